Background: an optimization exercise with open tools, aiming at small area, a short achievable clock period and few clock cycles. Do not read the settings as production practice.
RTL that was checked went through simulation tests only; none was proved equivalent to the original.
The runs stand in the order in which they began. Some may have run side by side, so a run need not build on the results above it, and the first need not be the original design.
Not every run is shown, and edits may drop behaviour that the tests do not exercise.
Function not checked in runs 4 and 5: the RTL went through the layout flow alone.
No activity file was given, so power comes from the tool's default toggle rates.

==> flow/design.v <==
module rle_encoder (
    input  wire       clk,
    input  wire       rst,           
    input  wire       in_valid,
    output wire       in_ready,
    input  wire [7:0] in_data,
    input  wire       in_last,
    output wire       out_valid,
    input  wire       out_ready,
    output reg  [7:0] out_data,
    output reg        out_last
);
    localparam S_IN      = 3'd0;    
    localparam S_FIN     = 3'd1;    
    localparam S_LIT_TAG = 3'd2;
    localparam S_LIT_LEN = 3'd3;
    localparam S_LIT_DAT = 3'd4;
    localparam S_RUN_TAG = 3'd5;
    localparam S_RUN_LEN = 3'd6;
    localparam S_RUN_VAL = 3'd7;
    localparam A_IN   = 2'd0;       
    localparam A_FIN  = 2'd1;
    localparam A_RUN  = 2'd2;
    localparam A_DONE = 2'd3;
    reg  [2:0] state;
    reg  [1:0] after;
    reg        fin;                 
    reg  [7:0] v;                   
    reg  [8:0] k;                   
    reg  [7:0] rv;                  
    reg  [7:0] rk;
    reg  [7:0] lit [0:254];         
    reg  [7:0] lit_len;
    reg  [7:0] rd_idx;
    assign in_ready  = (state == S_IN);
    assign out_valid = (state == S_LIT_TAG) || (state == S_LIT_LEN) || (state == S_LIT_DAT) ||
                       (state == S_RUN_TAG) || (state == S_RUN_LEN) || (state == S_RUN_VAL);
    always @(*) begin
        out_data = 8'd0;
        out_last = 1'b0;
        case (state)
            S_LIT_TAG: out_data = 8'h00;
            S_LIT_LEN: out_data = lit_len;
            S_LIT_DAT: begin
                out_data = lit[rd_idx];
                out_last = (rd_idx == lit_len - 8'd1) && (after == A_DONE);
            end
            S_RUN_TAG: out_data = 8'h01;
            S_RUN_LEN: out_data = rk;
            S_RUN_VAL: begin
                out_data = rv;
                out_last = fin && (k == 9'd0);
            end
            default: ;
        endcase
    end
    always @(posedge clk) begin
        if (rst) begin
            state   <= S_IN;
            after   <= A_IN;
            fin     <= 1'b0;
            k       <= 9'd0;
            lit_len <= 8'd0;
            rd_idx  <= 8'd0;
        end else begin
            case (state)
                S_IN: begin
                    if (in_valid) begin
                        fin <= in_last;
                        if (k == 9'd0) begin
                            v <= in_data;
                            k <= 9'd1;
                            if (in_last) state <= S_FIN;
                        end else if (in_data == v && k < 9'd255) begin
                            k <= k + 9'd1;
                            if (in_last) state <= S_FIN;
                        end else if (k == 9'd1) begin
                            lit[lit_len] <= v;
                            lit_len      <= lit_len + 8'd1;
                            v            <= in_data;
                            if (lit_len == 8'd254) begin
                                after <= in_last ? A_FIN : A_IN;
                                state <= S_LIT_TAG;
                            end else if (in_last) begin
                                state <= S_FIN;
                            end
                        end else begin
                            rv <= v;
                            rk <= k[7:0];
                            v  <= in_data;
                            k  <= 9'd1;
                            if (lit_len != 8'd0) begin
                                after <= A_RUN;
                                state <= S_LIT_TAG;
                            end else begin
                                state <= S_RUN_TAG;
                            end
                        end
                    end
                end
                S_FIN: begin
                    if (k >= 9'd2) begin
                        rv <= v;
                        rk <= k[7:0];
                        k  <= 9'd0;
                        if (lit_len != 8'd0) begin
                            after <= A_RUN;
                            state <= S_LIT_TAG;
                        end else begin
                            state <= S_RUN_TAG;
                        end
                    end else if (k == 9'd1) begin
                        lit[lit_len] <= v;
                        lit_len      <= lit_len + 8'd1;
                        k            <= 9'd0;
                        after        <= A_DONE;
                        state        <= S_LIT_TAG;
                    end else begin
                        fin   <= 1'b0;
                        state <= S_IN;
                    end
                end
                S_LIT_TAG: if (out_ready) state <= S_LIT_LEN;
                S_LIT_LEN: if (out_ready) begin
                    rd_idx <= 8'd0;
                    state  <= S_LIT_DAT;
                end
                S_LIT_DAT: if (out_ready) begin
                    rd_idx <= rd_idx + 8'd1;
                    if (rd_idx == lit_len - 8'd1) begin
                        lit_len <= 8'd0;
                        case (after)
                            A_IN:    state <= S_IN;
                            A_FIN:   state <= S_FIN;
                            A_RUN:   state <= S_RUN_TAG;
                            default: begin
                                fin   <= 1'b0;
                                state <= S_IN;
                            end
                        endcase
                    end
                end
                S_RUN_TAG: if (out_ready) state <= S_RUN_LEN;
                S_RUN_LEN: if (out_ready) state <= S_RUN_VAL;
                S_RUN_VAL: if (out_ready) state <= fin ? S_FIN : S_IN;
                default: state <= S_IN;
            endcase
        end
    end
endmodule
==> flow/run.sh <==
#!/bin/bash
# synth_recipe.tcl (not shown) runs the flow's synth.tcl, then flattens the netlist and writes it again
# the make line also repeats each setting of config.mk as NAME=value (left out here)
make -C /OpenROAD-flow-scripts/flow DESIGN_CONFIG=/design/flow/config.mk WORK_HOME=/design/flow/orfs CLKGATE_MAP_FILE= SYNTH_SCRIPT=/design/flow/synth_recipe.tcl finish
==> flow/config.mk <==
export PLATFORM = sky130hd
export DESIGN_NAME = rle_encoder
export DESIGN_NICKNAME = rle_encoder
export VERILOG_FILES = /design/flow/design.v
export SDC_FILE = /design/flow/constraint.sdc
export NUM_CORES = 4
export LEC_CHECK = 0
export CAP_MARGIN = 20
export CORE_MARGIN = 2
export CORE_UTILIZATION = 40
export SLEW_MARGIN = 20
==> flow/constraint.sdc <==
create_clock -name core_clock -period 10.0 [get_ports {clk}]
set_input_delay 2.0000 -clock core_clock [delete_from_list [all_inputs] [get_ports {clk}]]
set_output_delay 2.0000 -clock core_clock [all_outputs]
set_load 0.01 [all_outputs]
==> results of run 1 <==
## flip-flops by register name, summed over array words and instances (netlist names), named ones only
| register | cells |
|---|---|
| v | 8 |
| fin | 1 |
| rd_idx | 8 |
| rv | 8 |
| lit | 2040 |
| k | 9 |
| state | 3 |
| after | 2 |
| lit_len | 8 |
| rk | 8 |
## layer usage
layer | track usage, % | vias up | share of wire (%)
li1 | - | 17600 | -
met1 | 30.6 | 22800 | 41
met2 | 31.7 | 2194 | 45
met3 | 4.98 | 418 | 9.8
met4 | 8.37 | 4 | 4.1
met5 | 0 | - | 0.012
## layout by cell type, fill, tap and decap left out, types with 43 or more instances in the layout
master	instances
edfxtp_1	2064
mux4_2	447
nor2_1	290
clkbuf_16	214
nand2_1	196
mux2i_1	191
buf_4	99
a21oi_1	81
nand3_1	63
clkinv_1	60
clkbuf_1	59
o221ai_1	57
o21ai_0	53
nor3_1	47
o22ai_1	43
## cell type report
cell class                      count  area (sq um)
Tap cell                         2788          3490
Multi-Input combinational cell   1836         19100
Timing Repair Buffer              140          1330
Clock inverter                    121          1120
Clock buffer                      276          5620
Antenna cell                        4          10.0
Sequential cell                  2103         62800
Fill cell                       17400        114000
Inverter                           21          87.6
## metrics by stage
| stage | setup slack (ps) | std cells |
|---|---|---|
| floorplan | 4330 | 4218 |
| global placement | 2530 | 6885 |
| detailed placement | 2820 | 6885 |
| CTS | 1880 | 7282 |
| global route | 1780 | 7286 |
| finish | 1640 | 7289 |
## report_power, final
part	leakage [nW]	internal, W	switching [W]
Sequential	18.9	0.0100	0.0000648
Clock	3.26	0.00431	0.00339
Combinational	5.73	0.000634	0.00118
## cell families (layout without fill, tap and decap cells)
family | Yosys count | after routing | share of synthesized area [%]
other | 0 | 4 | 0
adders and majority gates | 11 | 11 | 0.165
buffers and inverters | 279 | 558 | 2.18
and+or+nand+nor | 739 | 739 | 3.97
DFF | 2103 | 2103 | 75.1
xor gates and xnor gates | 23 | 23 | 0.241
muxes | 675 | 675 | 15.1
AOI/OAI and AO/OA | 388 | 388 | 3.24
## worst max-delay path by stage
stage / from / end / slack (ps) / cells after the start
6_report: flip-flop / out_data[6] / 1640 / 11
4_1_cts: flip-flop / out_data[6] / 1880 / 11
2_1_floorplan: v[7] / lit[104][0] / 4330 / 8
3_3_place_gp: flip-flop / out_data[4] / 2530 / 8
5_1_grt: flip-flop / out_data[6] / 1780 / 11
3_5_place_dp: flip-flop / out_data[6] / 2820 / 11
## worst max-delay path, stage by stage (launching register included)
cell and delay (ps):
dfxtp_4 1000, buf_12 340, buf_4 260, mux2i_1 120, o22ai_1 300, nor4_1 100, o41ai_1 840, nand3_1 160
nor4b_1 1170, buf_4 260, or3_1 220, clkdlybuf4s50_1 580
==> flow_summary.yaml, run 1 <==
synthesis:
  ys_ff_latch: 2103
  ys_types: 92
  synth_edf_count: 2064
  yosys_warnings: 1
  synth_commonest_cells: "2064 x edfxtp_1, 447 x mux4_2, 291 x nor2_1, 198 x nand2_1, 191 x mux2i_1"
  synth.most_common_cell: "edfxtp_1"
  yosysTopAreaCellShare_pct: 74.1
  netlist_instances: 4218
  synthArstFlopShare_pct: 0
  yosysSeqAreaShare_pct: 75.1
  avgSynthCellArea_sq_um: 19.8
  synth_fp_nets: 4242
  yosys-top-cells-area: "edfxtp_1 74%, mux4_2 12%, mux2i_1 2.3%"
  synth-main-ff-cell: "edfxtp_1"
  syn_area_sq_mm: 0.0836
  yosys.area.top_type: "edfxtp_1"
sta:
  period_minus_slack_ps: 8360
  slew_headroom_pct: 5.79
  fin_tns_setup_ps: 0
  fmax_ghz: 0.120
  worstMarginPinSlew_ps: 1390
  rsz0062_at_grt: "false"
  setup_violations: 0
  skew_ps: 45.7
  hold_slack_ps: 498
  fin_crit_sh_pct: 83.6
  slew_viol_final: 0
  hold_violations: 0
setup_path:
  r2r-end: "lit[149][1]"
  endpoint_kind: "output pin"
  cp.arrival_ps: 6360
  worstPathRequired_ps: 8000
  r2r_setup_slack_ps: 5230
  start_kind: "flip-flop"
  r2r_cells: 9
  rr_startpoint: "v[7]"
  path_class: "flip-flop to output pin"
  path_max_fanout: 43
cells_and_area:
  fin_nets: 4339
  area_growth_pct: 11.9
  final_util_pct: 45.1
  finish.instance_area_sq_mm: 0.0935
  drive_gt1_share_pct: 20.2
min_path:
  hp-start: "fin"
  worstHoldEndpoint: "fin"
  hold_path_class: "flip-flop to flip-flop"
  min_path_cells: 2
clocking:
  cts_buffer_depth: 3
  cts_resized: 0
  clk_pin_slew_worst_paths_ps: 60
  cts_tree: "done"
  clockRootBuffer: "clkbuf_16"
  clock_latency_ps: 880
  cts_inserted_buffers: 213
  ctsHoldBuffers: 0
  cts.sinks: 2103
  postCtsSetupBuffers: 0
  h-tree-depth: 4
global_route:
  grt_usage_pct: 21.4
  grt_pass1_vias: 42400
  grt_max_degree: 200
  grt_first_pass_wirelength_um: 323000
  antenna_found_initial: 8
  grt_overflow: 0
flow_run:
  cap_violations: 0
floorplan:
  die_w_um: 461
  die-area_sq_mm: 0.213
  core-area_sq_mm: 0.207
  fp.dieH_um: 461
  ios: 24
  num_rows: 167
  start_util_pct: 40.3
route:
  routed_wl_um: 227000
  drtPass1Iterations: 6
  initialDrtViolationCount: 5664
  vias: 43000
  ant_nets: 0
  wl_per_cell_um: 31.2
  avgViaCountPerCell: 5.90
  drcViolationCount: 0
placement:
  placed_area_sq_mm: 0.0867
  gp_congestion: 0.886
  numPortBuffers: 23
  dp_hpwl_um: 136000
power_and_ir_drop:
  p_per_area_mw_per_mm2: 209
  power_leakage_nw: 27.9
  power_w: 0.0196
  ir_drop_uv: 164
outcome:
  status: "no timing/DRC/antenna violations"
Testbench counts, summed over its fixed seeds: cycles 58,530.
==> run 2, diff against run 1 <==
==> flow/design.v (replaced) <==
module rle_encoder (
    input  wire       clk,
    input  wire       rst,           
    input  wire       in_valid,
    output wire       in_ready,
    input  wire [7:0] in_data,
    input  wire       in_last,
    output wire       out_valid,
    input  wire       out_ready,
    output reg  [7:0] out_data,
    output reg        out_last
);
    localparam N   = 264;           
    localparam AW  = 9;             
    localparam QD  = 8;             
    localparam QW  = 3;
    localparam SM  = 4;             
    reg        f0_v, f1_v;
    reg  [7:0] f0_b, f1_b;
    reg        f0_l, f1_l;
    wire       fe_take;              
    assign in_ready = ~f1_v;
    wire       in_fire = in_valid & ~f1_v;
    always @(posedge clk) begin
        if (rst) begin
            f0_v <= 1'b0;
            f1_v <= 1'b0;
        end else begin
            if (fe_take) begin
                if (f1_v) begin
                    f0_b <= f1_b; f0_l <= f1_l;
                    if (in_fire) begin f1_b <= in_data; f1_l <= in_last; end
                    else f1_v <= 1'b0;
                end else begin
                    f0_v <= in_fire;
                    f0_b <= in_data; f0_l <= in_last;
                end
            end else if (in_fire) begin
                if (f0_v) begin f1_v <= 1'b1; f1_b <= in_data; f1_l <= in_last; end
                else begin f0_v <= 1'b1; f0_b <= in_data; f0_l <= in_last; end
            end
        end
    end
    reg  [AW-1:0]  c;                
    reg  [8*N-1:0] ring;
    wire           we;
    reg  [7:0]     v;                
    always @(posedge clk) begin
        ring <= {ring[8*(N-1)-1:0], we ? v : ring[8*N-1 -: 8]};
        if (rst || c == N - 1) c <= {AW{1'b0}};
        else                   c <= c + 1'b1;
    end
    reg  [QD-1:0] q_lit, q_last;
    reg  [7:0]    q_len [0:QD-1];
    reg  [AW-1:0] q_val [0:QD-1];
    reg  [QD-1:0] q_vld;
    reg  [QW-1:0] q_wp, q_rp;
    reg  [QW:0]   q_cnt;
    wire          q_push, q_pop;
    reg           p_lit, p_last;
    reg  [7:0]    p_len;
    reg  [AW-1:0] p_val;
    always @(posedge clk) begin
        if (q_push) begin
            q_lit[q_wp]  <= p_lit;
            q_last[q_wp] <= p_last;
            q_len[q_wp]  <= p_len;
            q_val[q_wp]  <= p_val;
        end
        if (rst) begin
            q_wp  <= {QW{1'b0}};
            q_rp  <= {QW{1'b0}};
            q_cnt <= {(QW+1){1'b0}};
            q_vld <= {QD{1'b0}};
        end else begin
            if (q_push) q_wp <= q_wp + 1'b1;
            if (q_pop)  q_rp <= q_rp + 1'b1;
            q_cnt <= q_cnt + {{QW{1'b0}}, q_push} - {{QW{1'b0}}, q_pop};
            if (q_push) q_vld[q_wp] <= 1'b1;
            if (q_pop)  q_vld[q_rp] <= 1'b0;
        end
    end
    wire q_room = (q_cnt != QD);
    reg q_danger;
    reg q_anylit;
    integer qi;
    always @(*) begin
        q_danger = 1'b0;
        q_anylit = 1'b0;
        for (qi = 0; qi < QD; qi = qi + 1) begin
            if (q_vld[qi] && q_lit[qi]) begin
                q_anylit = 1'b1;
                if (q_val[qi] == c) q_danger = 1'b1;
            end
        end
    end
    localparam R_IDLE = 3'd0, R_TAG = 3'd1, R_LEN = 3'd2, R_DAT = 3'd3, R_VAL = 3'd4;
    reg  [2:0]    rs;
    reg           r_lit, r_last;
    reg  [7:0]    r_len, r_val, r_cnt;
    reg  [AW-1:0] s;                 
    wire          rd_ready;
    wire          rd_valid = (rs != R_IDLE);
    wire [7:0]    ring_rd  = ring[8*s +: 8];
    reg  [7:0]    rd_data;
    reg           rd_last;
    always @(*) begin
        rd_data = 8'd0;
        rd_last = 1'b0;
        case (rs)
            R_TAG: rd_data = {7'd0, ~r_lit};
            R_LEN: rd_data = r_len;
            R_DAT: begin rd_data = ring_rd; rd_last = r_last && (r_cnt == 8'd1); end
            R_VAL: begin rd_data = r_val;   rd_last = r_last; end
            default: ;
        endcase
    end
    wire rd_fire = rd_valid & rd_ready;
    wire r_done  = rd_fire && ((rs == R_VAL) || (rs == R_DAT && r_cnt == 8'd1));
    assign q_pop = (q_cnt != 0) && (rs == R_IDLE || r_done);
    wire r_inlit = (rs != R_IDLE) && r_lit;
    wire [AW-1:0] hv = q_val[q_rp];
    wire [AW:0]   sd = {1'b0, c} - {1'b0, hv};
    wire [AW-1:0] s_new = sd[AW] ? sd[AW-1:0] + N[AW-1:0] : sd[AW-1:0];
    wire [AW-1:0] s_inc = (s == N - 1) ? {AW{1'b0}} : s + 1'b1;
    always @(posedge clk) begin
        if (rst) begin
            rs <= R_IDLE;
        end else begin
            if (q_pop) begin
                rs    <= R_TAG;
                r_lit <= q_lit[q_rp];
                r_last<= q_last[q_rp];
                r_len <= q_len[q_rp];
                r_cnt <= q_len[q_rp];
                r_val <= hv[7:0];
                s     <= s_new;
            end else begin
                if (!(rs == R_DAT && rd_fire)) s <= s_inc;
                if (rd_fire) begin
                    case (rs)
                        R_TAG: rs <= R_LEN;
                        R_LEN: rs <= r_lit ? R_DAT : R_VAL;
                        R_DAT: begin
                            r_cnt <= r_cnt - 8'd1;
                            if (r_cnt == 8'd1) rs <= R_IDLE;
                        end
                        R_VAL: rs <= R_IDLE;
                        default: ;
                    endcase
                end
            end
        end
    end
    reg        o_v, k_v;
    reg  [7:0] k_d;
    reg        k_l;
    assign out_valid = o_v;
    assign rd_ready  = ~k_v;
    always @(posedge clk) begin
        if (rst) begin
            o_v <= 1'b0;
            k_v <= 1'b0;
        end else if (out_ready || !o_v) begin
            if (k_v) begin
                out_data <= k_d; out_last <= k_l; o_v <= 1'b1; k_v <= 1'b0;
            end else begin
                out_data <= rd_data; out_last <= rd_last; o_v <= rd_valid;
            end
        end else if (rd_valid && !k_v) begin
            k_d <= rd_data; k_l <= rd_last; k_v <= 1'b1;
        end
    end
    reg  [8:0]    k;                 
    reg           fin;               
    reg  [7:0]    lit_len;           
    reg  [AW-1:0] a0;                
    reg  [AW-1:0] wr_next;           
    reg           wrapped;           
    reg           sticky;            
    reg  [10:0]   bl;                
    wire span_open = (lit_len != 8'd0);
    wire k1        = (k == 9'd1);
    wire r_danger  = r_inlit && (s == N - 1) && !(rs == R_DAT && rd_fire);
    wire wr_ok     = !sticky && !r_danger && !q_danger;
    wire contig    = (c == wr_next);
    wire bl_high   = (bl >= N - SM);
    wire wr_allow  = wr_ok && (span_open ? contig : !bl_high);
    wire eq        = (f0_b == v) && (k != 9'd255);
    wire fin_go    = fin && q_room && (!k1 || wr_allow);
    wire norm_go   = !fin && f0_v && q_room && (!k1 || wr_allow);
    assign fe_take = f0_v && (fin ? fin_go : norm_go);
    wire do_write  = k1 && (fin_go || (norm_go && !eq));
    wire run_push  = !k1 && k != 9'd0 && (fin_go || (norm_go && !eq));
    wire lit_close_run = norm_go && k1 && eq && span_open;
    wire [7:0] ll1 = lit_len + 8'd1;
    wire lit_close_w = do_write && (fin || ll1 == 8'd255);
    assign we      = do_write;
    assign q_push  = run_push || lit_close_run || lit_close_w;
    always @(*) begin
        p_lit  = !run_push;
        p_last = fin;
        p_len  = run_push ? k[7:0] : (lit_close_run ? lit_len : ll1);
        p_val  = run_push ? {1'b0, v} : ((span_open || lit_close_run) ? a0 : c);
    end
    wire [10:0] p_size = run_push ? 11'd3 : {3'd0, p_len} + 11'd2;
    always @(posedge clk) begin
        if (rst) begin
            k       <= 9'd0;
            fin     <= 1'b0;
            lit_len <= 8'd0;
            wrapped <= 1'b0;
            sticky  <= 1'b0;
            bl      <= 11'd0;
        end else begin
            bl <= bl + (q_push ? p_size : 11'd0) - {10'd0, rd_fire};
            if (do_write) wr_next <= (c == N - 1) ? {AW{1'b0}} : c + 1'b1;
            if (do_write && !span_open) a0 <= c;
            if (lit_close_run || lit_close_w) begin
                lit_len <= 8'd0;
                wrapped <= 1'b0;
            end else begin
                if (do_write) lit_len <= ll1;
                if (span_open && c == a0) wrapped <= 1'b1;
            end
            if (r_danger || q_danger || ((lit_close_run || lit_close_w) && (wrapped || (span_open && c == a0))))
                sticky <= 1'b1;
            else if (!r_inlit && !q_anylit)
                sticky <= 1'b0;
            if (fin) begin
                if (fin_go) begin
                    if (f0_v) begin
                        v   <= f0_b;
                        k   <= 9'd1;
                        fin <= f0_l;
                    end else begin
                        k   <= 9'd0;
                        fin <= 1'b0;
                    end
                end
            end else if (norm_go) begin
                fin <= f0_l;
                if (k == 9'd0) begin
                    v <= f0_b;
                    k <= 9'd1;
                end else if (eq) begin
                    k <= k + 9'd1;
                end else begin
                    v <= f0_b;
                    k <= 9'd1;
                end
            end
        end
    end
endmodule
==> flow_summary.yaml, run 2 <==
outcome:
  status: "no timing/DRC/antenna violations"
placement:
  dp_slack_ps: 3440
  gp_congestion: 0.837
  dp.cells: 7028
  dp_hpwl_um: 87700
  numPortBuffers: 23
synthesis:
  ys_ff_latch: 2429
  yosys.area.top_type: "dfxtp_1"
  ys_types: 72
  synth_commonest_cells: "2180 x dfxtp_1, 587 x mux4_2, 249 x edfxtp_1, 180 x mux2i_1, 144 x nor2_1"
  synth-main-ff-cell: "dfxtp_1"
  synth_fp_nets: 4789
  avgSynthCellArea_sq_um: 16.0
  yosys_warnings: 1
  yosys-top-cells-area: "dfxtp_1 58%, mux4_2 18%, edfxtp_1 9.9%"
  netlist_instances: 4716
  syn_area_sq_mm: 0.0754
  synth_edf_count: 249
  synth.most_common_cell: "dfxtp_1"
  yosysTopAreaCellShare_pct: 57.8
  yosysSeqAreaShare_pct: 67.8
  synthArstFlopShare_pct: 0
route:
  routed_wl_um: 147000
  avgViaCountPerCell: 5.05
  wl_per_cell_um: 19.7
  vias: 37700
  drcViolationCount: 0
  ant_nets: 0
  initialDrtViolationCount: 2461
  drtPass1Iterations: 5
min_path:
  hold_path_class: "flip-flop to flip-flop"
floorplan:
  ios: 24
  start_util_pct: 40.2
  core-area_sq_mm: 0.188
  die-area_sq_mm: 0.192
  fp.dieH_um: 438
  die_w_um: 438
  num_rows: 159
power_and_ir_drop:
  p_per_area_mw_per_mm2: 278
  power_leakage_nw: 31.5
  p_int_w: 0.0171
  p_switching_w: 0.00689
  pwr-share-seq_pct: 42.8
  ir_drop_uv: 215
  clock_power_share_pct: 36.7
  p_sw_share_pct: 28.7
  power_frac_comb_pct: 20.5
clocking:
  postCtsSetupBuffers: 0
  clock_latency_ps: 880
  cts_buffer_depth: 3
  cts.sinks: 2429
  ctsHoldBuffers: 0
  cts_tree: "done"
  clockRootBuffer: "clkbuf_16"
  clk_pin_slew_worst_paths_ps: 70
  cts_inserted_buffers: 228
  h-tree-depth: 4
  cts_resized: 0
setup_path:
  critPathLaunch: "s[5]"
  worstPathRequired_ps: 10700
  endpoint_kind: "flip-flop"
  r2r-end: "bl[10]"
  start_kind: "flip-flop"
  r2r_setup_slack_ps: 3340
  path_max_fanout: 26
  rr_startpoint: "s[5]"
  crit_end: "bl[10]"
  r2r_cells: 24
  path_class: "flip-flop to flip-flop"
  cp.arrival_ps: 7370
flow_run:
  cap_violations: 0
cells_and_area:
  final_util_pct: 45.9
  n_fill_cell: 16100
  fin_nets: 4836
  drive_gt1_share_pct: 22.1
  final_cells: 7452
  largest_reg_flops: 2112
  mostFrequentLayoutCells: "2179 x dfxtp_1, 587 x mux4_2, 249 x edfxtp_1, 232 x clkbuf_16, 180 x mux2i_1"
  area_growth_pct: 14.2
  regMostFlops: "ring"
  mostFrequentLayoutCell: "dfxtp_1"
  top_regs: "ring: 2112 flops, q_val: 72 flops, q_len: 64 flops"
global_route:
  grt_overflow: 0
  grt_usage_pct: 15.4
  antenna_found_initial: 5
  grt_first_pass_wirelength_um: 234000
  grt_max_degree: 115
  grt_pass1_vias: 39500
sta:
  period_minus_slack_ps: 6660
  fin_crit_sh_pct: 66.6
  slew_headroom_pct: 30.0
  rsz0062_at_grt: "false"
  fmax_ghz: 0.150
  hold_violations: 0
  setup_violations: 0
  setup_slack_ps: 3340
  fin_tns_setup_ps: 0
  skew_ps: 83.7
  slew_viol_final: 0
  worstMarginPinSlew_ps: 1050
-- run 2: cell type report --
class                   count  area [sq um]  share of cell area [%]
diodes                      1          2.50                 0.00290
repair buffers             80           743                   0.862
well taps                2495          3120                    3.62
clock inverters            73          1080                    1.26
flip-flops and latches   2429         51100                    59.3
inverters                  84           324                   0.376
clock buffers             350          6860                    7.96
multi-input cells        1940         22900                    26.6
-- run 2: cells by family after synthesis --
family / after synthesis / share of synthesized area [%]
AND/OR/NAND/NOR: 502 / 3.17
flip-flops: 2429 / 67.8
buffers and inverters: 347 / 1.99
XOR/XNOR: 162 / 1.88
multiplexers: 816 / 20.6
AO/OA/AOI/OAI: 400 / 3.54
adder cells (fa/ha/maj): 60 / 1.02
-- run 2: metrics by stage --
step / hold WS, ps / power, W / cell area (sq um)
after floorplan: 326 / 0.0141 / 75400
after global placement: 328 / 0.0155 / 78200
after detailed placement: 331 / 0.0155 / 78200
after CTS: 269 / 0.0243 / 86200
after global routing: 268 / 0.0250 / 86200
final: 268 / 0.0240 / 86200
-- run 2: worst min path at each step --
stage / cells past startpoint / from / slack (ps) / to
3_3_place_gp: 0 / ring[944] / 330 / ring[952]
6_report: 0 / ring[1813] / 270 / ring[1821]
3_5_place_dp: 0 / ring[1555] / 330 / ring[1563]
4_1_cts: 0 / ring[1813] / 270 / ring[1821]
5_1_grt: 0 / ring[1813] / 270 / ring[1821]
2_1_floorplan: 0 / ring[1008] / 330 / ring[1016]
-- run 2: worst max-delay path: stages (launching register included) --
cell      delay (ps)
edfxtp_1         320
buf_4            320
inv_2            430
nand3_1          450
nor2_1           190
a311o_1          460
nor4_4           650
mux2_2           320
nor2_1            40
a21oi_1          520
ha_1             340
nand2_1           70
ha_1             230
inv_1             60
ha_1             240
nor2b_1          150
o21ai_0          190
a21boi_0         150
o21ai_0          250
a21boi_0         170
o21ai_0          190
nand2b_1         110
a21o_1           180
a21oi_1          140
mux2_2           340
-- run 2: power groups by stage --
stage	combinational (W)	clock (W)	sequential (W)
finish	0.00491	0.00880	0.0103
global route	0.00534	0.00942	0.0103
CTS	0.00503	0.00900	0.0103
detailed placement	0.00502	0	0.0105
global placement	0.00502	0	0.0105
floorplan	0.00369	0	0.0104
-- run 2: metal layers --
| layer | track usage [%] | wire, um |
|---|---|---|
| met5 | 0 | 14 |
| met4 | 4.57 | 3060 |
| met3 | 2.72 | 6050 |
| met2 | 23.6 | 66600 |
| met1 | 22.4 | 71400 |
Testbench counts for the RTL of run 2, summed over its fixed seeds: cycles 39,390.
==> run 3, diff against run 2 <==
--- a/flow/design.v
+++ b/flow/design.v
@@ -12,3 +12,3 @@
 );
-    localparam N   = 264;           
+    localparam N   = 260;           
     localparam AW  = 9;             
@@ -83,2 +83,4 @@
     wire q_room = (q_cnt != QD);
+    wire [AW-1:0] c1 = (c == N - 1) ? {AW{1'b0}} : c + 1'b1;
+    reg  [QD-1:0] q_hit;
     reg q_danger;
@@ -86,2 +88,6 @@
     integer qi;
+    always @(posedge clk) begin
+        for (qi = 0; qi < QD; qi = qi + 1)
+            q_hit[qi] <= (q_val[qi] == c1) && !(q_push && q_wp == qi);
+    end
     always @(*) begin
@@ -92,3 +98,3 @@
                 q_anylit = 1'b1;
-                if (q_val[qi] == c) q_danger = 1'b1;
+                if (q_hit[qi]) q_danger = 1'b1;
             end
@@ -102,4 +108,21 @@
     wire          rd_ready;
-    wire          rd_valid = (rs != R_IDLE);
-    wire [7:0]    ring_rd  = ring[8*s +: 8];
+    wire          dat_ok;
+    wire          rd_valid = (rs != R_IDLE) && (rs != R_DAT || dat_ok);
+    reg  [6:0]    csel;              
+    reg  [1:0]    since;             
+    wire [7:0]    tap      = ring[32*csel +: 8];
+    reg  [7:0]    fd1, fd2, fd3;
+    always @(posedge clk) begin
+        fd1 <= tap; fd2 <= fd1; fd3 <= fd2;
+    end
+    reg  [7:0]    ring_rd;
+    always @(*) begin
+        case (s[1:0])
+            2'd0: ring_rd = tap;
+            2'd1: ring_rd = fd1;
+            2'd2: ring_rd = fd2;
+            default: ring_rd = fd3;
+        endcase
+    end
+    assign        dat_ok   = (s[1:0] <= since);
     reg  [7:0]    rd_data;
@@ -137,4 +160,10 @@
                 s     <= s_new;
+                csel  <= s_new[AW-1:2];
+                since <= 2'd0;
             end else begin
-                if (!(rs == R_DAT && rd_fire)) s <= s_inc;
+                if (since != 2'd3) since <= since + 2'd1;
+                if (!(rs == R_DAT && rd_fire)) begin
+                    s    <= s_inc;
+                    csel <= s_inc[AW-1:2];
+                end
                 if (rd_fire) begin
@@ -181,2 +210,3 @@
     reg  [10:0]   bl;                
+    reg           contig;            
     wire span_open = (lit_len != 8'd0);
@@ -185,4 +215,2 @@
     wire wr_ok     = !sticky && !r_danger && !q_danger;
-    wire contig    = (c == wr_next);
-    wire bl_high   = (bl >= N - SM);
     wire wr_allow  = wr_ok && (span_open ? contig : !bl_high);
@@ -205,3 +233,7 @@
     end
-    wire [10:0] p_size = run_push ? 11'd3 : {3'd0, p_len} + 11'd2;
+    wire [10:0] bl_base = bl - {10'd0, rd_fire};
+    wire [10:0] bl_run  = bl_base + 11'd3;
+    wire [10:0] bl_lr   = bl_base + {3'd0, lit_len} + 11'd2;
+    wire [10:0] bl_lw   = bl_base + {3'd0, lit_len} + 11'd3;
+    wire        bl_high = (bl >= N - SM);
     always @(posedge clk) begin
@@ -214,5 +246,7 @@
             bl      <= 11'd0;
-        end else begin
-            bl <= bl + (q_push ? p_size : 11'd0) - {10'd0, rd_fire};
-            if (do_write) wr_next <= (c == N - 1) ? {AW{1'b0}} : c + 1'b1;
+            contig  <= 1'b0;
+        end else begin
+            bl      <= run_push ? bl_run : lit_close_run ? bl_lr : lit_close_w ? bl_lw : bl_base;
+            if (do_write) wr_next <= c1;
+            contig  <= do_write || (c1 == wr_next);
             if (do_write && !span_open) a0 <= c;
@@ -225,3 +259,3 @@
             end
-            if (r_danger || q_danger || ((lit_close_run || lit_close_w) && (wrapped || (span_open && c == a0))))
+            if (r_danger || q_danger || ((lit_close_run || lit_close_w) && (wrapped || (span_open && (c == a0 || c1 == a0)))))
                 sticky <= 1'b1;
==> flow_summary.yaml, run 3 <==
clocking:
  h-tree-depth: 4
  postCtsSetupBuffers: 0
  cts_tree: "done"
  cts.sinks: 2432
  cts_buffer_depth: 3
  clock_latency_ps: 810
  ctsHoldBuffers: 0
  clk_pin_slew_worst_paths_ps: 60
  clockRootBuffer: "clkbuf_16"
  cts_resized: 0
  cts_inserted_buffers: 208
synthesis:
  synth_commonest_cells: "2181 x dfxtp_1, 251 x edfxtp_1, 193 x mux4_2, 127 x xnor2_1, 113 x nand2_1"
  yosys.area.top_type: "dfxtp_1"
  synthMuxAreaShare_pct: 8.12
  synth-main-ff-cell: "dfxtp_1"
  yosys_warnings: 1
  yosys.area_share.simple_pct: 3.47
  synthArstFlopShare_pct: 0
  synth_edf_count: 251
  synth_fp_nets: 3947
  synth_comb_area_leader: "multiplexers"
  avgSynthCellArea_sq_um: 16.5
  ys_types: 83
  synth_compound_area_share_pct: 3.03
  syn_area_sq_mm: 0.0639
  ys_ff_latch: 2432
  netlist_instances: 3872
  synthXorXnorAreaFrac_pct: 2.66
  yosysSeqAreaShare_pct: 80.2
  yosys-top-cells-area: "dfxtp_1 68%, edfxtp_1 12%, mux4_2 6.8%"
  yosysTopAreaCellShare_pct: 68.4
  synthAdderAreaFrac_pct: 1.25
  synth.most_common_cell: "dfxtp_1"
cells_and_area:
  top_regs: "ring: 2080 flops, q_val: 72 flops, q_len: 64 flops"
  largest_reg_flops: 2080
  mostFrequentLayoutCells: "2180 x dfxtp_1, 251 x edfxtp_1, 214 x clkbuf_16, 193 x mux4_2, 127 x xnor2_1"
  final_cells: 6269
  area_growth_pct: 15.6
  fin_nets: 4100
  drive_gt1_share_pct: 15.7
  mostFrequentLayoutCell: "dfxtp_1"
  multi_input_area_sq_mm: 0.0119
  final_util_pct: 46.6
  seq_area_sq_mm: 0.0512
  n_fill_cell: 13400
  regMostFlops: "ring"
power_and_ir_drop:
  ir_drop_uv: 187
  p_per_area_mw_per_mm2: 290
  power_leakage_nw: 27.9
sta:
  rsz0062_at_grt: "false"
  fin_tns_setup_ps: 0
  slew_headroom_pct: 27.3
  hold_violations: 0
  slew_viol_final: 0
  setup_violations: 0
  fin_crit_sh_pct: 58.7
  worstMarginPinSlew_ps: 1080
  period_minus_slack_ps: 5870
  fmax_ghz: 0.170
  hold_slack_ps: 300
  skew_ps: 48.0
placement:
  numPortBuffers: 23
  dp.cells: 5886
  gp_congestion: 0.811
  dp_hpwl_um: 65300
setup_path:
  r2r-end: "bl[8]"
  worstPathRequired_ps: 10700
  crit_path_cell_trace: "ha_1 > nor2b_1 > o2111ai_1 > a21oi_1 > nor2_1 > ha_1 > nor3b_1 > nand2_1 > xor2_1 > inv_1 > ha_1 > or3_1 > o31ai_1 > xnor2_1 > or3_1 > xor2_1 > o22ai_1 > o32ai_1"
  crit_buf_inv: 1
  rr_startpoint: "s[1]"
  slowest_delay_ps: 530
  cp.arrival_ps: 6570
  cp_top_family: "simple AND/OR/NAND/NOR gates"
  path_max_fanout: 7
  path_class: "flip-flop to flip-flop"
  endpoint_kind: "flip-flop"
  r2r_setup_slack_ps: 4130
  start_kind: "flip-flop"
  r2r_cells: 18
  cpMaxStageDelayCell: "nor3b_1"
  cpMostUsedCell: "ha_1"
  cp.depth: 18
route:
  routed_wl_um: 107000
  wl_per_cell_um: 17.1
  drtPass1Iterations: 5
  vias: 28400
  initialDrtViolationCount: 1710
  ant_nets: 0
  drcViolationCount: 0
  avgViaCountPerCell: 4.54
global_route:
  antenna_found_initial: 1
  grt_overflow: 0
  grt_usage_pct: 13.3
  grt_max_degree: 91
  grt_first_pass_wirelength_um: 168000
  grt_pass1_vias: 28900
min_path:
  hp-start: "ring[1176]"
  hold_path_class: "flip-flop to flip-flop"
  worstHoldEndpoint: "ring[1184]"
  min_path_cells: 0
floorplan:
  num_rows: 146
  die_w_um: 404
  core-area_sq_mm: 0.159
  ios: 24
  fp.dieH_um: 404
  start_util_pct: 40.3
  die-area_sq_mm: 0.163
outcome:
  status: "no timing/DRC/antenna violations"
flow_run:
  cap_violations: 0
## run 3: worst max-delay path by stage
stage          from     end  slack (ps)
6_report       s[1]   bl[8]        4130
3_5_place_dp   s[1]  bl[10]        4150
4_1_cts        s[1]  bl[10]        4180
2_1_floorplan  s[1]  bl[10]        5230
5_1_grt        s[1]  bl[10]        3610
3_3_place_gp   s[1]  bl[10]        4210
## run 3: cells by family after synthesis
family	count (synthesis)
DFF	2432
and+or+nand+nor	436
AOI/OAI and AO/OA	290
muxes	271
xor gates and xnor gates	194
buffers and inverters	187
adders and majority gates	62
## run 3: through the flow
stage	instance area, sq um	total power, W	worst slack [ps]
finish	73800	0.0214	4130
detailed placement	66500	0.0133	4150
global placement	66500	0.0133	4210
CTS	73800	0.0217	4180
floorplan	63900	0.0126	5230
global route	73800	0.0223	3610
## run 3: layer usage
layer  wire length, um  global-route usage (%)  part of all wire (%)  vias up
li1                  -                       -                     -    13700
met1             54200                    19.5                    51    14100
met2             46200                    19.5                    43      513
met3              4580                    2.65                   4.3      163
met4              2160                    4.59                   2.0        0
met5                 0                       0                     0        -
## run 3: worst register-to-register path, delay by kind of cell (launching register included)
family	cells	cell delay [ps]
buf+inv	1	140
xor+xnor	3	910
fa+ha+maj	3	910
flops	1	450
simple gates	6	2180
compound gates	5	1200
## run 3: layout make-up
type / instances / share of cell area (%)
Sequential cell: 2432 / 69.3
Multi-Input combinational cell: 1253 / 16.1
Clock buffer: 302 / 8.38
Tap cell: 2072 / 3.51
Clock inverter: 79 / 1.53
Timing Repair Buffer: 62 / 0.756
Inverter: 68 / 0.346
Antenna cell: 1 / 0.00339
## run 3: report_power, final
part	internal, W	leakage [nW]	switching, W	total [W]
Sequential	0.0102	19.9	0.000228	0.0104
Combinational	0.00107	4.42	0.00163	0.00270
Clock	0.00486	3.57	0.00345	0.00831
Testbench counts for the RTL of run 3, summed over its fixed seeds: cycles 39,807.
==> run 4, diff against run 3 <==
==> flow/design.v (replaced) <==
module rle_encoder (
    input  wire       clk,
    input  wire       rst,           
    input  wire       in_valid,
    output wire       in_ready,
    input  wire [7:0] in_data,
    input  wire       in_last,
    output wire       out_valid,
    input  wire       out_ready,
    output reg  [7:0] out_data,
    output reg        out_last
);
    localparam N   = 260;            
    localparam AW  = 9;              
    localparam QD  = 8;              
    localparam SM  = 4;              
    integer i;
    reg  [AW-1:0] c, c1;
    always @(posedge clk) begin
        if (rst) begin
            c  <= {AW{1'b0}};
            c1 <= {{(AW-1){1'b0}}, 1'b1};
        end else begin
            c  <= c1;
            c1 <= (c1 == N - 1) ? {AW{1'b0}} : c1 + 1'b1;
        end
    end
    reg        f0_v, f1_v, f0_l, f1_l, f0_e, f1_e;
    reg  [7:0] f0_b, f1_b, prev_in;
    reg        in_rdy;
    wire       fe_take;
    assign in_ready = in_rdy;
    wire       in_fire = in_valid & in_rdy;
    wire       in_eq   = (in_data == prev_in);
    wire       f1_v_n  = fe_take ? (f1_v & in_fire) : (f1_v | (f0_v & in_fire));
    always @(posedge clk) begin
        if (in_fire) prev_in <= in_data;
        if (fe_take) begin
            if (f1_v) begin
                f0_b <= f1_b; f0_l <= f1_l; f0_e <= f1_e;
                f1_b <= in_data; f1_l <= in_last; f1_e <= in_eq;
            end else begin
                f0_b <= in_data; f0_l <= in_last; f0_e <= in_eq;
            end
        end else if (!f0_v) begin
            f0_b <= in_data; f0_l <= in_last; f0_e <= in_eq;
        end else if (!f1_v) begin
            f1_b <= in_data; f1_l <= in_last; f1_e <= in_eq;
        end
        if (rst) begin
            f0_v   <= 1'b0;
            f1_v   <= 1'b0;
            in_rdy <= 1'b1;
        end else begin
            f0_v   <= fe_take ? (f1_v | in_fire) : (f0_v | in_fire);
            f1_v   <= f1_v_n;
            in_rdy <= ~f1_v_n;
        end
    end
    reg  [8*N-1:0] ring;
    wire           we;
    reg  [7:0]     v;                
    always @(posedge clk)
        ring <= {ring[8*(N-1)-1:0], we ? v : ring[8*N-1 -: 8]};
    reg  [QD-1:0] q_vld, q_lit, q_last;
    reg  [7:0]    q_len [0:QD-1];
    reg  [AW-1:0] q_val [0:QD-1];
    wire          q_push, q_pop;
    reg           p_lit, p_last;
    reg  [7:0]    p_len;
    reg  [AW-1:0] p_val;
    wire          q_room = ~q_vld[QD-1];
    always @(posedge clk) begin
        for (i = 0; i < QD; i = i + 1) begin
            if (q_pop) begin
                if (q_push && q_vld[i] && (i == QD - 1 || !q_vld[i+1])) begin
                    q_lit[i] <= p_lit; q_last[i] <= p_last; q_len[i] <= p_len; q_val[i] <= p_val;
                end else if (i < QD - 1) begin
                    q_lit[i] <= q_lit[(i+1)%QD]; q_last[i] <= q_last[(i+1)%QD];
                    q_len[i] <= q_len[(i+1)%QD]; q_val[i] <= q_val[(i+1)%QD];
                end
            end else if (q_push && !q_vld[i] && (i == 0 || q_vld[(i+QD-1)%QD])) begin
                q_lit[i] <= p_lit; q_last[i] <= p_last; q_len[i] <= p_len; q_val[i] <= p_val;
            end
        end
        if (rst)
            q_vld <= {QD{1'b0}};
        else if (q_pop && !q_push)
            q_vld <= {1'b0, q_vld[QD-1:1]};
        else if (q_push && !q_pop)
            q_vld <= {q_vld[QD-2:0], 1'b1};
    end
    reg q_danger, q_anylit;
    reg qd_n, qa_n;
    always @(*) begin
        qd_n = 1'b0;
        qa_n = 1'b0;
        for (i = 0; i < QD; i = i + 1) begin
            if (q_vld[i] && q_lit[i]) begin
                qa_n = 1'b1;
                if (q_val[i] == c1) qd_n = 1'b1;
            end
        end
    end
    always @(posedge clk) begin
        q_danger <= qd_n & ~rst;
        q_anylit <= qa_n;
    end
    reg           st_idle, st_tag, st_len, st_dat, st_val;
    reg           r_lit, r_last;
    reg  [7:0]    r_len, r_val, r_cnt;
    reg           r_cnt1;            
    reg  [AW-1:0] s;                 
    reg  [6:0]    csel;              
    reg  [1:0]    since;             
    reg           dat_ok;            
    reg           r_dx;              
    wire          rd_ready;
    wire [7:0]    tap = ring[32*csel +: 8];
    reg  [7:0]    fd1, fd2, fd3;
    always @(posedge clk) begin
        fd1 <= tap; fd2 <= fd1; fd3 <= fd2;
    end
    reg  [7:0]    ring_rd;
    always @(*) begin
        case (s[1:0])
            2'd0: ring_rd = tap;
            2'd1: ring_rd = fd1;
            2'd2: ring_rd = fd2;
            default: ring_rd = fd3;
        endcase
    end
    wire rd_valid = ~st_idle & (~st_dat | dat_ok);
    reg  [7:0]    rd_data;
    reg           rd_last;
    always @(*) begin
        rd_data = 8'd0;
        rd_last = 1'b0;
        if (st_tag) rd_data = {7'd0, ~r_lit};
        if (st_len) rd_data = r_len;
        if (st_dat) begin rd_data = ring_rd; rd_last = r_last & r_cnt1; end
        if (st_val) begin rd_data = r_val;   rd_last = r_last; end
    end
    wire rd_fire  = rd_valid & rd_ready;
    wire r_take   = st_dat & dat_ok & rd_ready;
    wire r_done   = rd_ready & (st_val | (st_dat & dat_ok & r_cnt1));
    assign q_pop  = q_vld[0] & (st_idle | r_done);
    wire r_inlit  = ~st_idle & r_lit;
    wire r_danger = r_dx & ~r_take;
    wire [AW:0]   sd     = {1'b0, c} - {1'b0, q_val[0]};
    wire [AW-1:0] s_head = sd[AW] ? sd[AW-1:0] + N[AW-1:0] : sd[AW-1:0];
    wire [1:0]    sh_lo  = c[1:0] - q_val[0][1:0];       
    wire [AW-1:0] s_inc  = (s == N - 1) ? {AW{1'b0}} : s + 1'b1;
    wire [1:0]    since_n = (since == 2'd3) ? 2'd3 : since + 2'd1;
    wire [1:0]    s_lo_n  = r_take ? s[1:0] : s[1:0] + 2'd1;
    always @(posedge clk) begin
        if (rst) begin
            st_idle <= 1'b1;
            st_tag  <= 1'b0;
            st_len  <= 1'b0;
            st_dat  <= 1'b0;
            st_val  <= 1'b0;
            r_dx    <= 1'b0;
        end else begin
            r_dx <= ~q_pop & r_inlit & ~r_done & (r_take ? (s == N - 1) : (s == N - 2));
            if (q_pop) begin
                st_idle <= 1'b0;
                st_tag  <= 1'b1;
                st_len  <= 1'b0;
                st_dat  <= 1'b0;
                st_val  <= 1'b0;
            end else begin
                if (rd_ready) begin
                    if (st_tag) begin st_tag <= 1'b0; st_len <= 1'b1; end
                    if (st_len) begin st_len <= 1'b0; st_dat <= r_lit; st_val <= ~r_lit; end
                    if (st_val) begin st_val <= 1'b0; st_idle <= 1'b1; end
                    if (st_dat && dat_ok && r_cnt1) begin st_dat <= 1'b0; st_idle <= 1'b1; end
                end
            end
        end
    end
    always @(posedge clk) begin
        if (q_pop) begin
            r_lit  <= q_lit[0];
            r_last <= q_last[0];
            r_len  <= q_len[0];
            r_cnt  <= q_len[0];
            r_cnt1 <= (q_len[0] == 8'd1);
            r_val  <= q_val[0][7:0];
            s      <= s_head;
            csel   <= s_head[AW-1:2];
            since  <= 2'd0;
            dat_ok <= (sh_lo == 2'd0);
        end else begin
            since  <= since_n;
            dat_ok <= (s_lo_n <= since_n);
            if (!r_take) begin
                s    <= s_inc;
                csel <= s_inc[AW-1:2];
            end
            if (r_take) begin
                r_cnt  <= r_cnt - 8'd1;
                r_cnt1 <= (r_cnt == 8'd2);
            end
        end
    end
    reg        o_v, k_v;
    reg  [7:0] k_d;
    reg        k_l;
    assign out_valid = o_v;
    assign rd_ready  = ~k_v;
    always @(posedge clk) begin
        if (rst) begin
            o_v <= 1'b0;
            k_v <= 1'b0;
        end else if (out_ready || !o_v) begin
            if (k_v) begin
                out_data <= k_d; out_last <= k_l; o_v <= 1'b1; k_v <= 1'b0;
            end else begin
                out_data <= rd_data; out_last <= rd_last; o_v <= rd_valid;
            end
        end else if (rd_valid && !k_v) begin
            k_d <= rd_data; k_l <= rd_last; k_v <= 1'b1;
        end
    end
    reg  [8:0]    k;                 
    reg           k0, k1, kmax;      
    reg           fin;               
    reg  [7:0]    lit_len;           
    reg           span_open;         
    reg           lit254;            
    reg  [AW-1:0] a0;                
    reg  [AW-1:0] wr_next;           
    reg           contig;            
    reg           wrapped;           
    reg           sticky;            
    reg  [10:0]   bl;                
    reg           bl_high;           
    wire wr_ok    = ~sticky & ~r_danger & ~q_danger;
    wire wr_allow = wr_ok & (span_open ? contig : ~bl_high);
    wire eq       = f0_e & ~kmax;
    wire fin_go   = fin & q_room & (~k1 | wr_allow);
    wire norm_go  = ~fin & f0_v & q_room & (~k1 | wr_allow);
    assign fe_take = f0_v & (fin ? fin_go : norm_go);
    wire act           = fin_go | (norm_go & ~k0 & ~eq);    
    wire do_write      = k1 & act;
    wire run_push      = ~k1 & act;
    wire lit_close_run = norm_go & k1 & eq & span_open;
    wire lit_close_w   = do_write & (fin | lit254);
    wire lit_close     = lit_close_run | lit_close_w;
    assign we     = do_write;
    assign q_push = run_push | lit_close;
    wire [7:0] ll1 = lit_len + 8'd1;
    always @(*) begin
        p_lit  = ~run_push;
        p_last = fin;
        p_len  = run_push ? k[7:0] : (lit_close_run ? lit_len : ll1);
        p_val  = run_push ? {1'b0, v} : (span_open ? a0 : c);
    end
    reg         bl_sub;              
    wire [10:0] bl_base = bl - {10'd0, bl_sub};
    wire [10:0] bl_run  = bl_base + 11'd3;
    wire [10:0] bl_lr   = bl_base + {3'd0, lit_len} + 11'd2;
    wire [10:0] bl_lw   = bl_base + {3'd0, lit_len} + 11'd3;
    wire [10:0] bl_n    = run_push ? bl_run : lit_close_run ? bl_lr : lit_close_w ? bl_lw : bl_base;
    wire        bh_n    = run_push ? (bl_run >= N - SM) : lit_close_run ? (bl_lr >= N - SM) :
                          lit_close_w ? (bl_lw >= N - SM) : (bl_base >= N - SM);
    wire [8:0] k_inc = k + 9'd1;
    always @(posedge clk) begin
        if (fe_take) v <= f0_b;
        if (do_write) wr_next <= c1;
        if (do_write & ~span_open) a0 <= c;
    end
    always @(posedge clk) begin
        if (rst) begin
            k         <= 9'd0;
            k0        <= 1'b1;
            k1        <= 1'b0;
            kmax      <= 1'b0;
            fin       <= 1'b0;
            lit_len   <= 8'd0;
            span_open <= 1'b0;
            lit254    <= 1'b0;
            wrapped   <= 1'b0;
            sticky    <= 1'b0;
            contig    <= 1'b0;
            bl        <= 11'd0;
            bl_sub    <= 1'b0;
            bl_high   <= 1'b0;
        end else begin
            bl      <= bl_n;
            bl_sub  <= rd_fire;
            bl_high <= bh_n;
            contig  <= do_write | (c1 == wr_next);
            if (lit_close) begin
                lit_len   <= 8'd0;
                span_open <= 1'b0;
                lit254    <= 1'b0;
                wrapped   <= 1'b0;
            end else begin
                if (do_write) begin
                    lit_len   <= ll1;
                    span_open <= 1'b1;
                    lit254    <= (lit_len == 8'd253);
                end
                if (span_open && c == a0) wrapped <= 1'b1;
            end
            if (r_danger | q_danger | (lit_close & (wrapped | (span_open & ((c == a0) | (c1 == a0))))))
                sticky <= 1'b1;
            else if (!r_inlit && !q_anylit)
                sticky <= 1'b0;
            if (fin) begin
                if (fin_go) begin
                    k    <= {8'd0, f0_v};
                    k0   <= ~f0_v;
                    k1   <= f0_v;
                    kmax <= 1'b0;
                    fin  <= f0_v & f0_l;
                end
            end else if (norm_go) begin
                fin <= f0_l;
                if (!k0 && eq) begin
                    k    <= k_inc;
                    k1   <= 1'b0;
                    kmax <= (k == 9'd254);
                end else begin
                    k    <= 9'd1;
                    k1   <= 1'b1;
                    kmax <= 1'b0;
                end
                k0 <= 1'b0;
            end
        end
    end
endmodule
--- a/flow/config.mk
+++ b/flow/config.mk
@@ -10,2 +10,3 @@
 export CORE_UTILIZATION = 40
+export CTS_BUF_LIST = sky130_fd_sc_hd__clkbuf_4 sky130_fd_sc_hd__clkbuf_8
 export SLEW_MARGIN = 20
==> flow_summary.yaml, run 4 <==
power_and_ir_drop:
  ir_drop_uv: 157
  p_per_area_mw_per_mm2: 273
  power_leakage_nw: 28.5
synthesis:
  synthArstFlopShare_pct: 0
  yosysTopAreaCellShare_pct: 68.7
  yosys_warnings: 4
  netlist_instances: 3984
  avgSynthCellArea_sq_um: 16.0
  ys_ff_latch: 2445
  yosysSeqAreaShare_pct: 81.0
  ys_types: 67
  synth_commonest_cells: "2185 x dfxtp_1, 260 x edfxtp_1, 228 x nand2_1, 160 x mux4_2, 127 x nor2_1"
  yosys.area.top_type: "dfxtp_1"
  synth.most_common_cell: "dfxtp_1"
  syn_area_sq_mm: 0.0637
  yosys-top-cells-area: "dfxtp_1 69%, edfxtp_1 12%, mux4_2 5.7%"
  synth_edf_count: 260
  synth_fp_nets: 4042
  synth-main-ff-cell: "dfxtp_1"
setup_path:
  path_class: "flip-flop to flip-flop"
  worstPathRequired_ps: 10660
  endpoint_kind: "flip-flop"
  r2r_setup_slack_ps: 5220
  path_max_fanout: 21
  start_kind: "flip-flop"
  cp.arrival_ps: 5440
placement:
  dp_hpwl_um: 64400
  placed_area_sq_mm: 0.0663
  numPortBuffers: 23
  gp_congestion: 0.814
floorplan:
  num_rows: 146
  die-area_sq_mm: 0.162
  die_w_um: 403
  ios: 24
  core-area_sq_mm: 0.158
  fp.dieH_um: 403
  start_util_pct: 40.2
route:
  initialDrtViolationCount: 1665
  ant_nets: 0
  drcViolationCount: 0
  wl_per_cell_um: 16.5
  drtPass1Iterations: 6
  vias: 29400
  routed_wl_um: 110000
  avgViaCountPerCell: 4.43
sta:
  slew_headroom_pct: 22.6
  rsz0062_at_grt: "false"
  fin_crit_sh_pct: 47.8
  skew_ps: 65.5
  fin_tns_setup_ps: 0
  slew_viol_final: 0
  fmax_ghz: 0.209
  hold_violations: 0
  worstMarginPinSlew_ps: 1160
  period_minus_slack_ps: 4780
  setup_violations: 0
clocking:
  cts.sinks: 2445
  cts_inserted_buffers: 367
  h-tree-depth: 5
  clk_pin_slew_worst_paths_ps: 60
  clock_latency_ps: 960
  clockRootBuffer: "clkbuf_8"
  ctsHoldBuffers: 0
  cts_buffer_depth: 4
  cts_resized: 0
  postCtsSetupBuffers: 0
  cts_tree: "done"
cells_and_area:
  drive_gt1_share_pct: 20.5
  finish.instance_area_sq_mm: 0.0739
  final_util_pct: 46.7
  regMostFlops: "ring"
  top_regs: "ring: 2080 flops, q_val: 72 flops, q_len: 64 flops"
  mostFrequentLayoutCell: "dfxtp_1"
  fin_nets: 4342
  area_growth_pct: 16.1
  mostFrequentLayoutCells: "2185 x dfxtp_1, 461 x clkbuf_8, 260 x edfxtp_1, 228 x nand2_1, 160 x mux4_2"
  largest_reg_flops: 2080
outcome:
  status: "no timing/DRC/antenna violations"
global_route:
  grt_usage_pct: 13.5
  grt_first_pass_wirelength_um: 171000
  grt_pass1_vias: 30200
  grt_max_degree: 133
  grt_overflow: 0
  antenna_found_initial: 3
min_path:
  hold_path_class: "flip-flop to flip-flop"
flow_run:
  cap_violations: 0
-- run 4: worst paths after layout --
| path | startpoint | endpoint | cells past startpoint |
|---|---|---|---|
| hold / removal | ring[1970] | ring[1978] | 0 |
| setup reg to reg | st_dat | q_len[3][4] | 12 |
| hold reg to reg | ring[1970] | ring[1978] | 0 |
| setup / recovery | st_dat | q_len[3][4] | 12 |
-- run 4: per-stage QoR --
step | hold slack [ps] | power (W) | instances | setup WS, ps
2_1_floorplan | 310 | 0.0118 | 3984 | 6210
3_3_place_gp | 310 | 0.0123 | 5985 | 5480
3_5_place_dp | 312 | 0.0123 | 5985 | 5360
4_1_cts | 271 | 0.0205 | 6621 | 5300
5_1_grt | 270 | 0.0211 | 6624 | 4920
6_report | 270 | 0.0202 | 6626 | 5220
-- run 4: final cells by class --
class	count	area, sq um
fill	13600	84300
multi-input combinational	1354	11400
clock inverter	66	453
sequential	2445	51500
inverter	56	210
timing repair buffer	60	519
clock buffer	570	7160
antenna	3	7.51
tap	2072	2590
-- run 4: critical path, stage by stage, from the launching register on --
cell,delay [ps]
dfxtp_1,660
nand3b_1,450
a21oi_1,540
nand3_1,250
nor3_1,930
nor2_1,120
buf_4,230
nand2_1,210
inv_2,160
nor3b_1,310
nor2_2,150
buf_6,210
mux2_2,280
-- run 4: kinds of logic after synthesis --
| kind of cell | synth area share [%] |
|---|---|
| DFF | 81.0 |
| buffers and inverters | 1.17 |
| adders and majority gates | 0.908 |
| and+or+nand+nor | 4.03 |
| AOI/OAI and AO/OA | 2.98 |
| xor gates and xnor gates | 2.63 |
| muxes | 7.31 |
-- run 4: routing by layer --
| layer | part of all wire, % | up-vias | track usage, % |
|---|---|---|---|
| li1 | - | 14300 | - |
| met1 | 51 | 14200 | 19.7 |
| met2 | 42 | 621 | 19.2 |
| met3 | 4.6 | 246 | 3.13 |
| met4 | 3.1 | 0 | 6.07 |
| met5 | 0 | - | 0 |
-- run 4: report_power, final --
part / total [W] / leakage, nW / switching, W / internal [W]
clock network: 0.00814 / 4.07 / 0.00350 / 0.00464
logic: 0.00169 / 4.33 / 0.00106 / 0.000634
registers: 0.0104 / 20.1 / 0.000173 / 0.0102
total: 0.0202 / 28.5 / 0.00473 / 0.0155
==> run 5, diff against run 4 <==
--- a/flow/design.v
+++ b/flow/design.v
@@ -237,3 +237,2 @@
     reg  [10:0]   bl;                
-    reg           bl_high;           
     wire wr_ok    = ~sticky & ~r_danger & ~q_danger;
@@ -259,10 +258,16 @@
     end
-    reg         bl_sub;              
-    wire [10:0] bl_base = bl - {10'd0, bl_sub};
-    wire [10:0] bl_run  = bl_base + 11'd3;
-    wire [10:0] bl_lr   = bl_base + {3'd0, lit_len} + 11'd2;
-    wire [10:0] bl_lw   = bl_base + {3'd0, lit_len} + 11'd3;
-    wire [10:0] bl_n    = run_push ? bl_run : lit_close_run ? bl_lr : lit_close_w ? bl_lw : bl_base;
-    wire        bh_n    = run_push ? (bl_run >= N - SM) : lit_close_run ? (bl_lr >= N - SM) :
-                          lit_close_w ? (bl_lw >= N - SM) : (bl_base >= N - SM);
+    wire       add3 = run_push | (do_write & ~span_open);
+    wire       add1 = do_write & span_open;
+    reg  [2:0]  bl_d;                
+    wire [2:0]  bl_dn = {1'b0, add3, add3 | add1} - {2'd0, rd_fire};
+    reg         bl_high;             
+    always @(*) begin
+        case (bl_d)
+            3'd1:    bl_high = (bl >= N - SM - 1);
+            3'd2:    bl_high = (bl >= N - SM - 2);
+            3'd3:    bl_high = (bl >= N - SM - 3);
+            3'd7:    bl_high = (bl >= N - SM + 1);
+            default: bl_high = (bl >= N - SM);
+        endcase
+    end
     wire [8:0] k_inc = k + 9'd1;
@@ -287,8 +292,6 @@
             bl        <= 11'd0;
-            bl_sub    <= 1'b0;
-            bl_high   <= 1'b0;
+            bl_d      <= 3'd0;
         end else begin
-            bl      <= bl_n;
-            bl_sub  <= rd_fire;
-            bl_high <= bh_n;
+            bl      <= bl + {{8{bl_d[2]}}, bl_d};
+            bl_d    <= bl_dn;
             contig  <= do_write | (c1 == wr_next);
--- a/flow/config.mk
+++ b/flow/config.mk
@@ -10,3 +10,5 @@
 export CORE_UTILIZATION = 40
-export CTS_BUF_LIST = sky130_fd_sc_hd__clkbuf_4 sky130_fd_sc_hd__clkbuf_8
+export CTS_BUF_LIST = sky130_fd_sc_hd__clkbuf_8
+export CTS_CLUSTER_DIAMETER = 60
+export CTS_CLUSTER_SIZE = 20
 export SLEW_MARGIN = 20
==> flow_summary.yaml, run 5 <==
power_and_ir_drop:
  power_leakage_nw: 26.0
  ir_drop_uv: 128
  p_per_area_mw_per_mm2: 247
setup_path:
  r2r_setup_slack_ps: 5790
  cpMaxStageDelayCell: "a221oi_1"
  start_kind: "flip-flop"
  crit_end: "out_data[7]"
  endpoint_kind: "flip-flop"
  cp.depth: 9
  worstPathRequired_ps: 10670
  slowest_delay_ps: 750
  rr_startpoint: "s[2]"
  crit_buf_inv: 2
  crit_path_cell_trace: "buf_4 > buf_4 > mux4_2 > a22o_1 > a221oi_1 > o211a_1 > a21oi_1 > o22a_1 > mux2_2"
  cp_top_family: "compound AO/OA/AOI/OAI gates"
  r2r_cells: 9
  critPathLaunch: "s[2]"
  path_max_fanout: 36
  r2r-end: "out_data[7]"
  path_class: "flip-flop to flip-flop"
  cp.arrival_ps: 4890
  cpMostUsedCell: "buf_4"
global_route:
  grt_max_degree: 58
  grt_overflow: 0
  grt_usage_pct: 12.8
  antenna_found_initial: 3
  grt_first_pass_wirelength_um: 161000
  grt_pass1_vias: 27600
flow_run:
  cap_violations: 0
synthesis:
  yosysSeqAreaShare_pct: 81.2
  netlist_instances: 3889
  ys_types: 78
  yosysTopAreaCellShare_pct: 68.9
  synth_edf_count: 260
  synth_commonest_cells: "2186 x dfxtp_1, 260 x edfxtp_1, 191 x mux2_2, 124 x nand2_1, 113 x mux4_2"
  yosys.area.top_type: "dfxtp_1"
  yosys_warnings: 4
  synthArstFlopShare_pct: 0
  avgSynthCellArea_sq_um: 16.3
  synth-main-ff-cell: "dfxtp_1"
  synth.most_common_cell: "dfxtp_1"
  synth_fp_nets: 3941
  yosys-top-cells-area: "dfxtp_1 69%, edfxtp_1 12%, mux4_2 4.0%"
  ys_ff_latch: 2446
  syn_area_sq_mm: 0.0635
sta:
  skew_ps: 43.7
  setup_violations: 0
  slew_headroom_pct: 24.6
  fin_tns_setup_ps: 0
  rsz0062_at_grt: "false"
  setup_slack_ps: 5790
  hold_violations: 0
  slew_viol_final: 0
  worstMarginPinSlew_ps: 1130
  fmax_ghz: 0.237
  period_minus_slack_ps: 4210
  fin_crit_sh_pct: 42.1
route:
  avgViaCountPerCell: 4.51
  wl_per_cell_um: 16.9
  vias: 27700
  drtPass1Iterations: 5
  drcViolationCount: 0
  initialDrtViolationCount: 1616
  ant_nets: 0
  routed_wl_um: 104000
placement:
  dp_hpwl_um: 65200
  placed_area_sq_mm: 0.0661
  numPortBuffers: 23
  dp_slack_ps: 5790
  gp_congestion: 0.777
cells_and_area:
  largest_reg_flops: 2080
  n_fill_cell: 13800
  seq_area_sq_mm: 0.0516
  drive_gt1_share_pct: 14.5
  area_growth_pct: 8.71
  multi_input_area_sq_mm: 0.0113
  top_regs: "ring: 2080 flops, q_val: 72 flops, q_len: 64 flops"
  regMostFlops: "ring"
  mostFrequentLayoutCells: "2186 x dfxtp_1, 260 x edfxtp_1, 191 x mux2_2, 164 x clkbuf_8, 124 x nand2_1"
  finish.instance_area_sq_mm: 0.0690
  mostFrequentLayoutCell: "dfxtp_1"
  fin_nets: 4044
clocking:
  cts_buffer_depth: 3
  h-tree-depth: 4
  clk_pin_slew_worst_paths_ps: 110
  cts_tree: "done"
  ctsHoldBuffers: 0
  clockRootBuffer: "clkbuf_8"
  clock_latency_ps: 910
  cts_inserted_buffers: 157
  cts_resized: 0
  postCtsSetupBuffers: 0
  cts.sinks: 2446
floorplan:
  fp.dieH_um: 402
  start_util_pct: 40.2
  core-area_sq_mm: 0.158
  num_rows: 146
  die-area_sq_mm: 0.162
  die_w_um: 402
  ios: 24
min_path:
  min_path_cells: 0
  hold_path_class: "flip-flop to flip-flop"
outcome:
  status: "no timing/DRC/antenna violations"
## run 5: kinds of logic after synthesis
logic type                 Yosys count  share of synthesized area, %
adders and majority gates           39                         0.792
and+or+nand+nor                    430                          3.39
buffers and inverters              164                          1.10
muxes                              337                          7.92
AOI/OAI and AO/OA                  328                          3.56
DFF                               2446                          81.2
xor gates and xnor gates           145                          2.00
## run 5: worst min path at each step
stage	start	endpoint	slack [ps]
6_report	ring[46]	ring[54]	310
5_1_grt	ring[86]	ring[94]	310
2_1_floorplan	ring[1000]	ring[1008]	310
3_5_place_dp	ring[1070]	ring[1078]	310
4_1_cts	ring[46]	ring[54]	290
3_3_place_gp	ring[776]	ring[784]	310
## run 5: stage by stage
step                      hold slack, ps  power [W]  util [%]  std cells
final                                306     0.0170      43.7       6130
after floorplan                      310     0.0120         -       3889
after CTS                            287     0.0173      43.7       6129
after global routing                 308     0.0178      43.7       6130
after detailed placement             312     0.0126      41.8       5905
after global placement               310     0.0126      41.8       5904
## run 5: cell type report
type                            instances  area share (%)
Multi-Input combinational cell       1279            16.3
Inverter                               45           0.248
Clock inverter                         60           0.899
Sequential cell                      2446            74.7
Clock buffer                          164            3.27
Tap cell                             2072            3.76
Antenna cell                            1         0.00363
Timing Repair Buffer                   63           0.790
## run 5: metal layers
metal	vias to the layer above	part of all wire (%)	global-route usage [%]
met4	0	2.4	4.27
met2	436	43	19.2
met1	13500	50	18.5
met3	179	4.3	2.72
met5	-	0	0
li1	13500	-	-
## run 5: where the power goes
part | internal, W | switching, W | leakage, nW
clock network | 0.00168 | 0.00296 | 1.51
logic | 0.000735 | 0.00119 | 4.38
registers | 0.0103 | 0.000195 | 20.1
==> run 6, diff against run 5 <==
--- a/flow/design.v
+++ b/flow/design.v
@@ -71,8 +71,15 @@
     reg  [AW-1:0] p_val;
-    wire          q_room = ~q_vld[QD-1];
+    reg           pd_v, pd_lit, pd_last;
+    reg  [7:0]    pd_len;
+    reg  [AW-1:0] pd_val;
+    reg           pop_d;
+    wire          q_room = pd_v ? ~q_vld[QD-2] : ~q_vld[QD-1];
     always @(posedge clk) begin
+        if (q_push) begin
+            pd_lit <= p_lit; pd_last <= p_last; pd_len <= p_len; pd_val <= p_val;
+        end
         for (i = 0; i < QD; i = i + 1) begin
-            if (q_pop) begin
-                if (q_push && q_vld[i] && (i == QD - 1 || !q_vld[i+1])) begin
-                    q_lit[i] <= p_lit; q_last[i] <= p_last; q_len[i] <= p_len; q_val[i] <= p_val;
+            if (pop_d) begin
+                if (pd_v && q_vld[i] && (i == QD - 1 || !q_vld[(i+1)%QD])) begin
+                    q_lit[i] <= pd_lit; q_last[i] <= pd_last; q_len[i] <= pd_len; q_val[i] <= pd_val;
                 end else if (i < QD - 1) begin
@@ -81,12 +88,18 @@
                 end
-            end else if (q_push && !q_vld[i] && (i == 0 || q_vld[(i+QD-1)%QD])) begin
-                q_lit[i] <= p_lit; q_last[i] <= p_last; q_len[i] <= p_len; q_val[i] <= p_val;
+            end else if (pd_v && !q_vld[i] && (i == 0 || q_vld[(i+QD-1)%QD])) begin
+                q_lit[i] <= pd_lit; q_last[i] <= pd_last; q_len[i] <= pd_len; q_val[i] <= pd_val;
             end
         end
-        if (rst)
+        if (rst) begin
             q_vld <= {QD{1'b0}};
-        else if (q_pop && !q_push)
-            q_vld <= {1'b0, q_vld[QD-1:1]};
-        else if (q_push && !q_pop)
-            q_vld <= {q_vld[QD-2:0], 1'b1};
+            pd_v  <= 1'b0;
+            pop_d <= 1'b0;
+        end else begin
+            pd_v  <= q_push;
+            pop_d <= q_pop;
+            if (pop_d && !pd_v)
+                q_vld <= {1'b0, q_vld[QD-1:1]};
+            else if (pd_v && !pop_d)
+                q_vld <= {q_vld[QD-2:0], 1'b1};
+        end
     end
@@ -95,4 +108,4 @@
     always @(*) begin
-        qd_n = 1'b0;
-        qa_n = 1'b0;
+        qd_n = pd_v & pd_lit & (pd_val == c1);
+        qa_n = pd_v & pd_lit;
         for (i = 0; i < QD; i = i + 1) begin
@@ -133,12 +146,6 @@
     wire rd_valid = ~st_idle & (~st_dat | dat_ok);
-    reg  [7:0]    rd_data;
-    reg           rd_last;
-    always @(*) begin
-        rd_data = 8'd0;
-        rd_last = 1'b0;
-        if (st_tag) rd_data = {7'd0, ~r_lit};
-        if (st_len) rd_data = r_len;
-        if (st_dat) begin rd_data = ring_rd; rd_last = r_last & r_cnt1; end
-        if (st_val) begin rd_data = r_val;   rd_last = r_last; end
-    end
+    reg  [7:0]    hdr_b;             
+    reg           hdr_l;
+    wire [7:0]    rd_data = st_dat ? ring_rd : hdr_b;
+    wire          rd_last = st_dat ? (r_last & r_cnt1) : hdr_l;
     wire rd_fire  = rd_valid & rd_ready;
@@ -146,3 +153,3 @@
     wire r_done   = rd_ready & (st_val | (st_dat & dat_ok & r_cnt1));
-    assign q_pop  = q_vld[0] & (st_idle | r_done);
+    assign q_pop  = q_vld[0] & ~pop_d & (st_idle | r_done);
     wire r_inlit  = ~st_idle & r_lit;
@@ -189,2 +196,4 @@
             r_val  <= q_val[0][7:0];
+            hdr_b  <= {7'd0, ~q_lit[0]};
+            hdr_l  <= 1'b0;
             s      <= s_head;
@@ -204,2 +213,4 @@
             end
+            if (rd_ready && st_tag) hdr_b <= r_len;
+            if (rd_ready && st_len) begin hdr_b <= r_val; hdr_l <= r_last; end
         end
--- a/flow/config.mk
+++ b/flow/config.mk
@@ -7,3 +7,3 @@
 export LEC_CHECK = 0
-export CAP_MARGIN = 20
+export CAP_MARGIN = 60
 export CORE_MARGIN = 2
@@ -13,2 +13,2 @@
 export CTS_CLUSTER_SIZE = 20
-export SLEW_MARGIN = 20
+export SLEW_MARGIN = 60
==> flow_summary.yaml, run 6 <==
outcome:
  status: "no timing/DRC/antenna violations"
setup_path:
  path_max_fanout: 1
  r2r_setup_slack_ps: 6390
  cp.arrival_ps: 2090
  cp_top_family: "buffers and inverters"
  cp.depth: 1
  slowest_delay_ps: 820
  endpoint_kind: "output pin"
  path_class: "flip-flop to output pin"
  crit_path_cell_trace: "clkdlybuf4s50_1"
  worstPathRequired_ps: 8000
  crit_buf_inv: 1
  r2r-end: "out_data[7]"
  cpMaxStageDelayCell: "clkdlybuf4s50_1"
  r2r_cells: 10
  rr_startpoint: "csel[0]"
  start_kind: "flip-flop"
cells_and_area:
  final_util_pct: 43.7
  mostFrequentLayoutCell: "dfxtp_1"
  n_fill_cell: 14300
  regMostFlops: "ring"
  drive_gt1_share_pct: 14.6
  mostFrequentLayoutCells: "2190 x dfxtp_1, 280 x edfxtp_1, 171 x mux2_2, 165 x clkbuf_8, 124 x mux4_2"
  finish.instance_area_sq_mm: 0.0701
  largest_reg_flops: 2080
  area_growth_pct: 8.76
  top_regs: "ring: 2080 flops, q_val: 72 flops, q_len: 64 flops"
  fin_nets: 4077
floorplan:
  die-area_sq_mm: 0.164
  core-area_sq_mm: 0.160
  fp.dieH_um: 405
  num_rows: 147
  die_w_um: 405
  start_util_pct: 40.2
  ios: 24
clocking:
  cts_buffer_depth: 3
  cts.sinks: 2476
  clk_pin_slew_worst_paths_ps: 110
  postCtsSetupBuffers: 0
  h-tree-depth: 4
  ctsHoldBuffers: 0
  clock_latency_ps: 890
  clockRootBuffer: "clkbuf_8"
  cts_tree: "done"
  cts_resized: 0
  cts_inserted_buffers: 155
synthesis:
  yosys_warnings: 3
  netlist_instances: 3925
  ys_types: 72
  avgSynthCellArea_sq_um: 16.4
  yosys.area_share.simple_pct: 3.32
  yosysSeqAreaShare_pct: 81.2
  syn_area_sq_mm: 0.0645
  ys_ff_latch: 2476
  yosys.area.top_type: "dfxtp_1"
  synthXorXnorAreaFrac_pct: 2.02
  synth.most_common_cell: "dfxtp_1"
  synth-main-ff-cell: "dfxtp_1"
  synthAdderAreaFrac_pct: 0.780
  yosysTopAreaCellShare_pct: 68.2
  synthMuxAreaShare_pct: 8.03
  synthArstFlopShare_pct: 0
  synth_comb_area_leader: "multiplexers"
  synth_compound_area_share_pct: 3.35
  synth_fp_nets: 3977
  synth_edf_count: 280
  synth_commonest_cells: "2196 x dfxtp_1, 280 x edfxtp_1, 171 x mux2_2, 124 x mux4_2, 96 x nand2_1"
  yosys-top-cells-area: "dfxtp_1 68%, edfxtp_1 13%, mux4_2 4.3%"
power_and_ir_drop:
  p_per_area_mw_per_mm2: 235
  power_leakage_nw: 26.1
  power_w: 0.0164
  ir_drop_uv: 186
min_path:
  min_path_cells: 0
  hold_path_class: "flip-flop to flip-flop"
  worstHoldEndpoint: "ring[534]"
  hp-start: "ring[526]"
sta:
  fin_tns_setup_ps: 0
  rsz0062_at_grt: "false"
  slew_viol_final: 0
  fmax_ghz: 0.244
  slew_headroom_pct: 62.1
  fin_crit_sh_pct: 40.9
  skew_ps: 41.0
  setup_violations: 0
  worstMarginPinSlew_ps: 568
  hold_slack_ps: 313
  period_minus_slack_ps: 4090
  hold_violations: 0
route:
  avgViaCountPerCell: 4.48
  ant_nets: 0
  drtPass1Iterations: 5
  routed_wl_um: 104000
  wl_per_cell_um: 16.7
  initialDrtViolationCount: 1440
  vias: 28000
  drcViolationCount: 0
placement:
  placed_area_sq_mm: 0.0673
  dp_hpwl_um: 65900
  numPortBuffers: 23
  gp_congestion: 0.803
global_route:
  grt_first_pass_wirelength_um: 162000
  grt_overflow: 0
  grt_max_degree: 61
  grt_pass1_vias: 27900
  antenna_found_initial: 2
  grt_usage_pct: 12.8
flow_run:
  cap_violations: 0
-- run 6: cell count changes in the layout (fill, tap and decap cells not counted), moves of 12 or more --
cell and change:
a22oi_1 +23, a221oi_1 -15, mux2i_1 +13, nand2_2 +14, a31oi_1 -12, a211oi_1 +13
mux2_2 -20, edfxtp_1 +20, nand2_1 -43
-- run 6: worst max path at each step --
| stage | slack, ps | to | from |
|---|---|---|---|
| after floorplan | 6400 | k_d[0] | rst |
| after global placement | 5370 | out_data[7] | csel[0] |
| after detailed placement | 6070 | out_data[7] | csel[0] |
| after CTS | 5820 | out_data[0] | out_data[0] |
| after global routing | 5840 | out_data[0] | out_data[0] |
| final | 5910 | out_data[0] | out_data[0] |
-- run 6: power breakdown --
part | switching, W | leakage [nW] | internal [W] | total, W
Clock | 0.00293 | 1.44 | 0.00162 | 0.00455
Sequential | 0.000131 | 20.3 | 0.0102 | 0.0103
Combinational | 0.000958 | 4.40 | 0.000597 | 0.00155
-- run 6: cells by family (layout without fill, tap and decap cells) --
logic type / Yosys count / in the layout
multiplexers: 341 / 341
XOR/XNOR: 149 / 149
flip-flops: 2476 / 2476
AO/OA/AOI/OAI: 318 / 318
AND/OR/NAND/NOR: 421 / 421
other: 0 / 1
adder cells (fa/ha/maj): 39 / 39
buffers and inverters: 181 / 338
-- run 6: cell type report --
type                            instances  area (sq um)  share of cell area [%]
Sequential cell                      2476         52400                    74.7
Tap cell                             2160          2700                    3.86
Timing Repair Buffer                   68           649                   0.926
Inverter                               56           211                   0.302
Clock inverter                         50           472                   0.673
Clock buffer                          164          2260                    3.22
Multi-Input combinational cell       1268         11400                    16.3
Antenna cell                            1          2.50                 0.00357
-- run 6: routing by layer --
metal / wire length (um) / up-vias / global-route usage (%)
li1: - / 13600 / -
met1: 52300 / 13700 / 18.4
met3: 3980 / 190 / 2.36
met4: 2810 / 0 / 4.40
met2: 45200 / 418 / 19.3
met5: 0 / - / 0
-- run 6: stage by stage --
stage | worst slack, ps | std cells
finish | 5910 | 6243
global route | 5840 | 6243
CTS | 5820 | 6240
detailed placement | 6070 | 6026
global placement | 5370 | 6011
floorplan | 6400 | 3925
Testbench counts for the RTL of run 6, summed over its fixed seeds: cycles 39,809.
==> run 7, diff against run 6 <==
--- a/flow/design.v
+++ b/flow/design.v
@@ -123,3 +123,3 @@
     reg           r_lit, r_last;
-    reg  [7:0]    r_len, r_val, r_cnt;
+    reg  [7:0]    r_val, r_cnt;
     reg           r_cnt1;            
@@ -192,3 +192,2 @@
             r_last <= q_last[0];
-            r_len  <= q_len[0];
             r_cnt  <= q_len[0];
@@ -213,3 +212,3 @@
             end
-            if (rd_ready && st_tag) hdr_b <= r_len;
+            if (rd_ready && st_tag) hdr_b <= r_cnt;
             if (rd_ready && st_len) begin hdr_b <= r_val; hdr_l <= r_last; end
@@ -217,19 +216,31 @@
     end
-    reg        o_v, k_v;
-    reg  [7:0] k_d;
-    reg        k_l;
+    reg        p_v, o_v, k_v;
+    reg  [7:0] p_d, k_d;
+    reg        p_l, k_l;
     assign out_valid = o_v;
-    assign rd_ready  = ~k_v;
+    assign rd_ready  = ~k_v;         
+    wire       o_take = out_ready | ~o_v;
     always @(posedge clk) begin
+        if (rd_fire) begin
+            p_d <= rd_data; p_l <= rd_last;
+        end
+        if (o_take) begin
+            if (k_v) begin out_data <= k_d; out_last <= k_l; end
+            else     begin out_data <= p_d; out_last <= p_l; end
+        end
+        if (k_v ? o_take : ~o_take) begin
+            k_d <= p_d; k_l <= p_l;
+        end
         if (rst) begin
+            p_v <= 1'b0;
             o_v <= 1'b0;
             k_v <= 1'b0;
-        end else if (out_ready || !o_v) begin
+        end else begin
+            p_v <= rd_fire | (p_v & k_v & ~o_take);
+            if (o_take) o_v <= k_v | p_v;
             if (k_v) begin
-                out_data <= k_d; out_last <= k_l; o_v <= 1'b1; k_v <= 1'b0;
+                if (o_take) k_v <= p_v;
             end else begin
-                out_data <= rd_data; out_last <= rd_last; o_v <= rd_valid;
+                if (!o_take) k_v <= p_v;
             end
-        end else if (rd_valid && !k_v) begin
-            k_d <= rd_data; k_l <= rd_last; k_v <= 1'b1;
         end
==> flow_summary.yaml, run 7 <==
setup_path:
  path_max_fanout: 2
  cp.arrival_ps: 1870
  path_class: "flip-flop to output pin"
  r2r_setup_slack_ps: 6380
  start_kind: "flip-flop"
  cp_top_family: "buffers and inverters"
  crit_path_cell_trace: "clkdlybuf4s50_1"
  worstPathRequired_ps: 8000
  endpoint_kind: "output pin"
  crit_buf_inv: 1
  cpMaxStageDelayCell: "clkdlybuf4s50_1"
  slowest_delay_ps: 560
cells_and_area:
  largest_reg_flops: 2080
  drive_gt1_share_pct: 14.8
  top_regs: "ring: 2080 flops, q_val: 72 flops, q_len: 64 flops"
  multi_input_area_sq_mm: 0.0115
  n_fill_cell: 14000
  regMostFlops: "ring"
  fin_nets: 4016
  mostFrequentLayoutCell: "dfxtp_1"
  mostFrequentLayoutCells: "2191 x dfxtp_1, 281 x edfxtp_1, 160 x clkbuf_8, 155 x mux2_2, 144 x mux4_2"
  area_growth_pct: 8.98
  seq_area_sq_mm: 0.0524
power_and_ir_drop:
  p_int_w: 0.0123
  power_w: 0.0162
  pwr-share-seq_pct: 63.6
  p_sw_share_pct: 23.7
  clock_power_share_pct: 28.1
  power_leakage_nw: 26.0
  p_per_area_mw_per_mm2: 231
  ir_drop_uv: 125
  power_frac_comb_pct: 8.3
  p_switching_w: 0.00384
synthesis:
  synth-main-ff-cell: "dfxtp_1"
  yosysSeqAreaShare_pct: 81.4
  ys_types: 72
  yosys.area.top_type: "dfxtp_1"
  netlist_instances: 3861
  yosysTopAreaCellShare_pct: 68.3
  synthArstFlopShare_pct: 0
  synth_edf_count: 281
  yosys-top-cells-area: "dfxtp_1 68%, edfxtp_1 13%, mux4_2 5.0%"
  synth.most_common_cell: "dfxtp_1"
  synth_fp_nets: 3913
  ys_ff_latch: 2478
  yosys_warnings: 3
  syn_area_sq_mm: 0.0644
  avgSynthCellArea_sq_um: 16.7
  synth_commonest_cells: "2197 x dfxtp_1, 281 x edfxtp_1, 155 x mux2_2, 144 x mux4_2, 99 x nor2_1"
clocking:
  postCtsSetupBuffers: 0
  cts_tree: "done"
  clk_pin_slew_worst_paths_ps: 110
  clockRootBuffer: "clkbuf_8"
  cts_buffer_depth: 3
  cts_resized: 0
  cts.sinks: 2478
  cts_inserted_buffers: 155
  clock_latency_ps: 910
  h-tree-depth: 4
  ctsHoldBuffers: 0
route:
  m1WireLength_um: 52800
  routed_wl_um: 103000
  top_layer_used: "met5"
  ant_nets: 0
  initialDrtViolationCount: 1867
  drcViolationCount: 0
  route.met2.wl_um: 43700
  wl_per_cell_um: 16.7
  vias: 27600
  avgViaCountPerCell: 4.46
  drtPass1Iterations: 5
  dr_wl_met3_um: 4310
global_route:
  grt_max_degree: 52
  grt_overflow: 0
  antenna_found_initial: 7
  grt_pass1_vias: 27600
  grt_first_pass_wirelength_um: 162000
  grt_usage_pct: 12.7
floorplan:
  die-area_sq_mm: 0.164
  die_w_um: 405
  num_rows: 147
  core-area_sq_mm: 0.160
  start_util_pct: 40.2
  ios: 24
  fp.dieH_um: 405
placement:
  numPortBuffers: 23
  gp_congestion: 0.782
  dp_hpwl_um: 65100
sta:
  hold_violations: 0
  slew_viol_final: 0
  skew_ps: 56.4
  setup_violations: 0
  fin_crit_sh_pct: 38.7
  period_minus_slack_ps: 3870
  rsz0062_at_grt: "false"
  worstMarginPinSlew_ps: 596
  fin_tns_setup_ps: 0
  fmax_ghz: 0.259
  slew_headroom_pct: 60.3
flow_run:
  cap_violations: 0
outcome:
  status: "no timing/DRC/antenna violations"
min_path:
  hold_path_class: "flip-flop to flip-flop"
==> run 7: cell types whose count changed after synthesis, moves of 14 or more <==
cell      before  now
a22oi_1       39   10
mux2_1         0   20
mux4_2       124  144
a21oi_1       70   52
mux2_2       171  155
clkbuf_1      85   71
==> run 7: logic make-up (layout without fill, tap and decap cells) <==
kind of cell,count (synthesis),count (layout),share of synthesized area (%)
flip-flops,2478,2478,81.4
AND/OR/NAND/NOR,417,417,3.29
multiplexers,370,370,8.88
AO/OA/AOI/OAI,231,231,2.41
buffers and inverters,165,327,1.10
XOR/XNOR,161,161,2.19
adder cells (fa/ha/maj),39,39,0.781
other,0,3,0
==> run 7: routing by layer <==
layer,GRT usage [%],up-vias
li1,-,13400
met1,18.9,13500
met2,18.5,451
met3,2.49,169
met4,4.01,4
met5,0,-
==> run 7: layout make-up <==
| type | count | area share (%) |
|---|---|---|
| flip-flops and latches | 2478 | 74.7 |
| multi-input cells | 1218 | 16.4 |
| well taps | 2160 | 3.85 |
| clock buffers | 159 | 3.12 |
| repair buffers | 65 | 0.941 |
| clock inverters | 57 | 0.791 |
| inverters | 46 | 0.246 |
| diodes | 3 | 0.0107 |
==> run 7: power groups by stage <==
| stage | clock (W) | combinational (W) | sequential [W] |
|---|---|---|---|
| 4_1_cts | 0.00474 | 0.00136 | 0.0103 |
| 6_report | 0.00455 | 0.00135 | 0.0103 |
| 5_1_grt | 0.00509 | 0.00145 | 0.0103 |
| 2_1_floorplan | 0 | 0.000932 | 0.0105 |
| 3_5_place_dp | 0 | 0.00135 | 0.0105 |
| 3_3_place_gp | 0 | 0.00126 | 0.0105 |
==> run 7: worst paths after layout <==
path	start	endpoint	cells past startpoint
setup / recovery	o_v	out_valid	1
hold / removal	ring[433]	ring[441]	0
setup reg to reg	s[2]	p_d[0]	9
hold reg to reg	ring[433]	ring[441]	0
==> run 7: through the flow <==
stage               instance area [sq um]  utilization, %  setup slack (ps)  std cells  hold slack [ps]
floorplan                           64400               -              6820       3861              310
global placement                    67100            41.9              6020       5954              310
detailed placement                  67400            42.1              6290       5965              312
CTS                                 70100            43.8              6000       6181              295
global route                        70200            43.8              6020       6185              299
finish                              70200            43.8              6130       6186              301
Testbench counts for the RTL of run 7, summed over its fixed seeds: cycles 39,817.
==> run 8, diff against run 7 <==
==> flow/flow/run.sh (new file) <==
#!/bin/bash
# The standard layout (standard.sh), with the port buffers that ORFS inserts
# before global placement made of sky130_fd_sc_hd__buf_4 cells instead of the
# cell buffer_ports picks by itself. Everything else is the standard flow's own flow.
set -euo pipefail
export BUFFER_PORTS_ARGS="-buffer_cell sky130_fd_sc_hd__buf_4"
bash standard.sh > standard.log 2>&1
==> flow/standard.sh (new file) <==
#!/bin/bash
# synth_recipe.tcl (not shown) runs the flow's synth.tcl, then flattens the netlist and writes it again
# the make line also repeats each setting of config.mk as NAME=value (left out here)
make -C /OpenROAD-flow-scripts/flow DESIGN_CONFIG=/design/flow/config.mk WORK_HOME=/design/flow/orfs CLKGATE_MAP_FILE= SYNTH_SCRIPT=/design/flow/synth_recipe.tcl "${@:-finish}"
removed: flow/run.sh
==> flow_summary.yaml, run 8 <==
outcome:
  status: "no timing/DRC/antenna violations"
power_and_ir_drop:
  power_leakage_nw: 26.1
  p_int_w: 0.0123
  p_switching_w: 0.00385
  power_frac_comb_pct: 8.2
  pwr-share-seq_pct: 63.6
  p_sw_share_pct: 23.8
  p_per_area_mw_per_mm2: 231
  clock_power_share_pct: 28.2
  ir_drop_uv: 207
cells_and_area:
  regMostFlops: "ring"
  mostFrequentLayoutCells: "2192 x dfxtp_1, 281 x edfxtp_1, 159 x clkbuf_8, 155 x mux2_2, 144 x mux4_2"
  top_regs: "ring: 2080 flops, q_val: 72 flops, q_len: 64 flops"
  mostFrequentLayoutCell: "dfxtp_1"
  fin_nets: 4015
  largest_reg_flops: 2080
  area_growth_pct: 8.84
  drive_gt1_share_pct: 15.2
placement:
  gp_congestion: 0.762
  dp_slack_ps: 5950
  numPortBuffers: 23
  dp_hpwl_um: 64000
clocking:
  cts.sinks: 2478
  clk_pin_slew_worst_paths_ps: 120
  cts_inserted_buffers: 155
  postCtsSetupBuffers: 0
  clockRootBuffer: "clkbuf_8"
  clock_latency_ps: 890
  cts_resized: 0
  ctsHoldBuffers: 0
  h-tree-depth: 4
  cts_buffer_depth: 3
  cts_tree: "done"
synthesis:
  yosys_warnings: 3
  yosys-top-cells-area: "dfxtp_1 68%, edfxtp_1 13%, mux4_2 5.0%"
  netlist_instances: 3861
  ys_types: 72
  avgSynthCellArea_sq_um: 16.7
  synth_commonest_cells: "2197 x dfxtp_1, 281 x edfxtp_1, 155 x mux2_2, 144 x mux4_2, 99 x nor2_1"
  yosysTopAreaCellShare_pct: 68.3
  synth-main-ff-cell: "dfxtp_1"
  yosys.area.top_type: "dfxtp_1"
  synth.most_common_cell: "dfxtp_1"
  syn_area_sq_mm: 0.0644
  yosysSeqAreaShare_pct: 81.4
  synthArstFlopShare_pct: 0
  synth_fp_nets: 3913
  ys_ff_latch: 2478
  synth_edf_count: 281
floorplan:
  ios: 24
  fp.dieH_um: 405
  start_util_pct: 40.2
  die-area_sq_mm: 0.164
  die_w_um: 405
  core-area_sq_mm: 0.160
  num_rows: 147
route:
  drcViolationCount: 0
  wl_per_cell_um: 16.7
  ant_nets: 0
  avgViaCountPerCell: 4.46
  routed_wl_um: 103000
  vias: 27600
  drtPass1Iterations: 5
  initialDrtViolationCount: 1805
setup_path:
  path_max_fanout: 36
  slowest_delay_ps: 560
  cp.arrival_ps: 4630
  start_kind: "flip-flop"
  cpMaxStageDelayCell: "mux4_2"
  path_class: "flip-flop to flip-flop"
  endpoint_kind: "flip-flop"
  crit_path_cell_trace: "buf_12 > buf_16 > buf_6 > mux4_2 > mux4_2 > a22oi_1 > nand4_1 > a221o_1"
  cpMostUsedCell: "mux4_2"
  worstPathRequired_ps: 10640
sta:
  period_minus_slack_ps: 3990
  hold_slack_ps: 294
  fin_tns_setup_ps: 0
  slew_headroom_pct: 60.4
  fmax_ghz: 0.251
  setup_violations: 0
  rsz0062_at_grt: "false"
  setup_slack_ps: 6010
  skew_ps: 45.5
  worstMarginPinSlew_ps: 594
  hold_violations: 0
  fin_crit_sh_pct: 39.9
  slew_viol_final: 0
min_path:
  hold_path_class: "flip-flop to flip-flop"
global_route:
  grt_pass1_vias: 27800
  grt_first_pass_wirelength_um: 161000
  grt_usage_pct: 12.6
  antenna_found_initial: 4
  grt_overflow: 0
  grt_max_degree: 72
flow_run:
  cap_violations: 0
[run 8: changes by cell type in the layout (fill, tap and decap cells not counted), moves of 2 or more]
cell / previous run / this run
inv_6: 9 / 6
buf_6: 1 / 3
clkdlybuf4s50_1: 22 / 0
clkinvlp_4: 7 / 2
clkinv_2: 1 / 5
buf_4: 33 / 53
buf_8: 0 / 2
buf_12: 4 / 2
inv_4: 1 / 3
[run 8: power groups by stage]
stage	sequential (W)	combinational [W]	clock [W]
3_5_place_dp	0.0105	0.00135	0
5_1_grt	0.0103	0.00143	0.00510
4_1_cts	0.0103	0.00136	0.00474
2_1_floorplan	0.0105	0.000932	0
6_report	0.0103	0.00133	0.00456
3_3_place_gp	0.0105	0.00129	0
[run 8: cell families (layout without fill, tap and decap cells)]
| logic type | after synthesis | after routing | share of synthesized area [%] |
|---|---|---|---|
| buffers and inverters | 165 | 327 | 1.10 |
| other | 0 | 2 | 0 |
| flip-flops | 2478 | 2478 | 81.4 |
| XOR/XNOR | 161 | 161 | 2.19 |
| AO/OA/AOI/OAI | 231 | 231 | 2.41 |
| adder cells (fa/ha/maj) | 39 | 39 | 0.781 |
| multiplexers | 370 | 370 | 8.88 |
| AND/OR/NAND/NOR | 417 | 417 | 3.29 |
[run 8: routing by layer]
metal / global-route usage, % / share of wire (%)
met4: 3.84 / 2.0
met1: 18.3 / 51
met3: 2.73 / 3.9
met2: 18.8 / 43
met5: 0 / 0.038
[run 8: cell type report]
type / count / area, sq um
fill: 14100 / 90100
sequential: 2478 / 52400
multi-input combinational: 1218 / 11500
tap: 2160 / 2700
clock buffer: 159 / 2190
timing repair buffer: 64 / 589
clock inverter: 58 / 561
inverter: 46 / 174
antenna: 2 / 5.00
[run 8: final timing paths]
path	depth (start not counted)	startpoint	to	slack, ps
setup / recovery	8	s[2]	p_d[4]	6010
hold / removal	0	ring[370]	ring[378]	290
setup reg to reg	8	s[2]	p_d[4]	6010
hold reg to reg	0	ring[370]	ring[378]	290
[run 8: critical path, delay by kind of cell (launching register included)]
kind,cells,cell delay (ps)
buf+inv,3,1090
flops,1,440
compound gates,2,660
simple gates,1,380
mux,2,1060
[run 8: stage by stage]
stage	power (W)	cells	instance area, sq um	util, %
after detailed placement	0.0119	5964	67300	42.0
after CTS	0.0164	6181	70100	43.7
final	0.0162	6185	70100	43.8
after global placement	0.0118	5956	67100	41.9
after global routing	0.0169	6184	70100	43.8
after floorplan	0.0114	3861	64400	-
==> run 9, diff against run 8 <==
--- a/flow/design.v
+++ b/flow/design.v
@@ -14,3 +14,3 @@
     localparam AW  = 9;              
-    localparam QD  = 8;              
+    localparam QD  = 6;              
     localparam SM  = 4;              
@@ -126,3 +126,4 @@
     reg  [AW-1:0] s;                 
-    reg  [6:0]    csel;              
+    localparam NG = N / 4;           
+    reg  [NG-1:0] tsel;              
     reg  [1:0]    since;             
@@ -131,3 +132,9 @@
     wire          rd_ready;
-    wire [7:0]    tap = ring[32*csel +: 8];
+    reg  [7:0]    tap;
+    integer       m;
+    always @(*) begin
+        tap = 8'd0;
+        for (m = 0; m < NG; m = m + 1)
+            tap = tap | ({8{tsel[m]}} & ring[32*m +: 8]);
+    end
     reg  [7:0]    fd1, fd2, fd3;
@@ -156,5 +163,13 @@
     wire r_danger = r_dx & ~r_take;
-    wire [AW:0]   sd     = {1'b0, c} - {1'b0, q_val[0]};
-    wire [AW-1:0] s_head = sd[AW] ? sd[AW-1:0] + N[AW-1:0] : sd[AW-1:0];
-    wire [1:0]    sh_lo  = c[1:0] - q_val[0][1:0];       
+    reg  [AW-1:0] hs;
+    wire [AW:0]   sd1    = {1'b0, c1} - {1'b0, q_val[1]};
+    wire [AW:0]   sdp    = {1'b0, c1} - {1'b0, pd_val};
+    wire [AW-1:0] hs_q1  = sd1[AW] ? sd1[AW-1:0] + N[AW-1:0] : sd1[AW-1:0];
+    wire [AW-1:0] hs_pd  = sdp[AW] ? sdp[AW-1:0] + N[AW-1:0] : sdp[AW-1:0];
+    wire [AW-1:0] hs_inc = (hs == N - 1) ? {AW{1'b0}} : hs + 1'b1;
+    wire          q0_pd  = pd_v & (pop_d ? (q_vld[0] & ~q_vld[1]) : ~q_vld[0]);
+    always @(posedge clk)
+        hs <= q0_pd ? hs_pd : pop_d ? hs_q1 : hs_inc;
+    wire [AW-1:0] s_head = hs;
+    wire [1:0]    sh_lo  = hs[1:0];
     wire [AW-1:0] s_inc  = (s == N - 1) ? {AW{1'b0}} : s + 1'b1;
@@ -198,3 +213,3 @@
             s      <= s_head;
-            csel   <= s_head[AW-1:2];
+            tsel   <= {{(NG-1){1'b0}}, 1'b1} << s_head[AW-1:2];
             since  <= 2'd0;
@@ -206,3 +221,3 @@
                 s    <= s_inc;
-                csel <= s_inc[AW-1:2];
+                if (s[1:0] == 2'd3) tsel <= {tsel[NG-2:0], tsel[NG-1]};
             end
@@ -247,3 +262,3 @@
     end
-    reg  [8:0]    k;                 
+    reg  [7:0]    k;                 
     reg           k0, k1, kmax;      
@@ -277,3 +292,3 @@
         p_last = fin;
-        p_len  = run_push ? k[7:0] : (lit_close_run ? lit_len : ll1);
+        p_len  = run_push ? k : (lit_close_run ? lit_len : ll1);
         p_val  = run_push ? {1'b0, v} : (span_open ? a0 : c);
@@ -294,3 +309,3 @@
     end
-    wire [8:0] k_inc = k + 9'd1;
+    wire [7:0] k_inc = k + 8'd1;
     always @(posedge clk) begin
@@ -302,3 +317,3 @@
         if (rst) begin
-            k         <= 9'd0;
+            k         <= 8'd0;
             k0        <= 1'b1;
@@ -338,3 +353,3 @@
                 if (fin_go) begin
-                    k    <= {8'd0, f0_v};
+                    k    <= {7'd0, f0_v};
                     k0   <= ~f0_v;
@@ -349,5 +364,5 @@
                     k1   <= 1'b0;
-                    kmax <= (k == 9'd254);
+                    kmax <= (k == 8'd254);
                 end else begin
-                    k    <= 9'd1;
+                    k    <= 8'd1;
                     k1   <= 1'b1;
==> flow/run.sh (new file) <==
#!/bin/bash
# synth_recipe.tcl (not shown) runs the flow's synth.tcl, then flattens the netlist and writes it again
# the make line also repeats each setting of config.mk as NAME=value (left out here)
make -C /OpenROAD-flow-scripts/flow DESIGN_CONFIG=/design/flow/config.mk WORK_HOME=/design/flow/orfs CLKGATE_MAP_FILE= SYNTH_SCRIPT=/design/flow/synth_recipe.tcl finish
--- a/flow/config.mk
+++ b/flow/config.mk
@@ -11,4 +11,4 @@
 export CTS_BUF_LIST = sky130_fd_sc_hd__clkbuf_8
-export CTS_CLUSTER_DIAMETER = 60
-export CTS_CLUSTER_SIZE = 20
+export CTS_CLUSTER_DIAMETER = 50
+export CTS_CLUSTER_SIZE = 16
 export SLEW_MARGIN = 60
removed: flow/flow/run.sh
removed: flow/standard.sh
==> flow_summary.yaml, run 9 <==
power_and_ir_drop:
  ir_drop_uv: 140
  p_per_area_mw_per_mm2: 250
  power_leakage_nw: 27.0
clocking:
  clockRootBuffer: "clkbuf_8"
  clock_latency_ps: 970
  h-tree-depth: 4
  cts_tree: "done"
  postCtsSetupBuffers: 0
  clk_pin_slew_worst_paths_ps: 90
  cts_resized: 0
  ctsHoldBuffers: 0
  cts_buffer_depth: 3
  cts.sinks: 2511
  cts_inserted_buffers: 191
sta:
  rsz0062_at_grt: "false"
  worstMarginPinSlew_ps: 614
  setup_slack_ps: 6140
  period_minus_slack_ps: 3860
  fmax_ghz: 0.259
  slew_viol_final: 0
  fin_tns_setup_ps: 0
  setup_violations: 0
  skew_ps: 82.7
  hold_violations: 0
  fin_crit_sh_pct: 38.6
  slew_headroom_pct: 59.1
synthesis:
  yosys-top-cells-area: "dfxtp_1 68%, edfxtp_1 14%, mux2_2 2.2%"
  ys_ff_latch: 2511
  synthArstFlopShare_pct: 0
  yosysSeqAreaShare_pct: 82.6
  synth-main-ff-cell: "dfxtp_1"
  synth_commonest_cells: "2203 x dfxtp_1, 308 x edfxtp_1, 171 x nand2_1, 135 x clkbuf_1"
  yosys.area.top_type: "dfxtp_1"
  yosysTopAreaCellShare_pct: 68.3
  avgSynthCellArea_sq_um: 15.5
  ys_types: 73
  yosys_warnings: 3
  synth.most_common_cell: "dfxtp_1"
  synth_fp_nets: 4243
  netlist_instances: 4178
  synth_edf_count: 308
  syn_area_sq_mm: 0.0646
setup_path:
  cpMaxStageDelayCell: "clkdlybuf4s50_1"
  crit_buf_inv: 1
  endpoint_kind: "output pin"
  slowest_delay_ps: 550
  path_max_fanout: 2
  cp.arrival_ps: 1860
  crit_path_cell_trace: "clkdlybuf4s50_1"
  cp_top_family: "buffers and inverters"
  path_class: "flip-flop to output pin"
  worstPathRequired_ps: 8000
  start_kind: "flip-flop"
cells_and_area:
  mostFrequentLayoutCell: "dfxtp_1"
  top_regs: "ring: 2080 flops, tsel: 65 flops, q_val: 54 flops"
  fin_nets: 4413
  n_fill_cell: 14200
  regMostFlops: "ring"
  drive_gt1_share_pct: 12.4
  largest_reg_flops: 2080
  area_growth_pct: 10.5
  mostFrequentLayoutCells: "2194 x dfxtp_1, 308 x edfxtp_1, 201 x clkbuf_8, 161 x nand2_1, 126 x a22oi_1"
placement:
  dp_hpwl_um: 99200
  dp_slack_ps: 6250
  numPortBuffers: 23
  gp_congestion: 0.839
floorplan:
  die_w_um: 406
  start_util_pct: 40.2
  num_rows: 147
  core-area_sq_mm: 0.161
  die-area_sq_mm: 0.165
  ios: 24
  fp.dieH_um: 406
global_route:
  grt_overflow: 0
  grt_usage_pct: 17.6
  antenna_found_initial: 4
  grt_pass1_vias: 30600
  grt_first_pass_wirelength_um: 209000
  grt_max_degree: 66
flow_run:
  cap_violations: 0
route:
  drcViolationCount: 0
  drtPass1Iterations: 6
  routed_wl_um: 147000
  ant_nets: 0
  wl_per_cell_um: 22.3
  vias: 31400
  initialDrtViolationCount: 2722
  avgViaCountPerCell: 4.77
outcome:
  status: "no timing/DRC/antenna violations"
min_path:
  hold_path_class: "flip-flop to flip-flop"
-- run 9: changes by cell type after synthesis, sizes merged, moves of 64 or more --
cell    delta
clkbuf    +64
a221oi    +73
mux4     -144
nand2     +80
a22o      +64
a22oi    +116
-- run 9: per-layer routing --
metal / wire length, um / part of all wire, % / GRT usage (%) / vias up
met5: 0 / 0 / 0 / -
li1: - / - / - / 14700
met3: 8930 / 6.1 / 3.38 / 263
met1: 65700 / 45 / 24.0 / 15500
met4: 4750 / 3.2 / 6.16 / 0
met2: 67300 / 46 / 28.2 / 888
-- run 9: worst paths after layout --
path | from | to | slack, ps | cells past startpoint
max | in_rdy | in_ready | 6140 | 1
min | ring[1013] | ring[1021] | 290 | 0
max reg2reg | k_v | tsel[40] | 6700 | 9
min reg2reg | ring[1013] | ring[1021] | 290 | 0
-- run 9: power by group --
part           switching (W)  internal, W  total [W]
sequential          0.000448       0.0105     0.0110
combinational        0.00125     0.000485    0.00173
clock                0.00315      0.00199    0.00514
total                0.00484       0.0130     0.0178
-- run 9: final cells by class --
| type | instances | area [sq um] | area share, % |
|---|---|---|---|
| diodes | 4 | 10.0 | 0.0140 |
| clock buffers | 199 | 2740 | 3.84 |
| clock inverters | 62 | 638 | 0.894 |
| inverters | 58 | 220 | 0.308 |
| multi-input cells | 1458 | 10600 | 14.9 |
| flip-flops and latches | 2511 | 53400 | 74.7 |
| well taps | 2160 | 2700 | 3.79 |
| repair buffers | 128 | 1100 | 1.54 |
-- run 9: cells by family after synthesis --
family / count (synthesis) / share of synthesized area [%]
mux: 158 / 2.75
flops: 2511 / 82.6
fa+ha+maj: 52 / 1.04
simple gates: 556 / 4.24
compound gates: 542 / 6.08
buf+inv: 209 / 1.28
xor+xnor: 150 / 2.03
-- run 9: per-stage QoR --
| stage | util, % | area, sq um | std cells | hold slack [ps] | power, W |
|---|---|---|---|---|---|
| 2_1_floorplan | - | 64600 | 4178 | 310 | 0.0117 |
| 3_3_place_gp | 42.0 | 67500 | 6277 | 310 | 0.0128 |
| 3_5_place_dp | 42.3 | 67900 | 6315 | 312 | 0.0129 |
| 4_1_cts | 44.4 | 71300 | 6576 | 286 | 0.0179 |
| 5_1_grt | 44.5 | 71400 | 6579 | 280 | 0.0184 |
| 6_report | 44.5 | 71400 | 6580 | 292 | 0.0178 |
Testbench counts for the RTL of run 9, summed over its fixed seeds: cycles 40,244.
==> run 10, diff against run 9 <==
==> flow/flow/run.sh (new file) <==
#!/bin/bash
# The standard layout (standard.sh), with the port buffers that ORFS inserts
# before global placement made of sky130_fd_sc_hd__buf_4 cells instead of the
# cell buffer_ports picks by itself. Everything else is the standard flow's own flow.
set -euo pipefail
export BUFFER_PORTS_ARGS="-buffer_cell sky130_fd_sc_hd__buf_4"
bash standard.sh > standard.log 2>&1
==> flow/standard.sh (new file) <==
#!/bin/bash
# synth_recipe.tcl (not shown) runs the flow's synth.tcl, then flattens the netlist and writes it again
# the make line also repeats each setting of config.mk as NAME=value (left out here)
make -C /OpenROAD-flow-scripts/flow DESIGN_CONFIG=/design/flow/config.mk WORK_HOME=/design/flow/orfs CLKGATE_MAP_FILE= SYNTH_SCRIPT=/design/flow/synth_recipe.tcl "${@:-finish}"
--- a/flow/config.mk
+++ b/flow/config.mk
@@ -10,3 +10,3 @@
 export CORE_UTILIZATION = 40
-export CTS_BUF_LIST = sky130_fd_sc_hd__clkbuf_8
+export CTS_BUF_LIST = sky130_fd_sc_hd__clkbuf_16
 export CTS_CLUSTER_DIAMETER = 50
removed: flow/run.sh
==> flow_summary.yaml, run 10 <==
outcome:
  status: "no timing/DRC/antenna violations"
setup_path:
  cp.arrival_ps: 4050
  worstPathRequired_ps: 10660
  start_kind: "flip-flop"
  path_class: "flip-flop to flip-flop"
  rr_startpoint: "k_v"
  path_max_fanout: 23
  critPathLaunch: "k_v"
  endpoint_kind: "flip-flop"
synthesis:
  netlist_instances: 4178
  synth_commonest_cells: "2203 x dfxtp_1, 308 x edfxtp_1, 171 x nand2_1, 135 x clkbuf_1"
  yosysSeqAreaShare_pct: 82.6
  synth_edf_count: 308
  yosysTopAreaCellShare_pct: 68.3
  yosys_warnings: 3
  synth-main-ff-cell: "dfxtp_1"
  synth.most_common_cell: "dfxtp_1"
  ys_ff_latch: 2511
  synthArstFlopShare_pct: 0
  yosys-top-cells-area: "dfxtp_1 68%, edfxtp_1 14%, mux2_2 2.2%"
  synth_fp_nets: 4243
  ys_types: 73
  yosys.area.top_type: "dfxtp_1"
  syn_area_sq_mm: 0.0646
  avgSynthCellArea_sq_um: 15.5
cells_and_area:
  mostFrequentLayoutCells: "2196 x dfxtp_1, 308 x edfxtp_1, 193 x clkbuf_16, 161 x nand2_1, 126 x a22oi_1"
  regMostFlops: "ring"
  area_growth_pct: 13.6
  mostFrequentLayoutCell: "dfxtp_1"
  fin_nets: 4404
  seq_area_sq_mm: 0.0534
  multi_input_area_sq_mm: 0.0106
  antennaDiodeCount: 0
  drive_gt1_share_pct: 12.5
  largest_reg_flops: 2080
  top_regs: "ring: 2080 flops, tsel: 65 flops, q_val: 54 flops"
  n_fill_cell: 13900
clocking:
  postCtsSetupBuffers: 0
  cts.sinks: 2511
  cts_inserted_buffers: 190
  h-tree-depth: 4
  clock_latency_ps: 830
  cts_buffer_depth: 3
  clockRootBuffer: "clkbuf_16"
  cts_resized: 0
  ctsHoldBuffers: 0
  clk_pin_slew_worst_paths_ps: 60
  cts_tree: "done"
min_path:
  hold_path_class: "flip-flop to flip-flop"
  hp-start: "ring[1045]"
floorplan:
  ios: 24
  num_rows: 147
  start_util_pct: 40.2
  die_w_um: 406
  core-area_sq_mm: 0.161
  die-area_sq_mm: 0.165
  fp.dieH_um: 406
sta:
  fin_tns_setup_ps: 0
  worstMarginPinSlew_ps: 641
  fin_crit_sh_pct: 33.9
  setup_violations: 0
  slew_headroom_pct: 57.2
  skew_ps: 73.5
  hold_slack_ps: 289
  slew_viol_final: 0
  rsz0062_at_grt: "false"
  period_minus_slack_ps: 3390
  fmax_ghz: 0.295
  hold_violations: 0
  setup_slack_ps: 6610
route:
  ant_nets: 0
  vias: 31400
  wl_per_cell_um: 22.3
  initialDrtViolationCount: 3071
  drtPass1Iterations: 7
  avgViaCountPerCell: 4.79
  routed_wl_um: 146000
  drcViolationCount: 0
global_route:
  grt_max_degree: 66
  grt_overflow: 0
  antenna_found_initial: 3
  grt_usage_pct: 17.6
  grt_pass1_vias: 30700
  grt_first_pass_wirelength_um: 210000
power_and_ir_drop:
  ir_drop_uv: 167
  power_leakage_nw: 27.9
  p_per_area_mw_per_mm2: 267
flow_run:
  cap_violations: 0
placement:
  dp_hpwl_um: 98800
  numPortBuffers: 23
  gp_congestion: 0.840
  dp_slack_ps: 6160
## run 10: cell count changes in the layout (fill, tap and decap cells not counted), sizes merged, moves of 5 or more
cell / before / now
clkinv: 12 / 33
clkdlybuf4s50: 22 / 0
clkinvlp: 6 / 1
inv: 98 / 89
clkbuf: 201 / 194
buf: 104 / 119
## run 10: layout make-up
type | instances | area share (%)
clock buffers | 193 | 6.58
flip-flops and latches | 2511 | 72.7
clock inverters | 65 | 1.01
inverters | 58 | 0.300
repair buffers | 120 | 1.32
well taps | 2160 | 3.68
multi-input cells | 1458 | 14.4
## run 10: path summary, 6_finish.rpt
check | depth (start not counted) | end | slack (ps)
worst max-delay path | 9 | bl_d[1] | 6610
worst min-delay path | 0 | ring[1053] | 290
worst max register to register | 9 | bl_d[1] | 6610
worst min register to register | 0 | ring[1053] | 290
## run 10: where the power goes
| part | internal, W | leakage (nW) | switching [W] |
|---|---|---|---|
| logic | 0.000465 | 4.55 | 0.00121 |
| registers | 0.0105 | 20.6 | 0.000432 |
| clock network | 0.00353 | 2.76 | 0.00344 |
## run 10: kinds of logic after synthesis
| kind of cell | after synthesis | synth area share, % |
|---|---|---|
| compound gates | 542 | 6.08 |
| xor+xnor | 150 | 2.03 |
| fa+ha+maj | 52 | 1.04 |
| buf+inv | 209 | 1.28 |
| flops | 2511 | 82.6 |
| mux | 158 | 2.75 |
| simple gates | 556 | 4.24 |
## run 10: per-layer routing
layer	part of all wire, %	vias to the layer above	routed length [um]	global-route usage, %
met5	0	-	0	0
met3	6.9	268	10000	3.78
met4	3.4	0	4910	6.22
met2	46	977	66700	27.9
li1	-	14700	-	-
met1	44	15500	64400	24.0
## run 10: metrics by stage
step	utilization, %	std cells	cell area [sq um]	power (W)
global placement	42.0	6281	67400	0.0127
CTS	45.7	6563	73300	0.0197
floorplan	-	4178	64600	0.0117
detailed placement	42.2	6305	67800	0.0128
global route	45.7	6565	73400	0.0202
finish	45.7	6565	73400	0.0196
## run 10: critical path: stages, from the launching register on
cell and delay [ps]:
dfxtp_2 470, nand3b_1 400, a21oi_1 540, nand2b_1 220, nor4_4 370, buf_4 410
and2b_1 450, nor2_1 100, ha_1 290, nor2_1 40
==> run 11, diff against run 10 <==
--- a/flow/config.mk
+++ b/flow/config.mk
@@ -10,3 +10,3 @@
 export CORE_UTILIZATION = 40
-export CTS_BUF_LIST = sky130_fd_sc_hd__clkbuf_16
+export CTS_BUF_LIST = sky130_fd_sc_hd__clkbuf_8
 export CTS_CLUSTER_DIAMETER = 50
==> flow_summary.yaml, run 11 <==
clocking:
  cts.sinks: 2511
  ctsHoldBuffers: 0
  cts_buffer_depth: 3
  cts_resized: 0
  cts_tree: "done"
  clock_latency_ps: 970
  postCtsSetupBuffers: 0
  clockRootBuffer: "clkbuf_8"
  cts_inserted_buffers: 190
  h-tree-depth: 4
  clk_pin_slew_worst_paths_ps: 90
setup_path:
  cp.arrival_ps: 1450
  worstPathRequired_ps: 8000
  endpoint_kind: "output pin"
  start_kind: "flip-flop"
  r2r_cells: 9
  crit_buf_inv: 1
  cp.depth: 1
  crit_path_cell_trace: "buf_4"
  cpMaxStageDelayCell: "edfxtp_1"
  path_max_fanout: 1
  cp_top_family: "flip-flops"
  slowest_delay_ps: 380
  path_class: "flip-flop to output pin"
cells_and_area:
  mostFrequentLayoutCells: "2196 x dfxtp_1, 308 x edfxtp_1, 199 x clkbuf_8, 161 x nand2_1, 126 x a22oi_1"
  largest_reg_flops: 2080
  drive_gt1_share_pct: 12.6
  top_regs: "ring: 2080 flops, tsel: 65 flops, q_val: 54 flops"
  final_util_pct: 44.4
  regMostFlops: "ring"
  final_cells: 6570
  n_fill_cell: 14100
  area_growth_pct: 10.2
  fin_nets: 4404
  mostFrequentLayoutCell: "dfxtp_1"
floorplan:
  fp.dieH_um: 406
  start_util_pct: 40.2
  die-area_sq_mm: 0.165
  ios: 24
  num_rows: 147
  core-area_sq_mm: 0.161
  die_w_um: 406
synthesis:
  synthArstFlopShare_pct: 0
  synth_edf_count: 308
  yosys-top-cells-area: "dfxtp_1 68%, edfxtp_1 14%, mux2_2 2.2%"
  avgSynthCellArea_sq_um: 15.5
  synth.most_common_cell: "dfxtp_1"
  synth_commonest_cells: "2203 x dfxtp_1, 308 x edfxtp_1, 171 x nand2_1, 135 x clkbuf_1"
  netlist_instances: 4178
  syn_area_sq_mm: 0.0646
  synth_fp_nets: 4243
  yosys_warnings: 3
  yosysTopAreaCellShare_pct: 68.3
  yosysSeqAreaShare_pct: 82.6
  yosys.area.top_type: "dfxtp_1"
  ys_types: 73
  ys_ff_latch: 2511
  synth-main-ff-cell: "dfxtp_1"
power_and_ir_drop:
  p_per_area_mw_per_mm2: 249
  pwr-share-seq_pct: 61.8
  p_sw_share_pct: 27.0
  power_w: 0.0177
  power_leakage_nw: 27.0
  p_int_w: 0.0129
  ir_drop_uv: 148
  power_frac_comb_pct: 9.4
  clock_power_share_pct: 28.7
  p_switching_w: 0.00478
placement:
  dp_hpwl_um: 98800
  numPortBuffers: 23
  dp.cells: 6305
  gp_congestion: 0.840
  dp_slack_ps: 6160
global_route:
  grt_usage_pct: 17.5
  grt_overflow: 0
  grt_pass1_vias: 30400
  grt_first_pass_wirelength_um: 208000
  antenna_found_initial: 6
  grt_max_degree: 66
outcome:
  status: "no timing/DRC/antenna violations"
sta:
  fmax_ghz: 0.290
  hold_violations: 0
  rsz0062_at_grt: "false"
  setup_slack_ps: 6550
  setup_violations: 0
  worstMarginPinSlew_ps: 639
  skew_ps: 75.7
  period_minus_slack_ps: 3450
  slew_headroom_pct: 57.4
  slew_viol_final: 0
  fin_tns_setup_ps: 0
  fin_crit_sh_pct: 34.5
min_path:
  hold_path_class: "flip-flop to flip-flop"
  min_path_cells: 0
route:
  vias: 31300
  dr_wl_met3_um: 9400
  initialDrtViolationCount: 2951
  drcViolationCount: 0
  wl_per_cell_um: 22.2
  ant_nets: 0
  avgViaCountPerCell: 4.76
  routed_wl_um: 146000
  route.met2.wl_um: 66500
  top_layer_used: "met5"
  m1WireLength_um: 64900
  drtPass1Iterations: 8
flow_run:
  cap_violations: 0
run 11: changes by cell type in the layout (fill, tap and decap cells not counted), sizes merged:
cell | previous run | this run
bufinv | 0 | 2
diode | 0 | 5
clkinv | 33 | 19
clkinvlp | 1 | 2
clkbuf | 194 | 199
inv | 89 | 95
run 11: cells by family (layout without fill, tap and decap cells):
logic type / after synthesis / count (layout) / share of synthesized area (%)
XOR/XNOR: 150 / 150 / 2.03
adder cells (fa/ha/maj): 52 / 52 / 1.04
AO/OA/AOI/OAI: 542 / 542 / 6.08
buffers and inverters: 209 / 436 / 1.28
flip-flops: 2511 / 2511 / 82.6
other: 0 / 5 / 0
multiplexers: 158 / 158 / 2.75
AND/OR/NAND/NOR: 556 / 556 / 4.24
run 11: final timing paths:
kind | from | endpoint | slack, ps
worst min-delay path | ring[787] | ring[795] | 290
worst min register to register | ring[787] | ring[795] | 290
worst max-delay path | out_data[4] | out_data[4] | 6550
worst max register to register | k_v | bl_d[1] | 6580
run 11: layout make-up:
cell class | count | area (sq um) | area share (%)
Clock buffer | 198 | 2730 | 3.83
Inverter | 58 | 220 | 0.309
Antenna cell | 5 | 12.5 | 0.0176
Sequential cell | 2511 | 53400 | 74.9
Clock inverter | 60 | 621 | 0.871
Tap cell | 2160 | 2700 | 3.79
Timing Repair Buffer | 120 | 972 | 1.37
Multi-Input combinational cell | 1458 | 10600 | 14.9
run 11: metal layers:
metal  GRT usage, %  up-vias
met4           6.23        2
met1           24.0    15400
met2           27.8      971
met5              0        -
met3           3.47      250
li1               -    14700
run 11: power groups by stage:
stage / Clock (W) / Combinational [W] / Sequential (W)
global placement: 0 / 0.00146 / 0.0113
floorplan: 0 / 0.000813 / 0.0108
CTS: 0.00522 / 0.00162 / 0.0109
detailed placement: 0 / 0.00162 / 0.0112
finish: 0.00509 / 0.00167 / 0.0109
global route: 0.00560 / 0.00171 / 0.0110
run 11: metrics by stage:
stage / hold WS, ps / area [sq um]
2_1_floorplan: 310 / 64600
3_3_place_gp: 310 / 67400
3_5_place_dp: 312 / 67800
4_1_cts: 297 / 71100
5_1_grt: 293 / 71200
6_report: 287 / 71200
==> run 12, diff against run 11 <==
--- a/flow/config.mk
+++ b/flow/config.mk
@@ -9,3 +9,3 @@
 export CORE_MARGIN = 2
-export CORE_UTILIZATION = 40
+export CORE_UTILIZATION = 55
 export CTS_BUF_LIST = sky130_fd_sc_hd__clkbuf_8
==> flow_summary.yaml, run 12 <==
outcome:
  status: "no timing/DRC/antenna violations"
route:
  drcViolationCount: 0
  routed_wl_um: 145000
  ant_nets: 0
  initialDrtViolationCount: 2610
  vias: 31500
  avgViaCountPerCell: 5.29
  drtPass1Iterations: 6
  wl_per_cell_um: 24.3
cells_and_area:
  fin_nets: 4419
  mostFrequentLayoutCells: "2199 x dfxtp_1, 308 x edfxtp_1, 197 x clkbuf_8, 161 x nand2_1, 126 x a22oi_1"
  mostFrequentLayoutCell: "dfxtp_1"
  final_util_pct: 60.5
  largest_reg_flops: 2080
  top_regs: "ring: 2080 flops, tsel: 65 flops, q_val: 54 flops"
  regMostFlops: "ring"
  drive_gt1_share_pct: 12.8
  area_growth_pct: 8.94
sta:
  setup_violations: 0
  setup_slack_ps: 6530
  period_minus_slack_ps: 3470
  fmax_ghz: 0.288
  fin_crit_sh_pct: 34.7
  fin_tns_setup_ps: 0
  worstMarginPinSlew_ps: 645
  skew_ps: 70.3
  rsz0062_at_grt: "false"
  slew_headroom_pct: 57.0
  slew_viol_final: 0
  hold_violations: 0
setup_path:
  cpMaxStageDelayCell: "edfxtp_1"
  r2r-end: "f1_e"
  cp.arrival_ps: 1470
  cp.depth: 1
  rr_startpoint: "k_v"
  crit_path_cell_trace: "buf_4"
  slowest_delay_ps: 380
  start_kind: "flip-flop"
  endpoint_kind: "output pin"
  r2r_cells: 8
  crit_end: "out_data[2]"
  crit_buf_inv: 1
  cp_top_family: "flip-flops"
  critPathLaunch: "out_data[2]"
  path_max_fanout: 1
  r2r_setup_slack_ps: 6550
  path_class: "flip-flop to output pin"
  worstPathRequired_ps: 8000
power_and_ir_drop:
  power_w: 0.0177
  p_per_area_mw_per_mm2: 251
  ir_drop_uv: 186
  power_leakage_nw: 27.0
synthesis:
  yosysSeqAreaShare_pct: 82.6
  netlist_instances: 4178
  synth_commonest_cells: "2203 x dfxtp_1, 308 x edfxtp_1, 171 x nand2_1, 135 x clkbuf_1"
  yosys-top-cells-area: "dfxtp_1 68%, edfxtp_1 14%, mux2_2 2.2%"
  synthArstFlopShare_pct: 0
  synth_edf_count: 308
  synth-main-ff-cell: "dfxtp_1"
  yosys.area.top_type: "dfxtp_1"
  ys_ff_latch: 2511
  synth.most_common_cell: "dfxtp_1"
  yosys_warnings: 3
  ys_types: 73
  syn_area_sq_mm: 0.0646
  avgSynthCellArea_sq_um: 15.5
  yosysTopAreaCellShare_pct: 68.3
  synth_fp_nets: 4243
clocking:
  cts_resized: 0
  ctsHoldBuffers: 0
  clock_latency_ps: 980
  cts.sinks: 2511
  cts_tree: "done"
  cts_inserted_buffers: 192
  h-tree-depth: 4
  clockRootBuffer: "clkbuf_8"
  cts_buffer_depth: 3
  clk_pin_slew_worst_paths_ps: 100
  postCtsSetupBuffers: 0
floorplan:
  die_w_um: 347
  fp.dieH_um: 347
  core-area_sq_mm: 0.116
  die-area_sq_mm: 0.120
  ios: 24
  start_util_pct: 55.5
  num_rows: 125
global_route:
  grt_first_pass_wirelength_um: 208000
  grt_pass1_vias: 30400
  grt_usage_pct: 24.1
  antenna_found_initial: 8
  grt_max_degree: 66
  grt_overflow: 0
placement:
  gp_congestion: 0.864
  dp_hpwl_um: 99300
  numPortBuffers: 23
  dp_slack_ps: 6500
min_path:
  min_path_cells: 0
  hold_path_class: "flip-flop to flip-flop"
flow_run:
  cap_violations: 0
==> run 12: cell count changes in the layout (fill, tap and decap cells not counted), sizes merged <==
| cell | change |
|---|---|
| inv | +7 |
| clkinvlp | +2 |
| buf | +13 |
| bufinv | -1 |
| diode | +2 |
| clkinv | -2 |
| clkbuf | -2 |
==> run 12: worst min path at each step <==
stage          startpoint  slack [ps]    endpoint
6_report       ring[1071]         280  ring[1079]
5_1_grt        ring[1071]         280  ring[1079]
4_1_cts        ring[1071]         270  ring[1079]
3_5_place_dp   ring[1087]         310  ring[1095]
3_3_place_gp   ring[1583]         310  ring[1591]
2_1_floorplan  ring[1000]         310  ring[1008]
==> run 12: stage by stage <==
| stage | instance area [sq um] | cells | hold slack, ps |
|---|---|---|---|
| after floorplan | 64600 | 4178 | 310 |
| after global placement | 66600 | 5642 | 310 |
| after detailed placement | 67100 | 5684 | 312 |
| after CTS | 70300 | 5946 | 266 |
| after global routing | 70400 | 5949 | 284 |
| final | 70400 | 5953 | 279 |
==> run 12: cell type report <==
type	count	area, sq um
timing repair buffer	133	1060
clock inverter	66	547
fill	8994	46000
multi-input combinational	1458	10600
inverter	58	220
antenna	7	17.5
sequential	2511	53400
tap	1524	1910
clock buffer	196	2700
==> run 12: routing by layer <==
layer / GRT usage (%) / wire, um / vias up
li1: - / - / 14700
met1: 32.8 / 64500 / 15600
met2: 37.6 / 65600 / 970
met3: 4.67 / 8640 / 272
met4: 10.8 / 6120 / 0
met5: 0 / 0 / -
==> run 12: logic make-up (layout without fill, tap and decap cells) <==
| group | Yosys count | after routing | synth area share, % |
|---|---|---|---|
| XOR/XNOR | 150 | 150 | 2.03 |
| buffers and inverters | 209 | 453 | 1.28 |
| AO/OA/AOI/OAI | 542 | 542 | 6.08 |
| other | 0 | 7 | 0 |
| multiplexers | 158 | 158 | 2.75 |
| flip-flops | 2511 | 2511 | 82.6 |
| AND/OR/NAND/NOR | 556 | 556 | 4.24 |
| adder cells (fa/ha/maj) | 52 | 52 | 1.04 |
==> run 12: report_power, final <==
group / internal (W) / switching, W / total, W
registers: 0.0105 / 0.000434 / 0.0109
logic: 0.000477 / 0.00124 / 0.00172
clock network: 0.00188 / 0.00313 / 0.00501
total: 0.0129 / 0.00480 / 0.0177
==> run 13, diff against run 12 <==
--- a/flow/design.v
+++ b/flow/design.v
@@ -28,3 +28,3 @@
     reg        f0_v, f1_v, f0_l, f1_l, f0_e, f1_e;
-    reg  [7:0] f0_b, f1_b, prev_in;
+    reg  [7:0] f0_b, f1_b;
     reg        in_rdy;
@@ -33,6 +33,5 @@
     wire       in_fire = in_valid & in_rdy;
-    wire       in_eq   = (in_data == prev_in);
+    wire       in_eq;                 
     wire       f1_v_n  = fe_take ? (f1_v & in_fire) : (f1_v | (f0_v & in_fire));
     always @(posedge clk) begin
-        if (in_fire) prev_in <= in_data;
         if (fe_take) begin
@@ -310,2 +309,3 @@
     wire [7:0] k_inc = k + 8'd1;
+    assign in_eq = (in_data == (f1_v ? f1_b : f0_v ? f0_b : v));
     always @(posedge clk) begin
--- a/flow/config.mk
+++ b/flow/config.mk
@@ -9,3 +9,3 @@
 export CORE_MARGIN = 2
-export CORE_UTILIZATION = 55
+export CORE_UTILIZATION = 40
 export CTS_BUF_LIST = sky130_fd_sc_hd__clkbuf_8
==> flow_summary.yaml, run 13 <==
route:
  drtPass1Iterations: 6
  vias: 32100
  avgViaCountPerCell: 4.85
  routed_wl_um: 150000
  wl_per_cell_um: 22.6
  initialDrtViolationCount: 3354
  ant_nets: 0
  drcViolationCount: 0
power_and_ir_drop:
  p_per_area_mw_per_mm2: 246
  ir_drop_uv: 182
  power_leakage_nw: 27.0
floorplan:
  fp.dieH_um: 406
  ios: 24
  num_rows: 147
  die_w_um: 406
  start_util_pct: 40.3
  core-area_sq_mm: 0.161
  die-area_sq_mm: 0.165
setup_path:
  start_kind: "flip-flop"
  cpMaxStageDelayCell: "dfxtp_1"
  path_class: "flip-flop to output pin"
  worstPathRequired_ps: 8000
  r2r-end: "f0_b[5]"
  crit_buf_inv: 1
  rr_startpoint: "st_dat"
  crit_path_cell_trace: "buf_4"
  endpoint_kind: "output pin"
  slowest_delay_ps: 400
  path_max_fanout: 4
  cp.depth: 1
  cp.arrival_ps: 1470
  cp_top_family: "flip-flops"
  r2r_cells: 8
  r2r_setup_slack_ps: 6610
sta:
  fin_tns_setup_ps: 0
  skew_ps: 66.1
  period_minus_slack_ps: 3470
  rsz0062_at_grt: "false"
  slew_headroom_pct: 58.6
  worstMarginPinSlew_ps: 620
  setup_violations: 0
  fmax_ghz: 0.288
  fin_crit_sh_pct: 34.7
  hold_violations: 0
  slew_viol_final: 0
  setup_slack_ps: 6530
synthesis:
  yosys-top-cells-area: "dfxtp_1 68%, edfxtp_1 14%, mux2_2 2.0%"
  synth_edf_count: 300
  synth_fp_nets: 4291
  syn_area_sq_mm: 0.0647
  ys_types: 72
  yosys_warnings: 3
  synth_commonest_cells: "2203 x dfxtp_1, 300 x edfxtp_1, 189 x nand2_1, 139 x clkbuf_1, 115 x mux2_2"
  synthArstFlopShare_pct: 0
  synth-main-ff-cell: "dfxtp_1"
  netlist_instances: 4226
  synth.most_common_cell: "dfxtp_1"
  yosys.area.top_type: "dfxtp_1"
  ys_ff_latch: 2503
  yosysSeqAreaShare_pct: 82.1
  avgSynthCellArea_sq_um: 15.3
  yosysTopAreaCellShare_pct: 68.2
clocking:
  cts_buffer_depth: 3
  clk_pin_slew_worst_paths_ps: 100
  cts_resized: 0
  cts_inserted_buffers: 186
  clockRootBuffer: "clkbuf_8"
  h-tree-depth: 4
  ctsHoldBuffers: 0
  postCtsSetupBuffers: 0
  clock_latency_ps: 960
  cts.sinks: 2503
  cts_tree: "done"
global_route:
  grt_first_pass_wirelength_um: 214000
  grt_usage_pct: 18.0
  grt_overflow: 0
  antenna_found_initial: 4
  grt_pass1_vias: 31000
  grt_max_degree: 66
min_path:
  worstHoldEndpoint: "ring[1820]"
  hp-start: "ring[1812]"
  hold_path_class: "flip-flop to flip-flop"
  min_path_cells: 0
cells_and_area:
  largest_reg_flops: 2080
  fin_nets: 4466
  n_fill_cell: 14200
  top_regs: "ring: 2080 flops, tsel: 65 flops, q_val: 54 flops"
  mostFrequentLayoutCell: "dfxtp_1"
  drive_gt1_share_pct: 12.2
  regMostFlops: "ring"
  mostFrequentLayoutCells: "2193 x dfxtp_1, 300 x edfxtp_1, 191 x clkbuf_8, 179 x nand2_1, 120 x buf_4"
  area_growth_pct: 10.4
outcome:
  status: "no timing/DRC/antenna violations"
placement:
  dp_slack_ps: 6390
  gp_congestion: 0.846
  dp_hpwl_um: 104000
  numPortBuffers: 23
flow_run:
  cap_violations: 0
[run 13: cell types whose count changed after synthesis, sizes merged, moves of 9 or more]
cell,before,now
nand3,47,38
nor3,18,28
a22o,64,74
nand4,70,59
o21ai,90,103
nor2,127,113
a22oi,126,103
and3,10,21
and4,0,17
nand2,173,189
mux2,134,125
[run 13: worst max path at each step]
stage,from,to,slack [ps]
2_1_floorplan,s[0],tsel[0],3640
3_3_place_gp,k_v,tsel[53],5630
3_5_place_dp,st_dat,f0_b[0],6390
4_1_cts,st_dat,f0_b[5],6350
5_1_grt,bl_d[2],f0_b[5],6340
6_report,in_rdy,in_ready,6530
[run 13: through the flow]
stage               area, sq um  power [W]  hold WS [ps]  utilization (%)  instances
floorplan                 64700     0.0115           310                -       4226
global placement          67500     0.0125           310             42.0       6322
detailed placement        68000     0.0126           312             42.4       6371
CTS                       71300     0.0176           247             44.4       6622
global route              71400     0.0181           252             44.5       6627
finish                    71400     0.0176           262             44.5       6628
[run 13: area by class of cell]
cell class	count	area (sq um)	area share, %
Antenna cell	4	10.0	0.0140
Clock buffer	190	2620	3.66
Clock inverter	61	674	0.945
Inverter	58	220	0.308
Multi-Input combinational cell	1512	10900	15.3
Sequential cell	2503	53100	74.4
Tap cell	2160	2700	3.79
Timing Repair Buffer	140	1160	1.62
[run 13: routing by layer]
metal  share of wire (%)  global-route usage, %
met1                  46                   25.1
met2                  45                   28.3
met3                 6.3                   3.40
met4                 2.9                   5.38
met5               0.012                      0
[run 13: kinds of logic (layout without fill, tap and decap cells)]
| logic type | count (synthesis) | in the layout | share of synthesized area, % |
|---|---|---|---|
| adders and majority gates | 52 | 52 | 1.04 |
| buffers and inverters | 211 | 449 | 1.23 |
| xor gates and xnor gates | 145 | 145 | 1.96 |
| DFF | 2503 | 2503 | 82.1 |
| other | 0 | 4 | 0 |
| and+or+nand+nor | 584 | 584 | 4.52 |
| AOI/OAI and AO/OA | 574 | 574 | 6.42 |
| muxes | 157 | 157 | 2.67 |
[run 13: where the power goes]
part / internal [W] / switching [W] / total [W]
combinational: 0.000472 / 0.00116 / 0.00163
clock: 0.00197 / 0.00314 / 0.00511
sequential: 0.0104 / 0.000419 / 0.0109
total: 0.0129 / 0.00472 / 0.0176
Testbench counts for the RTL of run 13, summed over its fixed seeds: cycles 40,244.
==> run 14, diff against run 13 <==
--- a/flow/config.mk
+++ b/flow/config.mk
@@ -10,3 +10,3 @@
 export CORE_UTILIZATION = 40
-export CTS_BUF_LIST = sky130_fd_sc_hd__clkbuf_8
+export CTS_BUF_LIST = sky130_fd_sc_hd__clkbuf_8 sky130_fd_sc_hd__clkbuf_16
 export CTS_CLUSTER_DIAMETER = 50
==> flow_summary.yaml, run 14 <==
setup_path:
  cpMaxStageDelayCell: "dfxtp_2"
  worstPathRequired_ps: 10510
  slowest_delay_ps: 520
  crit_path_cell_trace: "nand3b_1 > a21oi_1 > o211a_1 > o21ai_1 > a21boi_1 > buf_4 > and3_1 > mux2_1"
  r2r-end: "f0_b[5]"
  start_kind: "flip-flop"
  path_max_fanout: 14
  r2r_cells: 8
  rr_startpoint: "st_dat"
  path_class: "flip-flop to flip-flop"
  endpoint_kind: "flip-flop"
  cp.arrival_ps: 3870
  r2r_setup_slack_ps: 6640
floorplan:
  start_util_pct: 40.3
  ios: 24
  core-area_sq_mm: 0.161
  fp.dieH_um: 406
  die_w_um: 406
  num_rows: 147
  die-area_sq_mm: 0.165
global_route:
  grt_overflow: 0
  grt_first_pass_wirelength_um: 216000
  grt_usage_pct: 18.1
  grt_pass1_vias: 31400
  antenna_found_initial: 3
  grt_max_degree: 66
clocking:
  cts.sinks: 2503
  postCtsSetupBuffers: 0
  cts_resized: 0
  cts_tree: "done"
  ctsHoldBuffers: 0
  clockRootBuffer: "clkbuf_16"
  clock_latency_ps: 830
  cts_buffer_depth: 3
  cts_inserted_buffers: 186
  h-tree-depth: 4
  clk_pin_slew_worst_paths_ps: 70
synthesis:
  synth.most_common_cell: "dfxtp_1"
  synth-main-ff-cell: "dfxtp_1"
  synth_fp_nets: 4291
  ys_ff_latch: 2503
  avgSynthCellArea_sq_um: 15.3
  synthArstFlopShare_pct: 0
  yosys-top-cells-area: "dfxtp_1 68%, edfxtp_1 14%, mux2_2 2.0%"
  yosys.area.top_type: "dfxtp_1"
  yosysSeqAreaShare_pct: 82.1
  synth_edf_count: 300
  ys_types: 72
  netlist_instances: 4226
  yosys_warnings: 3
  syn_area_sq_mm: 0.0647
  synth_commonest_cells: "2203 x dfxtp_1, 300 x edfxtp_1, 189 x nand2_1, 139 x clkbuf_1, 115 x mux2_2"
  yosysTopAreaCellShare_pct: 68.2
route:
  avgViaCountPerCell: 4.84
  drtPass1Iterations: 6
  wl_per_cell_um: 22.6
  initialDrtViolationCount: 3180
  drcViolationCount: 0
  ant_nets: 0
  vias: 32000
  routed_wl_um: 150000
sta:
  fin_crit_sh_pct: 33.6
  setup_violations: 0
  worstMarginPinSlew_ps: 658
  skew_ps: 65.0
  slew_headroom_pct: 56.1
  hold_violations: 0
  fmax_ghz: 0.298
  hold_slack_ps: 273
  period_minus_slack_ps: 3360
  rsz0062_at_grt: "false"
  fin_tns_setup_ps: 0
  slew_viol_final: 0
outcome:
  status: "no timing/DRC/antenna violations"
cells_and_area:
  mostFrequentLayoutCells: "2192 x dfxtp_1, 300 x edfxtp_1, 192 x clkbuf_16, 179 x nand2_1, 120 x buf_4"
  top_regs: "ring: 2080 flops, tsel: 65 flops, q_val: 54 flops"
  final_util_pct: 45.9
  fin_nets: 4465
  mostFrequentLayoutCell: "dfxtp_1"
  drive_gt1_share_pct: 12.2
  largest_reg_flops: 2080
  finish.instance_area_sq_mm: 0.0736
  regMostFlops: "ring"
  area_growth_pct: 13.9
  final_cells: 6625
placement:
  dp.cells: 6371
  numPortBuffers: 23
  placed_area_sq_mm: 0.0680
  dp_hpwl_um: 104000
  gp_congestion: 0.846
power_and_ir_drop:
  p_sw_share_pct: 25.7
  p_per_area_mw_per_mm2: 264
  power_leakage_nw: 28.0
  p_switching_w: 0.00500
  power_frac_comb_pct: 8.3
  clock_power_share_pct: 35.8
  pwr-share-seq_pct: 55.8
  ir_drop_uv: 208
  p_int_w: 0.0145
min_path:
  hp-start: "ring[1812]"
  hold_path_class: "flip-flop to flip-flop"
  worstHoldEndpoint: "ring[1820]"
  min_path_cells: 0
flow_run:
  cap_violations: 0
-- run 14: cell counts after synthesis --
Identical to the previous run, type by type.
-- run 14: per-stage QoR --
stage | total power [W] | worst slack (ps)
final | 0.0195 | 6640
after global placement | 0.0125 | 5630
after detailed placement | 0.0126 | 6390
after global routing | 0.0200 | 6350
after CTS | 0.0195 | 6350
after floorplan | 0.0115 | 3640
-- run 14: metal layers --
layer | track usage [%] | part of all wire (%) | vias up
li1 | - | - | 14900
met1 | 24.8 | 45 | 15800
met2 | 28.3 | 45 | 1011
met3 | 4.01 | 7.2 | 253
met4 | 6.01 | 3.2 | 4
met5 | 0 | 0.017 | -
-- run 14: how the worst max path moves through the flow --
| stage | start | endpoint | slack [ps] | depth (start not counted) |
|---|---|---|---|---|
| 2_1_floorplan | s[0] | tsel[0] | 3640 | 5 |
| 3_3_place_gp | k_v | tsel[53] | 5630 | 7 |
| 3_5_place_dp | st_dat | f0_b[0] | 6390 | 8 |
| 4_1_cts | st_dat | f0_b[5] | 6350 | 8 |
| 5_1_grt | bl_d[2] | f0_b[5] | 6350 | 8 |
| 6_report | st_dat | f0_b[5] | 6640 | 8 |
-- run 14: cells by family after synthesis --
group                    after synthesis  share of synthesized area, %
flip-flops                          2503                          82.1
AND/OR/NAND/NOR                      584                          4.52
AO/OA/AOI/OAI                        574                          6.42
buffers and inverters                211                          1.23
multiplexers                         157                          2.67
XOR/XNOR                             145                          1.96
adder cells (fa/ha/maj)               52                          1.04
-- run 14: final cells by class --
type,instances,area [sq um]
clock inverter,56,684
multi-input combinational,1512,10900
sequential,2503,53100
inverter,58,220
fill,13900,86900
clock buffer,195,4850
antenna,2,5.00
timing repair buffer,139,1140
tap,2160,2700
-- run 14: worst max-delay path: cells and delay by family, from the launching register on --
family	cells	cell delay, ps
flip-flops	1	520
AND/OR/NAND/NOR	2	820
multiplexers	1	380
buffers and inverters	1	210
AO/OA/AOI/OAI	4	1120
-- run 14: power groups by stage --
| stage | clock, W | combinational (W) | sequential, W |
|---|---|---|---|
| finish | 0.00697 | 0.00162 | 0.0109 |
| global route | 0.00750 | 0.00165 | 0.0109 |
| CTS | 0.00710 | 0.00157 | 0.0109 |
| detailed placement | 0 | 0.00157 | 0.0111 |
| global placement | 0 | 0.00124 | 0.0113 |
| floorplan | 0 | 0.000748 | 0.0107 |
==> run 15, diff against run 14 <==
--- a/flow/config.mk
+++ b/flow/config.mk
@@ -7,8 +7,8 @@
 export LEC_CHECK = 0
-export CAP_MARGIN = 60
+export CAP_MARGIN = 20
 export CORE_MARGIN = 2
 export CORE_UTILIZATION = 40
-export CTS_BUF_LIST = sky130_fd_sc_hd__clkbuf_8 sky130_fd_sc_hd__clkbuf_16
+export CTS_BUF_LIST = sky130_fd_sc_hd__clkbuf_8
 export CTS_CLUSTER_DIAMETER = 50
 export CTS_CLUSTER_SIZE = 16
-export SLEW_MARGIN = 60
+export SLEW_MARGIN = 20
==> flow_summary.yaml, run 15 <==
cells_and_area:
  area_growth_pct: 9.51
  drive_gt1_share_pct: 10.5
  fin_nets: 4418
  mostFrequentLayoutCells: "2203 x dfxtp_1, 300 x edfxtp_1, 191 x clkbuf_8, 189 x nand2_1, 115 x mux2_2"
  top_regs: "ring: 2080 flops, tsel: 65 flops, q_val: 54 flops"
  finish.instance_area_sq_mm: 0.0708
  largest_reg_flops: 2080
  mostFrequentLayoutCell: "dfxtp_1"
  regMostFlops: "ring"
sta:
  period_minus_slack_ps: 3780
  fin_crit_sh_pct: 37.8
  worstMarginPinSlew_ps: 1190
  hold_violations: 0
  slew_headroom_pct: 20.3
  fmax_ghz: 0.264
  fin_tns_setup_ps: 0
  skew_ps: 81.5
  slew_viol_final: 0
  rsz0062_at_grt: "false"
  hold_slack_ps: 275
  setup_violations: 0
route:
  dr_wl_met3_um: 10100
  drtPass1Iterations: 8
  m1WireLength_um: 67600
  initialDrtViolationCount: 2866
  drcViolationCount: 0
  routed_wl_um: 149000
  top_layer_used: "met5"
  ant_nets: 0
  wl_per_cell_um: 22.6
  avgViaCountPerCell: 4.80
  route.met2.wl_um: 66800
  vias: 31600
floorplan:
  fp.dieH_um: 406
  die_w_um: 406
  die-area_sq_mm: 0.165
  ios: 24
  core-area_sq_mm: 0.161
  start_util_pct: 40.3
  num_rows: 147
global_route:
  grt_first_pass_wirelength_um: 212000
  grt_pass1_vias: 30800
  grt_max_degree: 114
  grt_usage_pct: 17.9
  grt_overflow: 0
  antenna_found_initial: 4
synthesis:
  synth-main-ff-cell: "dfxtp_1"
  avgSynthCellArea_sq_um: 15.3
  ys_ff_latch: 2503
  synth_fp_nets: 4291
  netlist_instances: 4226
  yosys_warnings: 3
  ys_types: 72
  yosys-top-cells-area: "dfxtp_1 68%, edfxtp_1 14%, mux2_2 2.0%"
  synthArstFlopShare_pct: 0
  yosysSeqAreaShare_pct: 82.1
  yosysTopAreaCellShare_pct: 68.2
  syn_area_sq_mm: 0.0647
  yosys.area.top_type: "dfxtp_1"
  synth_commonest_cells: "2203 x dfxtp_1, 300 x edfxtp_1, 189 x nand2_1, 139 x clkbuf_1, 115 x mux2_2"
  synth.most_common_cell: "dfxtp_1"
  synth_edf_count: 300
min_path:
  worstHoldEndpoint: "ring[1820]"
  hp-start: "ring[1812]"
  min_path_cells: 0
  hold_path_class: "flip-flop to flip-flop"
setup_path:
  r2r_setup_slack_ps: 6220
  slowest_delay_ps: 840
  rr_startpoint: "k_v"
  path_class: "flip-flop to flip-flop"
  r2r-end: "tsel[63]"
  cp.arrival_ps: 4450
  path_max_fanout: 49
  crit_path_cell_trace: "inv_1 > and3_1 > a21boi_0 > nand2b_4 > inv_2 > nand4b_1 > o21ai_0"
  cpMaxStageDelayCell: "dfxtp_1"
  start_kind: "flip-flop"
  endpoint_kind: "flip-flop"
  worstPathRequired_ps: 10660
  r2r_cells: 7
clocking:
  cts_tree: "done"
  h-tree-depth: 4
  ctsHoldBuffers: 0
  clock_latency_ps: 960
  cts_resized: 0
  cts.sinks: 2503
  cts_inserted_buffers: 187
  clockRootBuffer: "clkbuf_8"
  cts_buffer_depth: 3
  clk_pin_slew_worst_paths_ps: 100
  postCtsSetupBuffers: 0
placement:
  numPortBuffers: 23
  gp_congestion: 0.846
  placed_area_sq_mm: 0.0675
  dp_hpwl_um: 99700
power_and_ir_drop:
  power_w: 0.0174
  ir_drop_uv: 181
  power_leakage_nw: 26.7
  p_per_area_mw_per_mm2: 246
outcome:
  status: "no timing/DRC/antenna violations"
flow_run:
  cap_violations: 0
==> run 15: cell counts after synthesis <==
No cell type changed its count.
==> run 15: critical path: cells and delay by family (launching register included) <==
family	cells	cell delay (ps)
AO/OA/AOI/OAI	2	460
buffers and inverters	2	710
flip-flops	1	840
AND/OR/NAND/NOR	3	1500
==> run 15: worst max-delay path by stage <==
stage / start / to / slack (ps) / cells after the start
3_5_place_dp: k_v / tsel[59] / 5510 / 7
5_1_grt: k_v / tsel[51] / 5830 / 7
3_3_place_gp: k_v / tsel[53] / 5630 / 7
4_1_cts: k_v / tsel[63] / 5570 / 7
2_1_floorplan: s[0] / tsel[0] / 3640 / 5
6_report: k_v / tsel[63] / 6220 / 7
==> run 15: cell families (layout without fill, tap and decap cells) <==
group,count (synthesis),count (layout),share of synthesized area [%]
XOR/XNOR,145,145,1.96
buffers and inverters,211,403,1.23
other,0,7,0
flip-flops,2503,2503,82.1
AO/OA/AOI/OAI,574,574,6.42
multiplexers,157,157,2.67
AND/OR/NAND/NOR,584,584,4.52
adder cells (fa/ha/maj),52,52,1.04
==> run 15: area by class of cell <==
type	count	area (sq um)
Clock inverter	63	637
Inverter	58	218
Antenna cell	7	17.5
Tap cell	2160	2700
Sequential cell	2503	53100
Timing Repair Buffer	91	716
Clock buffer	191	2630
Multi-Input combinational cell	1512	10800
Fill cell	14200	89800
==> run 15: power breakdown <==
part / internal, W / leakage [nW] / switching (W)
Combinational: 0.000374 / 4.41 / 0.000919
Clock: 0.00190 / 1.74 / 0.00314
Sequential: 0.0104 / 20.5 / 0.000630
==> run 15: stage by stage <==
| step | setup slack [ps] | std cells | utilization (%) |
|---|---|---|---|
| floorplan | 3640 | 4226 | - |
| global route | 5830 | 6581 | 44.1 |
| finish | 6220 | 6585 | 44.1 |
| CTS | 5570 | 6576 | 44.1 |
| detailed placement | 5510 | 6322 | 42.0 |
| global placement | 5630 | 6322 | 42.0 |
==> run 15: routing by layer <==
metal  up-vias  track usage, %
met3       233            3.58
met5         -               0
li1      14800               -
met4         2            5.98
met1     15600            24.7
met2       950            28.1
==> run 16, diff against run 15 <==
--- a/flow/flow/run.sh
+++ b/flow/flow/run.sh
@@ -6,2 +6,3 @@
 export BUFFER_PORTS_ARGS="-buffer_cell sky130_fd_sc_hd__buf_4"
+export SETUP_SLACK_MARGIN=6.7
 bash standard.sh > standard.log 2>&1
--- a/flow/config.mk
+++ b/flow/config.mk
@@ -7,3 +7,3 @@
 export LEC_CHECK = 0
-export CAP_MARGIN = 20
+export CAP_MARGIN = 60
 export CORE_MARGIN = 2
@@ -13,2 +13,2 @@
 export CTS_CLUSTER_SIZE = 16
-export SLEW_MARGIN = 20
+export SLEW_MARGIN = 60
==> flow_summary.yaml, run 16 <==
outcome:
  status: "no timing/DRC/antenna violations"
placement:
  dp_hpwl_um: 102000
  gp_congestion: 0.844
  numPortBuffers: 23
  dp.cells: 6372
  dp_slack_ps: 6390
setup_path:
  cpMaxStageDelayCell: "edfxtp_1"
  start_kind: "flip-flop"
  crit_buf_inv: 1
  worstPathRequired_ps: 8000
  cp.arrival_ps: 1470
  slowest_delay_ps: 400
  crit_path_cell_trace: "buf_6"
  path_max_fanout: 1
  path_class: "flip-flop to output pin"
  cp_top_family: "flip-flops"
  endpoint_kind: "output pin"
synthesis:
  synth_commonest_cells: "2203 x dfxtp_1, 300 x edfxtp_1, 189 x nand2_1, 139 x clkbuf_1, 115 x mux2_2"
  ys_ff_latch: 2503
  netlist_instances: 4226
  synthArstFlopShare_pct: 0
  synth-main-ff-cell: "dfxtp_1"
  ys_types: 72
  synth.most_common_cell: "dfxtp_1"
  yosys_warnings: 3
  synth_fp_nets: 4291
  yosysSeqAreaShare_pct: 82.1
  synth_edf_count: 300
  avgSynthCellArea_sq_um: 15.3
  yosysTopAreaCellShare_pct: 68.2
  yosys.area.top_type: "dfxtp_1"
  syn_area_sq_mm: 0.0647
  yosys-top-cells-area: "dfxtp_1 68%, edfxtp_1 14%, mux2_2 2.0%"
power_and_ir_drop:
  ir_drop_uv: 182
  p_per_area_mw_per_mm2: 245
  power_leakage_nw: 26.9
floorplan:
  fp.dieH_um: 406
  num_rows: 147
  ios: 24
  die-area_sq_mm: 0.165
  core-area_sq_mm: 0.161
  start_util_pct: 40.3
  die_w_um: 406
sta:
  setup_slack_ps: 6530
  fin_tns_setup_ps: 0
  slew_headroom_pct: 55.7
  period_minus_slack_ps: 3470
  slew_viol_final: 0
  worstMarginPinSlew_ps: 664
  fin_crit_sh_pct: 34.7
  setup_violations: 0
  rsz0062_at_grt: "true"
  fmax_ghz: 0.289
  hold_violations: 0
  skew_ps: 42.9
clocking:
  cts_inserted_buffers: 186
  cts_buffer_depth: 3
  cts_tree: "done"
  clockRootBuffer: "clkbuf_8"
  clk_pin_slew_worst_paths_ps: 100
  ctsHoldBuffers: 0
  h-tree-depth: 4
  clock_latency_ps: 950
  cts.sinks: 2503
cells_and_area:
  area_growth_pct: 10.3
  regMostFlops: "ring"
  drive_gt1_share_pct: 12.4
  mostFrequentLayoutCell: "dfxtp_1"
  final_cells: 6629
  top_regs: "ring: 2080 flops, tsel: 65 flops, q_val: 54 flops"
  largest_reg_flops: 2080
  mostFrequentLayoutCells: "2192 x dfxtp_1, 300 x edfxtp_1, 188 x clkbuf_8, 179 x nand2_1"
  final_util_pct: 44.4
  fin_nets: 4470
route:
  vias: 31900
  avgViaCountPerCell: 4.82
  drtPass1Iterations: 7
  ant_nets: 0
  initialDrtViolationCount: 3111
  drcViolationCount: 0
  wl_per_cell_um: 22.3
  routed_wl_um: 148000
flow_run:
  cap_violations: 0
global_route:
  grt_usage_pct: 17.8
  grt_pass1_vias: 30700
  antenna_found_initial: 10
  grt_first_pass_wirelength_um: 211000
  grt_max_degree: 66
  grt_overflow: 0
min_path:
  hold_path_class: "flip-flop to flip-flop"
[run 16: repair_timing]
action	CTS	global route
setup endpoints to repair	67	52
pin swaps	0	2
resized for setup	16	5
setup buffers	1	3
endpoints found under the hold margin	0	0
[run 16: layout make-up]
| type | count | area [sq um] |
|---|---|---|
| diodes | 3 | 7.51 |
| clock inverters | 61 | 562 |
| fillers | 14100 | 89200 |
| well taps | 2160 | 2700 |
| multi-input cells | 1512 | 10900 |
| inverters | 58 | 220 |
| repair buffers | 144 | 1220 |
| flip-flops and latches | 2503 | 53100 |
| clock buffers | 188 | 2590 |
[run 16: power breakdown]
group	switching [W]	internal [W]	total [W]
Combinational	0.00120	0.000471	0.00167
Sequential	0.000390	0.0104	0.0108
Clock	0.00310	0.00186	0.00495
[run 16: routing by layer]
layer | global-route usage (%) | routed length [um] | share of wire (%)
met1 | 24.8 | 67000 | 45
met2 | 28.0 | 67200 | 46
met3 | 3.30 | 9700 | 6.6
met4 | 5.35 | 3690 | 2.5
met5 | 0 | 0 | 0
[run 16: logic make-up (layout without fill, tap and decap cells)]
| family | count (synthesis) | after routing | share of synthesized area, % |
|---|---|---|---|
| XOR/XNOR | 145 | 145 | 1.96 |
| multiplexers | 157 | 157 | 2.67 |
| AO/OA/AOI/OAI | 574 | 574 | 6.42 |
| adder cells (fa/ha/maj) | 52 | 52 | 1.04 |
| buffers and inverters | 211 | 451 | 1.23 |
| flip-flops | 2503 | 2503 | 82.1 |
| other | 0 | 3 | 0 |
| AND/OR/NAND/NOR | 584 | 584 | 4.52 |
[run 16: path summary, 6_finish.rpt]
check / startpoint / end / slack [ps] / cells past startpoint
max: out_data[5] / out_data[5] / 6530 / 1
min: ring[447] / ring[455] / 300 / 0
max reg2reg: tsel[48] / p_d[1] / 6680 / 8
min reg2reg: ring[447] / ring[455] / 300 / 0
[run 16: metrics by stage]
step,cell area (sq um),hold slack (ps),total power [W]
floorplan,64700,310,0.0115
global placement,67400,310,0.0125
detailed placement,68000,312,0.0127
CTS,71200,288,0.0175
global route,71300,305,0.0180
finish,71300,302,0.0174
==> run 17, diff against run 16 <==
--- a/flow/flow/run.sh
+++ b/flow/flow/run.sh
@@ -6,3 +6,2 @@
 export BUFFER_PORTS_ARGS="-buffer_cell sky130_fd_sc_hd__buf_4"
-export SETUP_SLACK_MARGIN=6.7
 bash standard.sh > standard.log 2>&1
--- a/flow/config.mk
+++ b/flow/config.mk
@@ -7,3 +7,3 @@
 export LEC_CHECK = 0
-export CAP_MARGIN = 60
+export CAP_MARGIN = 80
 export CORE_MARGIN = 2
@@ -13,2 +13,2 @@
 export CTS_CLUSTER_SIZE = 16
-export SLEW_MARGIN = 60
+export SLEW_MARGIN = 80
==> flow_summary.yaml, run 17 <==
outcome:
  status: "no timing/DRC/antenna violations"
route:
  ant_nets: 0
  avgViaCountPerCell: 4.81
  routed_wl_um: 152000
  drtPass1Iterations: 6
  initialDrtViolationCount: 3159
  vias: 32900
  wl_per_cell_um: 22.1
  drcViolationCount: 0
synthesis:
  ys_ff_latch: 2503
  yosys.area_share.simple_pct: 4.52
  synth_comb_area_leader: "compound AO/OA/AOI/OAI gates"
  yosys.area.top_type: "dfxtp_1"
  synth_fp_nets: 4291
  netlist_instances: 4226
  synthAdderAreaFrac_pct: 1.04
  synthXorXnorAreaFrac_pct: 1.96
  yosysSeqAreaShare_pct: 82.1
  synth_edf_count: 300
  synthMuxAreaShare_pct: 2.67
  synth_commonest_cells: "2203 x dfxtp_1, 300 x edfxtp_1, 189 x nand2_1, 139 x clkbuf_1, 115 x mux2_2"
  synthArstFlopShare_pct: 0
  synth-main-ff-cell: "dfxtp_1"
  yosysTopAreaCellShare_pct: 68.2
  yosys_warnings: 3
  synth_compound_area_share_pct: 6.42
  yosys-top-cells-area: "dfxtp_1 68%, edfxtp_1 14%, mux2_2 2.0%"
  syn_area_sq_mm: 0.0647
  ys_types: 72
  avgSynthCellArea_sq_um: 15.3
  synth.most_common_cell: "dfxtp_1"
cells_and_area:
  largest_reg_flops: 2080
  regMostFlops: "ring"
  drive_gt1_share_pct: 18.0
  mostFrequentLayoutCells: "2170 x dfxtp_1, 300 x edfxtp_1, 192 x clkbuf_8, 175 x nand2_1, 123 x buf_2"
  mostFrequentLayoutCell: "dfxtp_1"
  n_fill_cell: 13900
  multi_input_area_sq_mm: 0.0117
  area_growth_pct: 14.1
  fin_nets: 4682
  final_util_pct: 46.0
  seq_area_sq_mm: 0.0532
  finish.instance_area_sq_mm: 0.0738
  top_regs: "ring: 2080 flops, tsel: 65 flops, q_val: 54 flops"
sta:
  fmax_ghz: 0.287
  slew_headroom_pct: 72.8
  slew_viol_final: 0
  hold_slack_ps: 281
  period_minus_slack_ps: 3490
  fin_crit_sh_pct: 34.9
  rsz0062_at_grt: "false"
  skew_ps: 71.3
  fin_tns_setup_ps: 0
  hold_violations: 0
  setup_violations: 0
  worstMarginPinSlew_ps: 408
global_route:
  grt_usage_pct: 18.1
  grt_pass1_vias: 31900
  grt_overflow: 0
  grt_first_pass_wirelength_um: 217000
  grt_busiest_layer: "met2"
  grt_max_degree: 37
  grt_util_met1_pct: 24.6
  met3_usage_pct: 3.94
  grt_util_met2_pct: 28.5
  antenna_found_initial: 3
floorplan:
  start_util_pct: 40.3
  fp.dieH_um: 406
  num_rows: 147
  die_w_um: 406
  core-area_sq_mm: 0.161
  ios: 24
  die-area_sq_mm: 0.165
placement:
  numPortBuffers: 23
  dp_hpwl_um: 108000
  gp_congestion: 0.846
  placed_area_sq_mm: 0.0701
setup_path:
  crit_buf_inv: 3
  crit_path_cell_trace: "nor4b_2 > a41oi_2 > a2111oi_4 > clkdlybuf4s50_1 > buf_1 > o21ai_2 > a21boi_1 > buf_4 > and3_2 > mux2_1"
  cp_top_family: "buffers and inverters"
  worstPathRequired_ps: 10660
  slowest_delay_ps: 560
  cpMaxStageDelayCell: "clkdlybuf4s50_1"
  endpoint_kind: "flip-flop"
  path_class: "flip-flop to flip-flop"
  start_kind: "flip-flop"
  cp.arrival_ps: 4140
  path_max_fanout: 14
clocking:
  cts_buffer_depth: 3
  h-tree-depth: 4
  clock_latency_ps: 980
  ctsHoldBuffers: 0
  postCtsSetupBuffers: 0
  cts_inserted_buffers: 187
  clockRootBuffer: "clkbuf_8"
  clk_pin_slew_worst_paths_ps: 100
  cts_resized: 0
  cts.sinks: 2503
  cts_tree: "done"
power_and_ir_drop:
  power_w: 0.0178
  ir_drop_uv: 176
  power_leakage_nw: 28.0
  p_per_area_mw_per_mm2: 242
min_path:
  hold_path_class: "flip-flop to flip-flop"
flow_run:
  cap_violations: 0
[run 17: metrics by stage]
step | cells | setup WS, ps
after floorplan | 4226 | 3640
after global placement | 6322 | 5630
after detailed placement | 6574 | 6540
after CTS | 6829 | 6430
after global routing | 6845 | 6270
final | 6847 | 6510
[run 17: worst paths after layout]
kind	startpoint	endpoint	slack, ps	depth (start not counted)
setup / recovery	bl_d[2]	f0_b[5]	6510	10
hold / removal	ring[887]	ring[895]	280	0
setup reg to reg	bl_d[2]	f0_b[5]	6510	10
hold reg to reg	ring[887]	ring[895]	280	0
[run 17: cell type report]
type,count,share of cell area (%)
inverter,58,0.319
antenna,4,0.0136
clock buffer,192,3.58
tap,2160,3.66
timing repair buffer,355,3.67
clock inverter,63,0.892
sequential,2503,72.1
multi-input combinational,1512,15.8
[run 17: logic make-up (layout without fill, tap and decap cells)]
family | count (synthesis) | after routing
DFF | 2503 | 2503
and+or+nand+nor | 584 | 584
AOI/OAI and AO/OA | 574 | 574
buffers and inverters | 211 | 668
muxes | 157 | 157
xor gates and xnor gates | 145 | 145
adders and majority gates | 52 | 52
other | 0 | 4
[run 17: layer usage]
layer  part of all wire [%]  vias to the layer above
met5                 0.0073                        -
met4                    3.5                        2
met3                    6.8                      283
met2                     45                     1051
met1                     45                    16200
li1                       -                    15300
[run 17: report_power, final]
part	leakage, nW	internal, W	switching (W)
Sequential	20.6	0.0104	0.000246
Clock	1.74	0.00195	0.00315
Combinational	5.74	0.000663	0.00141
Total	28.0	0.0130	0.00480

re-timing with driven ports:
Ports are ideal in the flow. The routed layouts listed here were re-timed in OpenROAD.
Step 1 (the two cells are an assumption about what drives the block):
set clk [get_ports {clk}]
set_driving_cell -lib_cell sky130_fd_sc_hd__clkbuf_16 $clk
set_driving_cell -lib_cell sky130_fd_sc_hd__buf_2 [delete_from_list [all_inputs] $clk]
Step 2, shift: input delay + t, output delay - t, t = (earliest + latest rising clock arrival at the registers) / 2. This alone moves slack from input paths to output paths.
Three values: ideal, step 1, step 2; two values: the first two.
run | t (ns) | setup slack, ns | worst setup path after step 2 | worst slew at a driven data input, ns
run 1 | 0.930 | 1.642 / 1.560 / 2.490 | register to output | 0.05
run 2 | 0.925 | 3.336 / 3.336 / 3.336 | register to register | 0.03
run 3 | 0.865 | 4.133 / 4.133 / 4.133 | register to register | 0.06
run 4 | 1.006 | 5.219 / 5.219 / 5.219 | register to register | 0.12
run 5 | 0.952 | 5.789 / 5.789 / 5.789 | register to register | 0.03
run 6 | 0.940 | 5.909 / 5.841 / 6.253 | input to register | 0.04
run 7 | 0.948 | 6.133 / 6.062 / 6.377 | register to register | 0.16
run 8 | 0.942 | 6.012 / 6.012 / 6.012 | register to register | 0.13
run 9 | 0.996 | 6.136 / 6.071 / 6.577 | input to register | 0.03
run 10 | 0.867 | 6.607 / 6.607 / 6.607 | register to register | 0.06
run 11 | 0.994 | 6.553 / 6.485 / 6.581 | register to register | 0.06
run 12 | 1.010 | 6.529 / 6.458 / 6.546 | register to register | 0.04
run 13 | 0.999 | 6.529 / 6.458 / 6.614 | register to register | 0.08
run 14 | 0.875 | 6.642 / 6.600 / 6.642 | register to register | 0.08
run 15 | 0.996 | 6.215 / 6.215 / 6.215 | register to register | 0.08
run 16 | 1.007 | 6.535 / 6.462 / 6.684 | register to register | 0.08
run 17 | 1.010 | 6.512 / 6.473 / 6.512 | register to register | 0.07
After both steps every run listed still meets setup and hold.
